This is an optimization exercise on Yosys and OpenROAD, whose aim is a short achievable clock period and few clock cycles, not a production implementation. At most, simulation tests tie the RTL to the original design; equivalence was not proved. The runs stand in the order in which they began. Some may have run side by side, so a run need not build on the results above it, and the first need not be the original design. Some runs may be left out. An edit can pass the tests and still lose a function that they never use. The RTL of runs 2 to 5 was laid out without a check of its function. Power and IR drop assume default switching activity.

## design/flow/run.sh

```bash
#!/bin/bash
# synth_recipe.tcl (not shown) runs the flow's synth.tcl, then flattens the netlist and writes it again
# the make line also repeats each setting of config.mk as NAME=value (left out here)
make -C /OpenROAD-flow-scripts/flow DESIGN_CONFIG=/design/flow/config.mk WORK_HOME=/design/flow/orfs CLKGATE_MAP_FILE= SYNTH_SCRIPT=/design/flow/synth_recipe.tcl finish
```

## design/flow/config.mk

```make
export PLATFORM = sky130hd
export DESIGN_NAME = s3lcd_compositor
export DESIGN_NICKNAME = s3lcd_compositor
export VERILOG_FILES = /design/flow/design.v
export SDC_FILE = /design/flow/constraint.sdc
export NUM_CORES = 4
export LEC_CHECK = 0
export CAP_MARGIN = 20
export CORE_MARGIN = 2
export CORE_UTILIZATION = 40
export PLACE_DENSITY = 0.6
export SLEW_MARGIN = 20
```

## design/flow/constraint.sdc

```tcl
create_clock -name core_clock -period 10.0 [get_ports {clk}]
set_input_delay 2.0000 -clock core_clock [delete_from_list [all_inputs] [get_ports {clk}]]
set_output_delay 2.0000 -clock core_clock [all_outputs]
set_load 0.01 [all_outputs]
```

## design/flow/design.v

```verilog
module s3lcd_compositor (
    input  wire        clk,
    input  wire        rst,
    input  wire        cmd_valid,
    output wire        cmd_ready,
    input  wire [7:0]  cmd_op,
    input  wire [31:0] cmd_x,
    input  wire [31:0] cmd_y,
    input  wire [31:0] cmd_w,
    input  wire [31:0] cmd_h,
    input  wire [15:0] cmd_color,
    input  wire [7:0]  cmd_alpha,
    input  wire [1:0]  cmd_wrap,       
    input  wire [31:0] cmd_src,        
    output reg         src_en,
    output reg  [31:0] src_addr,
    input  wire [15:0] src_data,
    output reg         rd_en,
    output reg  [11:0] rd_addr,
    input  wire [15:0] rd_data,
    output reg         wr_en,
    output reg  [11:0] wr_addr,
    output reg  [15:0] wr_data,
    output reg  [1:0]  rotation
);
    localparam [7:0] OP_SET_ROTATION = 8'h01;
    localparam [7:0] OP_CLEAR        = 8'h02;
    localparam [7:0] OP_SET_PIXEL    = 8'h10;
    localparam [7:0] OP_HLINE        = 8'h11;
    localparam [7:0] OP_VLINE        = 8'h12;
    localparam [7:0] OP_FILL_RECT    = 8'h13;
    localparam [7:0] OP_BLIT         = 8'h20;
    localparam [3:0] S_IDLE  = 4'd0;
    localparam [3:0] S_SETUP = 4'd1;
    localparam [3:0] S_MODX  = 4'd2;
    localparam [3:0] S_MODY  = 4'd3;
    localparam [3:0] S_MUL   = 4'd4;
    localparam [3:0] S_PIX   = 4'd5;
    localparam [3:0] S_SRC1  = 4'd6;
    localparam [3:0] S_SRC2  = 4'd7;
    localparam [3:0] S_RD1   = 4'd8;
    localparam [3:0] S_RD2   = 4'd9;
    localparam [3:0] S_DONE  = 4'd10;
    reg [3:0] state;
    reg [6:0] fb_w, fb_h;
    always @(*) begin
        case (rotation)
            2'd0:    begin fb_w = 7'd64; fb_h = 7'd48; end
            2'd1:    begin fb_w = 7'd48; fb_h = 7'd64; end
            2'd2:    begin fb_w = 7'd40; fb_h = 7'd30; end
            default: begin fb_w = 7'd7;  fb_h = 7'd5;  end
        endcase
    end
    reg               blit;
    reg signed [31:0] ax, ay, aw, ah;    
    reg [15:0] color;
    reg [7:0]  alpha;
    reg        wrap_x, wrap_y;
    reg [31:0] src;
    assign cmd_ready = (state == S_IDLE);
    wire signed [33:0] sx    = {{2{ax[31]}}, ax};
    wire signed [33:0] sy    = {{2{ay[31]}}, ay};
    wire signed [33:0] endx  = sx + {{2{aw[31]}}, aw};
    wire signed [33:0] endy  = sy + {{2{ah[31]}}, ah};
    wire signed [33:0] wx    = {27'd0, fb_w};
    wire signed [33:0] hy    = {27'd0, fb_h};
    wire signed [33:0] lox   = (sx < 0) ? 34'sd0 : sx;
    wire signed [33:0] loy   = (sy < 0) ? 34'sd0 : sy;
    wire signed [33:0] hix   = (endx < wx) ? endx : wx;
    wire signed [33:0] hiy   = (endy < hy) ? endy : hy;
    wire signed [33:0] spanx = hix - lox;
    wire signed [33:0] spany = hiy - loy;
    wire empty_x = wrap_x ? (aw <= 0) : (spanx <= 0);
    wire empty_y = wrap_y ? (ah <= 0) : (spany <= 0);
    wire [31:0] skip_x = lox[31:0] - ax;
    wire [31:0] skip_y = loy[31:0] - ay;
    reg [31:0] div_mag;
    reg [7:0]  div_rem;
    reg [5:0]  div_cnt;
    reg        div_neg;
    wire [7:0] div_trial = {div_rem[6:0], div_mag[31]};
    wire [6:0] div_mod   = (state == S_MODX) ? fb_w : fb_h;
    wire [7:0] div_next  = (div_trial >= {1'b0, div_mod}) ? div_trial - {1'b0, div_mod} : div_trial;
    wire [6:0] div_res   = (div_neg && div_next != 8'd0) ? div_mod - div_next[6:0] : div_next[6:0];
    wire [31:0] mag_y = ay[31] ? (~ay + 32'd1) : ay;
    reg [31:0] mul_a, mul_b, mul_acc;
    reg [5:0]  col, row, col0;
    reg [31:0] ncols, colcnt, rowcnt;
    reg [31:0] sptr, srow;                
    wire [11:0] pix_addr = row * fb_w + {6'd0, col};
    wire last_col = (colcnt == 32'd1);
    wire last_pix = last_col && (rowcnt == 32'd1);
    wire [5:0] col_inc = (wrap_x && ({1'b0, col} == fb_w - 7'd1)) ? 6'd0 : col + 6'd1;
    wire [5:0] row_inc = (wrap_y && ({1'b0, row} == fb_h - 7'd1)) ? 6'd0 : row + 6'd1;
    wire [31:0] srow_next = srow + {aw[30:0], 1'b0};
    wire [7:0]  inv_a = 8'd255 - alpha;
    wire [12:0] r_fg = color[15:11]  * alpha;
    wire [12:0] r_bg = rd_data[15:11] * inv_a;
    wire [13:0] g_fg = color[10:5]   * alpha;
    wire [13:0] g_bg = rd_data[10:5]  * inv_a;
    wire [12:0] b_fg = color[4:0]    * alpha;
    wire [12:0] b_bg = rd_data[4:0]   * inv_a;
    wire [13:0] r_sum = r_fg + r_bg;
    wire [14:0] g_sum = g_fg + g_bg;
    wire [13:0] b_sum = b_fg + b_bg;
    wire [15:0] blended = {r_sum[12:8], g_sum[13:8], b_sum[12:8]};
    task advance;
        begin
            if (last_col) begin
                col    <= col0;
                colcnt <= ncols;
                row    <= row_inc;
                rowcnt <= rowcnt - 32'd1;
                srow   <= srow_next;
                sptr   <= srow_next;
            end else begin
                col    <= col_inc;
                colcnt <= colcnt - 32'd1;
                sptr   <= sptr + 32'd2;
            end
        end
    endtask
    always @(posedge clk) begin
        if (rst) begin
            state    <= S_IDLE;
            rotation <= 2'd0;
            src_en   <= 1'b0;
            rd_en    <= 1'b0;
            wr_en    <= 1'b0;
        end else begin
            src_en <= 1'b0;
            rd_en  <= 1'b0;
            wr_en  <= 1'b0;
            case (state)
                S_IDLE: begin
                    if (cmd_valid) begin
                        color <= cmd_color;
                        alpha <= cmd_alpha;
                        src   <= cmd_src;
                        blit  <= 1'b0;
                        case (cmd_op)
                            OP_SET_ROTATION: begin
                                rotation <= cmd_x[1:0];
                            end
                            OP_CLEAR: begin
                                ax <= 32'sd0; aw <= {25'd0, fb_w};
                                ay <= 32'sd0; ah <= {25'd0, fb_h};
                                wrap_x <= 1'b0; wrap_y <= 1'b0;
                                alpha  <= 8'd255;
                                state  <= S_SETUP;
                            end
                            OP_SET_PIXEL: begin
                                ax <= cmd_x; aw <= 32'sd1;
                                ay <= cmd_y; ah <= 32'sd1;
                                wrap_x <= cmd_wrap[0]; wrap_y <= cmd_wrap[1];
                                state  <= S_SETUP;
                            end
                            OP_HLINE: begin
                                ax <= cmd_x; aw <= cmd_w;
                                ay <= cmd_y; ah <= 32'sd1;
                                wrap_x <= cmd_wrap[0]; wrap_y <= cmd_wrap[1];
                                state  <= S_SETUP;
                            end
                            OP_VLINE: begin
                                ax <= cmd_x; aw <= 32'sd1;
                                ay <= cmd_y; ah <= cmd_h;
                                wrap_x <= cmd_wrap[0]; wrap_y <= cmd_wrap[1];
                                state  <= S_SETUP;
                            end
                            OP_FILL_RECT: begin
                                ax <= cmd_x; aw <= cmd_w;
                                ay <= cmd_y; ah <= cmd_h;
                                wrap_x <= 1'b0; wrap_y <= 1'b0;
                                state  <= S_SETUP;
                            end
                            OP_BLIT: begin
                                ax <= cmd_x; aw <= cmd_w;
                                ay <= cmd_y; ah <= cmd_h;
                                wrap_x <= 1'b0; wrap_y <= 1'b0;
                                blit   <= 1'b1;
                                state  <= S_SETUP;
                            end
                            default: ;   
                        endcase
                    end
                end
                S_SETUP: begin
                    if (empty_x || empty_y) begin
                        state <= S_DONE;
                    end else begin
                        col0   <= lox[5:0];
                        col    <= lox[5:0];
                        row    <= loy[5:0];
                        ncols  <= wrap_x ? aw : spanx[31:0];
                        colcnt <= wrap_x ? aw : spanx[31:0];
                        rowcnt <= wrap_y ? ah : spany[31:0];
                        div_rem <= 8'd0;
                        div_cnt <= 6'd0;
                        mul_a   <= skip_y;
                        mul_b   <= aw;
                        mul_acc <= skip_x;
                        if (blit) begin
                            state <= S_MUL;
                        end else if (wrap_x) begin
                            div_neg <= ax[31];
                            div_mag <= ax[31] ? (~ax + 32'd1) : ax;
                            state   <= S_MODX;
                        end else if (wrap_y) begin
                            div_neg <= ay[31];
                            div_mag <= mag_y;
                            state   <= S_MODY;
                        end else begin
                            state <= S_PIX;
                        end
                    end
                end
                S_MUL: begin
                    if (mul_a[0]) mul_acc <= mul_acc + mul_b;
                    mul_a   <= mul_a >> 1;
                    mul_b   <= mul_b << 1;
                    div_cnt <= div_cnt + 6'd1;
                    if (div_cnt == 6'd31) begin
                        sptr  <= src + {mul_acc[30:0], 1'b0} + (mul_a[0] ? {mul_b[30:0], 1'b0} : 32'd0);
                        srow  <= src + {mul_acc[30:0], 1'b0} + (mul_a[0] ? {mul_b[30:0], 1'b0} : 32'd0);
                        state <= S_PIX;
                    end
                end
                S_MODX: begin
                    div_rem <= div_next;
                    div_mag <= {div_mag[30:0], 1'b0};
                    div_cnt <= div_cnt + 6'd1;
                    if (div_cnt == 6'd31) begin
                        col0    <= div_res[5:0];
                        col     <= div_res[5:0];
                        div_rem <= 8'd0;
                        div_cnt <= 6'd0;
                        if (wrap_y) begin
                            div_neg <= ay[31];
                            div_mag <= mag_y;
                            state   <= S_MODY;
                        end else begin
                            state <= S_PIX;
                        end
                    end
                end
                S_MODY: begin
                    div_rem <= div_next;
                    div_mag <= {div_mag[30:0], 1'b0};
                    div_cnt <= div_cnt + 6'd1;
                    if (div_cnt == 6'd31) begin
                        row   <= div_res[5:0];
                        state <= S_PIX;
                    end
                end
                S_PIX: begin
                    wr_addr <= pix_addr;
                    if (blit) begin
                        src_en   <= 1'b1;
                        src_addr <= sptr;
                        state    <= S_SRC1;
                    end else if (alpha == 8'd0) begin
                        if (last_pix) state <= S_DONE;
                        else          advance;
                    end else if (alpha == 8'd255) begin
                        wr_en   <= 1'b1;
                        wr_data <= color;
                        if (last_pix) state <= S_DONE;
                        else          advance;
                    end else begin
                        rd_en   <= 1'b1;
                        rd_addr <= pix_addr;
                        state   <= S_RD1;
                    end
                end
                S_SRC1: begin
                    state <= S_SRC2;
                end
                S_SRC2: begin
                    color <= src_data;
                    if (alpha == 8'd0) begin
                        if (last_pix) state <= S_DONE;
                        else begin
                            advance;
                            state <= S_PIX;
                        end
                    end else if (alpha == 8'd255) begin
                        wr_en   <= 1'b1;
                        wr_data <= src_data;
                        if (last_pix) state <= S_DONE;
                        else begin
                            advance;
                            state <= S_PIX;
                        end
                    end else begin
                        rd_en   <= 1'b1;
                        rd_addr <= wr_addr;
                        state   <= S_RD1;
                    end
                end
                S_RD1: begin
                    state <= S_RD2;
                end
                S_RD2: begin
                    wr_en   <= 1'b1;
                    wr_data <= blended;
                    if (last_pix) begin
                        state <= S_DONE;
                    end else begin
                        state <= S_PIX;
                        advance;
                    end
                end
                S_DONE: begin
                    state <= S_IDLE;
                end
                default: state <= S_IDLE;
            endcase
        end
    end
endmodule
```

==> results of run 1 <==
[kinds of logic (layout without fill, tap and decap cells)]
group	Yosys count	after routing
compound gates	1286	1286
fa+ha+maj	629	629
mux	58	58
other cells	0	1
xor+xnor	394	394
flops	586	586
simple gates	2116	2116
buf+inv	587	867
[stage by stage]
stage	hold slack, ns	std cells
4_1_cts	0.430	7676
3_3_place_gp	0.404	7544
5_1_grt	0.442	7678
3_5_place_dp	0.425	7544
2_1_floorplan	0.400	5656
6_report	0.422	7679
[area by class of cell]
| type | instances | area, sq um | area share (%) |
|---|---|---|---|
| Antenna cell | 1 | 2.50 | 0.00421 |
| Clock buffer | 88 | 1930 | 3.24 |
| Clock inverter | 44 | 497 | 0.835 |
| Tap cell | 1742 | 2180 | 3.67 |
| Inverter | 324 | 1220 | 2.05 |
| Multi-Input combinational cell | 4483 | 32200 | 54.2 |
| Timing Repair Buffer | 411 | 3910 | 6.58 |
| Sequential cell | 586 | 17500 | 29.4 |
[critical path: cells and delay by family (launching register included)]
family                   cells  cell delay, ns
XOR/XNOR                     1            0.20
AND/OR/NAND/NOR              8            1.93
multiplexers                 1            0.23
buffers and inverters        5            0.88
flip-flops                   1            0.48
adder cells (fa/ha/maj)      5            1.60
AO/OA/AOI/OAI               13            3.85
[report_power, final]
part | internal, mW | leakage [nW] | switching [mW]
registers | 2.73 | 5.55 | 0.0375
clock network | 1.57 | 1.18 | 1.20
logic | 1.07 | 17.6 | 1.30
[flip-flops by register name, indices dropped and copies added, names as in the netlist, 32 cells and up]
signal and count:
ah 32, aw 32, ax 32, ay 32, colcnt 32, div_mag 32, mul_a 32, ncols 32
rowcnt 32, sptr 32, src 32, src_addr 32, srow 32
[cell usage in the layout (no fill, tap or decap), drive strengths merged, types with 142 or more instances in the layout]
cell and count:
o21ai 400, clkdlybuf4s50 306, fa 235, inv 326, edfxtp 577, nand2 765, nand2b 142, ha 394
xnor2 234, a21oi 320, nor2 357, and2 236, xor2 160
[layer usage]
layer / global-route usage [%] / vias to the layer above / wire length (um)
met4: 8.45 / 6 / 5770
li1: - / 20400 / -
met3: 4.35 / 264 / 12600
met2: 40.2 / 1578 / 77100
met1: 36.4 / 21300 / 78200
met5: 0 / - / 41
[synth_stat cells (25+ instances only)]
library cell / count
clkbuf_1: 232
and3_1: 58
a21o_1: 106
a31oi_1: 45
or2_2: 36
edfxtp_1: 577
or3_1: 49
o21ai_0: 396
fa_1: 235
inv_1: 323
nor2b_1: 99
nand2b_1: 142
o21a_1: 60
a211oi_1: 43
mux2i_1: 41
o211ai_1: 44
o21bai_1: 34
nor4_1: 50
nor2_1: 356
and2_1: 236
nand2_1: 765
nand3_1: 111
buf_1: 25
nor3_1: 93
a21oi_1: 320
nand4_1: 53
xor2_1: 160
xnor2_1: 234
ha_1: 394
[how the worst min path moves through the flow]
| stage | end | slack (ns) | cells after the start |
|---|---|---|---|
| 3_3_place_gp | src_addr[0] | 0.40 | 0 |
| 6_report | src_addr[0] | 0.42 | 0 |
| 3_5_place_dp | src_addr[0] | 0.43 | 0 |
| 2_1_floorplan | src_addr[0] | 0.40 | 0 |
| 5_1_grt | src_addr[0] | 0.44 | 0 |
| 4_1_cts | src_addr[0] | 0.43 | 0 |
[repair_timing]
item / in CTS / in global routing
setup buffers: 0 / 0
hold endpoints to repair: 0 / 0
hold buffers: 0 / 0
endpoints found under the setup margin: 0 / 187
resized for setup: 0 / 5
==> out/qor.yml, run 1 <==
finish:
  n_fill_cell: 12400
  syn_to_final_growth_pct: 14.8
  design.final.nets: 6738
  drive_above_1_share_pct: 5.41
  finalInstanceArea_sq_mm: 0.0595
  finish.utilization_pct: 46.1
cts:
  cts-buffers-inserted: 74
  clock_path_buffers: 3
  clock_tree.root_cell: "clkbuf_16"
  clock_latency_ns: 0.71
  cts.sinks: 586
  clock_tree.htree_level_count: 3
  clk_pin_slew_ns: 0.06
  tritoncts: "built"
routing:
  antenna_violating_nets_post_route: 0
  drcViolationCount: 0
  routed-via-count: 43600
  detail_route.iter0.violations: 4386
  detail_route.first_pass.iterations: 6
  totalWireLength_mm: 174
  detail_route.vias_per_cell: 5.67
  wl_per_cell_um: 22.6
run:
  cap_violations: 0
floorplanning:
  initial_utilization_pct: 40.1
  top_level_ports: 307
  die_x_extent_um: 364
  die_height_um: 364
  floorplan.core_area_sq_mm: 0.129
  die_area_sq_mm: 0.132
  core.rowCount: 132
worst_setup_path:
  r2r_end: "div_mag[26]"
  critical-path-slowest-cell: "edfxtp_1"
  worst_path_required_ns: 10.39
  ff2ff_path_depth: 33
  worstPathMaxFanout: 32
  data_arrival_at_the_endpoint_of_the_critical_path_ns: 9.94
  critPathKind: "reg2reg"
  worst_setup_path_endpoint: "div_mag[26]"
  worst_r2r_startpoint: "ay[0]"
  worst_setup_path_end_kind: "register"
  critPathLaunchType: "register"
  ff2ff_setup_slack_ns: 0.45
  cp_slowest_stage_delay_ns: 0.48
  critical_path.startpoint: "ay[0]"
synthesis:
  netlist_area_sq_mm: 0.0518
  synth_enable_flop_cells: 577
  synth.yosys.seq_area_share_pct: 33.8
  number_of_different_library_cells_in_the_post_synthesis_netlist: 87
  synth_top_cells_by_area: "edfxtp_1 33%, ha_1 9.5%, fa_1 9.1%"
  synth-compound-area-share_pct: 15.5
  synth_fa_ha_area_share_pct: 18.6
  postSynth.asyncResetShare_pct: 0
  yosys.area_share.xor_xnor_pct: 6.66
  syn_avg_cell_area_sq_um: 9.16
  synth_mux_area_share_pct: 1.16
  yosys.area.top_type: "edfxtp_1"
  seq_cells_post_synth: 586
  synth_simple_gate_area_share_pct: 20.0
  largest_family_of_logic_cells_by_synthesized_area: "simple AND/OR/NAND/NOR gates"
  syn_inst: 5656
  synth_ff_type: "edfxtp_1"
  yosys_warnings: 1
  synthDominantCellAreaShare_pct: 33.5
pwr:
  max-vdd-ir-drop_v: 0.000178
  power-per-cell-area_mw_per_mm2: 133
  leakagePower_nw: 24.3
  power_after_layout_mw: 7.91
timing:
  fin_ws_ns: 0.453
  grt_setup_unrepaired: "no"
  timing_max_transition_violations_final: 0
  worst_pin_slew_ns: 1.15
  final.setup.tns_ns: 0
  report.final.setup_viol: 0
  hold_viol: 0
  fin_worst_skew_ns: 0.0438
  timing.max_slew.rel_slack_pct: 23.1
  max_freq_mhz: 105
  layout_worst_path_cycle_share_pct: 95.5
  fin_crit_ns: 9.55
global_route:
  grt_remaining_overflow: 0
  maximum_number_of_pins_on_one_net_before_global_route_repair: 145
  grt_antenna_before_repair: 4
  grt_first_pass_wirelength_mm: 260
  number_of_global_route_vias_before_repair: 41900
  grt.total_usage_pct: 25.8
placement:
  place_area_sq_mm: 0.0570
  post-dp-hpwl_mm: 134
  routabilityCongestion: 0.988
  port_buffers: 306
  dp_worst_setup_slack_ns: 0.251
hold_path:
  hold_path_class: "reg2reg"
  worst_hold_startpoint: "sptr[0]"
outcome:
  outcome: "finished clean"
Testbench counts, summed over its fixed seeds: cycles 443,926.
==> inputs of run 2 (changes only) <==
==> design/flow/design.v (replaced) <==
module s3lcd_compositor (
    input  wire        clk,
    input  wire        rst,
    input  wire        cmd_valid,
    output reg         cmd_ready,
    input  wire [7:0]  cmd_op,
    input  wire [31:0] cmd_x,
    input  wire [31:0] cmd_y,
    input  wire [31:0] cmd_w,
    input  wire [31:0] cmd_h,
    input  wire [15:0] cmd_color,
    input  wire [7:0]  cmd_alpha,
    input  wire [1:0]  cmd_wrap,       
    input  wire [31:0] cmd_src,        
    output reg         src_en,
    output reg  [31:0] src_addr,
    input  wire [15:0] src_data,
    output reg         rd_en,
    output reg  [11:0] rd_addr,
    input  wire [15:0] rd_data,
    output reg         wr_en,
    output reg  [11:0] wr_addr,
    output reg  [15:0] wr_data,
    output reg  [1:0]  rotation
);
    localparam [7:0] OP_SET_ROTATION = 8'h01;
    localparam [7:0] OP_CLEAR        = 8'h02;
    localparam [7:0] OP_SET_PIXEL    = 8'h10;
    localparam [7:0] OP_HLINE        = 8'h11;
    localparam [7:0] OP_VLINE        = 8'h12;
    localparam [7:0] OP_FILL_RECT    = 8'h13;
    localparam [7:0] OP_BLIT         = 8'h20;
    reg [6:0] fb_w, fb_h;
    always @(*) begin
        case (rotation)
            2'd0:    begin fb_w = 7'd64; fb_h = 7'd48; end
            2'd1:    begin fb_w = 7'd48; fb_h = 7'd64; end
            2'd2:    begin fb_w = 7'd40; fb_h = 7'd30; end
            default: begin fb_w = 7'd7;  fb_h = 7'd5;  end
        endcase
    end
    reg st1, st2, stmul, stn1, stn2, stdx, stdy;
    reg pass2;
    reg g_run;
    reg [7:0]  c_op;
    reg [31:0] c_x, c_y, c_w, c_h;
    reg [15:0] c_color;
    reg [7:0]  c_alpha;
    reg [1:0]  c_wrap;
    reg [31:0] c_src;
    wire op_clr  = (c_op == OP_CLEAR);
    wire op_pix  = (c_op == OP_SET_PIXEL);
    wire op_h    = (c_op == OP_HLINE);
    wire op_v    = (c_op == OP_VLINE);
    wire op_fill = (c_op == OP_FILL_RECT);
    wire op_blit = (c_op == OP_BLIT);
    wire op_rot  = (c_op == OP_SET_ROTATION);
    wire op_line = op_pix | op_h | op_v;
    wire op_draw = op_clr | op_line | op_fill | op_blit;
    wire a_zero  = (c_alpha == 8'd0);
    wire a_full  = (c_alpha == 8'd255);
    wire wrap_x  = op_line & c_wrap[0];      
    wire wrap_y  = op_line & c_wrap[1];
    wire wl_h    = op_h & c_wrap[0];         
    wire wl_v    = op_v & c_wrap[1];         
    wire [31:0] len_x = (op_h | op_fill | op_blit) ? c_w : 32'd1;
    wire [31:0] len_y = (op_v | op_fill | op_blit) ? c_h : 32'd1;
    wire sm_x  = (c_x[31:8]   == {24{c_x[8]}});
    wire sm_y  = (c_y[31:8]   == {24{c_y[8]}});
    wire sm_lx = (len_x[31:8] == {24{len_x[8]}});
    wire sm_ly = (len_y[31:8] == {24{len_y[8]}});
    wire signed [10:0] xs  = {{2{c_x[8]}}, c_x[8:0]};
    wire signed [10:0] ys  = {{2{c_y[8]}}, c_y[8:0]};
    wire signed [10:0] lxs = {{2{len_x[8]}}, len_x[8:0]};
    wire signed [10:0] lys = {{2{len_y[8]}}, len_y[8:0]};
    wire signed [10:0] nw  = {4'd0, fb_w};
    wire signed [10:0] nh  = {4'd0, fb_h};
    wire signed [10:0] xw_p = xs + nw;
    wire signed [10:0] xw_m = xs - nw;
    wire               x_ge = (xs >= nw);
    wire [5:0] x_wr = xs[10] ? xw_p[5:0] : (x_ge ? xw_m[5:0] : xs[5:0]);
    wire       x_fw = (xs >= -nw) && (xs < (nw <<< 1));
    wire signed [10:0] yw_p = ys + nh;
    wire signed [10:0] yw_m = ys - nh;
    wire               y_ge = (ys >= nh);
    wire [5:0] y_wr = ys[10] ? yw_p[5:0] : (y_ge ? yw_m[5:0] : ys[5:0]);
    wire       y_fw = (ys >= -nh) && (ys < (nh <<< 1));
    wire signed [10:0] xem1 = xs + lxs - 11'sd1;
    wire signed [10:0] yem1 = ys + lys - 11'sd1;
    wire [5:0] x_lo = xs[10] ? 6'd0 : xs[5:0];
    wire [5:0] y_lo = ys[10] ? 6'd0 : ys[5:0];
    wire [5:0] x_hi = (xem1 >= nw - 11'sd1) ? (fb_w[5:0] - 6'd1) : xem1[5:0];
    wire [5:0] y_hi = (yem1 >= nh - 11'sd1) ? (fb_h[5:0] - 6'd1) : yem1[5:0];
    wire x_cempty = (lxs <= 11'sd0) | x_ge | xem1[10];
    wire y_cempty = (lys <= 11'sd0) | y_ge | yem1[10];
    wire cnt_x_le0 = c_w[31] | (c_w == 32'd0);
    wire cnt_y_le0 = c_h[31] | (c_h == 32'd0);
    wire fast_x = wrap_x ? (sm_x & x_fw) : (sm_x & sm_lx);
    wire fast_y = wrap_y ? (sm_y & y_fw) : (sm_y & sm_ly);
    wire fast   = op_clr | (fast_x & fast_y);
    reg [5:0] s_x0, s_xl, s_y0, s_yl;
    reg       s_empty;
    reg       m_blit, m_opq, m_fillopq, m_wh, m_wv, m_rect;
    reg [31:0] s_cnt;
    reg [31:0] b_skx, b_sky, b_stride;
    reg signed [33:0] n_ex, n_ey;
    wire signed [33:0] sx34 = {{2{c_x[31]}}, c_x};
    wire signed [33:0] sy34 = {{2{c_y[31]}}, c_y};
    function [8:0] clamp34;    
        input [33:0] v;
        begin
            if (v[33])             clamp34 = 9'h1ff;
            else if (|v[32:7])     clamp34 = 9'd127;
            else                   clamp34 = {2'b00, v[6:0]};
        end
    endfunction
    wire [8:0] cl_x  = clamp34(sx34);
    wire [8:0] cl_y  = clamp34(sy34);
    wire [8:0] cl_ex = clamp34(n_ex);
    wire [8:0] cl_ey = clamp34(n_ey);
    wire [8:0] nl_x  = cl_ex - cl_x;
    wire [8:0] nl_y  = cl_ey - cl_y;
    reg [31:0] div_mag;
    reg [7:0]  div_rem;
    reg [5:0]  div_cnt;
    reg        div_neg;
    wire [7:0] div_trial = {div_rem[6:0], div_mag[31]};
    wire [6:0] div_mod   = stdx ? fb_w : fb_h;
    wire [7:0] div_next  = (div_trial >= {1'b0, div_mod}) ? div_trial - {1'b0, div_mod} : div_trial;
    wire [6:0] div_res   = (div_neg && div_next != 8'd0) ? div_mod - div_next[6:0] : div_next[6:0];
    wire [31:0] mag_x = c_x[31] ? (~c_x + 32'd1) : c_x;
    wire [31:0] mag_y = c_y[31] ? (~c_y + 32'd1) : c_y;
    reg [5:0]  g_pos, g_posreset, g_poslim_m1, g_row, g_yl_m1;
    reg        g_single, g_atb, g_rowlast, g_cnt1, g_last;
    reg [11:0] g_rowaddr, g_rowstep, g_step;
    reg [31:0] g_cnt;
    reg [31:0] sptr, srow;
    reg [31:0] mul_q, mul_m;
    reg [11:0] ymul;
    always @(*) begin
        case (rotation)
            2'd0:    ymul = {s_y0, 6'd0};
            2'd1:    ymul = {1'b0, s_y0, 5'd0} + {2'b0, s_y0, 4'd0};
            2'd2:    ymul = {1'b0, s_y0, 5'd0} + {3'b0, s_y0, 3'd0};
            default: ymul = {3'b0, s_y0, 3'd0} - {6'd0, s_y0};
        endcase
    end
    wire [11:0] addr0 = ymul + {6'd0, s_x0};
    wire [5:0]  wm1 = fb_w[5:0] - 6'd1;
    wire [5:0]  hm1 = fb_h[5:0] - 6'd1;
    wire        i_atb     = m_wv ? (s_y0 == hm1) : m_wh ? (s_x0 == wm1) : (s_x0 == s_xl);
    wire        i_rowlast = (s_y0 == s_yl);
    wire        i_cnt1    = (s_cnt == 32'd1);
    wire        i_last    = m_rect ? (i_atb & i_rowlast) : i_cnt1;
    wire [31:0] sptr0     = c_src + {b_skx[30:0], 1'b0};
    wire        need_mul  = m_blit & (b_sky != 32'd0);
    wire        bnd       = g_atb;
    wire [11:0] rowaddr_n = g_rowaddr + g_rowstep;
    wire [11:0] step_addr = rd_addr + g_step;
    wire [5:0]  r_pos     = bnd ? g_posreset : g_pos + 6'd1;
    wire        r_atb     = bnd ? g_single : (g_pos == g_poslim_m1);
    wire        r_rowlast = bnd ? (g_row == g_yl_m1) : g_rowlast;
    wire        r_cnt1    = (g_cnt == 32'd2);
    wire        r_last    = m_rect ? (r_atb & r_rowlast) : r_cnt1;
    wire [11:0] r_addr    = bnd ? rowaddr_n : step_addr;
    wire [31:0] srow_n    = srow + b_stride;
    wire [31:0] r_sptr    = bnd ? srow_n : sptr + 32'd2;
    reg  [11:0] n_addr;
    reg         n_run, n_last;
    always @(*) begin
        n_addr = rd_addr;
        n_run  = 1'b0;
        n_last = g_last;
        if (st2) begin
            n_addr = addr0;
            n_run  = ~s_empty & ~need_mul;
            n_last = i_last;
        end else if (stmul) begin
            n_run  = (mul_q[31:1] == 31'd0);
        end else if (g_run) begin
            n_addr = r_addr;
            n_run  = ~g_last;
            n_last = r_last;
        end
    end
    reg        p1_v, p2_v, p3_v;
    reg [11:0] p1_a, p2_a, p3_a;
    reg        p1_l, p2_l, p3_l;
    reg [15:0] rdq, sq;
    reg [15:0] f2;
    reg [12:0] pf_r, pb_r, pf_b, pb_b;
    reg [13:0] pf_g, pb_g;
    reg        wr_last;
    wire [7:0]  alpha = c_alpha;
    wire [7:0]  inv_a = ~c_alpha;
    wire [15:0] fgc   = m_blit ? sq : c_color;
    wire [13:0] sum_r = pf_r + pb_r;
    wire [14:0] sum_g = pf_g + pb_g;
    wire [13:0] sum_b = pf_b + pb_b;
    wire [15:0] blended = {sum_r[12:8], sum_g[13:8], sum_b[12:8]};
    wire accept = cmd_ready & cmd_valid;
    always @(posedge clk) begin
        if (cmd_ready) begin
            c_op    <= cmd_op;
            c_x     <= cmd_x;
            c_y     <= cmd_y;
            c_w     <= cmd_w;
            c_h     <= cmd_h;
            c_color <= cmd_color;
            c_alpha <= cmd_alpha;
            c_wrap  <= cmd_wrap;
            c_src   <= cmd_src;
        end else if (stn2) begin
            if (!wrap_x) begin
                c_x <= {{23{cl_x[8]}}, cl_x};
                c_w <= {{23{nl_x[8]}}, nl_x};
            end
            if (!wrap_y) begin
                c_y <= {{23{cl_y[8]}}, cl_y};
                c_h <= {{23{nl_y[8]}}, nl_y};
            end
        end else if (stdx && div_cnt == 6'd31) begin
            c_x <= {26'd0, div_res[5:0]};
        end else if (stdy && div_cnt == 6'd31) begin
            c_y <= {26'd0, div_res[5:0]};
        end
        if (st1) begin
            s_empty   <= op_clr ? 1'b0 :
                         ((wl_h ? cnt_x_le0 : wrap_x ? 1'b0 : x_cempty) |
                          (wl_v ? cnt_y_le0 : wrap_y ? 1'b0 : y_cempty));
            s_x0      <= op_clr ? 6'd0 : wrap_x ? x_wr : x_lo;
            s_xl      <= op_clr ? wm1  : wrap_x ? x_wr : x_hi;
            s_y0      <= op_clr ? 6'd0 : wrap_y ? y_wr : y_lo;
            s_yl      <= op_clr ? hm1  : wrap_y ? y_wr : y_hi;
            s_cnt     <= wl_h ? c_w : c_h;
            m_blit    <= op_blit;
            m_opq     <= op_clr | a_full;
            m_fillopq <= (op_clr | a_full) & ~op_blit;
            m_wh      <= wl_h;
            m_wv      <= wl_v;
            m_rect    <= ~wl_h & ~wl_v;
            if (!pass2) begin
                b_skx    <= c_x[31] ? (~c_x + 32'd1) : 32'd0;
                b_sky    <= c_y[31] ? (~c_y + 32'd1) : 32'd0;
                b_stride <= {c_w[30:0], 1'b0};
            end
        end
        if (stn1) begin
            n_ex <= sx34 + {{2{len_x[31]}}, len_x};
            n_ey <= sy34 + {{2{len_y[31]}}, len_y};
        end
        if (stn2) begin
            div_rem <= 8'd0;
            div_cnt <= 6'd0;
            if (wrap_x) begin
                div_neg <= c_x[31];
                div_mag <= mag_x;
            end else begin
                div_neg <= c_y[31];
                div_mag <= mag_y;
            end
        end
        if (stdx || stdy) begin
            div_rem <= div_next;
            div_mag <= {div_mag[30:0], 1'b0};
            div_cnt <= div_cnt + 6'd1;
            if (div_cnt == 6'd31) begin
                div_rem <= 8'd0;
                div_cnt <= 6'd0;
                div_neg <= c_y[31];
                div_mag <= mag_y;
            end
        end
        rd_addr <= n_addr;
        g_last  <= n_last;
        if (st2) begin
            g_pos       <= m_wv ? s_y0 : s_x0;
            g_posreset  <= m_rect ? s_x0 : 6'd0;
            g_poslim_m1 <= m_wv ? hm1 - 6'd1 : m_wh ? wm1 - 6'd1 : s_xl - 6'd1;
            g_single    <= m_rect & (s_x0 == s_xl);
            g_atb       <= i_atb;
            g_row       <= s_y0;
            g_yl_m1     <= s_yl - 6'd1;
            g_rowlast   <= i_rowlast;
            g_rowaddr   <= m_wv ? {6'd0, s_x0} : m_wh ? ymul : addr0;
            g_rowstep   <= m_rect ? {5'd0, fb_w} : 12'd0;
            g_step      <= m_wv ? {5'd0, fb_w} : 12'd1;
            g_cnt       <= s_cnt;
            g_cnt1      <= i_cnt1;
            sptr        <= sptr0;
            srow        <= sptr0;
            mul_q       <= b_sky;
            mul_m       <= b_stride;
        end else if (stmul) begin
            if (mul_q[0]) begin
                sptr <= sptr + mul_m;
                srow <= sptr + mul_m;
            end
            mul_q <= mul_q >> 1;
            mul_m <= mul_m << 1;
        end else if (g_run) begin
            g_pos     <= r_pos;
            g_atb     <= r_atb;
            g_rowlast <= r_rowlast;
            g_cnt     <= g_cnt - 32'd1;
            g_cnt1    <= r_cnt1;
            if (bnd) begin
                g_row     <= g_row + 6'd1;
                g_rowaddr <= rowaddr_n;
                srow      <= srow_n;
            end
            sptr <= r_sptr;
        end
        p1_a <= rd_addr;
        p1_l <= g_last;
        p2_a <= p1_a;
        p2_l <= p1_l;
        p3_a <= p2_a;
        p3_l <= p2_l;
        rdq  <= rd_data;
        sq   <= src_data;
        f2   <= fgc;
        pf_r <= fgc[15:11] * alpha;
        pf_g <= fgc[10:5]  * alpha;
        pf_b <= fgc[4:0]   * alpha;
        pb_r <= rdq[15:11] * inv_a;
        pb_g <= rdq[10:5]  * inv_a;
        pb_b <= rdq[4:0]   * inv_a;
        src_addr <= m_blit ? (st2 ? sptr0 : stmul ? (mul_q[0] ? sptr + mul_m : sptr) : g_run ? r_sptr : sptr) : src_addr;
        if (m_fillopq) begin
            wr_addr <= n_addr;
            wr_last <= n_last;
            wr_data <= c_color;
        end else begin
            wr_addr <= p3_a;
            wr_last <= p3_l;
            wr_data <= m_opq ? f2 : blended;
        end
        if (rst) begin
            cmd_ready <= 1'b1;
            rotation  <= 2'd0;
            st1 <= 1'b0; st2 <= 1'b0; stmul <= 1'b0;
            stn1 <= 1'b0; stn2 <= 1'b0; stdx <= 1'b0; stdy <= 1'b0;
            pass2 <= 1'b0;
            g_run  <= 1'b0;
            rd_en  <= 1'b0;
            src_en <= 1'b0;
            wr_en  <= 1'b0;
            p1_v <= 1'b0; p2_v <= 1'b0; p3_v <= 1'b0;
        end else begin
            st1   <= accept;
            st2   <= 1'b0;
            stn1  <= 1'b0;
            stn2  <= 1'b0;
            stmul <= 1'b0;
            if (accept) pass2 <= 1'b0;
            if (cmd_ready) begin
                cmd_ready <= ~cmd_valid;
            end else begin
                cmd_ready <= wr_en & wr_last;
            end
            if (st1) begin
                if (op_rot) begin
                    rotation  <= c_x[1:0];
                    cmd_ready <= 1'b1;
                end else if (!op_draw || (a_zero && !op_clr)) begin
                    cmd_ready <= 1'b1;
                end else if (!fast) begin
                    stn1 <= 1'b1;
                end else begin
                    st2 <= 1'b1;
                end
            end
            if (stn1) stn2 <= 1'b1;
            if (stn2) begin
                pass2 <= 1'b1;
                if (wrap_x)      stdx <= 1'b1;
                else if (wrap_y) stdy <= 1'b1;
                else             st1  <= 1'b1;
            end
            if (stdx && div_cnt == 6'd31) begin
                stdx <= 1'b0;
                if (wrap_y) stdy <= 1'b1;
                else        st1  <= 1'b1;
            end
            if (stdy && div_cnt == 6'd31) begin
                stdy <= 1'b0;
                st1  <= 1'b1;
            end
            if (st2) begin
                if (s_empty) cmd_ready <= 1'b1;
                else if (need_mul) stmul <= 1'b1;
            end
            if (stmul && mul_q[31:1] != 31'd0) stmul <= 1'b1;
            g_run  <= n_run;
            rd_en  <= n_run & ~m_fillopq;
            src_en <= n_run & m_blit;
            p1_v   <= g_run & ~m_fillopq;
            p2_v   <= p1_v;
            p3_v   <= p2_v;
            wr_en  <= m_fillopq ? n_run : p3_v;
        end
    end
endmodule
--- a/design/flow/config.mk
+++ b/design/flow/config.mk
@@ -5,8 +5,10 @@
 export SDC_FILE = /design/flow/constraint.sdc
 export NUM_CORES = 4
 export LEC_CHECK = 0
+export ABC_CLOCK_PERIOD_IN_PS = 2500
 export CAP_MARGIN = 20
 export CORE_MARGIN = 2
 export CORE_UTILIZATION = 40
 export PLACE_DENSITY = 0.6
+export SETUP_SLACK_MARGIN = 5
 export SLEW_MARGIN = 20
==> out/qor.yml, run 2 <==
outcome:
  outcome: "finished clean"
finish:
  design.final.nets: 7218
  syn_to_final_growth_pct: 16.7
  drive_above_1_share_pct: 9.20
  reg_top3: "n_ex (33), n_ey (33)"
  final_cell_count_without_fillers: 8450
  layout_commonest_cell: "edfxtp_1"
  n_fill_cell: 14000
  final_cell_mix: "677 x edfxtp_1, 550 x nand2_1, 485 x ha_1"
timing:
  timing_max_transition_violations_final: 0
  hold_viol: 0
  layout_worst_path_cycle_share_pct: 51.6
  max_freq_mhz: 194
  fin_crit_ns: 5.16
  final.setup.tns_ns: 0
  timing.max_slew.rel_slack_pct: 26.7
  report.final.setup_viol: 0
  fin_worst_skew_ns: 0.0407
  worst_pin_slew_ns: 1.08
  grt_setup_unrepaired: "yes"
pwr:
  share_seq_of_total_power_pct: 40.6
  power-per-cell-area_mw_per_mm2: 171
  internal-power_mw: 8.35
  netSwitchingPower_mw: 3.78
  power.switching_fraction_pct: 31.1
  power.share.clock_pct: 33.1
  comb_power_share_pct: 26.3
  max-vdd-ir-drop_v: 0.000136
  leakagePower_nw: 28.7
placement:
  placedCellCount: 8191
  routabilityCongestion: 0.960
  post-dp-hpwl_mm: 140
  port_buffers: 306
synthesis:
  synthDominantCellAreaShare_pct: 33.5
  netlist_area_sq_mm: 0.0607
  top_cell_types_by_occurrence_after_synthesis: "677 x edfxtp_1, 559 x nand2_1, 507 x ha_1"
  yosys.area.top_type: "edfxtp_1"
  syn_inst: 6017
  yosys_warnings: 1
  seq_cells_post_synth: 937
  synth_top_cells_by_area: "edfxtp_1 33%, ha_1 10%, dfxtp_1 8.6%"
  number_of_different_library_cells_in_the_post_synthesis_netlist: 83
  synth_enable_flop_cells: 677
  syn_avg_cell_area_sq_um: 10.1
  synth.most_common_cell: "edfxtp_1"
  postSynth.asyncResetShare_pct: 0
  synth.yosys.seq_area_share_pct: 42.0
  synth_ff_type: "edfxtp_1"
routing:
  routed-via-count: 47200
  totalWireLength_mm: 188
  antenna_violating_nets_post_route: 0
  wl_per_cell_um: 22.3
  drcViolationCount: 0
  detail_route.first_pass.iterations: 6
  detail_route.iter0.violations: 4474
  detail_route.vias_per_cell: 5.58
worst_setup_path:
  critical-path-slowest-cell: "or4_4"
  critPathLaunchType: "register"
  worst_setup_path_end_kind: "register"
  crit_family: "compound AO/OA/AOI/OAI gates"
  ff2ff_path_depth: 26
  worstPathMaxFanout: 5
  data_arrival_at_the_endpoint_of_the_critical_path_ns: 5.65
  worst_path_required_ns: 10.49
  critPathKind: "reg2reg"
  critical_path_depth: 26
  cp_slowest_stage_delay_ns: 0.58
  path_buf_inv: 4
cts:
  clock_tree.root_cell: "clkbuf_16"
  clk_pin_slew_ns: 0.06
  cts-buffers-inserted: 106
  tritoncts: "built"
  clock_path_buffers: 3
  clock_tree.htree_level_count: 3
  clock_latency_ns: 0.75
  cts.sinks: 937
floorplanning:
  die_area_sq_mm: 0.155
  die_height_um: 394
  core.rowCount: 142
  floorplan.core_area_sq_mm: 0.150
  die_x_extent_um: 394
  top_level_ports: 307
  initial_utilization_pct: 40.4
run:
  cap_violations: 0
hold_path:
  whs_path_depth: 0
  hold_path_class: "reg2reg"
global_route:
  grt_first_pass_wirelength_mm: 283
  grt_antenna_before_repair: 6
  number_of_global_route_vias_before_repair: 45700
  grt_remaining_overflow: 0
  maximum_number_of_pins_on_one_net_before_global_route_repair: 123
  grt.total_usage_pct: 23.6
-- run 2: changes by cell type in the layout (fill, tap and decap cells not counted), moves of 42 or more --
cell | previous run | this run
ha_1 | 393 | 485
xnor2_1 | 234 | 322
o21ai_0 | 395 | 318
nand2_1 | 764 | 550
and2_1 | 235 | 133
edfxtp_1 | 577 | 677
a21o_1 | 106 | 148
nor2_1 | 353 | 405
nor2b_1 | 99 | 145
dfxtp_1 | 9 | 253
mux2_2 | 17 | 135
fa_1 | 235 | 139
-- run 2: path summary, 6_finish.rpt --
check | startpoint | endpoint | slack (ns)
hold / removal | p2_a[6] | p3_a[6] | 0.31
hold reg to reg | p2_a[6] | p3_a[6] | 0.31
setup / recovery | c_op[3] | s_yl[2] | 4.84
setup reg to reg | c_op[3] | s_yl[2] | 4.84
-- run 2: cell type report --
cell class              instances  area (sq um)  share of cell area, %
well taps                    2016          2520                   3.56
diodes                          1          2.50                0.00353
multi-input cells            4502         33700                   47.5
clock inverters                50           601                  0.847
repair buffers                435          4210                   5.94
flip-flops and latches        937         25500                   36.0
inverters                     359          1360                   1.92
clock buffers                 150          2970                   4.19
-- run 2: cell families after synthesis --
| kind of cell | share of synthesized area (%) |
|---|---|
| muxes | 3.84 |
| other | 0.00617 |
| and+or+nand+nor | 15.3 |
| adders and majority gates | 15.1 |
| xor gates and xnor gates | 6.60 |
| DFF | 42.0 |
| buffers and inverters | 3.63 |
| AOI/OAI and AO/OA | 13.5 |
-- run 2: routing by layer --
layer  global-route usage, %  routed length (um)  vias to the layer above
met1                    33.7               85100                    22900
met2                    36.8               83600                     1748
met3                    3.60               13900                      301
met5                       0                  33                        -
met4                    6.96                5480                        4
li1                        -                   -                    22200
-- run 2: what timing repair did --
item                                    CTS  global route
endpoints found under the setup margin   34            68
setup buffers                            42            14
pin swaps                                25            35
gates resized for setup                  61            59
hold endpoints to repair                  0             0
hold buffers                              0             0
cloned                                    2             0
-- run 2: power by group through the flow --
stage / Clock, mW / Combinational [mW] / Sequential (mW)
2_1_floorplan: 0 / 2.20 / 4.85
3_3_place_gp: 0 / 3.00 / 4.99
3_5_place_dp: 0 / 3.05 / 5.00
4_1_cts: 4.09 / 3.16 / 4.92
5_1_grt: 4.24 / 3.57 / 4.95
6_report: 4.02 / 3.19 / 4.93
-- run 2: through the flow --
stage / setup WS (ns) / hold slack (ns) / power [mW] / instance area [sq um] / utilization (%)
after global placement: 4.12 / 0.310 / 7.99 / 66200 / 44.1
after floorplan: 4.99 / 0.310 / 7.05 / 61000 / -
after CTS: 4.87 / 0.318 / 12.2 / 70500 / 46.9
after global routing: 4.57 / 0.324 / 12.8 / 70900 / 47.2
after detailed placement: 3.90 / 0.312 / 8.04 / 66200 / 44.1
final: 4.84 / 0.313 / 12.1 / 70900 / 47.2
-- run 2: worst reg2reg max path: cells and delay by family, from the launching register on --
family                     cells  cell delay (ns)
adders and majority gates      4             0.95
xor gates and xnor gates       1             0.19
DFF                            1             0.36
AOI/OAI and AO/OA             11             1.77
buffers and inverters          4             0.26
and+or+nand+nor                6             1.40
==> inputs of run 3 (changes only) <==
==> design/flow/design.v (replaced) <==
module s3lcd_compositor (
    input  wire        clk,
    input  wire        rst,
    input  wire        cmd_valid,
    output reg         cmd_ready,
    input  wire [7:0]  cmd_op,
    input  wire [31:0] cmd_x,
    input  wire [31:0] cmd_y,
    input  wire [31:0] cmd_w,
    input  wire [31:0] cmd_h,
    input  wire [15:0] cmd_color,
    input  wire [7:0]  cmd_alpha,
    input  wire [1:0]  cmd_wrap,       
    input  wire [31:0] cmd_src,        
    output reg         src_en,
    output reg  [31:0] src_addr,
    input  wire [15:0] src_data,
    output reg         rd_en,
    output reg  [11:0] rd_addr,
    input  wire [15:0] rd_data,
    output reg         wr_en,
    output reg  [11:0] wr_addr,
    output reg  [15:0] wr_data,
    output reg  [1:0]  rotation
);
    localparam [7:0] OP_SET_ROTATION = 8'h01;
    localparam [7:0] OP_CLEAR        = 8'h02;
    localparam [7:0] OP_SET_PIXEL    = 8'h10;
    localparam [7:0] OP_HLINE        = 8'h11;
    localparam [7:0] OP_VLINE        = 8'h12;
    localparam [7:0] OP_FILL_RECT    = 8'h13;
    localparam [7:0] OP_BLIT         = 8'h20;
    reg [6:0] fb_w, fb_h;
    always @(*) begin
        case (rotation)
            2'd0:    begin fb_w = 7'd64; fb_h = 7'd48; end
            2'd1:    begin fb_w = 7'd48; fb_h = 7'd64; end
            2'd2:    begin fb_w = 7'd40; fb_h = 7'd30; end
            default: begin fb_w = 7'd7;  fb_h = 7'd5;  end
        endcase
    end
    wire [5:0] wm1 = fb_w[5:0] - 6'd1;
    wire [5:0] hm1 = fb_h[5:0] - 6'd1;
    wire [5:0] wm2 = fb_w[5:0] - 6'd2;
    wire [5:0] hm2 = fb_h[5:0] - 6'd2;
    reg st1, st2, stmul;
    reg stn1, stn2, stn3, stn4, stdx, stdy, stdf;
    reg pass2;
    reg g_run;
    reg [31:0] c_x, c_y, c_w, c_h;
    reg [15:0] c_color;
    reg [7:0]  c_alpha;
    reg [31:0] c_src;
    reg d_rot, d_clr, d_draw, d_blit, d_uw, d_uh, d_wrx, d_wry, d_wlh, d_wlv;
    reg a_zero, a_full;
    wire i_clr  = (cmd_op == OP_CLEAR);
    wire i_pix  = (cmd_op == OP_SET_PIXEL);
    wire i_h    = (cmd_op == OP_HLINE);
    wire i_v    = (cmd_op == OP_VLINE);
    wire i_fill = (cmd_op == OP_FILL_RECT);
    wire i_blit = (cmd_op == OP_BLIT);
    wire i_line = i_pix | i_h | i_v;
    wire sm_x = (c_x[31:8] == {24{c_x[8]}});
    wire sm_y = (c_y[31:8] == {24{c_y[8]}});
    wire sm_w = (c_w[31:8] == {24{c_w[8]}});
    wire sm_h = (c_h[31:8] == {24{c_h[8]}});
    wire signed [10:0] xs = {{2{c_x[8]}}, c_x[8:0]};
    wire signed [10:0] ys = {{2{c_y[8]}}, c_y[8:0]};
    wire signed [10:0] ws = {{2{c_w[8]}}, c_w[8:0]};
    wire signed [10:0] hs = {{2{c_h[8]}}, c_h[8:0]};
    wire signed [10:0] nw = {4'd0, fb_w};
    wire signed [10:0] nh = {4'd0, fb_h};
    function [7:0] wrapc;
        input signed [10:0] v;
        input [6:0] n;
        reg signed [10:0] p, m;
        reg ge, fw;
        begin
            p  = v + $signed({4'd0, n});
            m  = v - $signed({4'd0, n});
            ge = (v >= $signed({4'd0, n}));
            fw = (v >= -$signed({4'd0, n})) && (v < $signed({3'd0, n, 1'b0}));
            wrapc = {fw, ge, v[10] ? p[5:0] : (ge ? m[5:0] : v[5:0])};
        end
    endfunction
    wire [7:0] wx0 = wrapc(xs, 7'd64), wx1 = wrapc(xs, 7'd48), wx2 = wrapc(xs, 7'd40), wx3 = wrapc(xs, 7'd7);
    wire [7:0] wy0 = wrapc(ys, 7'd48), wy1 = wrapc(ys, 7'd64), wy2 = wrapc(ys, 7'd30), wy3 = wrapc(ys, 7'd5);
    wire [7:0] wx = (rotation == 2'd0) ? wx0 : (rotation == 2'd1) ? wx1 : (rotation == 2'd2) ? wx2 : wx3;
    wire [7:0] wy = (rotation == 2'd0) ? wy0 : (rotation == 2'd1) ? wy1 : (rotation == 2'd2) ? wy2 : wy3;
    wire [5:0] x_wr = wx[5:0];
    wire       x_ge = wx[6];
    wire       x_fw = wx[7];
    wire [5:0] y_wr = wy[5:0];
    wire       y_ge = wy[6];
    wire       y_fw = wy[7];
    wire signed [10:0] xe = xs + ws - 11'sd1;
    wire signed [10:0] ye = ys + hs - 11'sd1;
    wire [5:0] x_lo = xs[10] ? 6'd0 : xs[5:0];
    wire [5:0] y_lo = ys[10] ? 6'd0 : ys[5:0];
    wire w_le0 = ws[10] | (ws == 11'sd0);
    wire h_le0 = hs[10] | (hs == 11'sd0);
    wire cw_le0 = c_w[31] | (c_w == 32'd0);
    wire ch_le0 = c_h[31] | (c_h == 32'd0);
    wire fast_x = d_wrx ? (sm_x & x_fw) : (sm_x & (sm_w | ~d_uw));
    wire fast_y = d_wry ? (sm_y & y_fw) : (sm_y & (sm_h | ~d_uh));
    wire fast   = d_clr | (fast_x & fast_y);
    reg [5:0]  s_x0, s_y0;
    reg [10:0] s_xe, s_ye;
    reg        s_pe;                  
    reg        s_cnt1, s_needmul;
    reg        m_blit, m_opq, m_fillopq, m_wh, m_wv, m_rect;
    reg [31:0] s_cnt;
    reg [31:0] b_skx, b_stride, b_srcst;
    reg [31:0] b_sky;
    reg [10:0] ta3, ta5, ta6, ta7, ti3, ti5, ti6, ti7;
    wire [31:0] len_x = d_uw ? c_w : 32'd1;
    wire [31:0] len_y = d_uh ? c_h : 32'd1;
    reg  [16:0] n_xlo, n_ylo;
    reg  [17:0] n_xhi, n_yhi;         
    reg  [8:0]  n_clx, n_cly, n_cex, n_cey;
    function [8:0] clamp34;    
        input [33:0] v;
        begin
            if (v[33])             clamp34 = 9'h1ff;
            else if (|v[32:7])     clamp34 = 9'd127;
            else                   clamp34 = {2'b00, v[6:0]};
        end
    endfunction
    wire [8:0] dlx = n_cex - n_clx;
    wire [8:0] dly = n_cey - n_cly;
    reg [31:0] div_mag;
    reg [7:0]  div_rem;
    reg [5:0]  div_cnt;
    reg        div_neg, div_y;
    wire [6:0] div_mod   = div_y ? fb_h : fb_w;
    wire [7:0] div_trial = {div_rem[6:0], div_mag[31]};
    wire [7:0] div_next  = (div_trial >= {1'b0, div_mod}) ? div_trial - {1'b0, div_mod} : div_trial;
    wire [6:0] div_res   = (div_neg && div_rem != 8'd0) ? div_mod - div_rem[6:0] : div_rem[6:0];
    wire [31:0] mag_x = c_x[31] ? (~c_x + 32'd1) : c_x;
    wire [31:0] mag_y = c_y[31] ? (~c_y + 32'd1) : c_y;
    reg [11:0] addr0, addr0w, ymul;
    always @(*) begin
        case (rotation)
            2'd0: begin
                addr0  = {s_y0, s_x0};
                addr0w = {s_y0 + 6'd1, s_x0};
                ymul   = {s_y0, 6'd0};
            end
            2'd1: begin
                addr0  = {1'b0, s_y0, 5'd0} + {2'b0, s_y0, 4'd0} + {6'd0, s_x0};
                addr0w = {1'b0, s_y0, 5'd0} + {2'b0, s_y0, 4'd0} + {6'd0, s_x0} + 12'd48;
                ymul   = {1'b0, s_y0, 5'd0} + {2'b0, s_y0, 4'd0};
            end
            2'd2: begin
                addr0  = {1'b0, s_y0, 5'd0} + {3'b0, s_y0, 3'd0} + {6'd0, s_x0};
                addr0w = {1'b0, s_y0, 5'd0} + {3'b0, s_y0, 3'd0} + {6'd0, s_x0} + 12'd40;
                ymul   = {1'b0, s_y0, 5'd0} + {3'b0, s_y0, 3'd0};
            end
            default: begin
                addr0  = {3'b0, s_y0, 3'd0} - {6'd0, s_y0} + {6'd0, s_x0};
                addr0w = {3'b0, s_y0, 3'd0} - {6'd0, s_y0} + {6'd0, s_x0} + 12'd7;
                ymul   = {3'b0, s_y0, 3'd0} - {6'd0, s_y0};
            end
        endcase
    end
    function xbig;
        input [10:0] e;
        input [1:0]  r;
        input        isy;
        begin
            case ({isy, r})
                3'b000: xbig = ~e[10] & (e[9:0] >= 10'd63);
                3'b001: xbig = ~e[10] & (e[9:0] >= 10'd47);
                3'b010: xbig = ~e[10] & (e[9:0] >= 10'd39);
                3'b011: xbig = ~e[10] & (e[9:0] >= 10'd6);
                3'b100: xbig = ~e[10] & (e[9:0] >= 10'd47);
                3'b101: xbig = ~e[10] & (e[9:0] >= 10'd63);
                3'b110: xbig = ~e[10] & (e[9:0] >= 10'd29);
                default: xbig = ~e[10] & (e[9:0] >= 10'd4);
            endcase
        end
    endfunction
    wire x_big = xbig(s_xe, rotation, 1'b0);
    wire y_big = xbig(s_ye, rotation, 1'b1);
    wire [5:0] xe6m1 = s_xe[5:0] - 6'd1;
    wire [5:0] ye6m1 = s_ye[5:0] - 6'd1;
    wire [5:0] xl_m1 = x_big ? wm2 : xe6m1;
    wire [5:0] yl_m1 = y_big ? hm2 : ye6m1;
    wire x0_wm1 = (s_x0 == wm1);
    wire y0_hm1 = (s_y0 == hm1);
    wire x_one = x_big ? x0_wm1 : (s_x0 == s_xe[5:0]);    
    wire y_one = y_big ? y0_hm1 : (s_y0 == s_ye[5:0]);    
    wire s_empty = s_pe | s_xe[10] | s_ye[10];
    wire i_atb  = m_wv ? y0_hm1 : m_wh ? x0_wm1 : x_one;
    wire i_last = m_rect ? (x_one & y_one) : s_cnt1;
    wire [31:0] sptr0 = c_src + {b_skx[30:0], 1'b0};
    reg [5:0]  g_pos, g_posreset, g_poslim_m1, g_row, g_yl_m1;
    reg        g_single, g_atb, g_rowlast, g_cnt1, g_last;
    reg [11:0] g_rownext, g_rowstep, g_step;
    reg [31:0] g_cnt;
    reg [31:0] srow2;
    reg [31:0] mul_q, mul_m;
    wire        bnd       = g_atb;
    wire [11:0] step_addr = rd_addr + g_step;
    wire [5:0]  r_pos     = bnd ? g_posreset : g_pos + 6'd1;
    wire        r_atb     = bnd ? g_single : (g_pos == g_poslim_m1);
    wire        r_rowlast = bnd ? (g_row == g_yl_m1) : g_rowlast;
    wire        r_cnt1    = (g_cnt == 32'd2);
    wire        r_last    = m_rect ? (r_atb & r_rowlast) : r_cnt1;
    wire [11:0] r_addr    = bnd ? g_rownext : step_addr;
    wire [31:0] r_sptr    = bnd ? srow2 : src_addr + 32'd2;
    wire        mul_done  = (mul_q[31:1] == 31'd0);
    wire [31:0] mul_sum   = src_addr + mul_m;
    reg  [11:0] n_addr;
    reg         n_run, n_last;
    always @(*) begin
        n_addr = rd_addr;
        n_run  = 1'b0;
        n_last = g_last;
        if (st2) begin
            n_addr = addr0;
            n_run  = ~s_empty & ~s_needmul;
            n_last = i_last;
        end else if (stmul) begin
            n_run  = mul_done;
        end else if (g_run) begin
            n_addr = r_addr;
            n_run  = ~g_last;
            n_last = r_last;
        end
    end
    reg        p1_v, p2_v, p3_v;
    reg [11:0] p1_a, p2_a, p3_a;
    reg        p1_l, p2_l, p3_l;
    reg [15:0] rdq, fq, f2;
    reg [13:0] pf_r, pb_r, pf_b, pb_b;
    reg [14:0] pf_g, pb_g;
    reg        wr_last;
    function [10:0] tsel;      
        input [2:0]  k;
        input [7:0]  a;
        input [10:0] t3, t5, t6, t7;
        begin
            case (k)
                3'd0: tsel = 11'd0;
                3'd1: tsel = {3'd0, a};
                3'd2: tsel = {2'd0, a, 1'b0};
                3'd3: tsel = t3;
                3'd4: tsel = {1'd0, a, 2'b0};
                3'd5: tsel = t5;
                3'd6: tsel = t6;
                default: tsel = t7;
            endcase
        end
    endfunction
    wire [7:0] inv_a = ~c_alpha;
    wire [10:0] fa_r_hi = tsel({1'b0, fq[15:14]}, c_alpha, ta3, ta5, ta6, ta7);
    wire [10:0] fa_r_lo = tsel(fq[13:11], c_alpha, ta3, ta5, ta6, ta7);
    wire [10:0] fa_g_hi = tsel(fq[10:8],  c_alpha, ta3, ta5, ta6, ta7);
    wire [10:0] fa_g_lo = tsel(fq[7:5],   c_alpha, ta3, ta5, ta6, ta7);
    wire [10:0] fa_b_hi = tsel({1'b0, fq[4:3]}, c_alpha, ta3, ta5, ta6, ta7);
    wire [10:0] fa_b_lo = tsel(fq[2:0],   c_alpha, ta3, ta5, ta6, ta7);
    wire [10:0] ba_r_hi = tsel({1'b0, rdq[15:14]}, inv_a, ti3, ti5, ti6, ti7);
    wire [10:0] ba_r_lo = tsel(rdq[13:11], inv_a, ti3, ti5, ti6, ti7);
    wire [10:0] ba_g_hi = tsel(rdq[10:8],  inv_a, ti3, ti5, ti6, ti7);
    wire [10:0] ba_g_lo = tsel(rdq[7:5],   inv_a, ti3, ti5, ti6, ti7);
    wire [10:0] ba_b_hi = tsel({1'b0, rdq[4:3]}, inv_a, ti3, ti5, ti6, ti7);
    wire [10:0] ba_b_lo = tsel(rdq[2:0],   inv_a, ti3, ti5, ti6, ti7);
    wire [14:0] sum_r = pf_r + pb_r;
    wire [15:0] sum_g = pf_g + pb_g;
    wire [14:0] sum_b = pf_b + pb_b;
    wire [15:0] blended = {sum_r[12:8], sum_g[13:8], sum_b[12:8]};
    wire accept = cmd_ready & cmd_valid;
    always @(posedge clk) begin
        if (cmd_ready) begin
            c_x     <= cmd_x;
            c_y     <= cmd_y;
            c_w     <= cmd_w;
            c_h     <= cmd_h;
            c_color <= cmd_color;
            c_alpha <= cmd_alpha;
            c_src   <= cmd_src;
            d_rot   <= (cmd_op == OP_SET_ROTATION);
            d_clr   <= i_clr;
            d_draw  <= i_clr | i_line | i_fill | i_blit;
            d_blit  <= i_blit;
            d_uw    <= i_h | i_fill | i_blit;
            d_uh    <= i_v | i_fill | i_blit;
            d_wrx   <= i_line & cmd_wrap[0];
            d_wry   <= i_line & cmd_wrap[1];
            d_wlh   <= i_h & cmd_wrap[0];
            d_wlv   <= i_v & cmd_wrap[1];
            a_zero  <= (cmd_alpha == 8'd0);
            a_full  <= (cmd_alpha == 8'd255);
        end else if (stn4) begin
            if (!d_wrx) begin
                c_x <= {{23{n_clx[8]}}, n_clx};
                c_w <= {{23{dlx[8]}}, dlx};
            end
            if (!d_wry) begin
                c_y <= {{23{n_cly[8]}}, n_cly};
                c_h <= {{23{dly[8]}}, dly};
            end
        end else if (stdf) begin
            if (div_y) c_y <= {25'd0, div_res};
            else       c_x <= {25'd0, div_res};
        end
        if (st1) begin
            s_x0 <= d_clr ? 6'd0 : d_wrx ? x_wr : x_lo;
            s_y0 <= d_clr ? 6'd0 : d_wry ? y_wr : y_lo;
            s_xe <= d_clr ? {5'd0, wm1} : d_wrx ? {5'd0, x_wr} : d_uw ? xe : xs;
            s_ye <= d_clr ? {5'd0, hm1} : d_wry ? {5'd0, y_wr} : d_uh ? ye : ys;
            s_pe <= ~d_clr & ((d_wlh ? cw_le0 : d_wrx ? 1'b0 : ((d_uw & w_le0) | x_ge)) |
                              (d_wlv ? ch_le0 : d_wry ? 1'b0 : ((d_uh & h_le0) | y_ge)));
            s_cnt     <= d_wlh ? c_w : c_h;
            s_cnt1    <= d_wlh ? (c_w == 32'd1) : (c_h == 32'd1);
            s_needmul <= d_blit & c_y[31];
            m_blit    <= d_blit;
            m_opq     <= d_clr | a_full;
            m_fillopq <= (d_clr | a_full) & ~d_blit;
            m_wh      <= d_wlh;
            m_wv      <= d_wlv;
            m_rect    <= ~d_wlh & ~d_wlv;
            ta3 <= {3'd0, c_alpha} + {2'd0, c_alpha, 1'b0};
            ta5 <= {3'd0, c_alpha} + {1'd0, c_alpha, 2'b0};
            ta6 <= {2'd0, c_alpha, 1'b0} + {1'd0, c_alpha, 2'b0};
            ta7 <= {c_alpha, 3'b0} - {3'd0, c_alpha};
            ti3 <= {3'd0, inv_a} + {2'd0, inv_a, 1'b0};
            ti5 <= {3'd0, inv_a} + {1'd0, inv_a, 2'b0};
            ti6 <= {2'd0, inv_a, 1'b0} + {1'd0, inv_a, 2'b0};
            ti7 <= {inv_a, 3'b0} - {3'd0, inv_a};
            if (!pass2) begin
                b_skx    <= c_x[31] ? (~c_x + 32'd1) : 32'd0;
                b_sky    <= c_y[31] ? (~c_y + 32'd1) : 32'd0;
                b_stride <= {c_w[30:0], 1'b0};
                b_srcst  <= c_src + {c_w[30:0], 1'b0};
            end
        end
        if (stn1) begin
            n_xlo <= {1'b0, c_x[15:0]} + {1'b0, len_x[15:0]};
            n_ylo <= {1'b0, c_y[15:0]} + {1'b0, len_y[15:0]};
        end
        if (stn2) begin
            n_xhi <= {{2{c_x[31]}}, c_x[31:16]} + {{2{len_x[31]}}, len_x[31:16]} + {17'd0, n_xlo[16]};
            n_yhi <= {{2{c_y[31]}}, c_y[31:16]} + {{2{len_y[31]}}, len_y[31:16]} + {17'd0, n_ylo[16]};
        end
        if (stn3) begin
            n_clx <= clamp34({{2{c_x[31]}}, c_x});
            n_cly <= clamp34({{2{c_y[31]}}, c_y});
            n_cex <= clamp34({n_xhi, n_xlo[15:0]});
            n_cey <= clamp34({n_yhi, n_ylo[15:0]});
        end
        if (stn4) begin
            div_rem <= 8'd0;
            div_cnt <= 6'd0;
            div_y   <= ~d_wrx;
            div_neg <= d_wrx ? c_x[31] : c_y[31];
            div_mag <= d_wrx ? mag_x : mag_y;
        end
        if (stdx || stdy) begin
            div_rem <= div_next;
            div_mag <= {div_mag[30:0], 1'b0};
            div_cnt <= div_cnt + 6'd1;
        end
        if (stdf) begin
            div_rem <= 8'd0;
            div_cnt <= 6'd0;
            div_y   <= 1'b1;
            div_neg <= c_y[31];
            div_mag <= mag_y;
        end
        rd_addr <= n_addr;
        g_last  <= n_last;
        if (st2) begin
            g_pos       <= m_wv ? s_y0 : s_x0;
            g_posreset  <= m_rect ? s_x0 : 6'd0;
            g_poslim_m1 <= m_wv ? hm2 : m_wh ? wm2 : xl_m1;
            g_single    <= m_rect & x_one;
            g_atb       <= i_atb;
            g_row       <= s_y0;
            g_yl_m1     <= yl_m1;
            g_rowlast   <= y_one;
            g_rownext   <= m_wv ? {6'd0, s_x0} : m_wh ? ymul : addr0w;
            g_rowstep   <= m_rect ? {5'd0, fb_w} : 12'd0;
            g_step      <= m_wv ? {5'd0, fb_w} : 12'd1;
            g_cnt       <= s_cnt;
            g_cnt1      <= s_cnt1;
            src_addr    <= sptr0;
            srow2       <= b_srcst + {b_skx[30:0], 1'b0};
            mul_q       <= b_sky;
            mul_m       <= b_stride;
        end else if (stmul) begin
            if (mul_q[0]) begin
                src_addr <= mul_sum;
                srow2    <= srow2 + mul_m;
            end
            mul_q <= mul_q >> 1;
            mul_m <= mul_m << 1;
        end else if (g_run) begin
            g_pos     <= r_pos;
            g_atb     <= r_atb;
            g_rowlast <= r_rowlast;
            g_cnt     <= g_cnt - 32'd1;
            g_cnt1    <= r_cnt1;
            if (bnd) begin
                g_row     <= g_row + 6'd1;
                g_rownext <= g_rownext + g_rowstep;
                srow2     <= srow2 + b_stride;
            end
            src_addr <= r_sptr;
        end
        p1_a <= rd_addr;
        p1_l <= g_last;
        p2_a <= p1_a;
        p2_l <= p1_l;
        p3_a <= p2_a;
        p3_l <= p2_l;
        rdq  <= rd_data;
        fq   <= m_blit ? src_data : c_color;
        f2   <= fq;
        pf_r <= {fa_r_hi, 3'b0} + {3'b0, fa_r_lo};
        pf_g <= {1'b0, fa_g_hi, 3'b0} + {4'b0, fa_g_lo};
        pf_b <= {fa_b_hi, 3'b0} + {3'b0, fa_b_lo};
        pb_r <= {ba_r_hi, 3'b0} + {3'b0, ba_r_lo};
        pb_g <= {1'b0, ba_g_hi, 3'b0} + {4'b0, ba_g_lo};
        pb_b <= {ba_b_hi, 3'b0} + {3'b0, ba_b_lo};
        if (m_fillopq) begin
            wr_addr <= n_addr;
            wr_last <= n_last;
            wr_data <= c_color;
        end else begin
            wr_addr <= p3_a;
            wr_last <= p3_l;
            wr_data <= m_opq ? f2 : blended;
        end
        if (rst) begin
            cmd_ready <= 1'b1;
            rotation  <= 2'd0;
            st1 <= 1'b0; st2 <= 1'b0; stmul <= 1'b0;
            stn1 <= 1'b0; stn2 <= 1'b0; stn3 <= 1'b0; stn4 <= 1'b0;
            stdx <= 1'b0; stdy <= 1'b0; stdf <= 1'b0;
            pass2 <= 1'b0;
            g_run  <= 1'b0;
            rd_en  <= 1'b0;
            src_en <= 1'b0;
            wr_en  <= 1'b0;
            p1_v <= 1'b0; p2_v <= 1'b0; p3_v <= 1'b0;
        end else begin
            st1   <= accept;
            st2   <= 1'b0;
            stn1  <= 1'b0;
            stn2  <= stn1;
            stn3  <= stn2;
            stn4  <= stn3;
            stdf  <= 1'b0;
            stmul <= 1'b0;
            if (accept) pass2 <= 1'b0;
            if (cmd_ready) cmd_ready <= ~cmd_valid;
            else           cmd_ready <= wr_en & wr_last;
            if (st1) begin
                if (d_rot) begin
                    rotation  <= c_x[1:0];
                    cmd_ready <= 1'b1;
                end else if (!d_draw || (a_zero && !d_clr)) begin
                    cmd_ready <= 1'b1;
                end else if (!fast) begin
                    stn1 <= 1'b1;
                end else begin
                    st2 <= 1'b1;
                end
            end
            if (stn4) begin
                pass2 <= 1'b1;
                if (d_wrx)      stdx <= 1'b1;
                else if (d_wry) stdy <= 1'b1;
                else            st1  <= 1'b1;
            end
            if ((stdx || stdy) && div_cnt == 6'd31) begin
                stdx <= 1'b0;
                stdy <= 1'b0;
                stdf <= 1'b1;
            end
            if (stdf) begin
                if (!div_y && d_wry) stdy <= 1'b1;
                else                 st1  <= 1'b1;
            end
            if (st2) begin
                if (s_empty)        cmd_ready <= 1'b1;
                else if (s_needmul) stmul <= 1'b1;
            end
            if (stmul && !mul_done) stmul <= 1'b1;
            g_run  <= n_run;
            rd_en  <= n_run & ~m_fillopq;
            src_en <= n_run & m_blit;
            p1_v   <= g_run & ~m_fillopq;
            p2_v   <= p1_v;
            p3_v   <= p2_v;
            wr_en  <= m_fillopq ? n_run : p3_v;
        end
    end
endmodule
==> out/qor.yml, run 3 <==
worst_setup_path:
  critPathKind: "reg2reg"
  worst_setup_path_end_kind: "register"
  critPathLaunchType: "register"
  worst_path_required_ns: 10.50
  worst_r2r_startpoint: "stmul"
  data_arrival_at_the_endpoint_of_the_critical_path_ns: 5.09
  worstPathMaxFanout: 84
  critical_path.startpoint: "stmul"
synthesis:
  synth.yosys.seq_area_share_pct: 42.4
  synthDominantCellAreaShare_pct: 35.2
  number_of_different_library_cells_in_the_post_synthesis_netlist: 91
  synth_ff_type: "edfxtp_1"
  netlist_area_sq_mm: 0.0685
  postSynth.asyncResetShare_pct: 0
  synth_top_cells_by_area: "edfxtp_1 35%, ha_1 9.0%, dfxtp_1 7.2%"
  top_cell_types_by_occurrence_after_synthesis: "803 x edfxtp_1, 734 x nand2_1, 539 x nor2_1"
  synth.most_common_cell: "edfxtp_1"
  syn_avg_cell_area_sq_um: 9.67
  seq_cells_post_synth: 1048
  syn_inst: 7084
  synth_enable_flop_cells: 803
  yosys.area.top_type: "edfxtp_1"
  yosys_warnings: 1
cts:
  clock_tree.root_cell: "clkbuf_16"
  clock_latency_ns: 0.78
  clock_tree.htree_level_count: 3
  cts.repair_timing.setup_buffer_count: 0
  clk_pin_slew_ns: 0.07
  cts-buffers-inserted: 117
  tritoncts: "built"
  post_cts_hold_buffer_count: 0
  cts_repair_resize_count: 0
  cts.sinks: 1048
  clock_path_buffers: 3
timing:
  report.final.setup_viol: 0
  layout_worst_path_cycle_share_pct: 45.9
  fin_crit_ns: 4.59
  max_freq_mhz: 218
  final.setup.tns_ns: 0
  worst_pin_slew_ns: 1.18
  grt_setup_unrepaired: "no"
  hold_viol: 0
  hold-worst-slack_ns: 0.324
  timing.max_slew.rel_slack_pct: 21.6
  fin_worst_skew_ns: 0.0762
  timing_max_transition_violations_final: 0
routing:
  detail_route.vias_per_cell: 5.84
  wl_per_cell_um: 23.9
  drcViolationCount: 0
  antenna_violating_nets_post_route: 0
  detail_route.first_pass.iterations: 6
  routed-via-count: 55900
  detail_route.iter0.violations: 6430
  totalWireLength_mm: 229
global_route:
  grt_remaining_overflow: 0
  grt.total_usage_pct: 25.5
  maximum_number_of_pins_on_one_net_before_global_route_repair: 89
  number_of_global_route_vias_before_repair: 53000
  grt_antenna_before_repair: 13
  grt_first_pass_wirelength_mm: 336
floorplanning:
  initial_utilization_pct: 40.4
  top_level_ports: 307
  floorplan.core_area_sq_mm: 0.170
  die_height_um: 418
  die_area_sq_mm: 0.175
  die_x_extent_um: 418
  core.rowCount: 151
finish:
  design.final.nets: 7996
  layout_commonest_cell: "edfxtp_1"
  final_cell_mix: "803 x edfxtp_1, 733 x nand2_1, 536 x nor2_1"
  drive_above_1_share_pct: 7.02
  finalInstanceArea_sq_mm: 0.0777
  finish.utilization_pct: 45.8
  syn_to_final_growth_pct: 13.5
outcome:
  outcome: "finished clean"
pwr:
  power_after_layout_mw: 14.1
  leakagePower_nw: 30.3
  power-per-cell-area_mw_per_mm2: 181
  max-vdd-ir-drop_v: 0.000179
hold_path:
  worst_hold_startpoint: "p2_a[9]"
  hold_path_class: "reg2reg"
placement:
  routabilityCongestion: 0.981
  port_buffers: 306
  post-dp-hpwl_mm: 171
  place_area_sq_mm: 0.0737
run:
  cap_violations: 0
-- run 3: cell count changes after synthesis, sizes merged, moves of 57 or more --
cell | previous run | this run
edfxtp | 677 | 803
nor2 | 410 | 539
a21oi | 335 | 526
fa | 141 | 34
clkbuf | 196 | 295
o21ai | 328 | 468
xor2 | 133 | 205
a21o | 149 | 206
nand2 | 559 | 736
xnor2 | 322 | 386
-- run 3: area by class of cell --
cell class                 count  area [sq um]
fill                       16000         91900
clock buffer                 147          3160
tap                         2218          2780
sequential                  1048         29000
clock inverter                73           873
multi-input combinational   5349         36900
timing repair buffer         391          3710
inverter                     333          1250
antenna                        4          10.0
-- run 3: where the power goes --
part / internal, mW / switching [mW]
Combinational: 1.63 / 2.19
Sequential: 5.21 / 0.532
Clock: 2.61 / 1.88
Total: 9.45 / 4.61
-- run 3: through the flow --
| step | std cells | setup slack, ns |
|---|---|---|
| final | 9563 | 5.41 |
| after global routing | 9562 | 5.08 |
| after CTS | 9558 | 5.38 |
| after detailed placement | 9338 | 5.41 |
| after global placement | 9338 | 5.49 |
| after floorplan | 7084 | 5.39 |
-- run 3: layer usage --
metal | share of wire, % | global-route usage [%]
met1 | 44 | 36.7
met2 | 43 | 38.2
met3 | 8.6 | 3.96
met4 | 3.9 | 10.0
met5 | 0.010 | 0
-- run 3: worst max-delay path, stage by stage, from the launching register on --
cell	delay, ns
dfxtp_4	1.00
mux2_2	0.31
ha_1	0.19
inv_1	0.07
fa_1	0.37
nand2b_1	0.19
a21oi_1	0.20
o21ai_0	0.16
a21oi_1	0.32
nor4_1	0.13
o31ai_1	0.54
a21boi_0	0.32
o21ai_1	0.25
a211o_1	0.15
o221ai_1	0.10
-- run 3: worst paths after layout --
path	end	slack [ns]	cells past startpoint
min	p3_a[9]	0.32	0
max reg2reg	srow2[31]	5.41	14
max	srow2[31]	5.41	14
min reg2reg	p3_a[9]	0.32	0
-- run 3: cells by family (layout without fill, tap and decap cells) --
family,Yosys count,after routing,share of synthesized area (%)
AO/OA/AOI/OAI,1852,1852,17.1
XOR/XNOR,591,591,7.56
adder cells (fa/ha/maj),528,528,10.0
buffers and inverters,687,944,3.78
flip-flops,1048,1048,42.4
multiplexers,259,259,4.59
other,0,4,0
AND/OR/NAND/NOR,2119,2119,14.6
==> inputs of run 4 (changes only) <==
==> design/flow/flow/run.sh (new file) <==
#!/bin/bash
# Standard ORFS layout (standard.sh, unchanged synthesis), with the
# timing-repair steps asked to reach a larger setup margin at the design's
# own clock period and constraints. Each step's full output is in orfs/logs;
# make's own output is in flow_make.log.
set -euo pipefail
bash standard.sh SETUP_SLACK_MARGIN=7.0 finish > flow_make.log 2>&1
==> design/flow/standard.sh (new file) <==
#!/bin/bash
# synth_recipe.tcl (not shown) runs the flow's synth.tcl, then flattens the netlist and writes it again
# the make line also repeats each setting of config.mk as NAME=value (left out here)
make -C /OpenROAD-flow-scripts/flow DESIGN_CONFIG=/design/flow/config.mk WORK_HOME=/design/flow/orfs CLKGATE_MAP_FILE= SYNTH_SCRIPT=/design/flow/synth_recipe.tcl "${@:-finish}"
--- a/design/flow/config.mk
+++ b/design/flow/config.mk
@@ -5,10 +5,9 @@
 export SDC_FILE = /design/flow/constraint.sdc
 export NUM_CORES = 4
 export LEC_CHECK = 0
-export ABC_CLOCK_PERIOD_IN_PS = 2500
+export ABC_CLOCK_PERIOD_IN_PS = 3000
 export CAP_MARGIN = 20
 export CORE_MARGIN = 2
 export CORE_UTILIZATION = 40
 export PLACE_DENSITY = 0.6
-export SETUP_SLACK_MARGIN = 5
 export SLEW_MARGIN = 20
removed: design/flow/run.sh
==> out/qor.yml, run 4 <==
run:
  cap_violations: 0
finish:
  drive_above_1_share_pct: 24.7
  layout_commonest_cell: "edfxtp_1"
  design.final.nets: 8623
  syn_to_final_growth_pct: 29.1
  final_cell_mix: "803 x edfxtp_1, 708 x nand2_1, 536 x buf_4"
  n_fill_cell: 14900
pwr:
  power.share.clock_pct: 29.3
  leakagePower_nw: 34.8
  max-vdd-ir-drop_v: 0.000158
  share_seq_of_total_power_pct: 37.1
  power_after_layout_mw: 15.3
  comb_power_share_pct: 33.6
  power-per-cell-area_mw_per_mm2: 173
  power.switching_fraction_pct: 33.9
  internal-power_mw: 10.1
  netSwitchingPower_mw: 5.17
worst_setup_path:
  worst_setup_path_end_kind: "register"
  worst_path_required_ns: 10.46
  path_buf_inv: 2
  cp_cell_sequence: "buf_12 > inv_4 > ha_4 > nand3b_1 > nand2b_1 > a21oi_2 > xnor2_2 > ha_4 > or3_1 > o211ai_1 > nor3_2 > xnor2_1 > nor2_1 > xnor2_1 > a21oi_1 > o22ai_1"
  cp_slowest_stage_delay_ns: 0.39
  crit_family: "simple AND/OR/NAND/NOR gates"
  critPathKind: "reg2reg"
  critical-path-slowest-cell: "edfxtp_1"
  data_arrival_at_the_endpoint_of_the_critical_path_ns: 3.93
  worstPathMaxFanout: 18
  critPathLaunchType: "register"
routing:
  antenna_violating_nets_post_route: 0
  detail_route.first_pass.iterations: 7
  routed-via-count: 60000
  wl_per_cell_um: 25.0
  detail_route.vias_per_cell: 5.88
  totalWireLength_mm: 255
  detail_route.iter0.violations: 7374
  drcViolationCount: 0
synthesis:
  yosys.area.top_type: "edfxtp_1"
  synth_enable_flop_cells: 803
  synth.most_common_cell: "edfxtp_1"
  netlist_area_sq_mm: 0.0685
  seq_cells_post_synth: 1048
  postSynth.asyncResetShare_pct: 0
  synth.yosys.seq_area_share_pct: 42.4
  number_of_different_library_cells_in_the_post_synthesis_netlist: 91
  syn_inst: 7084
  yosys_warnings: 1
  synth_top_cells_by_area: "edfxtp_1 35%, ha_1 9.0%, dfxtp_1 7.2%"
  synthDominantCellAreaShare_pct: 35.2
  synth_ff_type: "edfxtp_1"
  syn_avg_cell_area_sq_um: 9.67
  top_cell_types_by_occurrence_after_synthesis: "803 x edfxtp_1, 734 x nand2_1, 539 x nor2_1"
floorplanning:
  top_level_ports: 307
  die_x_extent_um: 418
  initial_utilization_pct: 40.4
  die_height_um: 418
  core.rowCount: 151
  die_area_sq_mm: 0.175
  floorplan.core_area_sq_mm: 0.170
cts:
  clock_path_buffers: 3
  tritoncts: "built"
  cts.sinks: 1048
  clk_pin_slew_ns: 0.07
  cts-buffers-inserted: 119
  clock_tree.root_cell: "clkbuf_16"
  clock_latency_ns: 0.79
  post_cts_hold_buffer_count: 0
  clock_tree.htree_level_count: 3
timing:
  timing_max_transition_violations_final: 0
  hold_viol: 0
  max_freq_mhz: 288
  worst_pin_slew_ns: 1.07
  fin_crit_ns: 3.48
  grt_setup_unrepaired: "yes"
  hold-worst-slack_ns: 0.326
  fin_worst_skew_ns: 0.0527
  timing.max_slew.rel_slack_pct: 28.9
  report.final.setup_viol: 0
  layout_worst_path_cycle_share_pct: 34.8
  final.setup.tns_ns: 0
global_route:
  met3_resource_use_gr_pct: 3.98
  number_of_global_route_vias_before_repair: 56100
  grt_remaining_overflow: 0
  gr-max-usage-layer: "met2"
  maximum_number_of_pins_on_one_net_before_global_route_repair: 160
  met2_demand_to_capacity_share_in_global_routing_pct: 41.6
  grt_first_pass_wirelength_mm: 364
  grt_antenna_before_repair: 23
  global_route.usage.met1_pct: 40.2
  grt.total_usage_pct: 27.7
placement:
  port_buffers: 306
  post-dp-hpwl_mm: 173
  routabilityCongestion: 0.955
hold_path:
  hold_path_class: "reg2reg"
outcome:
  outcome: "finished clean"
-- run 4: cell count changes in the layout (fill, tap and decap cells not counted), moves of 57 or more --
| cell | delta |
|---|---|
| inv_1 | -57 |
| ha_1 | -104 |
| a21oi_1 | -133 |
| buf_4 | +452 |
| ha_4 | +87 |
| buf_6 | +158 |
| clkdlybuf4s50_1 | -78 |
| a21oi_2 | +113 |
| o21ai_0 | -74 |
-- run 4: area by class of cell --
class | instances | area, sq um | area share (%)
Multi-Input combinational cell | 5350 | 41400 | 46.9
Sequential cell | 1048 | 29100 | 33.0
Inverter | 333 | 1430 | 1.62
Tap cell | 2218 | 2780 | 3.14
Antenna cell | 9 | 22.5 | 0.0255
Clock buffer | 154 | 3260 | 3.69
Timing Repair Buffer | 1014 | 9630 | 10.9
Clock inverter | 72 | 709 | 0.802
Timing Repair inverter | 1 | 11.3 | 0.0127
-- run 4: worst reg2reg max path, cell delays in order (launching register included) --
cell and delay, ns:
edfxtp_1 0.39, buf_12 0.21, inv_4 0.09, ha_4 0.28, nand3b_1 0.10, nand2b_1 0.12
a21oi_2 0.08, xnor2_2 0.25, ha_4 0.26, or3_1 0.35, o211ai_1 0.20, nor3_2 0.14
xnor2_1 0.20, nor2_1 0.07, xnor2_1 0.17, a21oi_1 0.14, o22ai_1 0.10
-- run 4: cell families (layout without fill, tap and decap cells) --
logic type,Yosys count,count (layout),share of synthesized area (%)
other cells,0,9,0
mux,259,259,4.59
flops,1048,1048,42.4
simple gates,2119,2119,14.6
compound gates,1852,1853,17.1
xor+xnor,591,591,7.56
buf+inv,687,1574,3.78
fa+ha+maj,528,528,10.0
-- run 4: final timing paths --
path,startpoint,to,slack [ns],cells past startpoint
max reg2reg,s_y0[3],g_rownext[6],6.52,16
min,p1_a[8],p2_a[8],0.33,0
max,s_y0[3],g_rownext[6],6.52,16
min reg2reg,p1_a[8],p2_a[8],0.33,0
-- run 4: power by group through the flow --
stage | logic (mW) | registers (mW) | clock network, mW
after floorplan | 2.80 | 5.52 | 0
after global placement | 3.77 | 5.79 | 0
after detailed placement | 3.84 | 5.80 | 0
after CTS | 4.54 | 5.64 | 4.53
after global routing | 5.51 | 5.68 | 4.69
final | 5.13 | 5.66 | 4.47
-- run 4: per-stage QoR --
step	util [%]	worst slack [ns]	instance area, sq um	std cells
3_5_place_dp	43.8	5.58	74300	9339
3_3_place_gp	43.8	5.69	74300	9339
4_1_cts	49.7	6.51	84300	9976
2_1_floorplan	-	6.40	69400	7084
6_report	52.1	6.52	88400	10200
5_1_grt	52.1	6.41	88400	10200
-- run 4: routing by layer --
metal	up-vias	part of all wire, %
met5	-	0.048
met4	20	4.5
met3	557	9.2
met2	2976	43
met1	29100	43
li1	27400	-
-- run 4: what timing repair did --
action                                  CTS  global route
gates resized for setup                 988           486
endpoints found under the setup margin  591           410
setup buffers                           396           209
gates cloned                             15             5
pin swaps                               318           411
==> inputs of run 5 (changes only) <==
--- a/design/flow/design.v
+++ b/design/flow/design.v
@@ -30,9 +30,11 @@
     localparam [7:0] OP_VLINE        = 8'h12;
     localparam [7:0] OP_FILL_RECT    = 8'h13;
     localparam [7:0] OP_BLIT         = 8'h20;
+    reg  [3:0] rot_i;
+    wire [1:0] rsel = {rot_i[3] | rot_i[2], rot_i[3] | rot_i[1]};
     reg [6:0] fb_w, fb_h;
     always @(*) begin
-        case (rotation)
+        case (rsel)
             2'd0:    begin fb_w = 7'd64; fb_h = 7'd48; end
             2'd1:    begin fb_w = 7'd48; fb_h = 7'd64; end
             2'd2:    begin fb_w = 7'd40; fb_h = 7'd30; end
@@ -85,8 +87,8 @@
     endfunction
     wire [7:0] wx0 = wrapc(xs, 7'd64), wx1 = wrapc(xs, 7'd48), wx2 = wrapc(xs, 7'd40), wx3 = wrapc(xs, 7'd7);
     wire [7:0] wy0 = wrapc(ys, 7'd48), wy1 = wrapc(ys, 7'd64), wy2 = wrapc(ys, 7'd30), wy3 = wrapc(ys, 7'd5);
-    wire [7:0] wx = (rotation == 2'd0) ? wx0 : (rotation == 2'd1) ? wx1 : (rotation == 2'd2) ? wx2 : wx3;
-    wire [7:0] wy = (rotation == 2'd0) ? wy0 : (rotation == 2'd1) ? wy1 : (rotation == 2'd2) ? wy2 : wy3;
+    wire [7:0] wx = rot_i[0] ? wx0 : rot_i[1] ? wx1 : rot_i[2] ? wx2 : wx3;
+    wire [7:0] wy = rot_i[0] ? wy0 : rot_i[1] ? wy1 : rot_i[2] ? wy2 : wy3;
     wire [5:0] x_wr = wx[5:0];
     wire       x_ge = wx[6];
     wire       x_fw = wx[7];
@@ -140,7 +142,7 @@
     wire [31:0] mag_y = c_y[31] ? (~c_y + 32'd1) : c_y;
     reg [11:0] addr0, addr0w, ymul;
     always @(*) begin
-        case (rotation)
+        case (rsel)
             2'd0: begin
                 addr0  = {s_y0, s_x0};
                 addr0w = {s_y0 + 6'd1, s_x0};
@@ -180,8 +182,8 @@
             endcase
         end
     endfunction
-    wire x_big = xbig(s_xe, rotation, 1'b0);
-    wire y_big = xbig(s_ye, rotation, 1'b1);
+    wire x_big = xbig(s_xe, rsel, 1'b0);
+    wire y_big = xbig(s_ye, rsel, 1'b1);
     wire [5:0] xe6m1 = s_xe[5:0] - 6'd1;
     wire [5:0] ye6m1 = s_ye[5:0] - 6'd1;
     wire [5:0] xl_m1 = x_big ? wm2 : xe6m1;
@@ -196,25 +198,27 @@
     wire [31:0] sptr0 = c_src + {b_skx[30:0], 1'b0};
     reg [5:0]  g_pos, g_posreset, g_poslim_m1, g_row, g_yl_m1;
     reg        g_single, g_atb, g_rowlast, g_cnt1, g_last;
-    reg [11:0] g_rownext, g_rowstep, g_step;
+    reg [11:0] g_addr, g_rownext, g_rowstep, g_step;
+    reg [31:0] g_sptr;
     reg [31:0] g_cnt;
     reg [31:0] srow2;
     reg [31:0] mul_q, mul_m;
     wire        bnd       = g_atb;
-    wire [11:0] step_addr = rd_addr + g_step;
+    wire [11:0] step_addr = g_addr + g_step;
     wire [5:0]  r_pos     = bnd ? g_posreset : g_pos + 6'd1;
     wire        r_atb     = bnd ? g_single : (g_pos == g_poslim_m1);
     wire        r_rowlast = bnd ? (g_row == g_yl_m1) : g_rowlast;
     wire        r_cnt1    = (g_cnt == 32'd2);
     wire        r_last    = m_rect ? (r_atb & r_rowlast) : r_cnt1;
     wire [11:0] r_addr    = bnd ? g_rownext : step_addr;
-    wire [31:0] r_sptr    = bnd ? srow2 : src_addr + 32'd2;
+    wire [31:0] r_sptr    = bnd ? srow2 : g_sptr + 32'd2;
     wire        mul_done  = (mul_q[31:1] == 31'd0);
-    wire [31:0] mul_sum   = src_addr + mul_m;
+    wire [31:0] mul_sum   = g_sptr + mul_m;
+    wire [31:0] mul_ptr   = mul_q[0] ? mul_sum : g_sptr;
     reg  [11:0] n_addr;
     reg         n_run, n_last;
     always @(*) begin
-        n_addr = rd_addr;
+        n_addr = g_addr;
         n_run  = 1'b0;
         n_last = g_last;
         if (st2) begin
@@ -229,13 +233,13 @@
             n_last = r_last;
         end
     end
-    reg        p1_v, p2_v, p3_v;
-    reg [11:0] p1_a, p2_a, p3_a;
-    reg        p1_l, p2_l, p3_l;
-    reg [15:0] rdq, fq, f2;
-    reg [13:0] pf_r, pb_r, pf_b, pb_b;
-    reg [14:0] pf_g, pb_g;
-    reg        wr_last;
+    reg        p1_v, p2_v;
+    reg [11:0] p1_a, p2_a;
+    reg        p1_l, p2_l;
+    reg [15:0] f1;
+    reg [10:0] qf_rh, qf_rl, qf_gh, qf_gl, qf_bh, qf_bl;    
+    reg [10:0] qb_rh, qb_rl, qb_gh, qb_gl, qb_bh, qb_bl;
+    reg        wdone;                 
     function [10:0] tsel;      
         input [2:0]  k;
         input [7:0]  a;
@@ -253,22 +257,11 @@
             endcase
         end
     endfunction
-    wire [7:0] inv_a = ~c_alpha;
-    wire [10:0] fa_r_hi = tsel({1'b0, fq[15:14]}, c_alpha, ta3, ta5, ta6, ta7);
-    wire [10:0] fa_r_lo = tsel(fq[13:11], c_alpha, ta3, ta5, ta6, ta7);
-    wire [10:0] fa_g_hi = tsel(fq[10:8],  c_alpha, ta3, ta5, ta6, ta7);
-    wire [10:0] fa_g_lo = tsel(fq[7:5],   c_alpha, ta3, ta5, ta6, ta7);
-    wire [10:0] fa_b_hi = tsel({1'b0, fq[4:3]}, c_alpha, ta3, ta5, ta6, ta7);
-    wire [10:0] fa_b_lo = tsel(fq[2:0],   c_alpha, ta3, ta5, ta6, ta7);
-    wire [10:0] ba_r_hi = tsel({1'b0, rdq[15:14]}, inv_a, ti3, ti5, ti6, ti7);
-    wire [10:0] ba_r_lo = tsel(rdq[13:11], inv_a, ti3, ti5, ti6, ti7);
-    wire [10:0] ba_g_hi = tsel(rdq[10:8],  inv_a, ti3, ti5, ti6, ti7);
-    wire [10:0] ba_g_lo = tsel(rdq[7:5],   inv_a, ti3, ti5, ti6, ti7);
-    wire [10:0] ba_b_hi = tsel({1'b0, rdq[4:3]}, inv_a, ti3, ti5, ti6, ti7);
-    wire [10:0] ba_b_lo = tsel(rdq[2:0],   inv_a, ti3, ti5, ti6, ti7);
-    wire [14:0] sum_r = pf_r + pb_r;
-    wire [15:0] sum_g = pf_g + pb_g;
-    wire [14:0] sum_b = pf_b + pb_b;
+    wire [7:0]  inv_a = ~c_alpha;
+    wire [15:0] fin   = m_blit ? src_data : c_color;
+    wire [14:0] sum_r = {qf_rh, 3'b0} + {3'b0, qf_rl} + {qb_rh, 3'b0} + {3'b0, qb_rl};
+    wire [14:0] sum_g = {qf_gh, 3'b0} + {3'b0, qf_gl} + {qb_gh, 3'b0} + {3'b0, qb_gl};
+    wire [14:0] sum_b = {qf_bh, 3'b0} + {3'b0, qf_bl} + {qb_bh, 3'b0} + {3'b0, qb_bl};
     wire [15:0] blended = {sum_r[12:8], sum_g[13:8], sum_b[12:8]};
     wire accept = cmd_ready & cmd_valid;
     always @(posedge clk) begin
@@ -369,8 +362,10 @@
             div_neg <= c_y[31];
             div_mag <= mag_y;
         end
-        rd_addr <= n_addr;
+        g_addr  <= n_addr;
         g_last  <= n_last;
+        rd_addr  <= st2 ? addr0 : stmul ? g_addr : r_addr;
+        src_addr <= st2 ? sptr0 : stmul ? mul_ptr : r_sptr;
         if (st2) begin
             g_pos       <= m_wv ? s_y0 : s_x0;
             g_posreset  <= m_rect ? s_x0 : 6'd0;
@@ -385,15 +380,13 @@
             g_step      <= m_wv ? {5'd0, fb_w} : 12'd1;
             g_cnt       <= s_cnt;
             g_cnt1      <= s_cnt1;
-            src_addr    <= sptr0;
+            g_sptr      <= sptr0;
             srow2       <= b_srcst + {b_skx[30:0], 1'b0};
             mul_q       <= b_sky;
             mul_m       <= b_stride;
         end else if (stmul) begin
-            if (mul_q[0]) begin
-                src_addr <= mul_sum;
-                srow2    <= srow2 + mul_m;
-            end
+            g_sptr <= mul_ptr;
+            if (mul_q[0]) srow2 <= srow2 + mul_m;
             mul_q <= mul_q >> 1;
             mul_m <= mul_m << 1;
         end else if (g_run) begin
@@ -407,35 +400,37 @@
                 g_rownext <= g_rownext + g_rowstep;
                 srow2     <= srow2 + b_stride;
             end
-            src_addr <= r_sptr;
+            g_sptr <= r_sptr;
         end
-        p1_a <= rd_addr;
+        p1_a <= g_addr;
         p1_l <= g_last;
         p2_a <= p1_a;
         p2_l <= p1_l;
-        p3_a <= p2_a;
-        p3_l <= p2_l;
-        rdq  <= rd_data;
-        fq   <= m_blit ? src_data : c_color;
-        f2   <= fq;
-        pf_r <= {fa_r_hi, 3'b0} + {3'b0, fa_r_lo};
-        pf_g <= {1'b0, fa_g_hi, 3'b0} + {4'b0, fa_g_lo};
-        pf_b <= {fa_b_hi, 3'b0} + {3'b0, fa_b_lo};
-        pb_r <= {ba_r_hi, 3'b0} + {3'b0, ba_r_lo};
-        pb_g <= {1'b0, ba_g_hi, 3'b0} + {4'b0, ba_g_lo};
-        pb_b <= {ba_b_hi, 3'b0} + {3'b0, ba_b_lo};
+        f1    <= fin;
+        qf_rh <= tsel({1'b0, fin[15:14]}, c_alpha, ta3, ta5, ta6, ta7);
+        qf_rl <= tsel(fin[13:11],         c_alpha, ta3, ta5, ta6, ta7);
+        qf_gh <= tsel(fin[10:8],          c_alpha, ta3, ta5, ta6, ta7);
+        qf_gl <= tsel(fin[7:5],           c_alpha, ta3, ta5, ta6, ta7);
+        qf_bh <= tsel({1'b0, fin[4:3]},   c_alpha, ta3, ta5, ta6, ta7);
+        qf_bl <= tsel(fin[2:0],           c_alpha, ta3, ta5, ta6, ta7);
+        qb_rh <= tsel({1'b0, rd_data[15:14]}, inv_a, ti3, ti5, ti6, ti7);
+        qb_rl <= tsel(rd_data[13:11],         inv_a, ti3, ti5, ti6, ti7);
+        qb_gh <= tsel(rd_data[10:8],          inv_a, ti3, ti5, ti6, ti7);
+        qb_gl <= tsel(rd_data[7:5],           inv_a, ti3, ti5, ti6, ti7);
+        qb_bh <= tsel({1'b0, rd_data[4:3]},   inv_a, ti3, ti5, ti6, ti7);
+        qb_bl <= tsel(rd_data[2:0],           inv_a, ti3, ti5, ti6, ti7);
         if (m_fillopq) begin
-            wr_addr <= n_addr;
-            wr_last <= n_last;
+            wr_addr <= st2 ? addr0 : r_addr;
             wr_data <= c_color;
         end else begin
-            wr_addr <= p3_a;
-            wr_last <= p3_l;
-            wr_data <= m_opq ? f2 : blended;
+            wr_addr <= p2_a;
+            wr_data <= m_opq ? f1 : blended;
         end
         if (rst) begin
             cmd_ready <= 1'b1;
             rotation  <= 2'd0;
+            rot_i     <= 4'b0001;
+            wdone     <= 1'b0;
             st1 <= 1'b0; st2 <= 1'b0; stmul <= 1'b0;
             stn1 <= 1'b0; stn2 <= 1'b0; stn3 <= 1'b0; stn4 <= 1'b0;
             stdx <= 1'b0; stdy <= 1'b0; stdf <= 1'b0;
@@ -444,7 +439,7 @@
             rd_en  <= 1'b0;
             src_en <= 1'b0;
             wr_en  <= 1'b0;
-            p1_v <= 1'b0; p2_v <= 1'b0; p3_v <= 1'b0;
+            p1_v <= 1'b0; p2_v <= 1'b0;
         end else begin
             st1   <= accept;
             st2   <= 1'b0;
@@ -456,10 +451,11 @@
             stmul <= 1'b0;
             if (accept) pass2 <= 1'b0;
             if (cmd_ready) cmd_ready <= ~cmd_valid;
-            else           cmd_ready <= wr_en & wr_last;
+            else           cmd_ready <= wdone;
             if (st1) begin
                 if (d_rot) begin
                     rotation  <= c_x[1:0];
+                    rot_i     <= 4'b0001 << c_x[1:0];
                     cmd_ready <= 1'b1;
                 end else if (!d_draw || (a_zero && !d_clr)) begin
                     cmd_ready <= 1'b1;
@@ -494,8 +490,8 @@
             src_en <= n_run & m_blit;
             p1_v   <= g_run & ~m_fillopq;
             p2_v   <= p1_v;
-            p3_v   <= p2_v;
-            wr_en  <= m_fillopq ? n_run : p3_v;
+            wr_en  <= m_fillopq ? n_run : p2_v;
+            wdone  <= m_fillopq ? (n_run & n_last) : (p2_v & p2_l);
         end
     end
 endmodule
--- a/design/flow/config.mk
+++ b/design/flow/config.mk
@@ -8,6 +8,6 @@
 export ABC_CLOCK_PERIOD_IN_PS = 3000
 export CAP_MARGIN = 20
 export CORE_MARGIN = 2
-export CORE_UTILIZATION = 40
-export PLACE_DENSITY = 0.6
+export CORE_UTILIZATION = 55
+export PLACE_DENSITY = 0.7
 export SLEW_MARGIN = 20
==> out/qor.yml, run 5 <==
timing:
  layout_worst_path_cycle_share_pct: 35.2
  grt_setup_unrepaired: "yes"
  hold_viol: 0
  hold-worst-slack_ns: 0.327
  worst_pin_slew_ns: 1.07
  fin_crit_ns: 3.52
  report.final.setup_viol: 0
  fin_ws_ns: 6.48
  max_freq_mhz: 284
  timing.max_slew.rel_slack_pct: 28.7
  timing_max_transition_violations_final: 0
  fin_worst_skew_ns: 0.0304
  final.setup.tns_ns: 0
finish:
  final_cell_mix: "815 x edfxtp_1, 739 x nand2_1, 497 x buf_4"
  design.final.nets: 8641
  syn_to_final_growth_pct: 25.7
  finish.utilization_pct: 69.8
  finalInstanceArea_sq_mm: 0.0878
  final_cell_count_without_fillers: 9640
  n_fill_cell: 9309
  layout_commonest_cell: "edfxtp_1"
  drive_above_1_share_pct: 23.4
placement:
  place_area_sq_mm: 0.0751
  placedCellCount: 8855
  port_buffers: 306
  routabilityCongestion: 1.00
  post-dp-hpwl_mm: 169
  dp_worst_setup_slack_ns: 5.74
floorplanning:
  top_level_ports: 307
  die_height_um: 360
  floorplan.core_area_sq_mm: 0.126
  core.rowCount: 130
  die_area_sq_mm: 0.130
  die_x_extent_um: 360
  initial_utilization_pct: 55.5
worst_setup_path:
  worst_setup_path_end_kind: "register"
  cp_cell_sequence: "buf_6 > ha_4 > and3b_2 > nor2_4 > xnor2_2 > ha_4 > o21a_1 > o31a_1 > o21ai_2 > a21oi_2 > mux2_4 > a21o_1 > and2_4 > a31o_1 > a221o_1 > o221ai_1"
  critPathLaunchType: "register"
  worstPathMaxFanout: 5
  worst_path_most_repeated_cell: "ha_4"
  critPathKind: "reg2reg"
  data_arrival_at_the_endpoint_of_the_critical_path_ns: 4.09
  worst_path_required_ns: 10.57
  cp_slowest_stage_delay_ns: 0.41
  critical-path-slowest-cell: "edfxtp_1"
  crit_family: "compound AO/OA/AOI/OAI gates"
  path_buf_inv: 1
cts:
  clock_path_buffers: 3
  clock_tree.root_cell: "clkbuf_16"
  clock_tree.htree_level_count: 3
  cts-buffers-inserted: 118
  clock_latency_ns: 0.76
  post_cts_hold_buffer_count: 0
  cts.sinks: 1098
  clk_pin_slew_ns: 0.06
  tritoncts: "built"
routing:
  detail_route.vias_per_cell: 6.40
  antenna_violating_nets_post_route: 0
  drcViolationCount: 0
  routed-via-count: 61700
  totalWireLength_mm: 250
  detail_route.iter0.violations: 8590
  detail_route.first_pass.iterations: 9
  wl_per_cell_um: 25.9
global_route:
  grt.total_usage_pct: 36.4
  number_of_global_route_vias_before_repair: 56600
  grt_remaining_overflow: 0
  maximum_number_of_pins_on_one_net_before_global_route_repair: 87
  grt_first_pass_wirelength_mm: 358
  grt_antenna_before_repair: 22
synthesis:
  yosys.area.top_type: "edfxtp_1"
  synth_top_cells_by_area: "edfxtp_1 35%, ha_1 8.2%, dfxtp_1 8.1%"
  netlist_area_sq_mm: 0.0699
  top_cell_types_by_occurrence_after_synthesis: "815 x edfxtp_1, 761 x nand2_1, 524 x nor2_1"
  number_of_different_library_cells_in_the_post_synthesis_netlist: 109
  postSynth.asyncResetShare_pct: 0
  synth_enable_flop_cells: 815
  synth.yosys.seq_area_share_pct: 43.1
  syn_inst: 7186
  yosys_warnings: 1
  seq_cells_post_synth: 1098
  synth_ff_type: "edfxtp_1"
  synth.most_common_cell: "edfxtp_1"
  synthDominantCellAreaShare_pct: 35.0
  syn_avg_cell_area_sq_um: 9.72
pwr:
  max-vdd-ir-drop_v: 0.000147
  power-per-cell-area_mw_per_mm2: 175
  power_after_layout_mw: 15.3
  leakagePower_nw: 34.6
outcome:
  outcome: "finished clean"
run:
  cap_violations: 0
hold_path:
  hold_path_class: "reg2reg"
## run 5: changes by cell type in the layout (fill, tap and decap cells not counted), moves of 29 or more
cell | previous run | this run
fa_1 | 11 | 57
buf_4 | 536 | 497
dfxtp_1 | 195 | 231
buf_6 | 158 | 123
nand2_1 | 708 | 739
nand3_1 | 111 | 141
a21oi_2 | 115 | 86
xnor2_1 | 350 | 321
## run 5: final timing paths
| check | startpoint | to | slack (ns) | cells past startpoint |
|---|---|---|---|---|
| min | p1_a[5] | p2_a[5] | 0.33 | 0 |
| max | s_y0[0] | g_rownext[10] | 6.48 | 16 |
| max reg2reg | s_y0[0] | g_rownext[10] | 6.48 | 16 |
| min reg2reg | p1_a[5] | p2_a[5] | 0.33 | 0 |
## run 5: logic make-up (layout without fill, tap and decap cells)
group                    Yosys count  after routing  share of synthesized area, %
AO/OA/AOI/OAI                   1873           1875                          17.1
adder cells (fa/ha/maj)          533            533                          10.4
XOR/XNOR                         535            535                          6.73
multiplexers                     266            266                          4.20
flip-flops                      1098           1098                          43.1
other                              0              8                             0
AND/OR/NAND/NOR                 2174           2174                          14.7
buffers and inverters            707           1501                          3.82
## run 5: layout make-up
class	instances	area [sq um]	share of cell area, %
antenna	8	20.0	0.0228
inverter	341	1430	1.63
multi-input combinational	5383	41500	47.3
sequential	1098	30200	34.4
tap	1650	2060	2.35
timing repair inverter	4	28.8	0.0328
clock inverter	73	634	0.722
clock buffer	149	3260	3.71
timing repair buffer	934	8640	9.84
## run 5: report_power, final
group	switching, mW	internal (mW)
combinational	2.80	2.28
sequential	0.453	5.33
clock	1.96	2.52
## run 5: what timing repair did
| item | 4_1_cts | 5_1_grt |
|---|---|---|
| endpoints found under the setup margin | 799 | 437 |
| gates cloned | 13 | 3 |
| gates resized for setup | 865 | 508 |
| setup buffers | 329 | 210 |
| pin swaps | 240 | 330 |
## run 5: worst reg2reg max path, delay by kind of cell, from the launching register on
| family | cells | cell delay, ns |
|---|---|---|
| simple gates | 3 | 0.42 |
| compound gates | 8 | 1.33 |
| mux | 1 | 0.32 |
| fa+ha+maj | 2 | 0.55 |
| flops | 1 | 0.41 |
| xor+xnor | 1 | 0.15 |
| buf+inv | 1 | 0.17 |
## run 5: layer usage
layer	track usage [%]	part of all wire, %	vias to the layer above
met5	0	0.034	-
met4	13.0	4.3	12
met3	8.13	12	682
met2	52.5	42	3925
met1	53.5	41	29500
li1	-	-	27500
==> inputs of run 6 (changes only) <==
--- a/design/flow/design.v
+++ b/design/flow/design.v
@@ -30,11 +30,9 @@
     localparam [7:0] OP_VLINE        = 8'h12;
     localparam [7:0] OP_FILL_RECT    = 8'h13;
     localparam [7:0] OP_BLIT         = 8'h20;
-    reg  [3:0] rot_i;
-    wire [1:0] rsel = {rot_i[3] | rot_i[2], rot_i[3] | rot_i[1]};
     reg [6:0] fb_w, fb_h;
     always @(*) begin
-        case (rsel)
+        case (rotation)
             2'd0:    begin fb_w = 7'd64; fb_h = 7'd48; end
             2'd1:    begin fb_w = 7'd48; fb_h = 7'd64; end
             2'd2:    begin fb_w = 7'd40; fb_h = 7'd30; end
@@ -75,20 +73,23 @@
     function [7:0] wrapc;
         input signed [10:0] v;
         input [6:0] n;
-        reg signed [10:0] p, m;
+        reg signed [10:0] p, m, nn, n2, nneg;
         reg ge, fw;
         begin
-            p  = v + $signed({4'd0, n});
-            m  = v - $signed({4'd0, n});
-            ge = (v >= $signed({4'd0, n}));
-            fw = (v >= -$signed({4'd0, n})) && (v < $signed({3'd0, n, 1'b0}));
+            nn   = {4'd0, n};
+            n2   = {3'd0, n, 1'b0};
+            nneg = -nn;
+            p  = v + nn;
+            m  = v - nn;
+            ge = (v >= nn);
+            fw = (v >= nneg) && (v < n2);
             wrapc = {fw, ge, v[10] ? p[5:0] : (ge ? m[5:0] : v[5:0])};
         end
     endfunction
     wire [7:0] wx0 = wrapc(xs, 7'd64), wx1 = wrapc(xs, 7'd48), wx2 = wrapc(xs, 7'd40), wx3 = wrapc(xs, 7'd7);
     wire [7:0] wy0 = wrapc(ys, 7'd48), wy1 = wrapc(ys, 7'd64), wy2 = wrapc(ys, 7'd30), wy3 = wrapc(ys, 7'd5);
-    wire [7:0] wx = rot_i[0] ? wx0 : rot_i[1] ? wx1 : rot_i[2] ? wx2 : wx3;
-    wire [7:0] wy = rot_i[0] ? wy0 : rot_i[1] ? wy1 : rot_i[2] ? wy2 : wy3;
+    wire [7:0] wx = (rotation == 2'd0) ? wx0 : (rotation == 2'd1) ? wx1 : (rotation == 2'd2) ? wx2 : wx3;
+    wire [7:0] wy = (rotation == 2'd0) ? wy0 : (rotation == 2'd1) ? wy1 : (rotation == 2'd2) ? wy2 : wy3;
     wire [5:0] x_wr = wx[5:0];
     wire       x_ge = wx[6];
     wire       x_fw = wx[7];
@@ -142,7 +143,7 @@
     wire [31:0] mag_y = c_y[31] ? (~c_y + 32'd1) : c_y;
     reg [11:0] addr0, addr0w, ymul;
     always @(*) begin
-        case (rsel)
+        case (rotation)
             2'd0: begin
                 addr0  = {s_y0, s_x0};
                 addr0w = {s_y0 + 6'd1, s_x0};
@@ -182,8 +183,8 @@
             endcase
         end
     endfunction
-    wire x_big = xbig(s_xe, rsel, 1'b0);
-    wire y_big = xbig(s_ye, rsel, 1'b1);
+    wire x_big = xbig(s_xe, rotation, 1'b0);
+    wire y_big = xbig(s_ye, rotation, 1'b1);
     wire [5:0] xe6m1 = s_xe[5:0] - 6'd1;
     wire [5:0] ye6m1 = s_ye[5:0] - 6'd1;
     wire [5:0] xl_m1 = x_big ? wm2 : xe6m1;
@@ -198,27 +199,25 @@
     wire [31:0] sptr0 = c_src + {b_skx[30:0], 1'b0};
     reg [5:0]  g_pos, g_posreset, g_poslim_m1, g_row, g_yl_m1;
     reg        g_single, g_atb, g_rowlast, g_cnt1, g_last;
-    reg [11:0] g_addr, g_rownext, g_rowstep, g_step;
-    reg [31:0] g_sptr;
+    reg [11:0] g_rownext, g_rowstep, g_step;
     reg [31:0] g_cnt;
     reg [31:0] srow2;
     reg [31:0] mul_q, mul_m;
     wire        bnd       = g_atb;
-    wire [11:0] step_addr = g_addr + g_step;
+    wire [11:0] step_addr = rd_addr + g_step;
     wire [5:0]  r_pos     = bnd ? g_posreset : g_pos + 6'd1;
     wire        r_atb     = bnd ? g_single : (g_pos == g_poslim_m1);
     wire        r_rowlast = bnd ? (g_row == g_yl_m1) : g_rowlast;
     wire        r_cnt1    = (g_cnt == 32'd2);
     wire        r_last    = m_rect ? (r_atb & r_rowlast) : r_cnt1;
     wire [11:0] r_addr    = bnd ? g_rownext : step_addr;
-    wire [31:0] r_sptr    = bnd ? srow2 : g_sptr + 32'd2;
+    wire [31:0] r_sptr    = bnd ? srow2 : src_addr + 32'd2;
     wire        mul_done  = (mul_q[31:1] == 31'd0);
-    wire [31:0] mul_sum   = g_sptr + mul_m;
-    wire [31:0] mul_ptr   = mul_q[0] ? mul_sum : g_sptr;
+    wire [31:0] mul_sum   = src_addr + mul_m;
     reg  [11:0] n_addr;
     reg         n_run, n_last;
     always @(*) begin
-        n_addr = g_addr;
+        n_addr = rd_addr;
         n_run  = 1'b0;
         n_last = g_last;
         if (st2) begin
@@ -233,13 +232,13 @@
             n_last = r_last;
         end
     end
-    reg        p1_v, p2_v;
-    reg [11:0] p1_a, p2_a;
-    reg        p1_l, p2_l;
-    reg [15:0] f1;
-    reg [10:0] qf_rh, qf_rl, qf_gh, qf_gl, qf_bh, qf_bl;    
-    reg [10:0] qb_rh, qb_rl, qb_gh, qb_gl, qb_bh, qb_bl;
-    reg        wdone;                 
+    reg        p1_v, p2_v, p3_v;
+    reg [11:0] p1_a, p2_a, p3_a;
+    reg        p1_l, p2_l, p3_l;
+    reg [15:0] rdq, fq, f2;
+    reg [13:0] pf_r, pb_r, pf_b, pb_b;
+    reg [14:0] pf_g, pb_g;
+    reg        wr_last;
     function [10:0] tsel;      
         input [2:0]  k;
         input [7:0]  a;
@@ -257,11 +256,22 @@
             endcase
         end
     endfunction
-    wire [7:0]  inv_a = ~c_alpha;
-    wire [15:0] fin   = m_blit ? src_data : c_color;
-    wire [14:0] sum_r = {qf_rh, 3'b0} + {3'b0, qf_rl} + {qb_rh, 3'b0} + {3'b0, qb_rl};
-    wire [14:0] sum_g = {qf_gh, 3'b0} + {3'b0, qf_gl} + {qb_gh, 3'b0} + {3'b0, qb_gl};
-    wire [14:0] sum_b = {qf_bh, 3'b0} + {3'b0, qf_bl} + {qb_bh, 3'b0} + {3'b0, qb_bl};
+    wire [7:0] inv_a = ~c_alpha;
+    wire [10:0] fa_r_hi = tsel({1'b0, fq[15:14]}, c_alpha, ta3, ta5, ta6, ta7);
+    wire [10:0] fa_r_lo = tsel(fq[13:11], c_alpha, ta3, ta5, ta6, ta7);
+    wire [10:0] fa_g_hi = tsel(fq[10:8],  c_alpha, ta3, ta5, ta6, ta7);
+    wire [10:0] fa_g_lo = tsel(fq[7:5],   c_alpha, ta3, ta5, ta6, ta7);
+    wire [10:0] fa_b_hi = tsel({1'b0, fq[4:3]}, c_alpha, ta3, ta5, ta6, ta7);
+    wire [10:0] fa_b_lo = tsel(fq[2:0],   c_alpha, ta3, ta5, ta6, ta7);
+    wire [10:0] ba_r_hi = tsel({1'b0, rdq[15:14]}, inv_a, ti3, ti5, ti6, ti7);
+    wire [10:0] ba_r_lo = tsel(rdq[13:11], inv_a, ti3, ti5, ti6, ti7);
+    wire [10:0] ba_g_hi = tsel(rdq[10:8],  inv_a, ti3, ti5, ti6, ti7);
+    wire [10:0] ba_g_lo = tsel(rdq[7:5],   inv_a, ti3, ti5, ti6, ti7);
+    wire [10:0] ba_b_hi = tsel({1'b0, rdq[4:3]}, inv_a, ti3, ti5, ti6, ti7);
+    wire [10:0] ba_b_lo = tsel(rdq[2:0],   inv_a, ti3, ti5, ti6, ti7);
+    wire [14:0] sum_r = pf_r + pb_r;
+    wire [15:0] sum_g = pf_g + pb_g;
+    wire [14:0] sum_b = pf_b + pb_b;
     wire [15:0] blended = {sum_r[12:8], sum_g[13:8], sum_b[12:8]};
     wire accept = cmd_ready & cmd_valid;
     always @(posedge clk) begin
@@ -362,10 +372,8 @@
             div_neg <= c_y[31];
             div_mag <= mag_y;
         end
-        g_addr  <= n_addr;
+        rd_addr <= n_addr;
         g_last  <= n_last;
-        rd_addr  <= st2 ? addr0 : stmul ? g_addr : r_addr;
-        src_addr <= st2 ? sptr0 : stmul ? mul_ptr : r_sptr;
         if (st2) begin
             g_pos       <= m_wv ? s_y0 : s_x0;
             g_posreset  <= m_rect ? s_x0 : 6'd0;
@@ -380,13 +388,15 @@
             g_step      <= m_wv ? {5'd0, fb_w} : 12'd1;
             g_cnt       <= s_cnt;
             g_cnt1      <= s_cnt1;
-            g_sptr      <= sptr0;
+            src_addr    <= sptr0;
             srow2       <= b_srcst + {b_skx[30:0], 1'b0};
             mul_q       <= b_sky;
             mul_m       <= b_stride;
         end else if (stmul) begin
-            g_sptr <= mul_ptr;
-            if (mul_q[0]) srow2 <= srow2 + mul_m;
+            if (mul_q[0]) begin
+                src_addr <= mul_sum;
+                srow2    <= srow2 + mul_m;
+            end
             mul_q <= mul_q >> 1;
             mul_m <= mul_m << 1;
         end else if (g_run) begin
@@ -400,37 +410,35 @@
                 g_rownext <= g_rownext + g_rowstep;
                 srow2     <= srow2 + b_stride;
             end
-            g_sptr <= r_sptr;
+            src_addr <= r_sptr;
         end
-        p1_a <= g_addr;
+        p1_a <= rd_addr;
         p1_l <= g_last;
         p2_a <= p1_a;
         p2_l <= p1_l;
-        f1    <= fin;
-        qf_rh <= tsel({1'b0, fin[15:14]}, c_alpha, ta3, ta5, ta6, ta7);
-        qf_rl <= tsel(fin[13:11],         c_alpha, ta3, ta5, ta6, ta7);
-        qf_gh <= tsel(fin[10:8],          c_alpha, ta3, ta5, ta6, ta7);
-        qf_gl <= tsel(fin[7:5],           c_alpha, ta3, ta5, ta6, ta7);
-        qf_bh <= tsel({1'b0, fin[4:3]},   c_alpha, ta3, ta5, ta6, ta7);
-        qf_bl <= tsel(fin[2:0],           c_alpha, ta3, ta5, ta6, ta7);
-        qb_rh <= tsel({1'b0, rd_data[15:14]}, inv_a, ti3, ti5, ti6, ti7);
-        qb_rl <= tsel(rd_data[13:11],         inv_a, ti3, ti5, ti6, ti7);
-        qb_gh <= tsel(rd_data[10:8],          inv_a, ti3, ti5, ti6, ti7);
-        qb_gl <= tsel(rd_data[7:5],           inv_a, ti3, ti5, ti6, ti7);
-        qb_bh <= tsel({1'b0, rd_data[4:3]},   inv_a, ti3, ti5, ti6, ti7);
-        qb_bl <= tsel(rd_data[2:0],           inv_a, ti3, ti5, ti6, ti7);
+        p3_a <= p2_a;
+        p3_l <= p2_l;
+        rdq  <= rd_data;
+        fq   <= m_blit ? src_data : c_color;
+        f2   <= fq;
+        pf_r <= {fa_r_hi, 3'b0} + {3'b0, fa_r_lo};
+        pf_g <= {1'b0, fa_g_hi, 3'b0} + {4'b0, fa_g_lo};
+        pf_b <= {fa_b_hi, 3'b0} + {3'b0, fa_b_lo};
+        pb_r <= {ba_r_hi, 3'b0} + {3'b0, ba_r_lo};
+        pb_g <= {1'b0, ba_g_hi, 3'b0} + {4'b0, ba_g_lo};
+        pb_b <= {ba_b_hi, 3'b0} + {3'b0, ba_b_lo};
         if (m_fillopq) begin
-            wr_addr <= st2 ? addr0 : r_addr;
+            wr_addr <= n_addr;
+            wr_last <= n_last;
             wr_data <= c_color;
         end else begin
-            wr_addr <= p2_a;
-            wr_data <= m_opq ? f1 : blended;
+            wr_addr <= p3_a;
+            wr_last <= p3_l;
+            wr_data <= m_opq ? f2 : blended;
         end
         if (rst) begin
             cmd_ready <= 1'b1;
             rotation  <= 2'd0;
-            rot_i     <= 4'b0001;
-            wdone     <= 1'b0;
             st1 <= 1'b0; st2 <= 1'b0; stmul <= 1'b0;
             stn1 <= 1'b0; stn2 <= 1'b0; stn3 <= 1'b0; stn4 <= 1'b0;
             stdx <= 1'b0; stdy <= 1'b0; stdf <= 1'b0;
@@ -439,7 +447,7 @@
             rd_en  <= 1'b0;
             src_en <= 1'b0;
             wr_en  <= 1'b0;
-            p1_v <= 1'b0; p2_v <= 1'b0;
+            p1_v <= 1'b0; p2_v <= 1'b0; p3_v <= 1'b0;
         end else begin
             st1   <= accept;
             st2   <= 1'b0;
@@ -451,11 +459,10 @@
             stmul <= 1'b0;
             if (accept) pass2 <= 1'b0;
             if (cmd_ready) cmd_ready <= ~cmd_valid;
-            else           cmd_ready <= wdone;
+            else           cmd_ready <= wr_en & wr_last;
             if (st1) begin
                 if (d_rot) begin
                     rotation  <= c_x[1:0];
-                    rot_i     <= 4'b0001 << c_x[1:0];
                     cmd_ready <= 1'b1;
                 end else if (!d_draw || (a_zero && !d_clr)) begin
                     cmd_ready <= 1'b1;
@@ -490,8 +497,8 @@
             src_en <= n_run & m_blit;
             p1_v   <= g_run & ~m_fillopq;
             p2_v   <= p1_v;
-            wr_en  <= m_fillopq ? n_run : p2_v;
-            wdone  <= m_fillopq ? (n_run & n_last) : (p2_v & p2_l);
+            p3_v   <= p2_v;
+            wr_en  <= m_fillopq ? n_run : p3_v;
         end
     end
 endmodule
--- a/design/flow/config.mk
+++ b/design/flow/config.mk
@@ -8,6 +8,6 @@
 export ABC_CLOCK_PERIOD_IN_PS = 3000
 export CAP_MARGIN = 20
 export CORE_MARGIN = 2
-export CORE_UTILIZATION = 55
-export PLACE_DENSITY = 0.7
+export CORE_UTILIZATION = 40
+export PLACE_DENSITY = 0.6
 export SLEW_MARGIN = 20
==> out/qor.yml, run 6 <==
outcome:
  outcome: "finished clean"
timing:
  hold-worst-slack_ns: 0.316
  worst_pin_slew_ns: 1.08
  timing_max_transition_violations_final: 0
  max_freq_mhz: 282
  fin_ws_ns: 6.45
  timing.max_slew.rel_slack_pct: 27.7
  hold_viol: 0
  grt_setup_unrepaired: "yes"
  fin_worst_skew_ns: 0.0719
  report.final.setup_viol: 0
  fin_crit_ns: 3.55
  layout_worst_path_cycle_share_pct: 35.5
  final.setup.tns_ns: 0
finish:
  layout_commonest_cell: "edfxtp_1"
  finalInstanceArea_sq_mm: 0.0880
  final_cell_mix: "803 x edfxtp_1, 657 x nand2_1, 525 x buf_4"
  finish.utilization_pct: 51.8
  drive_above_1_share_pct: 24.9
  n_fill_cell: 14900
  syn_to_final_growth_pct: 28.5
  design.final.nets: 8513
  final_cell_count_without_fillers: 10100
routing:
  detail_route.vias_per_cell: 5.78
  wl_per_cell_um: 23.8
  routed-via-count: 58300
  totalWireLength_mm: 240
  detail_route.iter0.violations: 5913
  antenna_violating_nets_post_route: 0
  detail_route.first_pass.iterations: 6
  drcViolationCount: 0
synthesis:
  top_cell_types_by_occurrence_after_synthesis: "803 x edfxtp_1, 690 x nand2_1, 522 x o21ai_0"
  number_of_different_library_cells_in_the_post_synthesis_netlist: 94
  netlist_area_sq_mm: 0.0684
  seq_cells_post_synth: 1048
  syn_avg_cell_area_sq_um: 9.75
  yosys.area.top_type: "edfxtp_1"
  synth.most_common_cell: "edfxtp_1"
  syn_inst: 7016
  synth.yosys.seq_area_share_pct: 42.4
  yosys_warnings: 1
  postSynth.asyncResetShare_pct: 0
  synth_top_cells_by_area: "edfxtp_1 35%, ha_1 9.0%, dfxtp_1 7.2%"
  synthDominantCellAreaShare_pct: 35.2
  synth_enable_flop_cells: 803
  synth_ff_type: "edfxtp_1"
worst_setup_path:
  critPathKind: "reg2reg"
  worstPathMaxFanout: 4
  critPathLaunchType: "register"
  worst_setup_path_end_kind: "register"
  worst_path_required_ns: 10.51
  data_arrival_at_the_endpoint_of_the_critical_path_ns: 4.06
pwr:
  leakagePower_nw: 34.5
  power_after_layout_mw: 15.5
  max-vdd-ir-drop_v: 0.000160
  power-per-cell-area_mw_per_mm2: 176
placement:
  dp_worst_setup_slack_ns: 5.76
  port_buffers: 306
  post-dp-hpwl_mm: 162
  placedCellCount: 9250
  place_area_sq_mm: 0.0743
  routabilityCongestion: 0.924
cts:
  clock_tree.htree_level_count: 3
  cts-buffers-inserted: 118
  post_cts_hold_buffer_count: 0
  tritoncts: "built"
  clock_latency_ns: 0.79
  clock_tree.root_cell: "clkbuf_16"
  clock_path_buffers: 3
  cts.sinks: 1048
  clk_pin_slew_ns: 0.06
floorplanning:
  core.rowCount: 151
  top_level_ports: 307
  initial_utilization_pct: 40.3
  die_height_um: 418
  die_area_sq_mm: 0.174
  floorplan.core_area_sq_mm: 0.170
  die_x_extent_um: 418
global_route:
  maximum_number_of_pins_on_one_net_before_global_route_repair: 78
  number_of_global_route_vias_before_repair: 55600
  grt_antenna_before_repair: 18
  gr-max-usage-layer: "met2"
  met2_demand_to_capacity_share_in_global_routing_pct: 40.8
  grt_first_pass_wirelength_mm: 350
  global_route.usage.met1_pct: 36.5
  met3_resource_use_gr_pct: 3.83
  grt_remaining_overflow: 0
  grt.total_usage_pct: 26.3
run:
  cap_violations: 0
hold_path:
  hold_path_class: "reg2reg"
==> run 6: cell count changes after synthesis, sizes merged, moves of 30 or more <==
cell / previous run / this run
dfxtp: 283 / 245
a21oi: 508 / 450
xnor2: 360 / 390
nand2: 761 / 691
nor2: 525 / 458
nor2b: 72 / 102
ha: 456 / 493
fa: 76 / 34
o22a: 31 / 1
==> run 6: critical path, cell delays in order, from the launching register on <==
cell and delay (ns):
edfxtp_1 0.51, buf_12 0.19, inv_8 0.06, ha_4 0.11, nor2b_4 0.15, a21o_1 0.17, a21oi_2 0.08, xnor2_2 0.31
ha_4 0.27, o21a_1 0.14, buf_6 0.13, a21oi_4 0.22, or3_4 0.21, nand2_4 0.07, nor4_4 0.31, buf_4 0.17
o21ai_2 0.04, nand3_1 0.09, o22ai_1 0.07
==> run 6: repair_timing <==
item,in CTS,in global routing
setup buffers,380,207
gates cloned,15,3
pin swaps,241,376
resized for setup,929,509
setup endpoints to repair,558,444
==> run 6: per-layer routing <==
metal  wire (um)  up-vias
li1            -    27100
met1      103000    28300
met2      107000     2404
met3       19200      470
met4       11000        6
met5          64        -
==> run 6: where the power goes <==
| group | total, mW | switching, mW | internal, mW |
|---|---|---|---|
| combinational | 5.15 | 2.76 | 2.39 |
| clock | 4.65 | 1.93 | 2.72 |
| sequential | 5.66 | 0.453 | 5.21 |
==> run 6: logic make-up after synthesis <==
kind of cell | Yosys count | share of synthesized area, %
simple gates | 2023 | 14.2
compound gates | 1861 | 17.2
flops | 1048 | 42.4
buf+inv | 692 | 3.81
xor+xnor | 587 | 7.52
fa+ha+maj | 528 | 10.0
mux | 277 | 4.80
==> run 6: worst paths after layout <==
| path | startpoint | to | slack (ns) | cells past startpoint |
|---|---|---|---|---|
| worst max-delay path | s_y0[1] | g_rownext[11] | 6.45 | 18 |
| worst min-delay path | p1_l | p2_l | 0.32 | 0 |
| worst max register to register | s_y0[1] | g_rownext[11] | 6.45 | 18 |
| worst min register to register | p1_l | p2_l | 0.32 | 0 |
==> run 6: cell type report <==
class	count	area, sq um	share of cell area (%)
sequential	1048	29100	33.1
inverter	322	1330	1.52
clock buffer	139	3190	3.62
timing repair inverter	2	13.8	0.0156
antenna	9	22.5	0.0256
clock inverter	81	946	1.08
multi-input combinational	5278	41500	47.2
timing repair buffer	987	9070	10.3
tap	2218	2780	3.16
Testbench counts for the RTL of run 6, summed over its fixed seeds: cycles 237,835.
==> inputs of run 7 (changes only) <==
==> design/flow/design.v (replaced) <==
module s3lcd_compositor (
    input  wire        clk,
    input  wire        rst,
    input  wire        cmd_valid,
    output reg         cmd_ready,
    input  wire [7:0]  cmd_op,
    input  wire [31:0] cmd_x,
    input  wire [31:0] cmd_y,
    input  wire [31:0] cmd_w,
    input  wire [31:0] cmd_h,
    input  wire [15:0] cmd_color,
    input  wire [7:0]  cmd_alpha,
    input  wire [1:0]  cmd_wrap,       
    input  wire [31:0] cmd_src,        
    output reg         src_en,
    output reg  [31:0] src_addr,
    input  wire [15:0] src_data,
    output reg         rd_en,
    output reg  [11:0] rd_addr,
    input  wire [15:0] rd_data,
    output reg         wr_en,
    output reg  [11:0] wr_addr,
    output reg  [15:0] wr_data,
    output reg  [1:0]  rotation
);
    localparam [7:0] OP_SET_ROTATION = 8'h01;
    localparam [7:0] OP_CLEAR        = 8'h02;
    localparam [7:0] OP_SET_PIXEL    = 8'h10;
    localparam [7:0] OP_HLINE        = 8'h11;
    localparam [7:0] OP_VLINE        = 8'h12;
    localparam [7:0] OP_FILL_RECT    = 8'h13;
    localparam [7:0] OP_BLIT         = 8'h20;
    reg  [3:0] rot_i;
    wire [1:0] rsel = {rot_i[3] | rot_i[2], rot_i[3] | rot_i[1]};
    reg  [6:0] fb_w, fb_h;
    always @(*) begin
        case (rsel)
            2'd0:    begin fb_w = 7'd64; fb_h = 7'd48; end
            2'd1:    begin fb_w = 7'd48; fb_h = 7'd64; end
            2'd2:    begin fb_w = 7'd40; fb_h = 7'd30; end
            default: begin fb_w = 7'd7;  fb_h = 7'd5;  end
        endcase
    end
    wire [5:0] wm1 = fb_w[5:0] - 6'd1;
    wire [5:0] hm1 = fb_h[5:0] - 6'd1;
    wire [5:0] wm2 = fb_w[5:0] - 6'd2;
    wire [5:0] hm2 = fb_h[5:0] - 6'd2;
    reg busy;
    reg st1, st2, st2d, stfix, stba2, stmul;
    reg stn1, stn2, stn3, stn4, stn5, stdx, stdy, stde, stdf;
    reg pass2;
    reg g_run;
    reg [31:0] c_x, c_y, c_w, c_h;
    reg [15:0] c_color;
    reg [7:0]  c_alpha;
    reg [31:0] c_src;
    reg d_rot, d_clr, d_draw, d_blit, d_uw, d_uh, d_wrx, d_wry, d_wlh, d_wlv;
    reg a_zero, a_full;
    wire i_clr  = (cmd_op == OP_CLEAR);
    wire i_pix  = (cmd_op == OP_SET_PIXEL);
    wire i_h    = (cmd_op == OP_HLINE);
    wire i_v    = (cmd_op == OP_VLINE);
    wire i_fill = (cmd_op == OP_FILL_RECT);
    wire i_blit = (cmd_op == OP_BLIT);
    wire i_line = i_pix | i_h | i_v;
    reg sm_x, sm_y, sm_w, sm_h;
    wire signed [10:0] xs = {{2{c_x[8]}}, c_x[8:0]};
    wire signed [10:0] ys = {{2{c_y[8]}}, c_y[8:0]};
    wire signed [10:0] ws = {{2{c_w[8]}}, c_w[8:0]};
    wire signed [10:0] hs = {{2{c_h[8]}}, c_h[8:0]};
    function [7:0] wrapc;
        input signed [10:0] v;
        input [6:0] n;
        reg signed [10:0] p, m, nn, n2, nneg;
        reg ge, fw;
        begin
            nn   = {4'd0, n};
            n2   = {3'd0, n, 1'b0};
            nneg = -nn;
            p  = v + nn;
            m  = v - nn;
            ge = (v >= nn);
            fw = (v >= nneg) && (v < n2);
            wrapc = {fw, ge, v[10] ? p[5:0] : (ge ? m[5:0] : v[5:0])};
        end
    endfunction
    wire [7:0] wx0 = wrapc(xs, 7'd64), wx1 = wrapc(xs, 7'd48), wx2 = wrapc(xs, 7'd40), wx3 = wrapc(xs, 7'd7);
    wire [7:0] wy0 = wrapc(ys, 7'd48), wy1 = wrapc(ys, 7'd64), wy2 = wrapc(ys, 7'd30), wy3 = wrapc(ys, 7'd5);
    wire [7:0] wx = rot_i[0] ? wx0 : rot_i[1] ? wx1 : rot_i[2] ? wx2 : wx3;
    wire [7:0] wy = rot_i[0] ? wy0 : rot_i[1] ? wy1 : rot_i[2] ? wy2 : wy3;
    wire [5:0] x_wr = wx[5:0];
    wire       x_ge = wx[6];
    wire       x_fw = wx[7];
    wire [5:0] y_wr = wy[5:0];
    wire       y_ge = wy[6];
    wire       y_fw = wy[7];
    wire signed [10:0] xe = xs + ws - 11'sd1;
    wire signed [10:0] ye = ys + hs - 11'sd1;
    wire [5:0] x_lo = xs[10] ? 6'd0 : xs[5:0];
    wire [5:0] y_lo = ys[10] ? 6'd0 : ys[5:0];
    wire w_le0 = ws[10] | (ws == 11'sd0);
    wire h_le0 = hs[10] | (hs == 11'sd0);
    wire cw_le0 = c_w[31] | (c_w == 32'd0);
    wire ch_le0 = c_h[31] | (c_h == 32'd0);
    wire in_x   = ~xs[10] & ~x_ge;
    wire in_y   = ~ys[10] & ~y_ge;
    wire fast_x = d_wrx ? (sm_x & in_x) : (sm_x & (sm_w | ~d_uw));
    wire fast_y = d_wry ? (sm_y & in_y) : (sm_y & (sm_h | ~d_uh));
    wire fix_x  = d_wrx & sm_x & x_fw;
    wire fix_y  = d_wry & sm_y & y_fw;
    wire fast   = d_clr | (fast_x & fast_y);
    wire fixable = (fast_x | fix_x) & (fast_y | fix_y);
    wire [11:0] yw0 = {ys[5:0], 6'd0};
    wire [11:0] yw1 = {ys[6:0], 5'd0} + {ys[7:0], 4'd0};
    wire [11:0] yw2 = {ys[6:0], 5'd0} + {ys[8:0], 3'd0};
    wire [11:0] yw3 = {ys[8:0], 3'd0} - {ys[10], ys};
    wire [11:0] yw  = ({12{rot_i[0]}} & yw0) | ({12{rot_i[1]}} & yw1) |
                      ({12{rot_i[2]}} & yw2) | ({12{rot_i[3]}} & yw3);
    reg [5:0]  s_x0, s_y0;
    reg [10:0] s_xe, s_ye;
    reg [11:0] s_ymul;
    reg        s_yz;                  
    reg        s_pe;                  
    reg        s_cnt1, s_needmul;
    reg        m_blit, m_opq, m_fillopq, m_wh, m_wv, m_rect;
    reg [31:0] s_cnt;
    reg [31:0] b_skx2, b_sky, b_stride;
    reg [10:0] ta3, ta5, ta6, ta7, ti3, ti5, ti6, ti7;
    wire [31:0] len_x = d_uw ? c_w : 32'd1;
    wire [31:0] len_y = d_uh ? c_h : 32'd1;
    reg  [31:0] n_lx, n_ly, n_magx, n_magy;
    reg  [16:0] n_xlo, n_ylo;
    reg  [17:0] n_xhi, n_yhi;         
    reg  [8:0]  n_clx, n_cly, n_cex, n_cey;
    function [8:0] clamp34;    
        input [33:0] v;
        begin
            if (v[33])             clamp34 = 9'h1ff;
            else if (|v[32:7])     clamp34 = 9'd127;
            else                   clamp34 = {2'b00, v[6:0]};
        end
    endfunction
    wire [8:0] dlx = n_cex - n_clx;
    wire [8:0] dly = n_cey - n_cly;
    reg [31:0] div_mag;
    reg [7:0]  div_rem;
    reg [5:0]  div_cnt;
    reg        div_neg, div_y;
    reg [6:0]  div_mod;
    reg [6:0]  div_q;
    wire [7:0] div_trial = {div_rem[6:0], div_mag[31]};
    wire [7:0] div_next  = (div_trial >= {1'b0, div_mod}) ? div_trial - {1'b0, div_mod} : div_trial;
    wire [6:0] div_res   = (div_neg && div_rem != 8'd0) ? div_mod - div_rem[6:0] : div_rem[6:0];
    wire [11:0] ymul  = s_yz ? 12'd0 : s_ymul;
    wire [11:0] addr0 = ymul + {6'd0, s_x0};
    function xbig;
        input [10:0] e;
        input [1:0]  r;
        input        isy;
        begin
            case ({isy, r})
                3'b000: xbig = ~e[10] & (e[9:0] >= 10'd63);
                3'b001: xbig = ~e[10] & (e[9:0] >= 10'd47);
                3'b010: xbig = ~e[10] & (e[9:0] >= 10'd39);
                3'b011: xbig = ~e[10] & (e[9:0] >= 10'd6);
                3'b100: xbig = ~e[10] & (e[9:0] >= 10'd47);
                3'b101: xbig = ~e[10] & (e[9:0] >= 10'd63);
                3'b110: xbig = ~e[10] & (e[9:0] >= 10'd29);
                default: xbig = ~e[10] & (e[9:0] >= 10'd4);
            endcase
        end
    endfunction
    wire x_big = xbig(s_xe, rsel, 1'b0);
    wire y_big = xbig(s_ye, rsel, 1'b1);
    wire [5:0] xe6m1 = s_xe[5:0] - 6'd1;
    wire [5:0] ye6m1 = s_ye[5:0] - 6'd1;
    wire [5:0] xl_m1 = x_big ? wm2 : xe6m1;
    wire [5:0] yl_m1 = y_big ? hm2 : ye6m1;
    wire x0_wm1 = (s_x0 == wm1);
    wire y0_hm1 = (s_y0 == hm1);
    wire x_one = x_big ? x0_wm1 : (s_x0 == s_xe[5:0]);    
    wire y_one = y_big ? y0_hm1 : (s_y0 == s_ye[5:0]);    
    wire s_empty = s_pe | s_xe[10] | s_ye[10];
    wire i_atb  = m_wv ? y0_hm1 : m_wh ? x0_wm1 : x_one;
    wire i_last = m_rect ? (x_one & y_one) : s_cnt1;
    reg [5:0]  g_pos, g_posreset, g_poslim_m1, g_row, g_yl_m1;
    reg        g_single, g_atb, g_rowlast, g_cnt1, g_last;
    reg [11:0] g_addr, g_rowstart, g_rowstep, g_step;
    reg [31:0] g_cnt;
    reg [31:0] g_sptr, srow2;
    reg [31:0] mul_q, mul_m;
    reg        sp_c, sr_c, sr_pend, mph, g_bub, st1d;
    reg        sr_cb;
    reg [16:0] bs_lo;                 
    reg [15:0] bs_hi;
    reg [16:0] bx_lo, by_lo, n_mxl, n_myl;
    wire [16:0] nx_lo = {1'b0, ~c_x[15:0]} + 17'd1;
    wire        bnd       = g_atb;
    wire [11:0] step_addr = g_addr + g_step;
    wire [11:0] rownext   = g_rowstart + g_rowstep;
    wire [5:0]  r_pos     = bnd ? g_posreset : g_pos + 6'd1;
    wire        r_atb     = bnd ? g_single : (g_pos == g_poslim_m1);
    wire        r_rowlast = bnd ? (g_row == g_yl_m1) : g_rowlast;
    wire        r_cnt1    = (g_cnt == 32'd2);
    wire        r_last    = m_rect ? (r_atb & r_rowlast) : r_cnt1;
    wire [11:0] r_addr    = bnd ? rownext : step_addr;
    wire        mul_done  = (mul_q[31:1] == 31'd0);
    wire stba = st2 & m_blit & ~s_empty;
    wire [31:0] sp_inc  = {g_sptr[31:1] + 31'd1, g_sptr[0]};
    wire [31:0] r_sptr  = bnd ? srow2 : sp_inc;
    wire        mq0     = mul_q[0];
    wire [16:0] sp_ba_l = {1'b0, c_src[15:0]}  + {1'b0, b_skx2[15:0]};
    wire [15:0] sp_ba_h = c_src[31:16] + b_skx2[31:16] + {15'd0, sp_c};
    wire [16:0] sp_ml_l = {1'b0, g_sptr[15:0]} + {1'b0, mul_m[15:0]};
    wire [15:0] sp_ml_h = g_sptr[31:16] + mul_m[31:16] + {15'd0, sp_c};
    wire [16:0] sr_ba_l = {1'b0, bs_lo[15:0]} + {1'b0, b_skx2[15:0]};
    wire [15:0] sr_ba_h = bs_hi + b_skx2[31:16] + {15'd0, sr_cb};
    wire [15:0] sr_opl  = stmul ? mul_m[15:0]  : b_stride[15:0];
    wire [15:0] sr_oph  = stmul ? mul_m[31:16] : b_stride[31:16];
    wire [16:0] sr_l    = {1'b0, srow2[15:0]} + {1'b0, sr_opl};
    wire [15:0] sr_h    = srow2[31:16] + sr_oph + {15'd0, sr_c};
    wire        sr_lo_en = (stmul & ~mph & mq0) | (g_run & bnd);
    wire        sr_hi_en = (stmul & mph & mq0) | sr_pend;
    reg  [31:0] g_sptr_n;
    always @(*) begin
        g_sptr_n = g_sptr;
        if (stba)                    g_sptr_n[15:0]  = sp_ba_l[15:0];
        else if (stba2)              g_sptr_n[31:16] = sp_ba_h;
        else if (stmul & ~mph & mq0) g_sptr_n[15:0]  = sp_ml_l[15:0];
        else if (stmul &  mph & mq0) g_sptr_n[31:16] = sp_ml_h;
        else if (g_run)              g_sptr_n        = r_sptr;
    end
    reg  [11:0] n_addr;
    reg         n_run, n_last;
    always @(*) begin
        n_addr = g_addr;
        n_run  = 1'b0;
        n_last = g_last;
        if (st2) begin
            n_addr = addr0;
            n_run  = ~s_empty & ~m_blit;
            n_last = i_last;
        end else if (stba2) begin
            n_run  = ~s_needmul;
        end else if (stmul) begin
            n_run  = mph & mul_done;
        end else if (g_bub) begin
            n_run  = 1'b1;
        end else if (g_run) begin
            n_addr = r_addr;
            n_run  = ~g_last & ~(m_blit & g_single);
            n_last = r_last;
        end
    end
    wire hold_a = stba2 | stmul | g_bub;
    reg        p1_v, p2_v, p3_v;
    reg [11:0] p1_a, p2_a, p3_a;
    reg        p1_l, p2_l, p3_l;
    reg [15:0] f1, f2;
    reg [10:0] qf_rh, qf_rl, qf_gh, qf_gl, qf_bh, qf_bl;    
    reg [10:0] qb_rh, qb_rl, qb_gh, qb_gl, qb_bh, qb_bl;
    reg [10:0] qc_rh, qc_rl, qc_gh, qc_gl, qc_bh, qc_bl;    
    reg [13:0] pc_r, pc_b;                                  
    reg [14:0] pc_g;
    reg [13:0] pf_r, pb_r, pf_b, pb_b;                      
    reg [14:0] pf_g, pb_g;
    reg        wdone;                 
    function [10:0] tsel;      
        input [2:0]  k;
        input [7:0]  a;
        input [10:0] t3, t5, t6, t7;
        begin
            case (k)
                3'd0: tsel = 11'd0;
                3'd1: tsel = {3'd0, a};
                3'd2: tsel = {2'd0, a, 1'b0};
                3'd3: tsel = t3;
                3'd4: tsel = {1'd0, a, 2'b0};
                3'd5: tsel = t5;
                3'd6: tsel = t6;
                default: tsel = t7;
            endcase
        end
    endfunction
    wire [7:0]  inv_a = ~c_alpha;
    wire [15:0] fin   = m_blit ? src_data : c_color;
    wire [14:0] sum_r = pf_r + pb_r;
    wire [15:0] sum_g = pf_g + pb_g;
    wire [14:0] sum_b = pf_b + pb_b;
    wire [15:0] blended = {sum_r[12:8], sum_g[13:8], sum_b[12:8]};
    wire [14:0] sc_r = pc_r + {qb_rh, 3'b0} + {3'b0, qb_rl};
    wire [15:0] sc_g = pc_g + {1'b0, qb_gh, 3'b0} + {4'b0, qb_gl};
    wire [14:0] sc_b = pc_b + {qb_bh, 3'b0} + {3'b0, qb_bl};
    wire [15:0] blended_c = {sc_r[12:8], sc_g[13:8], sc_b[12:8]};
    wire accept  = ~busy & cmd_valid;
    wire s1_done = st1 & (d_rot | ~d_draw | (a_zero & ~d_clr));
    wire ready_n = busy ? (wdone | s1_done | (st2 & s_empty)) : ~cmd_valid;
    always @(posedge clk) begin
        if (!busy) begin
            c_x     <= cmd_x;
            c_y     <= cmd_y;
            c_w     <= cmd_w;
            c_h     <= cmd_h;
            c_color <= cmd_color;
            c_alpha <= cmd_alpha;
            c_src   <= cmd_src;
            sm_x    <= (cmd_x[31:8] == {24{cmd_x[8]}});
            sm_y    <= (cmd_y[31:8] == {24{cmd_y[8]}});
            sm_w    <= (cmd_w[31:8] == {24{cmd_w[8]}});
            sm_h    <= (cmd_h[31:8] == {24{cmd_h[8]}});
            d_rot   <= (cmd_op == OP_SET_ROTATION);
            d_clr   <= i_clr;
            d_draw  <= i_clr | i_line | i_fill | i_blit;
            d_blit  <= i_blit;
            d_uw    <= i_h | i_fill | i_blit;
            d_uh    <= i_v | i_fill | i_blit;
            d_wrx   <= i_line & cmd_wrap[0];
            d_wry   <= i_line & cmd_wrap[1];
            d_wlh   <= i_h & cmd_wrap[0];
            d_wlv   <= i_v & cmd_wrap[1];
            a_zero  <= (cmd_alpha == 8'd0);
            a_full  <= (cmd_alpha == 8'd255);
        end else if (stn5) begin
            if (!d_wrx) begin
                c_x  <= {{23{n_clx[8]}}, n_clx};
                c_w  <= {{23{dlx[8]}}, dlx};
                sm_x <= 1'b1;
                sm_w <= 1'b1;
            end
            if (!d_wry) begin
                c_y  <= {{23{n_cly[8]}}, n_cly};
                c_h  <= {{23{dly[8]}}, dly};
                sm_y <= 1'b1;
                sm_h <= 1'b1;
            end
        end else if (stdf) begin
            if (div_y) begin
                c_y  <= {25'd0, div_q};
                sm_y <= 1'b1;
            end else begin
                c_x  <= {25'd0, div_q};
                sm_x <= 1'b1;
            end
        end else if (stfix) begin
            if (d_wrx) begin
                c_x  <= {26'd0, x_wr};
                sm_x <= 1'b1;
            end
            if (d_wry) begin
                c_y  <= {26'd0, y_wr};
                sm_y <= 1'b1;
            end
        end
        if (st1) begin
            s_x0   <= d_clr ? 6'd0 : x_lo;
            s_y0   <= d_clr ? 6'd0 : y_lo;
            s_xe   <= d_clr ? {5'd0, wm1} : (d_uw & ~d_wrx) ? xe : xs;
            s_ye   <= d_clr ? {5'd0, hm1} : (d_uh & ~d_wry) ? ye : ys;
            s_ymul <= yw;
            s_yz   <= d_clr | ys[10];
            s_pe <= ~d_clr & ((d_wlh ? cw_le0 : d_wrx ? 1'b0 : ((d_uw & w_le0) | x_ge)) |
                              (d_wlv ? ch_le0 : d_wry ? 1'b0 : ((d_uh & h_le0) | y_ge)));
            s_cnt     <= d_wlh ? c_w : c_h;
            s_cnt1    <= d_wlh ? (c_w == 32'd1) : (c_h == 32'd1);
            s_needmul <= d_blit & c_y[31];
            m_blit    <= d_blit;
            m_opq     <= d_clr | a_full;
            m_fillopq <= (d_clr | a_full) & ~d_blit;
            m_wh      <= d_wlh;
            m_wv      <= d_wlv;
            m_rect    <= ~d_wlh & ~d_wlv;
            ta3 <= {3'd0, c_alpha} + {2'd0, c_alpha, 1'b0};
            ta5 <= {3'd0, c_alpha} + {1'd0, c_alpha, 2'b0};
            ta6 <= {2'd0, c_alpha, 1'b0} + {1'd0, c_alpha, 2'b0};
            ta7 <= {c_alpha, 3'b0} - {3'd0, c_alpha};
            ti3 <= {3'd0, inv_a} + {2'd0, inv_a, 1'b0};
            ti5 <= {3'd0, inv_a} + {1'd0, inv_a, 2'b0};
            ti6 <= {2'd0, inv_a, 1'b0} + {1'd0, inv_a, 2'b0};
            ti7 <= {inv_a, 3'b0} - {3'd0, inv_a};
            if (!pass2) begin
                bx_lo    <= {1'b0, ~c_x[15:0]} + 17'd1;
                b_skx2[15:0] <= c_x[31] ? {nx_lo[14:0], 1'b0} : 16'd0;
                by_lo    <= {1'b0, ~c_y[15:0]} + 17'd1;
                b_stride <= {c_w[30:0], 1'b0};
                bs_lo    <= {1'b0, c_src[15:0]} + {1'b0, c_w[14:0], 1'b0};
            end
        end
        if (st1d) begin
            bs_hi  <= c_src[31:16] + c_w[30:15] + {15'd0, bs_lo[16]};
            b_skx2[31:16] <= c_x[31] ? {~c_x[30:16] + {14'd0, bx_lo[16]}, bx_lo[15]} : 16'd0;
            b_sky  <= c_y[31] ? {~c_y[31:16] + {15'd0, by_lo[16]}, by_lo[15:0]} : 32'd0;
        end
        if (stn1) begin
            n_lx <= len_x;
            n_ly <= len_y;
        end
        if (stn2) begin
            n_xlo  <= {1'b0, c_x[15:0]} + {1'b0, n_lx[15:0]};
            n_ylo  <= {1'b0, c_y[15:0]} + {1'b0, n_ly[15:0]};
            n_mxl  <= {1'b0, ~c_x[15:0]} + 17'd1;
            n_myl  <= {1'b0, ~c_y[15:0]} + 17'd1;
        end
        if (stn3) begin
            n_magx <= c_x[31] ? {~c_x[31:16] + {15'd0, n_mxl[16]}, n_mxl[15:0]} : c_x;
            n_magy <= c_y[31] ? {~c_y[31:16] + {15'd0, n_myl[16]}, n_myl[15:0]} : c_y;
            n_xhi <= {{2{c_x[31]}}, c_x[31:16]} + {{2{n_lx[31]}}, n_lx[31:16]} + {17'd0, n_xlo[16]};
            n_yhi <= {{2{c_y[31]}}, c_y[31:16]} + {{2{n_ly[31]}}, n_ly[31:16]} + {17'd0, n_ylo[16]};
        end
        if (stn4) begin
            n_clx <= clamp34({{2{c_x[31]}}, c_x});
            n_cly <= clamp34({{2{c_y[31]}}, c_y});
            n_cex <= clamp34({n_xhi, n_xlo[15:0]});
            n_cey <= clamp34({n_yhi, n_ylo[15:0]});
        end
        if (stn5) begin
            div_rem <= 8'd0;
            div_cnt <= 6'd0;
            div_y   <= ~d_wrx;
            div_neg <= d_wrx ? c_x[31] : c_y[31];
            div_mag <= d_wrx ? n_magx : n_magy;
            div_mod <= d_wrx ? fb_w : fb_h;
        end
        if (stdx || stdy) begin
            div_rem <= div_next;
            div_mag <= {div_mag[30:0], 1'b0};
            div_cnt <= div_cnt + 6'd1;
        end
        if (stde) div_q <= div_res;
        if (stdf) begin
            div_rem <= 8'd0;
            div_cnt <= 6'd0;
            div_y   <= 1'b1;
            div_neg <= c_y[31];
            div_mag <= n_magy;
            div_mod <= fb_h;
        end
        g_addr <= n_addr;
        g_last <= n_last;
        rd_addr  <= st2 ? addr0 : hold_a ? g_addr : r_addr;
        src_addr <= hold_a ? g_sptr_n : r_sptr;
        if (st2) begin
            g_pos       <= m_wv ? s_y0 : s_x0;
            g_posreset  <= m_rect ? s_x0 : 6'd0;
            g_poslim_m1 <= m_wv ? hm2 : m_wh ? wm2 : xl_m1;
            g_single    <= m_rect & x_one;
            g_atb       <= i_atb;
            g_row       <= s_y0;
            g_yl_m1     <= yl_m1;
            g_rowlast   <= y_one;
            g_rowstart  <= m_wv ? {6'd0, s_x0} : m_wh ? ymul : addr0;
            g_rowstep   <= m_rect ? {5'd0, fb_w} : 12'd0;
            g_step      <= m_wv ? {5'd0, fb_w} : 12'd1;
            g_cnt       <= s_cnt;
            g_cnt1      <= s_cnt1;
        end else if (g_run) begin
            g_pos     <= r_pos;
            g_atb     <= r_atb;
            g_rowlast <= r_rowlast;
            g_cnt     <= g_cnt - 32'd1;
            g_cnt1    <= r_cnt1;
            if (bnd) begin
                g_row      <= g_row + 6'd1;
                g_rowstart <= rownext;
            end
        end
        g_sptr <= g_sptr_n;
        if (stba)            sp_c <= sp_ba_l[16];
        else if (stmul & ~mph) sp_c <= sp_ml_l[16];
        if (stba2) begin
            mul_q <= b_sky;
            mul_m <= b_stride;
        end
        if (stba) begin
            srow2[15:0] <= sr_ba_l[15:0];
            sr_cb       <= sr_ba_l[16];
        end else if (sr_lo_en) begin
            srow2[15:0] <= sr_l[15:0];
            sr_c        <= sr_l[16];
        end
        if (stba2)         srow2[31:16] <= sr_ba_h;
        else if (sr_hi_en) srow2[31:16] <= sr_h;
        if (stmul & mph) begin
            mul_q <= mul_q >> 1;
            mul_m <= mul_m << 1;
        end
        p1_a <= g_addr;
        p1_l <= g_last;
        p2_a <= p1_a;
        p2_l <= p1_l;
        p3_a <= p2_a;
        p3_l <= p2_l;
        f1    <= fin;
        f2    <= f1;
        if (st2) begin
            qc_rh <= tsel({1'b0, c_color[15:14]}, c_alpha, ta3, ta5, ta6, ta7);
            qc_rl <= tsel(c_color[13:11],         c_alpha, ta3, ta5, ta6, ta7);
            qc_gh <= tsel(c_color[10:8],          c_alpha, ta3, ta5, ta6, ta7);
            qc_gl <= tsel(c_color[7:5],           c_alpha, ta3, ta5, ta6, ta7);
            qc_bh <= tsel({1'b0, c_color[4:3]},   c_alpha, ta3, ta5, ta6, ta7);
            qc_bl <= tsel(c_color[2:0],           c_alpha, ta3, ta5, ta6, ta7);
        end
        if (st2d) begin
            pc_r <= {qc_rh, 3'b0} + {3'b0, qc_rl};
            pc_g <= {1'b0, qc_gh, 3'b0} + {4'b0, qc_gl};
            pc_b <= {qc_bh, 3'b0} + {3'b0, qc_bl};
        end
        qf_rh <= m_blit ? tsel({1'b0, src_data[15:14]}, c_alpha, ta3, ta5, ta6, ta7) : qc_rh;
        qf_rl <= m_blit ? tsel(src_data[13:11],         c_alpha, ta3, ta5, ta6, ta7) : qc_rl;
        qf_gh <= m_blit ? tsel(src_data[10:8],          c_alpha, ta3, ta5, ta6, ta7) : qc_gh;
        qf_gl <= m_blit ? tsel(src_data[7:5],           c_alpha, ta3, ta5, ta6, ta7) : qc_gl;
        qf_bh <= m_blit ? tsel({1'b0, src_data[4:3]},   c_alpha, ta3, ta5, ta6, ta7) : qc_bh;
        qf_bl <= m_blit ? tsel(src_data[2:0],           c_alpha, ta3, ta5, ta6, ta7) : qc_bl;
        qb_rh <= tsel({1'b0, rd_data[15:14]}, inv_a, ti3, ti5, ti6, ti7);
        qb_rl <= tsel(rd_data[13:11],         inv_a, ti3, ti5, ti6, ti7);
        qb_gh <= tsel(rd_data[10:8],          inv_a, ti3, ti5, ti6, ti7);
        qb_gl <= tsel(rd_data[7:5],           inv_a, ti3, ti5, ti6, ti7);
        qb_bh <= tsel({1'b0, rd_data[4:3]},   inv_a, ti3, ti5, ti6, ti7);
        qb_bl <= tsel(rd_data[2:0],           inv_a, ti3, ti5, ti6, ti7);
        pf_r <= {qf_rh, 3'b0} + {3'b0, qf_rl};
        pf_g <= {1'b0, qf_gh, 3'b0} + {4'b0, qf_gl};
        pf_b <= {qf_bh, 3'b0} + {3'b0, qf_bl};
        pb_r <= {qb_rh, 3'b0} + {3'b0, qb_rl};
        pb_g <= {1'b0, qb_gh, 3'b0} + {4'b0, qb_gl};
        pb_b <= {qb_bh, 3'b0} + {3'b0, qb_bl};
        if (m_fillopq) begin
            wr_addr <= st2 ? addr0 : r_addr;
            wr_data <= c_color;
        end else begin
            wr_addr <= m_blit ? p3_a : p2_a;
            wr_data <= ~m_blit ? blended_c : m_opq ? f2 : blended;
        end
        if (rst) begin
            cmd_ready <= 1'b1;
            busy      <= 1'b0;
            rotation  <= 2'd0;
            rot_i     <= 4'b0001;
            wdone     <= 1'b0;
            st1 <= 1'b0; st2 <= 1'b0; st2d <= 1'b0; stfix <= 1'b0; stba2 <= 1'b0; stmul <= 1'b0;
            mph <= 1'b0; g_bub <= 1'b0; sr_pend <= 1'b0; st1d <= 1'b0;
            stn1 <= 1'b0; stn2 <= 1'b0; stn3 <= 1'b0; stn4 <= 1'b0; stn5 <= 1'b0;
            stdx <= 1'b0; stdy <= 1'b0; stde <= 1'b0; stdf <= 1'b0;
            pass2 <= 1'b0;
            g_run  <= 1'b0;
            rd_en  <= 1'b0;
            src_en <= 1'b0;
            wr_en  <= 1'b0;
            p1_v <= 1'b0; p2_v <= 1'b0; p3_v <= 1'b0;
        end else begin
            st1   <= accept | stfix;
            st2   <= 1'b0;
            stfix <= 1'b0;
            stba2 <= stba;
            st2d  <= st2;
            st1d  <= st1 & ~pass2;
            mph   <= stmul & ~mph;
            g_bub <= g_run & ~g_last & m_blit & g_single;
            sr_pend <= g_run & bnd;
            stn1  <= 1'b0;
            stn2  <= stn1;
            stn3  <= stn2;
            stn4  <= stn3;
            stn5  <= stn4;
            stde  <= 1'b0;
            stdf  <= 1'b0;
            stmul <= 1'b0;
            if (accept) pass2 <= 1'b0;
            if (st1) begin
                if (d_rot) begin
                    rotation <= c_x[1:0];
                    rot_i    <= 4'b0001 << c_x[1:0];
                end else if (!d_draw || (a_zero && !d_clr)) begin
                end else if (fast) begin
                    st2 <= 1'b1;
                end else if (fixable) begin
                    stfix <= 1'b1;
                end else begin
                    stn1 <= 1'b1;
                end
            end
            if (stn5) begin
                pass2 <= 1'b1;
                if (d_wrx)      stdx <= 1'b1;
                else if (d_wry) stdy <= 1'b1;
                else            st1  <= 1'b1;
            end
            if ((stdx || stdy) && div_cnt == 6'd31) begin
                stdx <= 1'b0;
                stdy <= 1'b0;
                stde <= 1'b1;
            end
            if (stde) stdf <= 1'b1;
            if (stdf) begin
                if (!div_y && d_wry) stdy <= 1'b1;
                else                 st1  <= 1'b1;
            end
            if (st2) begin
            end
            if (stba2 && s_needmul) stmul <= 1'b1;
            if (stmul && !(mph && mul_done)) stmul <= 1'b1;
            cmd_ready <= ready_n;
            busy      <= ~ready_n;
            g_run  <= n_run;
            rd_en  <= n_run & ~m_fillopq;
            src_en <= n_run & m_blit;
            p1_v   <= g_run & ~m_fillopq;
            p2_v   <= p1_v;
            p3_v   <= p2_v;
            wr_en  <= m_fillopq ? n_run : m_blit ? p3_v : p2_v;
            wdone  <= m_fillopq ? (n_run & n_last) : m_blit ? (p3_v & p3_l) : (p2_v & p2_l);
        end
    end
endmodule
--- a/design/flow/flow/run.sh
+++ b/design/flow/flow/run.sh
@@ -4,4 +4,4 @@
 # own clock period and constraints. Each step's full output is in orfs/logs;
 # make's own output is in flow_make.log.
 set -euo pipefail
-bash standard.sh SETUP_SLACK_MARGIN=7.0 finish > flow_make.log 2>&1
+bash standard.sh SETUP_SLACK_MARGIN=7.6 finish > flow_make.log 2>&1
--- a/design/flow/config.mk
+++ b/design/flow/config.mk
@@ -8,6 +8,6 @@
 export ABC_CLOCK_PERIOD_IN_PS = 3000
 export CAP_MARGIN = 20
 export CORE_MARGIN = 2
-export CORE_UTILIZATION = 40
-export PLACE_DENSITY = 0.6
+export CORE_UTILIZATION = 50
+export PLACE_DENSITY = 0.65
 export SLEW_MARGIN = 20
==> out/qor.yml, run 7 <==
outcome:
  outcome: "finished clean"
synthesis:
  syn_avg_cell_area_sq_um: 10.2
  synth.most_common_cell: "edfxtp_1"
  synthDominantCellAreaShare_pct: 37.8
  netlist_area_sq_mm: 0.0875
  top_cell_types_by_occurrence_after_synthesis: "1,102 x edfxtp_1, 770 x nand2_1, 765 x o21ai_0"
  syn_inst: 8553
  yosys.area.top_type: "edfxtp_1"
  postSynth.asyncResetShare_pct: 0
  number_of_different_library_cells_in_the_post_synthesis_netlist: 94
  synth_ff_type: "edfxtp_1"
  synth_enable_flop_cells: 1102
  synth_top_cells_by_area: "edfxtp_1 38%, dfxtp_1 10%, ha_1 8.0%"
  seq_cells_post_synth: 1538
  synth.yosys.seq_area_share_pct: 47.8
  yosys_warnings: 1
pwr:
  internal-power_mw: 13.4
  leakagePower_nw: 44.6
  max-vdd-ir-drop_v: 0.000164
  comb_power_share_pct: 24.7
  power-per-cell-area_mw_per_mm2: 170
  power.share.clock_pct: 34.5
  netSwitchingPower_mw: 5.84
  share_seq_of_total_power_pct: 40.8
  power.switching_fraction_pct: 30.3
finish:
  final_cell_mix: "1,102 x edfxtp_1, 707 x nand2_1, 581 x buf_4"
  syn_to_final_growth_pct: 29.8
  layout_commonest_cell: "edfxtp_1"
  design.final.nets: 10300
  drive_above_1_share_pct: 28.2
  finalInstanceArea_sq_mm: 0.114
worst_setup_path:
  worst_setup_path_endpoint: "src_addr[4]"
  critical_path_depth: 1
  cp_cell_sequence: "buf_6"
  worst_setup_path_end_kind: "primary output"
  r2r_end: "srow2[30]"
  worst_path_required_ns: 8.00
  critPathKind: "reg2out"
  crit_family: "flip-flops"
  ff2ff_path_depth: 14
  cp_slowest_stage_delay_ns: 0.41
  critical_path.startpoint: "src_addr[4]"
  data_arrival_at_the_endpoint_of_the_critical_path_ns: 1.37
  worst_r2r_startpoint: "stmul"
  critical-path-slowest-cell: "dfxtp_4"
  worstPathMaxFanout: 1
  critPathLaunchType: "register"
  path_buf_inv: 1
  ff2ff_setup_slack_ns: 6.92
cts:
  post_cts_hold_buffer_count: 0
  clock_tree.root_cell: "clkbuf_16"
  clock_path_buffers: 3
  clock_tree.htree_level_count: 4
  clock_latency_ns: 0.86
  tritoncts: "built"
  clk_pin_slew_ns: 0.07
  cts-buffers-inserted: 171
  cts.sinks: 1538
timing:
  fin_worst_skew_ns: 0.0470
  worst_pin_slew_ns: 1.30
  fin_crit_ns: 3.37
  layout_worst_path_cycle_share_pct: 33.7
  timing_max_transition_violations_final: 0
  hold_viol: 0
  grt_setup_unrepaired: "yes"
  timing.max_slew.rel_slack_pct: 13.2
  final.setup.tns_ns: 0
  report.final.setup_viol: 0
  max_freq_mhz: 297
routing:
  drcViolationCount: 0
  detail_route.first_pass.iterations: 8
  routed-via-count: 73600
  detail_route.iter0.violations: 8188
  wl_per_cell_um: 26.6
  antenna_violating_nets_post_route: 0
  detail_route.vias_per_cell: 6.17
  totalWireLength_mm: 318
global_route:
  grt_remaining_overflow: 0
  grt.total_usage_pct: 33.9
  grt_antenna_before_repair: 11
  maximum_number_of_pins_on_one_net_before_global_route_repair: 164
  grt_first_pass_wirelength_mm: 453
  number_of_global_route_vias_before_repair: 70800
placement:
  port_buffers: 306
  place_area_sq_mm: 0.0944
  routabilityCongestion: 0.978
  post-dp-hpwl_mm: 206
floorplanning:
  die_x_extent_um: 422
  floorplan.core_area_sq_mm: 0.174
  die_area_sq_mm: 0.178
  die_height_um: 422
  core.rowCount: 153
  top_level_ports: 307
  initial_utilization_pct: 50.4
run:
  cap_violations: 0
hold_path:
  hold_path_class: "reg2reg"
run 7: cell types whose count changed after synthesis, sizes merged, moves of 67 or more:
cell	delta
dfxtp	+191
inv	+178
ha	+67
edfxtp	+299
nor2	+115
o21ai	+250
nand2	+79
run 7: layout make-up:
class / count / area (sq um)
diodes: 8 / 20.0
clock inverters: 102 / 1150
fillers: 13200 / 60200
multi-input cells: 6090 / 49000
clock buffers: 218 / 4690
inverters: 495 / 2160
flip-flops and latches: 1538 / 42000
repair buffers: 1153 / 11700
well taps: 2325 / 2910
run 7: routing by layer:
layer  global-route usage, %  part of all wire (%)
met5                       0                 0.016
met4                    22.1                   8.0
met3                    5.68                   8.8
met2                    54.6                    46
met1                    42.1                    37
run 7: cell families after synthesis:
family	count (synthesis)	share of synthesized area, %
xor+xnor	560	5.60
compound gates	2192	15.6
fa+ha+maj	633	9.67
mux	343	4.60
simple gates	2356	12.7
buf+inv	931	4.01
flops	1538	47.8
run 7: worst min path at each step:
stage / cells after the start / to / startpoint / slack [ns]
finish: 0 / pf_b[0] / qf_bl[0] / 0.31
global route: 0 / pf_b[0] / qf_bl[0] / 0.31
CTS: 0 / pf_b[0] / qf_bl[0] / 0.31
detailed placement: 0 / f2[10] / f1[10] / 0.31
global placement: 0 / f2[12] / f1[12] / 0.31
floorplan: 0 / f2[0] / f1[0] / 0.31
run 7: metrics by stage:
step	hold WS (ns)	utilization [%]	setup WS, ns	instances	power (mW)
2_1_floorplan	0.310	-	6.67	8553	10.3
6_report	0.309	65.4	6.63	11900	19.3
5_1_grt	0.312	65.4	6.62	11900	19.9
4_1_cts	0.311	62.6	6.60	11700	18.7
3_5_place_dp	0.312	54.3	5.74	10900	11.5
3_3_place_gp	0.311	54.3	5.55	10900	11.4
run 7: power by group through the flow:
stage          clock network [mW]  registers [mW]  logic [mW]
2_1_floorplan                   0            7.68        2.60
3_3_place_gp                    0            7.99        3.41
3_5_place_dp                    0            7.99        3.50
4_1_cts                      6.69            7.82        4.20
5_1_grt                      6.94            7.86        5.10
6_report                     6.65            7.85        4.76
run 7: what timing repair did:
action | in CTS | in global routing
gates resized for setup | 1694 | 754
gates cloned | 39 | 7
endpoints found under the setup margin | 1096 | 746
pin swaps | 399 | 449
setup buffers | 440 | 246
Testbench counts for the RTL of run 7, summed over its fixed seeds: cycles 237,753.
==> inputs of run 8 (changes only) <==
--- a/design/flow/config.mk
+++ b/design/flow/config.mk
@@ -9,5 +9,7 @@
 export CAP_MARGIN = 20
 export CORE_MARGIN = 2
 export CORE_UTILIZATION = 50
+export CTS_CLUSTER_DIAMETER = 200
+export CTS_CLUSTER_SIZE = 20
 export PLACE_DENSITY = 0.65
 export SLEW_MARGIN = 20
==> out/qor.yml, run 8 <==
synthesis:
  synth_top_cells_by_area: "edfxtp_1 38%, dfxtp_1 10%, ha_1 8.0%"
  yosys_warnings: 1
  number_of_different_library_cells_in_the_post_synthesis_netlist: 94
  syn_avg_cell_area_sq_um: 10.2
  syn_inst: 8553
  synth_ff_type: "edfxtp_1"
  yosys.area.top_type: "edfxtp_1"
  synth.most_common_cell: "edfxtp_1"
  postSynth.asyncResetShare_pct: 0
  seq_cells_post_synth: 1538
  synthDominantCellAreaShare_pct: 37.8
  synth_enable_flop_cells: 1102
  top_cell_types_by_occurrence_after_synthesis: "1,102 x edfxtp_1, 770 x nand2_1, 765 x o21ai_0"
  netlist_area_sq_mm: 0.0875
  synth.yosys.seq_area_share_pct: 47.8
cts:
  clk_pin_slew_ns: 0.10
  clock_tree.root_cell: "clkbuf_16"
  clock_path_buffers: 3
  cts.sinks: 1538
  clock_tree.htree_level_count: 3
  cts-buffers-inserted: 86
  clock_latency_ns: 0.78
  tritoncts: "built"
finish:
  syn_to_final_growth_pct: 26.2
  drive_above_1_share_pct: 26.9
  design.final.nets: 10200
  n_fill_cell: 13500
  final_cell_mix: "1,102 x edfxtp_1, 708 x nand2_1, 568 x buf_4"
  layout_commonest_cell: "edfxtp_1"
  sequential_cell_area_sq_mm: 0.0420
  multi_input_comb_area_sq_mm: 0.0489
  finish.utilization_pct: 63.5
worst_setup_path:
  ff2ff_setup_slack_ns: 6.89
  critPathKind: "reg2out"
  crit_family: "flip-flops"
  critPathLaunchType: "register"
  r2r_end: "srow2[14]"
  critical-path-slowest-cell: "dfxtp_4"
  worstPathMaxFanout: 1
  cp_slowest_stage_delay_ns: 0.44
  worst_r2r_startpoint: "stmul"
  data_arrival_at_the_endpoint_of_the_critical_path_ns: 1.34
  ff2ff_path_depth: 14
  critical_path.startpoint: "src_addr[4]"
  worst_setup_path_end_kind: "primary output"
  critical_path_depth: 1
  cp_cell_sequence: "buf_6"
  path_buf_inv: 1
  worst_path_required_ns: 8.00
  worst_setup_path_endpoint: "src_addr[4]"
floorplanning:
  initial_utilization_pct: 50.4
  floorplan.core_area_sq_mm: 0.174
  top_level_ports: 307
  die_height_um: 422
  die_x_extent_um: 422
  core.rowCount: 153
  die_area_sq_mm: 0.178
routing:
  antenna_violating_nets_post_route: 0
  totalWireLength_mm: 316
  wl_per_cell_um: 26.8
  detail_route.first_pass.iterations: 8
  detail_route.iter0.violations: 8322
  drcViolationCount: 0
  detail_route.vias_per_cell: 6.19
  routed-via-count: 72800
timing:
  report.final.setup_viol: 0
  fin_worst_skew_ns: 0.0398
  final.setup.tns_ns: 0
  layout_worst_path_cycle_share_pct: 33.4
  hold-worst-slack_ns: 0.325
  timing.max_slew.rel_slack_pct: 13.3
  fin_crit_ns: 3.34
  timing_max_transition_violations_final: 0
  worst_pin_slew_ns: 1.30
  max_freq_mhz: 300
  hold_viol: 0
  grt_setup_unrepaired: "yes"
placement:
  routabilityCongestion: 0.978
  port_buffers: 306
  post-dp-hpwl_mm: 206
pwr:
  power-per-cell-area_mw_per_mm2: 150
  internal-power_mw: 11.2
  max-vdd-ir-drop_v: 0.000154
  netSwitchingPower_mw: 5.31
  comb_power_share_pct: 28.9
  power.share.clock_pct: 23.8
  share_seq_of_total_power_pct: 47.4
  power.switching_fraction_pct: 32.1
  leakagePower_nw: 43.0
global_route:
  grt_first_pass_wirelength_mm: 449
  maximum_number_of_pins_on_one_net_before_global_route_repair: 164
  grt.total_usage_pct: 33.5
  grt_remaining_overflow: 0
  number_of_global_route_vias_before_repair: 69700
  grt_antenna_before_repair: 11
outcome:
  outcome: "finished clean"
run:
  cap_violations: 0
hold_path:
  hold_path_class: "reg2reg"
==> run 8: cell counts after synthesis <==
Identical to the previous run, type by type.
==> run 8: worst min path at each step <==
stage / start / endpoint / slack, ns / cells past startpoint
3_5_place_dp: f1[10] / f2[10] / 0.31 / 0
3_3_place_gp: f1[12] / f2[12] / 0.31 / 0
4_1_cts: qf_bl[0] / pf_b[0] / 0.33 / 0
2_1_floorplan: f1[0] / f2[0] / 0.31 / 0
5_1_grt: qf_bl[0] / pf_b[0] / 0.33 / 0
6_report: qf_bl[0] / pf_b[0] / 0.33 / 0
==> run 8: area by class of cell <==
cell class / instances / share of cell area (%)
sequential: 1538 / 38.0
inverter: 495 / 1.94
clock inverter: 6 / 0.131
tap: 2325 / 2.63
clock buffer: 154 / 2.21
timing repair buffer: 1151 / 10.7
multi-input combinational: 6089 / 44.3
antenna: 9 / 0.0204
==> run 8: power groups by stage <==
stage | Combinational, mW | Clock [mW] | Sequential [mW]
floorplan | 2.60 | 0 | 7.68
global placement | 3.41 | 0 | 7.99
detailed placement | 3.50 | 0 | 7.99
CTS | 4.24 | 3.96 | 7.81
global route | 5.13 | 4.17 | 7.85
finish | 4.78 | 3.94 | 7.84
==> run 8: cells by family (layout without fill, tap and decap cells) <==
group           after synthesis  in the layout  synth area share [%]
simple gates               2356           2358                  12.7
compound gates             2192           2195                  15.6
flops                      1538           1538                  47.8
buf+inv                     931           1806                  4.01
fa+ha+maj                   633            633                  9.67
xor+xnor                    560            560                  5.60
mux                         343            343                  4.60
other cells                   0              9                     0
==> run 8: metal layers <==
layer,global-route usage (%),up-vias,part of all wire (%)
met4,21.1,10,7.9
met2,54.2,3804,46
met3,5.10,966,8.3
met1,42.2,35400,38
met5,0,-,0.022
li1,-,32700,-
==> run 8: repair_timing <==
action	CTS	global route
gates cloned	40	10
setup buffers	454	225
endpoints found under the hold margin	0	0
pin swaps	434	480
hold buffers	0	0
setup endpoints to repair	1090	715
resized for setup	1782	731
==> run 8: per-stage QoR <==
step / instances / power, mW / instance area [sq um] / setup WS [ns]
after global routing: 11800 / 17.1 / 110000 / 6.66
after detailed placement: 10900 / 11.5 / 94400 / 5.74
after floorplan: 8553 / 10.3 / 90300 / 6.67
after global placement: 10900 / 11.4 / 94300 / 5.55
after CTS: 11500 / 16.0 / 106000 / 6.65
final: 11800 / 16.5 / 110000 / 6.66
==> inputs of run 9 (changes only) <==
--- a/design/flow/design.v
+++ b/design/flow/design.v
@@ -41,12 +41,12 @@
             default: begin fb_w = 7'd7;  fb_h = 7'd5;  end
         endcase
     end
-    wire [5:0] wm1 = fb_w[5:0] - 6'd1;
-    wire [5:0] hm1 = fb_h[5:0] - 6'd1;
-    wire [5:0] wm2 = fb_w[5:0] - 6'd2;
-    wire [5:0] hm2 = fb_h[5:0] - 6'd2;
+    wire [5:0] wm1 = ({6{rot_i[0]}} & 6'd63) | ({6{rot_i[1]}} & 6'd47) | ({6{rot_i[2]}} & 6'd39) | ({6{rot_i[3]}} & 6'd6);
+    wire [5:0] hm1 = ({6{rot_i[0]}} & 6'd47) | ({6{rot_i[1]}} & 6'd63) | ({6{rot_i[2]}} & 6'd29) | ({6{rot_i[3]}} & 6'd4);
+    wire [5:0] wm2 = ({6{rot_i[0]}} & 6'd62) | ({6{rot_i[1]}} & 6'd46) | ({6{rot_i[2]}} & 6'd38) | ({6{rot_i[3]}} & 6'd5);
+    wire [5:0] hm2 = ({6{rot_i[0]}} & 6'd46) | ({6{rot_i[1]}} & 6'd62) | ({6{rot_i[2]}} & 6'd28) | ({6{rot_i[3]}} & 6'd3);
     reg busy;
-    reg st1, st2, st2d, stfix, stba2, stmul;
+    reg st1, st2, st2w, st2d, stfix, strc, stba2, stmul;
     reg stn1, stn2, stn3, stn4, stn5, stdx, stdy, stde, stdf;
     reg pass2;
     reg g_run;
@@ -94,8 +94,18 @@
     wire [5:0] y_wr = wy[5:0];
     wire       y_ge = wy[6];
     wire       y_fw = wy[7];
-    wire signed [10:0] xe = xs + ws - 11'sd1;
-    wire signed [10:0] ye = ys + hs - 11'sd1;
+    reg  signed [10:0] xw_a, yh_a, xw_b, yh_b;
+    reg  [11:0] yw_a, yw_b;
+    reg         rcd;
+    wire signed [10:0] xs_i = {{2{cmd_x[8]}}, cmd_x[8:0]};
+    wire signed [10:0] ys_i = {{2{cmd_y[8]}}, cmd_y[8:0]};
+    wire signed [10:0] xw = rcd ? xw_b : xw_a;
+    wire signed [10:0] yh = rcd ? yh_b : yh_a;
+    wire [11:0]        yw = rcd ? yw_b : yw_a;
+    wire signed [10:0] xe = xw - 11'sd1;
+    wire signed [10:0] ye = yh - 11'sd1;
+    wire xw_le0 = xw[10] | (xw == 11'sd0);      
+    wire yh_le0 = yh[10] | (yh == 11'sd0);
     wire [5:0] x_lo = xs[10] ? 6'd0 : xs[5:0];
     wire [5:0] y_lo = ys[10] ? 6'd0 : ys[5:0];
     wire w_le0 = ws[10] | (ws == 11'sd0);
@@ -110,12 +120,27 @@
     wire fix_y  = d_wry & sm_y & y_fw;
     wire fast   = d_clr | (fast_x & fast_y);
     wire fixable = (fast_x | fix_x) & (fast_y | fix_y);
-    wire [11:0] yw0 = {ys[5:0], 6'd0};
-    wire [11:0] yw1 = {ys[6:0], 5'd0} + {ys[7:0], 4'd0};
-    wire [11:0] yw2 = {ys[6:0], 5'd0} + {ys[8:0], 3'd0};
-    wire [11:0] yw3 = {ys[8:0], 3'd0} - {ys[10], ys};
-    wire [11:0] yw  = ({12{rot_i[0]}} & yw0) | ({12{rot_i[1]}} & yw1) |
-                      ({12{rot_i[2]}} & yw2) | ({12{rot_i[3]}} & yw3);
+    function [11:0] ymulw;
+        input [10:0] v;
+        input [3:0]  r;
+        begin
+            ymulw = ({12{r[0]}} & {v[5:0], 6'd0}) |
+                    ({12{r[1]}} & ({v[6:0], 5'd0} + {v[7:0], 4'd0})) |
+                    ({12{r[2]}} & ({v[6:0], 5'd0} + {v[8:0], 3'd0})) |
+                    ({12{r[3]}} & ({v[8:0], 3'd0} - {v[10], v}));
+        end
+    endfunction
+    wire [5:0]  x0_s1    = d_clr ? 6'd0 : x_lo;
+    wire [5:0]  y0_s1    = d_clr ? 6'd0 : y_lo;
+    wire [11:0] ym_s1    = (d_clr | ys[10]) ? 12'd0 : yw;
+    wire [11:0] a1_addr  = (d_clr | ys[10]) ? {6'd0, x0_s1} : yw + {6'd0, x0_s1};
+    wire        a1_empty = ~d_clr & (((d_wlh ? cw_le0 : d_wrx ? 1'b0 : ((d_uw & w_le0) | x_ge)) |
+                                      (d_wlv ? ch_le0 : d_wry ? 1'b0 : ((d_uh & h_le0) | y_ge))) |
+                                     ((d_uw & ~d_wrx) ? xw_le0 : xs[10]) |
+                                     ((d_uh & ~d_wry) ? yh_le0 : ys[10]));
+    wire        s1_noop  = d_rot | ~d_draw | (a_zero & ~d_clr);
+    wire        s1_go    = st1 & fast & ~s1_noop & ~d_blit & ~a1_empty;
+    wire        s1_fopq  = (d_clr | a_full) & ~d_blit;
     reg [5:0]  s_x0, s_y0;
     reg [10:0] s_xe, s_ye;
     reg [11:0] s_ymul;
@@ -152,26 +177,10 @@
     wire [7:0] div_next  = (div_trial >= {1'b0, div_mod}) ? div_trial - {1'b0, div_mod} : div_trial;
     wire [6:0] div_res   = (div_neg && div_rem != 8'd0) ? div_mod - div_rem[6:0] : div_rem[6:0];
     wire [11:0] ymul  = s_yz ? 12'd0 : s_ymul;
-    wire [11:0] addr0 = ymul + {6'd0, s_x0};
-    function xbig;
-        input [10:0] e;
-        input [1:0]  r;
-        input        isy;
-        begin
-            case ({isy, r})
-                3'b000: xbig = ~e[10] & (e[9:0] >= 10'd63);
-                3'b001: xbig = ~e[10] & (e[9:0] >= 10'd47);
-                3'b010: xbig = ~e[10] & (e[9:0] >= 10'd39);
-                3'b011: xbig = ~e[10] & (e[9:0] >= 10'd6);
-                3'b100: xbig = ~e[10] & (e[9:0] >= 10'd47);
-                3'b101: xbig = ~e[10] & (e[9:0] >= 10'd63);
-                3'b110: xbig = ~e[10] & (e[9:0] >= 10'd29);
-                default: xbig = ~e[10] & (e[9:0] >= 10'd4);
-            endcase
-        end
-    endfunction
-    wire x_big = xbig(s_xe, rsel, 1'b0);
-    wire y_big = xbig(s_ye, rsel, 1'b1);
+    wire x_big = ~s_xe[10] & ((rot_i[0] & (s_xe[9:0] >= 10'd63)) | (rot_i[1] & (s_xe[9:0] >= 10'd47)) |
+                              (rot_i[2] & (s_xe[9:0] >= 10'd39)) | (rot_i[3] & (s_xe[9:0] >= 10'd6)));
+    wire y_big = ~s_ye[10] & ((rot_i[0] & (s_ye[9:0] >= 10'd47)) | (rot_i[1] & (s_ye[9:0] >= 10'd63)) |
+                              (rot_i[2] & (s_ye[9:0] >= 10'd29)) | (rot_i[3] & (s_ye[9:0] >= 10'd4)));
     wire [5:0] xe6m1 = s_xe[5:0] - 6'd1;
     wire [5:0] ye6m1 = s_ye[5:0] - 6'd1;
     wire [5:0] xl_m1 = x_big ? wm2 : xe6m1;
@@ -184,7 +193,7 @@
     wire i_atb  = m_wv ? y0_hm1 : m_wh ? x0_wm1 : x_one;
     wire i_last = m_rect ? (x_one & y_one) : s_cnt1;
     reg [5:0]  g_pos, g_posreset, g_poslim_m1, g_row, g_yl_m1;
-    reg        g_single, g_atb, g_rowlast, g_cnt1, g_last;
+    reg        g_single, g_atb, g_rowlast, g_cnt1;
     reg [11:0] g_addr, g_rowstart, g_rowstep, g_step;
     reg [31:0] g_cnt;
     reg [31:0] g_sptr, srow2;
@@ -195,19 +204,26 @@
     reg [15:0] bs_hi;
     reg [16:0] bx_lo, by_lo, n_mxl, n_myl;
     wire [16:0] nx_lo = {1'b0, ~c_x[15:0]} + 17'd1;
-    wire        bnd       = g_atb;
+    wire        w2          = st2w;
+    wire [5:0]  i_poslim_m1 = m_wv ? hm2 : m_wh ? wm2 : xl_m1;
+    wire        i_single    = m_rect & x_one;
+    wire        bnd       = w2 ? i_atb : g_atb;
+    wire [5:0]  c_poslim_m1 = w2 ? i_poslim_m1 : g_poslim_m1;
+    wire        c_single  = w2 ? i_single : g_single;
+    wire [5:0]  c_yl_m1   = w2 ? yl_m1 : g_yl_m1;
+    wire        c_rowlast = w2 ? y_one : g_rowlast;
+    wire        c_last    = w2 ? i_last : m_rect ? (g_atb & g_rowlast) : g_cnt1;
     wire [11:0] step_addr = g_addr + g_step;
     wire [11:0] rownext   = g_rowstart + g_rowstep;
     wire [5:0]  r_pos     = bnd ? g_posreset : g_pos + 6'd1;
-    wire        r_atb     = bnd ? g_single : (g_pos == g_poslim_m1);
-    wire        r_rowlast = bnd ? (g_row == g_yl_m1) : g_rowlast;
+    wire        r_atb     = bnd ? c_single : (g_pos == c_poslim_m1);
+    wire        r_rowlast = bnd ? (g_row == c_yl_m1) : c_rowlast;
     wire        r_cnt1    = (g_cnt == 32'd2);
-    wire        r_last    = m_rect ? (r_atb & r_rowlast) : r_cnt1;
     wire [11:0] r_addr    = bnd ? rownext : step_addr;
     wire        mul_done  = (mul_q[31:1] == 31'd0);
     wire stba = st2 & m_blit & ~s_empty;
     wire [31:0] sp_inc  = {g_sptr[31:1] + 31'd1, g_sptr[0]};
-    wire [31:0] r_sptr  = bnd ? srow2 : sp_inc;
+    wire [31:0] r_sptr  = g_atb ? srow2 : sp_inc;       
     wire        mq0     = mul_q[0];
     wire [16:0] sp_ba_l = {1'b0, c_src[15:0]}  + {1'b0, b_skx2[15:0]};
     wire [15:0] sp_ba_h = c_src[31:16] + b_skx2[31:16] + {15'd0, sp_c};
@@ -219,7 +235,7 @@
     wire [15:0] sr_oph  = stmul ? mul_m[31:16] : b_stride[31:16];
     wire [16:0] sr_l    = {1'b0, srow2[15:0]} + {1'b0, sr_opl};
     wire [15:0] sr_h    = srow2[31:16] + sr_oph + {15'd0, sr_c};
-    wire        sr_lo_en = (stmul & ~mph & mq0) | (g_run & bnd);
+    wire        sr_lo_en = (stmul & ~mph & mq0) | (g_run & g_atb);
     wire        sr_hi_en = (stmul & mph & mq0) | sr_pend;
     reg  [31:0] g_sptr_n;
     always @(*) begin
@@ -231,15 +247,14 @@
         else if (g_run)              g_sptr_n        = r_sptr;
     end
     reg  [11:0] n_addr;
-    reg         n_run, n_last;
+    reg         n_run;
     always @(*) begin
         n_addr = g_addr;
         n_run  = 1'b0;
-        n_last = g_last;
-        if (st2) begin
-            n_addr = addr0;
-            n_run  = ~s_empty & ~m_blit;
-            n_last = i_last;
+        if (st1) begin
+            n_addr = a1_addr;
+            n_run  = s1_go;
+        end else if (st2 & m_blit) begin
         end else if (stba2) begin
             n_run  = ~s_needmul;
         end else if (stmul) begin
@@ -248,8 +263,7 @@
             n_run  = 1'b1;
         end else if (g_run) begin
             n_addr = r_addr;
-            n_run  = ~g_last & ~(m_blit & g_single);
-            n_last = r_last;
+            n_run  = ~c_last & ~(m_blit & g_single);
         end
     end
     wire hold_a = stba2 | stmul | g_bub;
@@ -293,8 +307,11 @@
     wire [14:0] sc_b = pc_b + {qb_bh, 3'b0} + {3'b0, qb_bl};
     wire [15:0] blended_c = {sc_r[12:8], sc_g[13:8], sc_b[12:8]};
     wire accept  = ~busy & cmd_valid;
+    wire i_noop  = ~(i_clr | i_line | i_fill | i_blit) | (~i_clr & (cmd_alpha == 8'd0));
+    wire i_rot   = (cmd_op == OP_SET_ROTATION);
     wire s1_done = st1 & (d_rot | ~d_draw | (a_zero & ~d_clr));
-    wire ready_n = busy ? (wdone | s1_done | (st2 & s_empty)) : ~cmd_valid;
+    wire ready_n = ~busy ? (~cmd_valid | i_noop) : (wdone | s1_done | (st1 & fast & ~s1_noop & ~d_blit & a1_empty) |
+                           (st2 & m_blit & s_empty) | (g_run & m_fillopq & c_last));
     always @(posedge clk) begin
         if (!busy) begin
             c_x     <= cmd_x;
@@ -304,6 +321,9 @@
             c_color <= cmd_color;
             c_alpha <= cmd_alpha;
             c_src   <= cmd_src;
+            xw_a    <= xs_i + {{2{cmd_w[8]}}, cmd_w[8:0]};
+            yh_a    <= ys_i + {{2{cmd_h[8]}}, cmd_h[8:0]};
+            yw_a    <= ymulw(ys_i, rot_i);
             sm_x    <= (cmd_x[31:8] == {24{cmd_x[8]}});
             sm_y    <= (cmd_y[31:8] == {24{cmd_y[8]}});
             sm_w    <= (cmd_w[31:8] == {24{cmd_w[8]}});
@@ -351,6 +371,11 @@
                 sm_y <= 1'b1;
             end
         end
+        if (strc) begin
+            xw_b <= xs + ws;
+            yh_b <= ys + hs;
+            yw_b <= ymulw(ys, rot_i);
+        end
         if (st1) begin
             s_x0   <= d_clr ? 6'd0 : x_lo;
             s_y0   <= d_clr ? 6'd0 : y_lo;
@@ -435,23 +460,26 @@
             div_mod <= fb_h;
         end
         g_addr <= n_addr;
-        g_last <= n_last;
-        rd_addr  <= st2 ? addr0 : hold_a ? g_addr : r_addr;
+        rd_addr  <= st1 ? a1_addr : (hold_a | (st2 & m_blit)) ? g_addr : r_addr;
         src_addr <= hold_a ? g_sptr_n : r_sptr;
+        if (st1) begin
+            g_pos       <= d_wlv ? y0_s1 : x0_s1;
+            g_posreset  <= (d_wlh | d_wlv) ? 6'd0 : x0_s1;
+            g_row       <= y0_s1;
+            g_rowstart  <= d_wlv ? {6'd0, x0_s1} : d_wlh ? ym_s1 : a1_addr;
+            g_rowstep   <= (d_wlh | d_wlv) ? 12'd0 : {5'd0, fb_w};
+            g_step      <= d_wlv ? {5'd0, fb_w} : 12'd1;
+            g_cnt       <= d_wlh ? c_w : c_h;
+            g_cnt1      <= d_wlh ? (c_w == 32'd1) : (c_h == 32'd1);
+        end
         if (st2) begin
-            g_pos       <= m_wv ? s_y0 : s_x0;
-            g_posreset  <= m_rect ? s_x0 : 6'd0;
-            g_poslim_m1 <= m_wv ? hm2 : m_wh ? wm2 : xl_m1;
-            g_single    <= m_rect & x_one;
-            g_atb       <= i_atb;
-            g_row       <= s_y0;
+            g_poslim_m1 <= i_poslim_m1;
+            g_single    <= i_single;
             g_yl_m1     <= yl_m1;
+        end
+        if (st2 & m_blit) begin
+            g_atb       <= i_atb;
             g_rowlast   <= y_one;
-            g_rowstart  <= m_wv ? {6'd0, s_x0} : m_wh ? ymul : addr0;
-            g_rowstep   <= m_rect ? {5'd0, fb_w} : 12'd0;
-            g_step      <= m_wv ? {5'd0, fb_w} : 12'd1;
-            g_cnt       <= s_cnt;
-            g_cnt1      <= s_cnt1;
         end else if (g_run) begin
             g_pos     <= r_pos;
             g_atb     <= r_atb;
@@ -484,7 +512,7 @@
             mul_m <= mul_m << 1;
         end
         p1_a <= g_addr;
-        p1_l <= g_last;
+        p1_l <= c_last;
         p2_a <= p1_a;
         p2_l <= p1_l;
         p3_a <= p2_a;
@@ -522,8 +550,8 @@
         pb_r <= {qb_rh, 3'b0} + {3'b0, qb_rl};
         pb_g <= {1'b0, qb_gh, 3'b0} + {4'b0, qb_gl};
         pb_b <= {qb_bh, 3'b0} + {3'b0, qb_bl};
-        if (m_fillopq) begin
-            wr_addr <= st2 ? addr0 : r_addr;
+        if (st1 | m_fillopq) begin
+            wr_addr <= st1 ? a1_addr : r_addr;
             wr_data <= c_color;
         end else begin
             wr_addr <= m_blit ? p3_a : p2_a;
@@ -535,25 +563,32 @@
             rotation  <= 2'd0;
             rot_i     <= 4'b0001;
             wdone     <= 1'b0;
-            st1 <= 1'b0; st2 <= 1'b0; st2d <= 1'b0; stfix <= 1'b0; stba2 <= 1'b0; stmul <= 1'b0;
+            st1 <= 1'b0; st2 <= 1'b0; st2w <= 1'b0; st2d <= 1'b0; stfix <= 1'b0; strc <= 1'b0; stba2 <= 1'b0; stmul <= 1'b0;
             mph <= 1'b0; g_bub <= 1'b0; sr_pend <= 1'b0; st1d <= 1'b0;
             stn1 <= 1'b0; stn2 <= 1'b0; stn3 <= 1'b0; stn4 <= 1'b0; stn5 <= 1'b0;
             stdx <= 1'b0; stdy <= 1'b0; stde <= 1'b0; stdf <= 1'b0;
             pass2 <= 1'b0;
+            rcd   <= 1'b0;
             g_run  <= 1'b0;
             rd_en  <= 1'b0;
             src_en <= 1'b0;
             wr_en  <= 1'b0;
             p1_v <= 1'b0; p2_v <= 1'b0; p3_v <= 1'b0;
         end else begin
-            st1   <= accept | stfix;
+            st1   <= (accept & ~i_noop) | strc;
+            strc  <= stfix;
+            if (accept & i_rot) begin
+                rotation <= cmd_x[1:0];
+                rot_i    <= 4'b0001 << cmd_x[1:0];
+            end
             st2   <= 1'b0;
+            st2w  <= 1'b0;
             stfix <= 1'b0;
             stba2 <= stba;
             st2d  <= st2;
             st1d  <= st1 & ~pass2;
             mph   <= stmul & ~mph;
-            g_bub <= g_run & ~g_last & m_blit & g_single;
+            g_bub <= g_run & ~c_last & m_blit & g_single;
             sr_pend <= g_run & bnd;
             stn1  <= 1'b0;
             stn2  <= stn1;
@@ -564,13 +599,14 @@
             stdf  <= 1'b0;
             stmul <= 1'b0;
             if (accept) pass2 <= 1'b0;
+            if (accept) rcd <= 1'b0;
+            if (strc)   rcd <= 1'b1;
             if (st1) begin
                 if (d_rot) begin
-                    rotation <= c_x[1:0];
-                    rot_i    <= 4'b0001 << c_x[1:0];
                 end else if (!d_draw || (a_zero && !d_clr)) begin
                 end else if (fast) begin
-                    st2 <= 1'b1;
+                    if (d_blit || !a1_empty) st2 <= 1'b1;
+                    if (!d_blit && !a1_empty) st2w <= 1'b1;
                 end else if (fixable) begin
                     stfix <= 1'b1;
                 end else begin
@@ -581,7 +617,7 @@
                 pass2 <= 1'b1;
                 if (d_wrx)      stdx <= 1'b1;
                 else if (d_wry) stdy <= 1'b1;
-                else            st1  <= 1'b1;
+                else            strc <= 1'b1;
             end
             if ((stdx || stdy) && div_cnt == 6'd31) begin
                 stdx <= 1'b0;
@@ -591,7 +627,7 @@
             if (stde) stdf <= 1'b1;
             if (stdf) begin
                 if (!div_y && d_wry) stdy <= 1'b1;
-                else                 st1  <= 1'b1;
+                else                 strc <= 1'b1;
             end
             if (st2) begin
             end
@@ -600,13 +636,13 @@
             cmd_ready <= ready_n;
             busy      <= ~ready_n;
             g_run  <= n_run;
-            rd_en  <= n_run & ~m_fillopq;
+            rd_en  <= n_run & (st1 ? ~s1_fopq : ~m_fillopq);
             src_en <= n_run & m_blit;
             p1_v   <= g_run & ~m_fillopq;
             p2_v   <= p1_v;
             p3_v   <= p2_v;
-            wr_en  <= m_fillopq ? n_run : m_blit ? p3_v : p2_v;
-            wdone  <= m_fillopq ? (n_run & n_last) : m_blit ? (p3_v & p3_l) : (p2_v & p2_l);
+            wr_en  <= st1 ? (s1_go & s1_fopq) : m_fillopq ? n_run : m_blit ? p3_v : p2_v;
+            wdone  <= m_blit ? (p3_v & p3_l) : (p2_v & p2_l);
         end
     end
 endmodule
==> out/qor.yml, run 9 <==
floorplanning:
  top_level_ports: 307
  die_x_extent_um: 430
  die_height_um: 430
  die_area_sq_mm: 0.185
  core.rowCount: 156
  initial_utilization_pct: 50.2
  floorplan.core_area_sq_mm: 0.180
global_route:
  met3_resource_use_gr_pct: 5.35
  met2_demand_to_capacity_share_in_global_routing_pct: 53.4
  number_of_global_route_vias_before_repair: 73700
  grt_remaining_overflow: 0
  grt_antenna_before_repair: 18
  grt.total_usage_pct: 34.4
  grt_first_pass_wirelength_mm: 478
  maximum_number_of_pins_on_one_net_before_global_route_repair: 115
  global_route.usage.met1_pct: 46.7
  gr-max-usage-layer: "met2"
synthesis:
  syn_inst: 8967
  seq_cells_post_synth: 1560
  synth_enable_flop_cells: 1065
  number_of_different_library_cells_in_the_post_synthesis_netlist: 87
  synthDominantCellAreaShare_pct: 35.3
  top_cell_types_by_occurrence_after_synthesis: "1,065 x edfxtp_1, 752 x o21ai_0, 657 x nand2_1"
  synth.yosys.seq_area_share_pct: 46.3
  synth_ff_type: "edfxtp_1"
  postSynth.asyncResetShare_pct: 0
  yosys.area.top_type: "edfxtp_1"
  netlist_area_sq_mm: 0.0906
  synth.most_common_cell: "edfxtp_1"
  synth_top_cells_by_area: "edfxtp_1 35%, dfxtp_1 11%, ha_1 8.1%"
  syn_avg_cell_area_sq_um: 10.1
  yosys_warnings: 1
worst_setup_path:
  critPathKind: "reg2out"
  worstPathMaxFanout: 2
  worst_path_required_ns: 8.00
  data_arrival_at_the_endpoint_of_the_critical_path_ns: 1.34
  path_buf_inv: 1
  worst_setup_path_end_kind: "primary output"
  cp_slowest_stage_delay_ns: 0.42
  cp_cell_sequence: "buf_6"
  critical-path-slowest-cell: "dfxtp_4"
  critPathLaunchType: "register"
  crit_family: "flip-flops"
routing:
  detail_route.first_pass.iterations: 10
  routed-via-count: 78300
  totalWireLength_mm: 336
  detail_route.vias_per_cell: 6.31
  detail_route.iter0.violations: 10000
  antenna_violating_nets_post_route: 0
  drcViolationCount: 0
  wl_per_cell_um: 27.1
finish:
  finalInstanceArea_sq_mm: 0.117
  design.final.nets: 10900
  final_cell_count_without_fillers: 12400
  finish.utilization_pct: 64.7
  final_cell_mix: "1,065 x edfxtp_1, 707 x buf_4, 591 x nand2_1"
  layout_commonest_cell: "edfxtp_1"
  drive_above_1_share_pct: 29.5
  syn_to_final_growth_pct: 29.0
placement:
  placedCellCount: 11300
  place_area_sq_mm: 0.0978
  post-dp-hpwl_mm: 218
  routabilityCongestion: 0.951
  port_buffers: 306
cts:
  cts.sinks: 1560
  clock_latency_ns: 0.79
  clk_pin_slew_ns: 0.10
  tritoncts: "built"
  clock_path_buffers: 3
  cts-buffers-inserted: 87
  post_cts_hold_buffer_count: 0
  clock_tree.htree_level_count: 3
  clock_tree.root_cell: "clkbuf_16"
run:
  cap_violations: 0
timing:
  worst_pin_slew_ns: 1.34
  fin_crit_ns: 3.34
  final.setup.tns_ns: 0
  report.final.setup_viol: 0
  fin_worst_skew_ns: 0.0417
  timing_max_transition_violations_final: 0
  layout_worst_path_cycle_share_pct: 33.4
  max_freq_mhz: 299
  hold_viol: 0
  timing.max_slew.rel_slack_pct: 10.9
  grt_setup_unrepaired: "yes"
pwr:
  power-per-cell-area_mw_per_mm2: 126
  max-vdd-ir-drop_v: 0.000140
  leakagePower_nw: 45.7
outcome:
  outcome: "finished clean"
hold_path:
  hold_path_class: "reg2reg"
-- run 9: per-layer routing --
metal	up-vias	share of wire, %	wire length [um]
met4	4	6.1	20600
met1	38100	39	132000
met3	1009	10	35100
li1	34800	-	-
met2	4409	44	149000
met5	-	0.0086	29
-- run 9: cells by family (layout without fill, tap and decap cells) --
family / Yosys count / count (layout) / synth area share (%)
AOI/OAI and AO/OA: 2416 / 2422 / 16.8
DFF: 1560 / 1560 / 46.3
buffers and inverters: 957 / 2014 / 4.00
muxes: 371 / 371 / 4.60
and+or+nand+nor: 2427 / 2432 / 12.9
other: 0 / 7 / 0
xor gates and xnor gates: 572 / 572 / 5.53
adders and majority gates: 664 / 664 / 9.81
-- run 9: final timing paths --
path	from	endpoint	slack, ns	cells after the start
min	f1[11]	f2[11]	0.33	0
max	rotation[1]	rotation[1]	6.66	1
min reg2reg	f1[11]	f2[11]	0.33	0
max reg2reg	c_src[16]	src_addr[30]	6.69	13
-- run 9: stage by stage --
step / hold slack, ns / setup WS [ns] / power [mW]
6_report: 0.331 / 6.66 / 14.7
5_1_grt: 0.337 / 6.52 / 15.2
2_1_floorplan: 0.310 / 6.23 / 9.26
3_3_place_gp: 0.310 / 4.79 / 9.98
3_5_place_dp: 0.312 / 4.77 / 10.0
4_1_cts: 0.329 / 6.62 / 14.4
-- run 9: final cells by class --
type                    instances  area, sq um
inverters                     494         2080
clock inverters                 7          138
repair inverters                1         5.00
multi-input cells            6461        53100
diodes                          7         17.5
flip-flops and latches       1560        42100
well taps                    2370         2970
clock buffers                 156         2440
repair buffers               1356        13900
fillers                     13900        63600
-- run 9: report_power, final --
group          internal, mW  switching (mW)
clock                  1.68            2.29
combinational          1.55            1.72
sequential             7.17           0.288
-- run 9: what timing repair did --
action / CTS / global route
gates cloned: 50 / 15
gates resized for setup: 2046 / 867
setup buffers: 543 / 310
pin swaps: 510 / 536
endpoints found under the setup margin: 1086 / 712
Testbench counts for the RTL of run 9, summed over its fixed seeds: cycles 235,623.
==> inputs of run 10 (changes only) <==
--- a/design/flow/flow/run.sh
+++ b/design/flow/flow/run.sh
@@ -4,4 +4,4 @@
 # own clock period and constraints. Each step's full output is in orfs/logs;
 # make's own output is in flow_make.log.
 set -euo pipefail
-bash standard.sh SETUP_SLACK_MARGIN=7.6 finish > flow_make.log 2>&1
+bash standard.sh SETUP_SLACK_MARGIN=7.8 finish > flow_make.log 2>&1
--- a/design/flow/config.mk
+++ b/design/flow/config.mk
@@ -8,8 +8,8 @@
 export ABC_CLOCK_PERIOD_IN_PS = 3000
 export CAP_MARGIN = 20
 export CORE_MARGIN = 2
-export CORE_UTILIZATION = 50
+export CORE_UTILIZATION = 55
 export CTS_CLUSTER_DIAMETER = 200
 export CTS_CLUSTER_SIZE = 20
-export PLACE_DENSITY = 0.65
+export PLACE_DENSITY = 0.7
 export SLEW_MARGIN = 20
==> out/qor.yml, run 10 <==
pwr:
  power_after_layout_mw: 15.0
  internal-power_mw: 10.5
  power.switching_fraction_pct: 29.6
  power.share.clock_pct: 26.7
  netSwitchingPower_mw: 4.44
  share_seq_of_total_power_pct: 49.9
  leakagePower_nw: 47.0
  max-vdd-ir-drop_v: 0.000150
  power-per-cell-area_mw_per_mm2: 124
  comb_power_share_pct: 23.4
global_route:
  maximum_number_of_pins_on_one_net_before_global_route_repair: 80
  grt.total_usage_pct: 39.0
  number_of_global_route_vias_before_repair: 76800
  grt_remaining_overflow: 0
  grt_first_pass_wirelength_mm: 493
  grt_antenna_before_repair: 14
worst_setup_path:
  worst_path_required_ns: 8.00
  crit_family: "flip-flops"
  critPathKind: "reg2out"
  worst_setup_path_end_kind: "primary output"
  worstPathMaxFanout: 1
  cp_cell_sequence: "buf_6"
  data_arrival_at_the_endpoint_of_the_critical_path_ns: 1.36
  cp_slowest_stage_delay_ns: 0.47
  path_buf_inv: 1
  critPathLaunchType: "register"
  critical-path-slowest-cell: "dfxtp_4"
synthesis:
  netlist_area_sq_mm: 0.0906
  synth_enable_flop_cells: 1065
  yosys.area.top_type: "edfxtp_1"
  synth_top_cells_by_area: "edfxtp_1 35%, dfxtp_1 11%, ha_1 8.1%"
  number_of_different_library_cells_in_the_post_synthesis_netlist: 87
  synthDominantCellAreaShare_pct: 35.3
  synth.yosys.seq_area_share_pct: 46.3
  postSynth.asyncResetShare_pct: 0
  top_cell_types_by_occurrence_after_synthesis: "1,065 x edfxtp_1, 752 x o21ai_0, 657 x nand2_1"
  seq_cells_post_synth: 1560
  syn_avg_cell_area_sq_um: 10.1
  yosys_warnings: 1
  syn_inst: 8967
  synth_ff_type: "edfxtp_1"
  synth.most_common_cell: "edfxtp_1"
routing:
  detail_route.first_pass.iterations: 10
  detail_route.iter0.violations: 10900
  routed-via-count: 80800
  antenna_violating_nets_post_route: 0
  wl_per_cell_um: 28.2
  detail_route.vias_per_cell: 6.56
  totalWireLength_mm: 347
  drcViolationCount: 0
cts:
  tritoncts: "built"
  clock_tree.root_cell: "clkbuf_16"
  clock_latency_ns: 0.78
  clock_tree.htree_level_count: 3
  post_cts_hold_buffer_count: 0
  clock_path_buffers: 3
  cts.sinks: 1560
  clk_pin_slew_ns: 0.10
  cts-buffers-inserted: 87
placement:
  post-dp-hpwl_mm: 214
  port_buffers: 306
  place_area_sq_mm: 0.0989
  routabilityCongestion: 0.971
timing:
  timing_max_transition_violations_final: 0
  timing.max_slew.rel_slack_pct: 9.55
  hold_viol: 0
  fin_worst_skew_ns: 0.0604
  max_freq_mhz: 297
  layout_worst_path_cycle_share_pct: 33.6
  report.final.setup_viol: 0
  hold-worst-slack_ns: 0.326
  final.setup.tns_ns: 0
  grt_setup_unrepaired: "yes"
  worst_pin_slew_ns: 1.36
  fin_crit_ns: 3.36
finish:
  syn_to_final_growth_pct: 33.4
  n_fill_cell: 10700
  design.final.nets: 11000
  final_cell_mix: "1,065 x edfxtp_1, 718 x buf_4, 566 x nand2_1"
  drive_above_1_share_pct: 34.1
  finish.utilization_pct: 74.0
  finalInstanceArea_sq_mm: 0.121
  layout_commonest_cell: "edfxtp_1"
floorplanning:
  core.rowCount: 148
  top_level_ports: 307
  initial_utilization_pct: 55.5
  floorplan.core_area_sq_mm: 0.163
  die_height_um: 410
  die_area_sq_mm: 0.168
  die_x_extent_um: 410
hold_path:
  hold_path_class: "reg2reg"
outcome:
  outcome: "finished clean"
run:
  cap_violations: 0
run 10: final cells by class:
class                   count  area (sq um)  area share [%]
well taps                2175          2720            2.25
inverters                 494          2950            2.44
clock buffers             157          2440            2.02
repair inverters            1          8.76         0.00725
flip-flops and latches   1560         42100            34.9
clock inverters             7           173           0.143
repair buffers           1463         15800            13.1
diodes                      6          15.0          0.0124
multi-input cells        6461         54600            45.2
run 10: logic make-up after synthesis:
group	synth area share, %
DFF	46.3
adders and majority gates	9.81
AOI/OAI and AO/OA	16.8
xor gates and xnor gates	5.53
and+or+nand+nor	12.9
buffers and inverters	4.00
muxes	4.60
run 10: metal layers:
metal | global-route usage (%) | up-vias | routed length [um]
met4 | 21.5 | 12 | 24600
met1 | 51.2 | 39200 | 129000
met5 | 0 | - | 93
li1 | - | 35100 | -
met3 | 10.1 | 1409 | 43400
met2 | 58.8 | 5168 | 150000
run 10: through the flow:
stage	setup WS, ns	instances
2_1_floorplan	6.23	8967
3_3_place_gp	4.85	11100
3_5_place_dp	4.80	11100
4_1_cts	6.62	12000
5_1_grt	6.61	12300
6_report	6.64	12300
run 10: power by group through the flow:
stage | sequential, mW | clock [mW] | combinational (mW)
after floorplan | 7.49 | 0 | 1.83
after global placement | 7.61 | 0 | 2.43
after detailed placement | 7.62 | 0 | 2.49
after CTS | 7.46 | 3.99 | 3.09
after global routing | 7.51 | 4.21 | 3.74
final | 7.48 | 4.00 | 3.51
run 10: what timing repair did:
item,4_1_cts,5_1_grt
pin swaps,693,593
gates cloned,72,10
endpoints found under the setup margin,1340,848
setup buffers,656,308
resized for setup,2491,876
run 10: path summary, 6_finish.rpt:
check             from      endpoint  slack (ns)  cells past startpoint
max          cmd_ready     cmd_ready        6.64                      1
min           p1_a[11]      p2_a[11]        0.33                      0
max reg2reg  c_src[19]  src_addr[30]        6.84                     10
min reg2reg   p1_a[11]      p2_a[11]        0.33                      0
==> inputs of run 11 (changes only) <==
--- a/design/flow/design.v
+++ b/design/flow/design.v
@@ -41,12 +41,12 @@
             default: begin fb_w = 7'd7;  fb_h = 7'd5;  end
         endcase
     end
-    wire [5:0] wm1 = ({6{rot_i[0]}} & 6'd63) | ({6{rot_i[1]}} & 6'd47) | ({6{rot_i[2]}} & 6'd39) | ({6{rot_i[3]}} & 6'd6);
-    wire [5:0] hm1 = ({6{rot_i[0]}} & 6'd47) | ({6{rot_i[1]}} & 6'd63) | ({6{rot_i[2]}} & 6'd29) | ({6{rot_i[3]}} & 6'd4);
-    wire [5:0] wm2 = ({6{rot_i[0]}} & 6'd62) | ({6{rot_i[1]}} & 6'd46) | ({6{rot_i[2]}} & 6'd38) | ({6{rot_i[3]}} & 6'd5);
-    wire [5:0] hm2 = ({6{rot_i[0]}} & 6'd46) | ({6{rot_i[1]}} & 6'd62) | ({6{rot_i[2]}} & 6'd28) | ({6{rot_i[3]}} & 6'd3);
+    wire [5:0] wm1 = fb_w[5:0] - 6'd1;
+    wire [5:0] hm1 = fb_h[5:0] - 6'd1;
+    wire [5:0] wm2 = fb_w[5:0] - 6'd2;
+    wire [5:0] hm2 = fb_h[5:0] - 6'd2;
     reg busy;
-    reg st1, st2, st2w, st2d, stfix, strc, stba2, stmul;
+    reg st1, st2, st2d, stfix, stba2, stmul;
     reg stn1, stn2, stn3, stn4, stn5, stdx, stdy, stde, stdf;
     reg pass2;
     reg g_run;
@@ -94,18 +94,8 @@
     wire [5:0] y_wr = wy[5:0];
     wire       y_ge = wy[6];
     wire       y_fw = wy[7];
-    reg  signed [10:0] xw_a, yh_a, xw_b, yh_b;
-    reg  [11:0] yw_a, yw_b;
-    reg         rcd;
-    wire signed [10:0] xs_i = {{2{cmd_x[8]}}, cmd_x[8:0]};
-    wire signed [10:0] ys_i = {{2{cmd_y[8]}}, cmd_y[8:0]};
-    wire signed [10:0] xw = rcd ? xw_b : xw_a;
-    wire signed [10:0] yh = rcd ? yh_b : yh_a;
-    wire [11:0]        yw = rcd ? yw_b : yw_a;
-    wire signed [10:0] xe = xw - 11'sd1;
-    wire signed [10:0] ye = yh - 11'sd1;
-    wire xw_le0 = xw[10] | (xw == 11'sd0);      
-    wire yh_le0 = yh[10] | (yh == 11'sd0);
+    wire signed [10:0] xe = xs + ws - 11'sd1;
+    wire signed [10:0] ye = ys + hs - 11'sd1;
     wire [5:0] x_lo = xs[10] ? 6'd0 : xs[5:0];
     wire [5:0] y_lo = ys[10] ? 6'd0 : ys[5:0];
     wire w_le0 = ws[10] | (ws == 11'sd0);
@@ -120,27 +110,12 @@
     wire fix_y  = d_wry & sm_y & y_fw;
     wire fast   = d_clr | (fast_x & fast_y);
     wire fixable = (fast_x | fix_x) & (fast_y | fix_y);
-    function [11:0] ymulw;
-        input [10:0] v;
-        input [3:0]  r;
-        begin
-            ymulw = ({12{r[0]}} & {v[5:0], 6'd0}) |
-                    ({12{r[1]}} & ({v[6:0], 5'd0} + {v[7:0], 4'd0})) |
-                    ({12{r[2]}} & ({v[6:0], 5'd0} + {v[8:0], 3'd0})) |
-                    ({12{r[3]}} & ({v[8:0], 3'd0} - {v[10], v}));
-        end
-    endfunction
-    wire [5:0]  x0_s1    = d_clr ? 6'd0 : x_lo;
-    wire [5:0]  y0_s1    = d_clr ? 6'd0 : y_lo;
-    wire [11:0] ym_s1    = (d_clr | ys[10]) ? 12'd0 : yw;
-    wire [11:0] a1_addr  = (d_clr | ys[10]) ? {6'd0, x0_s1} : yw + {6'd0, x0_s1};
-    wire        a1_empty = ~d_clr & (((d_wlh ? cw_le0 : d_wrx ? 1'b0 : ((d_uw & w_le0) | x_ge)) |
-                                      (d_wlv ? ch_le0 : d_wry ? 1'b0 : ((d_uh & h_le0) | y_ge))) |
-                                     ((d_uw & ~d_wrx) ? xw_le0 : xs[10]) |
-                                     ((d_uh & ~d_wry) ? yh_le0 : ys[10]));
-    wire        s1_noop  = d_rot | ~d_draw | (a_zero & ~d_clr);
-    wire        s1_go    = st1 & fast & ~s1_noop & ~d_blit & ~a1_empty;
-    wire        s1_fopq  = (d_clr | a_full) & ~d_blit;
+    wire [11:0] yw0 = {ys[5:0], 6'd0};
+    wire [11:0] yw1 = {ys[6:0], 5'd0} + {ys[7:0], 4'd0};
+    wire [11:0] yw2 = {ys[6:0], 5'd0} + {ys[8:0], 3'd0};
+    wire [11:0] yw3 = {ys[8:0], 3'd0} - {ys[10], ys};
+    wire [11:0] yw  = ({12{rot_i[0]}} & yw0) | ({12{rot_i[1]}} & yw1) |
+                      ({12{rot_i[2]}} & yw2) | ({12{rot_i[3]}} & yw3);
     reg [5:0]  s_x0, s_y0;
     reg [10:0] s_xe, s_ye;
     reg [11:0] s_ymul;
@@ -177,10 +152,26 @@
     wire [7:0] div_next  = (div_trial >= {1'b0, div_mod}) ? div_trial - {1'b0, div_mod} : div_trial;
     wire [6:0] div_res   = (div_neg && div_rem != 8'd0) ? div_mod - div_rem[6:0] : div_rem[6:0];
     wire [11:0] ymul  = s_yz ? 12'd0 : s_ymul;
-    wire x_big = ~s_xe[10] & ((rot_i[0] & (s_xe[9:0] >= 10'd63)) | (rot_i[1] & (s_xe[9:0] >= 10'd47)) |
-                              (rot_i[2] & (s_xe[9:0] >= 10'd39)) | (rot_i[3] & (s_xe[9:0] >= 10'd6)));
-    wire y_big = ~s_ye[10] & ((rot_i[0] & (s_ye[9:0] >= 10'd47)) | (rot_i[1] & (s_ye[9:0] >= 10'd63)) |
-                              (rot_i[2] & (s_ye[9:0] >= 10'd29)) | (rot_i[3] & (s_ye[9:0] >= 10'd4)));
+    wire [11:0] addr0 = ymul + {6'd0, s_x0};
+    function xbig;
+        input [10:0] e;
+        input [1:0]  r;
+        input        isy;
+        begin
+            case ({isy, r})
+                3'b000: xbig = ~e[10] & (e[9:0] >= 10'd63);
+                3'b001: xbig = ~e[10] & (e[9:0] >= 10'd47);
+                3'b010: xbig = ~e[10] & (e[9:0] >= 10'd39);
+                3'b011: xbig = ~e[10] & (e[9:0] >= 10'd6);
+                3'b100: xbig = ~e[10] & (e[9:0] >= 10'd47);
+                3'b101: xbig = ~e[10] & (e[9:0] >= 10'd63);
+                3'b110: xbig = ~e[10] & (e[9:0] >= 10'd29);
+                default: xbig = ~e[10] & (e[9:0] >= 10'd4);
+            endcase
+        end
+    endfunction
+    wire x_big = xbig(s_xe, rsel, 1'b0);
+    wire y_big = xbig(s_ye, rsel, 1'b1);
     wire [5:0] xe6m1 = s_xe[5:0] - 6'd1;
     wire [5:0] ye6m1 = s_ye[5:0] - 6'd1;
     wire [5:0] xl_m1 = x_big ? wm2 : xe6m1;
@@ -193,7 +184,7 @@
     wire i_atb  = m_wv ? y0_hm1 : m_wh ? x0_wm1 : x_one;
     wire i_last = m_rect ? (x_one & y_one) : s_cnt1;
     reg [5:0]  g_pos, g_posreset, g_poslim_m1, g_row, g_yl_m1;
-    reg        g_single, g_atb, g_rowlast, g_cnt1;
+    reg        g_single, g_atb, g_rowlast, g_cnt1, g_last;
     reg [11:0] g_addr, g_rowstart, g_rowstep, g_step;
     reg [31:0] g_cnt;
     reg [31:0] g_sptr, srow2;
@@ -204,26 +195,19 @@
     reg [15:0] bs_hi;
     reg [16:0] bx_lo, by_lo, n_mxl, n_myl;
     wire [16:0] nx_lo = {1'b0, ~c_x[15:0]} + 17'd1;
-    wire        w2          = st2w;
-    wire [5:0]  i_poslim_m1 = m_wv ? hm2 : m_wh ? wm2 : xl_m1;
-    wire        i_single    = m_rect & x_one;
-    wire        bnd       = w2 ? i_atb : g_atb;
-    wire [5:0]  c_poslim_m1 = w2 ? i_poslim_m1 : g_poslim_m1;
-    wire        c_single  = w2 ? i_single : g_single;
-    wire [5:0]  c_yl_m1   = w2 ? yl_m1 : g_yl_m1;
-    wire        c_rowlast = w2 ? y_one : g_rowlast;
-    wire        c_last    = w2 ? i_last : m_rect ? (g_atb & g_rowlast) : g_cnt1;
+    wire        bnd       = g_atb;
     wire [11:0] step_addr = g_addr + g_step;
     wire [11:0] rownext   = g_rowstart + g_rowstep;
     wire [5:0]  r_pos     = bnd ? g_posreset : g_pos + 6'd1;
-    wire        r_atb     = bnd ? c_single : (g_pos == c_poslim_m1);
-    wire        r_rowlast = bnd ? (g_row == c_yl_m1) : c_rowlast;
+    wire        r_atb     = bnd ? g_single : (g_pos == g_poslim_m1);
+    wire        r_rowlast = bnd ? (g_row == g_yl_m1) : g_rowlast;
     wire        r_cnt1    = (g_cnt == 32'd2);
+    wire        r_last    = m_rect ? (r_atb & r_rowlast) : r_cnt1;
     wire [11:0] r_addr    = bnd ? rownext : step_addr;
     wire        mul_done  = (mul_q[31:1] == 31'd0);
     wire stba = st2 & m_blit & ~s_empty;
     wire [31:0] sp_inc  = {g_sptr[31:1] + 31'd1, g_sptr[0]};
-    wire [31:0] r_sptr  = g_atb ? srow2 : sp_inc;       
+    wire [31:0] r_sptr  = bnd ? srow2 : sp_inc;
     wire        mq0     = mul_q[0];
     wire [16:0] sp_ba_l = {1'b0, c_src[15:0]}  + {1'b0, b_skx2[15:0]};
     wire [15:0] sp_ba_h = c_src[31:16] + b_skx2[31:16] + {15'd0, sp_c};
@@ -235,7 +219,7 @@
     wire [15:0] sr_oph  = stmul ? mul_m[31:16] : b_stride[31:16];
     wire [16:0] sr_l    = {1'b0, srow2[15:0]} + {1'b0, sr_opl};
     wire [15:0] sr_h    = srow2[31:16] + sr_oph + {15'd0, sr_c};
-    wire        sr_lo_en = (stmul & ~mph & mq0) | (g_run & g_atb);
+    wire        sr_lo_en = (stmul & ~mph & mq0) | (g_run & bnd);
     wire        sr_hi_en = (stmul & mph & mq0) | sr_pend;
     reg  [31:0] g_sptr_n;
     always @(*) begin
@@ -247,14 +231,15 @@
         else if (g_run)              g_sptr_n        = r_sptr;
     end
     reg  [11:0] n_addr;
-    reg         n_run;
+    reg         n_run, n_last;
     always @(*) begin
         n_addr = g_addr;
         n_run  = 1'b0;
-        if (st1) begin
-            n_addr = a1_addr;
-            n_run  = s1_go;
-        end else if (st2 & m_blit) begin
+        n_last = g_last;
+        if (st2) begin
+            n_addr = addr0;
+            n_run  = ~s_empty & ~m_blit;
+            n_last = i_last;
         end else if (stba2) begin
             n_run  = ~s_needmul;
         end else if (stmul) begin
@@ -263,7 +248,8 @@
             n_run  = 1'b1;
         end else if (g_run) begin
             n_addr = r_addr;
-            n_run  = ~c_last & ~(m_blit & g_single);
+            n_run  = ~g_last & ~(m_blit & g_single);
+            n_last = r_last;
         end
     end
     wire hold_a = stba2 | stmul | g_bub;
@@ -310,8 +296,7 @@
     wire i_noop  = ~(i_clr | i_line | i_fill | i_blit) | (~i_clr & (cmd_alpha == 8'd0));
     wire i_rot   = (cmd_op == OP_SET_ROTATION);
     wire s1_done = st1 & (d_rot | ~d_draw | (a_zero & ~d_clr));
-    wire ready_n = ~busy ? (~cmd_valid | i_noop) : (wdone | s1_done | (st1 & fast & ~s1_noop & ~d_blit & a1_empty) |
-                           (st2 & m_blit & s_empty) | (g_run & m_fillopq & c_last));
+    wire ready_n = busy ? (wdone | s1_done | (st2 & s_empty)) : (~cmd_valid | i_noop);
     always @(posedge clk) begin
         if (!busy) begin
             c_x     <= cmd_x;
@@ -321,9 +306,6 @@
             c_color <= cmd_color;
             c_alpha <= cmd_alpha;
             c_src   <= cmd_src;
-            xw_a    <= xs_i + {{2{cmd_w[8]}}, cmd_w[8:0]};
-            yh_a    <= ys_i + {{2{cmd_h[8]}}, cmd_h[8:0]};
-            yw_a    <= ymulw(ys_i, rot_i);
             sm_x    <= (cmd_x[31:8] == {24{cmd_x[8]}});
             sm_y    <= (cmd_y[31:8] == {24{cmd_y[8]}});
             sm_w    <= (cmd_w[31:8] == {24{cmd_w[8]}});
@@ -371,11 +353,6 @@
                 sm_y <= 1'b1;
             end
         end
-        if (strc) begin
-            xw_b <= xs + ws;
-            yh_b <= ys + hs;
-            yw_b <= ymulw(ys, rot_i);
-        end
         if (st1) begin
             s_x0   <= d_clr ? 6'd0 : x_lo;
             s_y0   <= d_clr ? 6'd0 : y_lo;
@@ -460,26 +437,23 @@
             div_mod <= fb_h;
         end
         g_addr <= n_addr;
-        rd_addr  <= st1 ? a1_addr : (hold_a | (st2 & m_blit)) ? g_addr : r_addr;
+        g_last <= n_last;
+        rd_addr  <= st2 ? addr0 : hold_a ? g_addr : r_addr;
         src_addr <= hold_a ? g_sptr_n : r_sptr;
-        if (st1) begin
-            g_pos       <= d_wlv ? y0_s1 : x0_s1;
-            g_posreset  <= (d_wlh | d_wlv) ? 6'd0 : x0_s1;
-            g_row       <= y0_s1;
-            g_rowstart  <= d_wlv ? {6'd0, x0_s1} : d_wlh ? ym_s1 : a1_addr;
-            g_rowstep   <= (d_wlh | d_wlv) ? 12'd0 : {5'd0, fb_w};
-            g_step      <= d_wlv ? {5'd0, fb_w} : 12'd1;
-            g_cnt       <= d_wlh ? c_w : c_h;
-            g_cnt1      <= d_wlh ? (c_w == 32'd1) : (c_h == 32'd1);
-        end
         if (st2) begin
-            g_poslim_m1 <= i_poslim_m1;
-            g_single    <= i_single;
-            g_yl_m1     <= yl_m1;
-        end
-        if (st2 & m_blit) begin
+            g_pos       <= m_wv ? s_y0 : s_x0;
+            g_posreset  <= m_rect ? s_x0 : 6'd0;
+            g_poslim_m1 <= m_wv ? hm2 : m_wh ? wm2 : xl_m1;
+            g_single    <= m_rect & x_one;
             g_atb       <= i_atb;
+            g_row       <= s_y0;
+            g_yl_m1     <= yl_m1;
             g_rowlast   <= y_one;
+            g_rowstart  <= m_wv ? {6'd0, s_x0} : m_wh ? ymul : addr0;
+            g_rowstep   <= m_rect ? {5'd0, fb_w} : 12'd0;
+            g_step      <= m_wv ? {5'd0, fb_w} : 12'd1;
+            g_cnt       <= s_cnt;
+            g_cnt1      <= s_cnt1;
         end else if (g_run) begin
             g_pos     <= r_pos;
             g_atb     <= r_atb;
@@ -512,7 +486,7 @@
             mul_m <= mul_m << 1;
         end
         p1_a <= g_addr;
-        p1_l <= c_last;
+        p1_l <= g_last;
         p2_a <= p1_a;
         p2_l <= p1_l;
         p3_a <= p2_a;
@@ -550,8 +524,8 @@
         pb_r <= {qb_rh, 3'b0} + {3'b0, qb_rl};
         pb_g <= {1'b0, qb_gh, 3'b0} + {4'b0, qb_gl};
         pb_b <= {qb_bh, 3'b0} + {3'b0, qb_bl};
-        if (st1 | m_fillopq) begin
-            wr_addr <= st1 ? a1_addr : r_addr;
+        if (m_fillopq) begin
+            wr_addr <= st2 ? addr0 : r_addr;
             wr_data <= c_color;
         end else begin
             wr_addr <= m_blit ? p3_a : p2_a;
@@ -563,32 +537,29 @@
             rotation  <= 2'd0;
             rot_i     <= 4'b0001;
             wdone     <= 1'b0;
-            st1 <= 1'b0; st2 <= 1'b0; st2w <= 1'b0; st2d <= 1'b0; stfix <= 1'b0; strc <= 1'b0; stba2 <= 1'b0; stmul <= 1'b0;
+            st1 <= 1'b0; st2 <= 1'b0; st2d <= 1'b0; stfix <= 1'b0; stba2 <= 1'b0; stmul <= 1'b0;
             mph <= 1'b0; g_bub <= 1'b0; sr_pend <= 1'b0; st1d <= 1'b0;
             stn1 <= 1'b0; stn2 <= 1'b0; stn3 <= 1'b0; stn4 <= 1'b0; stn5 <= 1'b0;
             stdx <= 1'b0; stdy <= 1'b0; stde <= 1'b0; stdf <= 1'b0;
             pass2 <= 1'b0;
-            rcd   <= 1'b0;
             g_run  <= 1'b0;
             rd_en  <= 1'b0;
             src_en <= 1'b0;
             wr_en  <= 1'b0;
             p1_v <= 1'b0; p2_v <= 1'b0; p3_v <= 1'b0;
         end else begin
-            st1   <= (accept & ~i_noop) | strc;
-            strc  <= stfix;
+            st1   <= (accept & ~i_noop) | stfix;
             if (accept & i_rot) begin
                 rotation <= cmd_x[1:0];
                 rot_i    <= 4'b0001 << cmd_x[1:0];
             end
             st2   <= 1'b0;
-            st2w  <= 1'b0;
             stfix <= 1'b0;
             stba2 <= stba;
             st2d  <= st2;
             st1d  <= st1 & ~pass2;
             mph   <= stmul & ~mph;
-            g_bub <= g_run & ~c_last & m_blit & g_single;
+            g_bub <= g_run & ~g_last & m_blit & g_single;
             sr_pend <= g_run & bnd;
             stn1  <= 1'b0;
             stn2  <= stn1;
@@ -599,14 +570,11 @@
             stdf  <= 1'b0;
             stmul <= 1'b0;
             if (accept) pass2 <= 1'b0;
-            if (accept) rcd <= 1'b0;
-            if (strc)   rcd <= 1'b1;
             if (st1) begin
                 if (d_rot) begin
                 end else if (!d_draw || (a_zero && !d_clr)) begin
                 end else if (fast) begin
-                    if (d_blit || !a1_empty) st2 <= 1'b1;
-                    if (!d_blit && !a1_empty) st2w <= 1'b1;
+                    st2 <= 1'b1;
                 end else if (fixable) begin
                     stfix <= 1'b1;
                 end else begin
@@ -617,7 +585,7 @@
                 pass2 <= 1'b1;
                 if (d_wrx)      stdx <= 1'b1;
                 else if (d_wry) stdy <= 1'b1;
-                else            strc <= 1'b1;
+                else            st1  <= 1'b1;
             end
             if ((stdx || stdy) && div_cnt == 6'd31) begin
                 stdx <= 1'b0;
@@ -627,7 +595,7 @@
             if (stde) stdf <= 1'b1;
             if (stdf) begin
                 if (!div_y && d_wry) stdy <= 1'b1;
-                else                 strc <= 1'b1;
+                else                 st1  <= 1'b1;
             end
             if (st2) begin
             end
@@ -636,13 +604,13 @@
             cmd_ready <= ready_n;
             busy      <= ~ready_n;
             g_run  <= n_run;
-            rd_en  <= n_run & (st1 ? ~s1_fopq : ~m_fillopq);
+            rd_en  <= n_run & ~m_fillopq;
             src_en <= n_run & m_blit;
             p1_v   <= g_run & ~m_fillopq;
             p2_v   <= p1_v;
             p3_v   <= p2_v;
-            wr_en  <= st1 ? (s1_go & s1_fopq) : m_fillopq ? n_run : m_blit ? p3_v : p2_v;
-            wdone  <= m_blit ? (p3_v & p3_l) : (p2_v & p2_l);
+            wr_en  <= m_fillopq ? n_run : m_blit ? p3_v : p2_v;
+            wdone  <= m_fillopq ? (n_run & n_last) : m_blit ? (p3_v & p3_l) : (p2_v & p2_l);
         end
     end
 endmodule
--- a/design/flow/flow/run.sh
+++ b/design/flow/flow/run.sh
@@ -4,4 +4,4 @@
 # own clock period and constraints. Each step's full output is in orfs/logs;
 # make's own output is in flow_make.log.
 set -euo pipefail
-bash standard.sh SETUP_SLACK_MARGIN=7.8 finish > flow_make.log 2>&1
+bash standard.sh SETUP_SLACK_MARGIN=7.6 finish > flow_make.log 2>&1
--- a/design/flow/config.mk
+++ b/design/flow/config.mk
@@ -8,8 +8,8 @@
 export ABC_CLOCK_PERIOD_IN_PS = 3000
 export CAP_MARGIN = 20
 export CORE_MARGIN = 2
-export CORE_UTILIZATION = 55
+export CORE_UTILIZATION = 50
 export CTS_CLUSTER_DIAMETER = 200
 export CTS_CLUSTER_SIZE = 20
-export PLACE_DENSITY = 0.7
+export PLACE_DENSITY = 0.65
 export SLEW_MARGIN = 20
==> out/qor.yml, run 11 <==
cts:
  cts.sinks: 1538
  post_cts_hold_buffer_count: 0
  tritoncts: "built"
  clock_latency_ns: 0.78
  cts-buffers-inserted: 86
  clock_path_buffers: 3
  clk_pin_slew_ns: 0.10
  clock_tree.root_cell: "clkbuf_16"
  clock_tree.htree_level_count: 3
floorplanning:
  initial_utilization_pct: 50.2
  die_height_um: 424
  top_level_ports: 307
  floorplan.core_area_sq_mm: 0.176
  core.rowCount: 154
  die_x_extent_um: 424
  die_area_sq_mm: 0.179
synthesis:
  syn_avg_cell_area_sq_um: 10.3
  synth.most_common_cell: "edfxtp_1"
  synthDominantCellAreaShare_pct: 37.6
  synth_enable_flop_cells: 1102
  synth.yosys.seq_area_share_pct: 47.5
  synth_ff_type: "edfxtp_1"
  top_cell_types_by_occurrence_after_synthesis: "1,102 x edfxtp_1, 727 x o21ai_0, 700 x nand2_1"
  postSynth.asyncResetShare_pct: 0
  seq_cells_post_synth: 1538
  netlist_area_sq_mm: 0.0880
  yosys.area.top_type: "edfxtp_1"
  yosys_warnings: 1
  synth_top_cells_by_area: "edfxtp_1 38%, dfxtp_1 9.9%, ha_1 7.9%"
  syn_inst: 8582
  number_of_different_library_cells_in_the_post_synthesis_netlist: 101
timing:
  grt_setup_unrepaired: "yes"
  final.setup.tns_ns: 0
  worst_pin_slew_ns: 1.19
  fin_worst_skew_ns: 0.0484
  layout_worst_path_cycle_share_pct: 32.7
  hold-worst-slack_ns: 0.323
  hold_viol: 0
  fin_crit_ns: 3.27
  timing_max_transition_violations_final: 0
  max_freq_mhz: 306
  timing.max_slew.rel_slack_pct: 20.5
  report.final.setup_viol: 0
placement:
  post-dp-hpwl_mm: 208
  routabilityCongestion: 0.973
  port_buffers: 306
global_route:
  grt_first_pass_wirelength_mm: 451
  maximum_number_of_pins_on_one_net_before_global_route_repair: 87
  grt_remaining_overflow: 0
  grt_antenna_before_repair: 22
  grt.total_usage_pct: 33.6
  number_of_global_route_vias_before_repair: 69900
finish:
  syn_to_final_growth_pct: 25.5
  final_cell_mix: "1,102 x edfxtp_1, 638 x nand2_1, 558 x buf_4"
  layout_commonest_cell: "edfxtp_1"
  n_fill_cell: 13800
  drive_above_1_share_pct: 26.7
  design.final.nets: 10200
routing:
  detail_route.vias_per_cell: 6.23
  drcViolationCount: 0
  wl_per_cell_um: 26.9
  antenna_violating_nets_post_route: 0
  detail_route.first_pass.iterations: 6
  detail_route.iter0.violations: 8001
  totalWireLength_mm: 317
  routed-via-count: 73300
worst_setup_path:
  data_arrival_at_the_endpoint_of_the_critical_path_ns: 1.27
  worstPathMaxFanout: 1
  critPathLaunchType: "register"
  critPathKind: "reg2out"
  ff2ff_path_depth: 10
  worst_setup_path_end_kind: "primary output"
  crit_family: "flip-flops"
  worst_path_required_ns: 8.00
  path_buf_inv: 1
  r2r_end: "wr_data[10]"
  cp_slowest_stage_delay_ns: 0.38
  ff2ff_setup_slack_ns: 7.00
  cp_cell_sequence: "buf_6"
  critical-path-slowest-cell: "dfxtp_4"
  worst_r2r_startpoint: "qb_gl[2]"
pwr:
  power_after_layout_mw: 13.9
  max-vdd-ir-drop_v: 0.000123
  power-per-cell-area_mw_per_mm2: 125
  leakagePower_nw: 42.9
hold_path:
  whs_path_depth: 0
  whs_endpoint: "p2_a[10]"
  worst_hold_startpoint: "p1_a[10]"
  hold_path_class: "reg2reg"
outcome:
  outcome: "finished clean"
run:
  cap_violations: 0
-- run 11: power breakdown --
part | internal (mW) | switching, mW
Clock | 1.66 | 2.23
Sequential | 7.01 | 0.227
Combinational | 1.28 | 1.45
-- run 11: per-stage QoR --
step	instances	worst slack, ns	instance area [sq um]	utilization [%]
2_1_floorplan	8582	6.58	90800	-
3_3_place_gp	10900	5.49	94600	53.9
3_5_place_dp	10900	5.47	94600	53.9
4_1_cts	11500	6.68	105000	60.0
5_1_grt	11800	6.70	110000	62.9
6_report	11800	6.73	110000	62.9
-- run 11: how the worst max path moves through the flow --
stage / start / endpoint / slack, ns / cells past startpoint
2_1_floorplan: cmd_op[3] / cmd_ready / 6.58 / 6
3_3_place_gp: src_data[0] / qf_bl[3] / 5.49 / 7
3_5_place_dp: src_data[0] / qf_bl[3] / 5.47 / 7
4_1_cts: wr_en / wr_en / 6.68 / 1
5_1_grt: src_addr[7] / src_addr[7] / 6.70 / 1
6_report: src_addr[7] / src_addr[7] / 6.73 / 1
-- run 11: metal layers --
metal / global-route usage [%] / vias up / wire (um)
met5: 0 / - / 124
met4: 19.8 / 20 / 23300
met3: 5.71 / 985 / 26800
met2: 53.7 / 3656 / 145000
met1: 42.8 / 35900 / 122000
li1: - / 32800 / -
-- run 11: layout make-up --
type                            count  area (sq um)  area share, %
Multi-Input combinational cell   6081         49400           44.7
Sequential cell                  1538         42000           38.0
Timing Repair Buffer             1118         11400           10.3
Tap cell                         2340          2930           2.65
Clock buffer                      154          2420           2.19
Inverter                          521          2200           1.99
Clock inverter                      7          91.3         0.0827
Antenna cell                       10          25.0         0.0227
-- run 11: logic make-up after synthesis --
kind of cell,share of synthesized area [%]
XOR/XNOR,5.37
buffers and inverters,4.14
multiplexers,4.72
AO/OA/AOI/OAI,16.0
AND/OR/NAND/NOR,12.7
adder cells (fa/ha/maj),9.60
flip-flops,47.5
-- run 11: repair_timing --
action                                 in CTS  in global routing
gates resized for setup                  1731                807
endpoints found under the hold margin       0                  0
setup endpoints to repair                1120                679
gates cloned                               34                 11
pin swaps                                 396                470
setup buffers                             428                225
Testbench counts for the RTL of run 11, summed over its fixed seeds: cycles 237,526.
==> inputs of run 12 (changes only) <==
--- a/design/flow/flow/run.sh
+++ b/design/flow/flow/run.sh
@@ -4,4 +4,4 @@
 # own clock period and constraints. Each step's full output is in orfs/logs;
 # make's own output is in flow_make.log.
 set -euo pipefail
-bash standard.sh SETUP_SLACK_MARGIN=7.6 finish > flow_make.log 2>&1
+bash standard.sh SETUP_SLACK_MARGIN=7.8 finish > flow_make.log 2>&1
--- a/design/flow/config.mk
+++ b/design/flow/config.mk
@@ -8,8 +8,8 @@
 export ABC_CLOCK_PERIOD_IN_PS = 3000
 export CAP_MARGIN = 20
 export CORE_MARGIN = 2
-export CORE_UTILIZATION = 50
+export CORE_UTILIZATION = 55
 export CTS_CLUSTER_DIAMETER = 200
 export CTS_CLUSTER_SIZE = 20
-export PLACE_DENSITY = 0.65
+export PLACE_DENSITY = 0.7
 export SLEW_MARGIN = 20
==> out/qor.yml, run 12 <==
synthesis:
  syn_avg_cell_area_sq_um: 10.3
  number_of_different_library_cells_in_the_post_synthesis_netlist: 101
  netlist_area_sq_mm: 0.0880
  synth.most_common_cell: "edfxtp_1"
  synth.yosys.seq_area_share_pct: 47.5
  syn_inst: 8582
  yosys.area.top_type: "edfxtp_1"
  seq_cells_post_synth: 1538
  postSynth.asyncResetShare_pct: 0
  yosys_warnings: 1
  synthDominantCellAreaShare_pct: 37.6
  top_cell_types_by_occurrence_after_synthesis: "1,102 x edfxtp_1, 727 x o21ai_0, 700 x nand2_1"
  synth_top_cells_by_area: "edfxtp_1 38%, dfxtp_1 9.9%, ha_1 7.9%"
  synth_enable_flop_cells: 1102
  synth_ff_type: "edfxtp_1"
hold_path:
  whs_path_depth: 0
  hold_path_class: "reg2reg"
timing:
  hold_viol: 0
  timing_max_transition_violations_final: 0
  timing.max_slew.rel_slack_pct: 22.3
  fin_ws_ns: 6.71
  grt_setup_unrepaired: "yes"
  max_freq_mhz: 304
  report.final.setup_viol: 0
  hold-worst-slack_ns: 0.323
  final.setup.tns_ns: 0
  fin_crit_ns: 3.29
  worst_pin_slew_ns: 1.17
  layout_worst_path_cycle_share_pct: 32.9
  fin_worst_skew_ns: 0.0578
worst_setup_path:
  critical-path-slowest-cell: "dfxtp_4"
  crit_family: "flip-flops"
  cp_slowest_stage_delay_ns: 0.43
  worstPathMaxFanout: 1
  ff2ff_path_depth: 13
  critical_path_depth: 1
  worst_setup_path_end_kind: "primary output"
  critPathKind: "reg2out"
  path_buf_inv: 1
  data_arrival_at_the_endpoint_of_the_critical_path_ns: 1.29
  cp_cell_sequence: "buf_6"
  worst_path_required_ns: 8.00
  critPathLaunchType: "register"
finish:
  finish.utilization_pct: 72.5
  layout_commonest_cell: "edfxtp_1"
  multi_input_comb_area_sq_mm: 0.0510
  drive_above_1_share_pct: 32.2
  sequential_cell_area_sq_mm: 0.0421
  n_fill_cell: 10800
  final_cell_count_without_fillers: 11700
  final_cell_mix: "1,102 x edfxtp_1, 657 x buf_4, 611 x nand2_1"
  finalInstanceArea_sq_mm: 0.115
  design.final.nets: 10400
  syn_to_final_growth_pct: 30.7
run:
  cap_violations: 0
floorplanning:
  initial_utilization_pct: 55.5
  die_area_sq_mm: 0.163
  die_height_um: 404
  top_level_ports: 307
  core.rowCount: 146
  die_x_extent_um: 404
  floorplan.core_area_sq_mm: 0.159
cts:
  clock_path_buffers: 3
  clock_tree.htree_level_count: 3
  clock_tree.root_cell: "clkbuf_16"
  cts-buffers-inserted: 86
  clock_latency_ns: 0.77
  clk_pin_slew_ns: 0.10
  post_cts_hold_buffer_count: 0
  cts.sinks: 1538
  tritoncts: "built"
routing:
  totalWireLength_mm: 328
  drcViolationCount: 0
  wl_per_cell_um: 28.0
  routed-via-count: 75700
  antenna_violating_nets_post_route: 0
  detail_route.iter0.violations: 9322
  detail_route.first_pass.iterations: 7
  detail_route.vias_per_cell: 6.46
global_route:
  maximum_number_of_pins_on_one_net_before_global_route_repair: 93
  grt.total_usage_pct: 38.2
  grt_first_pass_wirelength_mm: 464
  grt_antenna_before_repair: 24
  number_of_global_route_vias_before_repair: 72300
  grt_remaining_overflow: 0
placement:
  port_buffers: 306
  place_area_sq_mm: 0.0958
  post-dp-hpwl_mm: 207
  placedCellCount: 10600
  dp_worst_setup_slack_ns: 5.77
  routabilityCongestion: 0.953
outcome:
  outcome: "finished clean"
pwr:
  power-per-cell-area_mw_per_mm2: 123
  power_after_layout_mw: 14.2
  max-vdd-ir-drop_v: 0.000157
  leakagePower_nw: 44.6
==> run 12: cell counts after synthesis <==
Identical to the previous run, type by type.
==> run 12: timing repair <==
item                        CTS  global route
setup buffers               629           225
setup endpoints to repair  1289           829
cloned                       44             6
pin swaps                   585           493
gates resized for setup    2141           800
==> run 12: layer usage <==
layer	routed length (um)	vias up	global-route usage, %
li1	-	33200	-
met3	31800	1323	7.64
met4	27600	22	25.2
met5	152	-	0
met1	117000	36700	46.7
met2	151000	4374	61.4
==> run 12: power by group <==
group | internal [mW] | switching, mW | total [mW]
Sequential | 7.01 | 0.222 | 7.23
Clock | 1.69 | 2.27 | 3.96
Combinational | 1.41 | 1.59 | 3.00
==> run 12: worst register-to-register path, stage by stage, from the launching register on <==
cell and delay, ns:
edfxtp_1 0.41, buf_6 0.14, fa_2 0.38, buf_6 0.13, buf_6 0.12, a211oi_4 0.23, nor2_2 0.10, a31o_1 0.30
o41ai_4 0.39, buf_4 0.18, xor2_1 0.13, nand2_1 0.10, a31o_1 0.20, a21bo_1 0.18
==> run 12: final cells by class <==
type / instances / area share (%)
Timing Repair inverter: 1 / 0.00652
Sequential cell: 1538 / 36.6
Multi-Input combinational cell: 6082 / 44.3
Timing Repair Buffer: 1318 / 11.9
Clock buffer: 156 / 2.13
Inverter: 521 / 2.66
Antenna cell: 15 / 0.0326
Tap cell: 2072 / 2.25
Clock inverter: 6 / 0.115
==> run 12: cell families (layout without fill, tap and decap cells) <==
kind of cell | after synthesis | after routing | share of synthesized area (%)
AOI/OAI and AO/OA | 2237 | 2238 | 16.0
xor gates and xnor gates | 540 | 540 | 5.37
adders and majority gates | 632 | 632 | 9.60
buffers and inverters | 966 | 2002 | 4.14
DFF | 1538 | 1538 | 47.5
muxes | 355 | 355 | 4.72
other | 0 | 15 | 0
and+or+nand+nor | 2314 | 2317 | 12.7
==> run 12: final timing paths <==
kind	from	to	slack [ns]
worst min register to register	p1_a[5]	p2_a[5]	0.32
worst max-delay path	src_addr[9]	src_addr[9]	6.71
worst min-delay path	p1_a[5]	p2_a[5]	0.32
worst max register to register	mul_m[16]	src_addr[27]	6.89

==> what the ideal ports hide <==
Ports are ideal in the flow. The routed layouts listed here were re-timed in OpenROAD. Step 1, drivers: a clkbuf_16 drives clk and a buf_2 each remaining input, both assumed. Step 2 moves the port delays by t, midway between the first and last clock arrival at a register: inputs arrive t later, outputs are due t later. That takes back most of the time a late clock gives input paths. a / b / c = ideal / step 1 / step 2; a / b = the first two.
run	shift t [ns]	setup WS [ns]	worst hold slack (ns)	worst slew at a driven data input, ns
run 1	0.765	0.453 / 0.453 / 0.453	0.422 / 0.422 / 0.422	0.11
run 2	0.815	4.842 / 4.842 / 4.842	0.313 / 0.313 / 0.313	0.10
run 3	0.831	5.410 / 5.410 / 5.410	0.324 / 0.324 / 0.324	0.18
run 4	0.849	6.524 / 6.484 / 6.351	0.326 / 0.326 / 0.326	0.17
run 5	0.830	6.476 / 6.476 / 6.216	0.327 / 0.327 / 0.327	0.16
run 6	0.832	6.454 / 6.454 / 6.256	0.316 / 0.316 / 0.316	0.17
run 7	0.927	6.632 / 6.538 / 6.544	0.309 / 0.309 / 0.309	0.27
run 8	0.850	6.664 / 6.572 / 6.550	0.325 / 0.325 / 0.325	0.27
run 9	0.869	6.655 / 6.558 / 5.999	0.331 / 0.331 / 0.331	0.18
run 10	0.847	6.638 / 6.543 / 5.931	0.326 / 0.326 / 0.326	0.23
run 11	0.843	6.731 / 6.645 / 6.363	0.323 / 0.323 / 0.323	0.21
run 12	0.821	6.711 / 6.627 / 6.294	0.323 / 0.323 / 0.323	0.18
After both steps every run listed still meets setup and hold. The setup slack of run 10, which loses most, moves by -0.095 ns with the drivers and by -0.707 ns with both steps.
